What follows belongs to an exercise in optimizing a design on an open flow for small area; a production flow would make more cautious choices.
The RTL was checked by simulation tests, not by an equivalence proof against the original design.
The runs stand in the order in which they began. Some may have run side by side, so a run need not build on the results above it, and the first need not be the original design.
Some runs may be left out. An edit can pass the tests and still lose a function that they never use.
Power figures rest on the tool's default switching activity, not on a simulated workload.

===== flow/config.mk =====
export PLATFORM = sky130hd
export DESIGN_NAME = stm32bl_update
export DESIGN_NICKNAME = stm32bl_update
export VERILOG_FILES = /design/flow/design.v
export SDC_FILE = /design/flow/constraint.sdc
export NUM_CORES = 4
export LEC_CHECK = 0
export CAP_MARGIN = 20
export CORE_MARGIN = 2
export CORE_UTILIZATION = 40
export SLEW_MARGIN = 20

===== flow/constraint.sdc =====
create_clock -name core_clock -period 10.0 [get_ports {clk}]
set_input_delay 2.0000 -clock core_clock [delete_from_list [all_inputs] [get_ports {clk}]]
set_output_delay 2.0000 -clock core_clock [all_outputs]
set_load 0.01 [all_outputs]

===== flow/design.v =====
module stm32bl_update (
    input  wire        clk,
    input  wire        rst,           
    input  wire        rx_valid,      
    input  wire [7:0]  rx_data,
    input  wire        idle,          
    input  wire        tick,          
    input  wire        te,            
    input  wire [63:0] app_vec,       
    input  wire [63:0] boot_vec,      
    output reg         fl_erase,      
    output reg         fl_we,         
    output reg  [31:0] fl_addr,
    output reg  [31:0] fl_wdata,
    output reg         rep_valid,     
    output reg  [31:0] rep_pages,
    output reg         nf_valid,      
    output reg         ho_valid,      
    output reg         rb_valid,      
    output reg  [31:0] vec_sp,
    output reg  [31:0] vec_entry,
    output wire [1:0]  mode,          
    output wire        rx_listen,     
    output wire        halted,
    output wire        gone,
    output wire [1:0]  fault          
);
    localparam [7:0]  START_SENTINEL  = 8'h5A;
    localparam [7:0]  ACTIVATION_BYTE = 8'hA5;
    localparam [7:0]  CMD_RUN_APP     = 8'h01;
    localparam [7:0]  CMD_ENTER_PROG  = 8'h02;
    localparam [7:0]  CMD_REBOOT      = 8'h03;
    localparam [31:0] APP_BASE        = 32'h0000_4000;
    localparam [31:0] APP_LIMIT       = 32'h0000_8000;
    localparam [31:0] SP_SENTINEL     = 32'h2000_2000;
    localparam [7:0]  TIMEOUT_TICKS   = 8'd5;
    localparam [31:0] HALF_BYTES      = 32'd128;
    localparam [31:0] PAGE_BYTES      = 32'd256;
    localparam [4:0] A_POLL     = 5'd0,
                     C_ENTER    = 5'd1,
                     C_RECV     = 5'd2,
                     C_DISPATCH = 5'd3,
                     R_TEARDOWN = 5'd4,
                     R_JUMP     = 5'd5,
                     G_CLEAR    = 5'd6,
                     G_ARM      = 5'd7,
                     B_TEARDOWN = 5'd8,
                     B_JUMP     = 5'd9,
                     P_CHECK    = 5'd10,
                     P_ERASE    = 5'd11,
                     P_WRITE    = 5'd12,
                     P_ADVANCE  = 5'd13,
                     P_CLEAR    = 5'd14,
                     E_STOP     = 5'd15,
                     E_REPORT   = 5'd16,
                     E_REWIND   = 5'd17,
                     E_CLEAR    = 5'd18,
                     E_FALLBACK = 5'd19,
                     S_GONE     = 5'd20,
                     S_FAULTED  = 5'd21;
    localparam [1:0] M_AWAIT = 2'd0, M_CMD = 2'd1, M_PROG = 2'd2;
    localparam [1:0] CS_NONE = 2'd0, CS_FIRST = 2'd1, CS_SECOND = 2'd2;
    localparam [1:0] FR_IDLE = 2'd0, FR_ONCE = 2'd1, FR_ACTIVE = 2'd2;
    localparam [1:0] SUP_ARMED = 2'd0, SUP_EXPIRED = 2'd1, SUP_DISARMED = 2'd2;
    localparam [1:0] F_NONE = 2'd0, F_CONTRACT = 2'd1, F_RANGE = 2'd2, F_RXOVF = 2'd3;
    reg [7:0]  buf_mem [0:255];       
    reg [1:0]  r_mode;
    reg [4:0]  r_seq;
    reg        r_latch;               
    reg [4:0]  r_burst;               
    reg [8:0]  r_rxlen;
    reg [1:0]  r_frame;
    reg [1:0]  r_idlecnt;
    reg        r_msgdone;
    reg [1:0]  r_capstat;
    reg [8:0]  r_dma_idx;
    reg        r_rx_en, r_rx_dma, r_idle_ie, r_idle_if;
    reg        r_dma_en, r_htif, r_tcif, r_teif, r_tif;
    reg [31:0] r_cur_addr;
    reg [31:0] r_cur_pages;
    reg [1:0]  r_sup;
    reg [7:0]  r_remain;
    reg        r_halted;
    reg [1:0]  r_fault;
    reg [1:0]  n_mode;
    reg [4:0]  n_seq;
    reg        n_latch;
    reg [4:0]  n_burst;
    reg [8:0]  n_rxlen;
    reg [1:0]  n_frame;
    reg [1:0]  n_idlecnt;
    reg        n_msgdone;
    reg [1:0]  n_capstat;
    reg [8:0]  n_dma_idx;
    reg        n_rx_en, n_rx_dma, n_idle_ie, n_idle_if;
    reg        n_dma_en, n_htif, n_tcif, n_teif, n_tif;
    reg [31:0] n_cur_addr;
    reg [31:0] n_cur_pages;
    reg [1:0]  n_sup;
    reg [7:0]  n_remain;
    reg        n_halted;
    reg [1:0]  n_fault;
    reg        buf_clear;             
    reg        buf_we;                
    reg [7:0]  buf_widx;
    reg [7:0]  buf_wdata;
    reg        o_erase, o_we;
    reg [31:0] o_addr, o_wdata;
    reg        o_rep, o_nf, o_ho, o_rb;
    reg [31:0] o_rep_pages, o_sp, o_entry;
    reg        warm;                  
    reg        live;
    reg        in_burst;
    reg [7:0]  rd_base;
    reg [31:0] rd_word;
    reg [32:0] end_addr;
    always @* begin
        rd_base = {r_latch, r_burst, 2'b00};
        rd_word = {buf_mem[rd_base + 8'd3], buf_mem[rd_base + 8'd2],
                   buf_mem[rd_base + 8'd1], buf_mem[rd_base]};
    end
    always @* begin
        n_mode      = r_mode;
        n_seq       = r_seq;
        n_latch     = r_latch;
        n_burst     = r_burst;
        n_rxlen     = r_rxlen;
        n_frame     = r_frame;
        n_idlecnt   = r_idlecnt;
        n_msgdone   = r_msgdone;
        n_capstat   = r_capstat;
        n_dma_idx   = r_dma_idx;
        n_rx_en     = r_rx_en;
        n_rx_dma    = r_rx_dma;
        n_idle_ie   = r_idle_ie;
        n_idle_if   = r_idle_if;
        n_dma_en    = r_dma_en;
        n_htif      = r_htif;
        n_tcif      = r_tcif;
        n_teif      = r_teif;
        n_tif       = r_tif;
        n_cur_addr  = r_cur_addr;
        n_cur_pages = r_cur_pages;
        n_sup       = r_sup;
        n_remain    = r_remain;
        n_halted    = r_halted;
        n_fault     = r_fault;
        buf_clear   = 1'b0;
        buf_we      = 1'b0;
        buf_widx    = 8'd0;
        buf_wdata   = 8'd0;
        o_erase     = 1'b0;
        o_we        = 1'b0;
        o_addr      = 32'd0;
        o_wdata     = 32'd0;
        o_rep       = 1'b0;
        o_nf        = 1'b0;
        o_ho        = 1'b0;
        o_rb        = 1'b0;
        o_rep_pages = 32'd0;
        o_sp        = 32'd0;
        o_entry     = 32'd0;
        warm        = 1'b0;
        end_addr    = 33'd0;
        live     = !r_halted && r_seq != S_GONE && r_seq != S_FAULTED;
        in_burst = r_seq == P_WRITE && r_burst != 5'd0;
        if (!live) begin
        end else if (in_burst) begin
            o_we    = 1'b1;
            o_addr  = r_cur_addr + {25'd0, r_burst, 2'b00};
            o_wdata = rd_word;
            if (r_burst == 5'd31) begin
                n_burst = 5'd0;
                n_seq   = P_ADVANCE;
            end else begin
                n_burst = r_burst + 5'd1;
            end
        end else if (r_teif && r_dma_en) begin
            n_halted = 1'b1;
        end else if (r_tcif && r_dma_en) begin
            n_tcif    = 1'b0;
            n_capstat = CS_SECOND;
            n_dma_idx = 9'd0;
            n_rx_en   = 1'b1;
        end else if (r_htif && r_dma_en) begin
            n_htif    = 1'b0;
            n_capstat = CS_FIRST;
        end else if (r_idle_if && r_idle_ie) begin
            n_idle_if = 1'b0;
            n_idlecnt = r_idlecnt + 2'd1;
            if (r_idlecnt + 2'd1 == 2'd2) begin
                n_msgdone = 1'b1;
                n_idle_ie = 1'b0;
            end
        end else if (r_tif && r_sup == SUP_ARMED) begin
            n_tif    = 1'b0;
            n_remain = r_remain - 8'd1;
            if (r_remain == 8'd1) begin
                n_sup = SUP_EXPIRED;
                n_tif = 1'b0;
                if (app_vec[31:0] == SP_SENTINEL) begin
                    o_ho    = 1'b1;
                    o_sp    = app_vec[31:0];
                    o_entry = app_vec[63:32];
                    n_seq   = S_GONE;
                end else begin
                    o_nf = 1'b1;
                end
            end
        end else begin
            case (r_seq)
                A_POLL: begin
                end
                C_ENTER: begin
                    n_frame   = FR_IDLE;
                    n_idlecnt = 2'd0;
                    n_msgdone = 1'b0;
                    n_rxlen   = 9'd0;
                    n_idle_if = 1'b0;
                    n_idle_ie = 1'b1;
                    n_seq     = C_RECV;
                end
                C_RECV: begin
                    if (r_msgdone)
                        n_seq = C_DISPATCH;
                end
                C_DISPATCH: begin
                    if (r_rxlen == 9'd0)
                        n_seq = C_ENTER;
                    else if (buf_mem[0] == CMD_RUN_APP)
                        n_seq = R_TEARDOWN;
                    else if (buf_mem[0] == CMD_ENTER_PROG)
                        n_seq = G_CLEAR;
                    else if (buf_mem[0] == CMD_REBOOT)
                        n_seq = B_TEARDOWN;
                    else
                        n_seq = C_ENTER;
                end
                R_TEARDOWN: begin
                    n_dma_en  = 1'b0;
                    n_htif    = 1'b0;
                    n_tcif    = 1'b0;
                    n_teif    = 1'b0;
                    n_rx_dma  = 1'b0;
                    n_idle_ie = 1'b0;
                    n_idle_if = 1'b0;
                    n_rx_en   = 1'b0;
                    if (r_sup == SUP_ARMED) begin
                        n_sup = SUP_DISARMED;
                        n_tif = 1'b0;
                    end
                    n_seq = R_JUMP;
                end
                R_JUMP: begin
                    if (app_vec[31:0] == SP_SENTINEL) begin
                        o_ho    = 1'b1;
                        o_sp    = app_vec[31:0];
                        o_entry = app_vec[63:32];
                        n_seq   = S_GONE;
                    end else begin
                        o_nf  = 1'b1;
                        n_seq = C_ENTER;
                    end
                end
                G_CLEAR: begin
                    buf_clear = 1'b1;
                    n_seq     = G_ARM;
                end
                G_ARM: begin
                    if (r_sup == SUP_ARMED) begin
                        n_sup = SUP_DISARMED;
                        n_tif = 1'b0;
                    end
                    n_cur_addr  = APP_BASE;
                    n_cur_pages = 32'd0;
                    n_idlecnt   = 2'd0;
                    n_msgdone   = 1'b0;
                    n_idle_if   = 1'b0;
                    n_htif      = 1'b0;
                    n_tcif      = 1'b0;
                    n_teif      = 1'b0;
                    n_capstat   = CS_NONE;
                    n_dma_idx   = 9'd0;
                    n_rx_dma    = 1'b1;
                    n_dma_en    = 1'b1;
                    n_idle_ie   = 1'b1;
                    n_mode      = M_PROG;
                    n_seq       = P_CHECK;
                end
                B_TEARDOWN: begin
                    n_dma_en  = 1'b0;
                    n_htif    = 1'b0;
                    n_tcif    = 1'b0;
                    n_teif    = 1'b0;
                    n_rx_dma  = 1'b0;
                    n_idle_ie = 1'b0;
                    n_idle_if = 1'b0;
                    n_rx_en   = 1'b0;
                    if (r_sup == SUP_ARMED) begin
                        n_sup = SUP_DISARMED;
                        n_tif = 1'b0;
                    end
                    n_seq = B_JUMP;
                end
                B_JUMP: begin
                    o_rb    = 1'b1;
                    o_sp    = boot_vec[31:0];
                    o_entry = boot_vec[63:32];
                    warm    = 1'b1;
                end
                P_CHECK: begin
                    if (r_msgdone) begin
                        n_seq = E_STOP;
                    end else if (r_capstat == CS_FIRST) begin
                        n_latch = 1'b0;
                        n_seq   = P_ERASE;
                    end else if (r_capstat == CS_SECOND) begin
                        n_latch = 1'b1;
                        n_seq   = P_WRITE;
                    end
                end
                P_ERASE: begin
                    end_addr = {1'b0, r_cur_addr} + {1'b0, PAGE_BYTES};
                    if (r_cur_addr[7:0] != 8'd0) begin
                        n_fault = F_CONTRACT;
                        n_seq   = S_FAULTED;
                    end else if (r_cur_addr < APP_BASE || end_addr > {1'b0, APP_LIMIT}) begin
                        n_fault = F_RANGE;
                        n_seq   = S_FAULTED;
                    end else begin
                        o_erase = 1'b1;
                        o_addr  = r_cur_addr;
                        n_seq   = P_WRITE;
                    end
                end
                P_WRITE: begin
                    end_addr = {1'b0, r_cur_addr} + {1'b0, HALF_BYTES};
                    if (r_cur_addr[7:0] != (r_latch ? 8'd128 : 8'd0)) begin
                        n_fault = F_CONTRACT;
                        n_seq   = S_FAULTED;
                    end else if (r_cur_addr < APP_BASE || end_addr > {1'b0, APP_LIMIT}) begin
                        n_fault = F_RANGE;
                        n_seq   = S_FAULTED;
                    end else begin
                        o_we    = 1'b1;
                        o_addr  = r_cur_addr;
                        o_wdata = rd_word;
                        n_burst = 5'd1;
                    end
                end
                P_ADVANCE: begin
                    n_cur_addr = r_cur_addr + HALF_BYTES;
                    if (r_latch)
                        n_cur_pages = r_cur_pages + 32'd1;
                    n_seq = P_CLEAR;
                end
                P_CLEAR: begin
                    n_capstat = CS_NONE;
                    n_seq     = P_CHECK;
                end
                E_STOP: begin
                    n_dma_en  = 1'b0;
                    n_htif    = 1'b0;
                    n_tcif    = 1'b0;
                    n_teif    = 1'b0;
                    n_rx_dma  = 1'b0;
                    n_idle_ie = 1'b0;
                    n_idle_if = 1'b0;
                    n_seq     = E_REPORT;
                end
                E_REPORT: begin
                    o_rep       = 1'b1;
                    o_rep_pages = r_cur_pages;
                    n_cur_pages = 32'd0;
                    n_seq       = E_REWIND;
                end
                E_REWIND: begin
                    n_cur_addr = APP_BASE;
                    n_seq      = E_CLEAR;
                end
                E_CLEAR: begin
                    buf_clear = 1'b1;
                    n_capstat = CS_NONE;
                    n_msgdone = 1'b0;
                    n_idlecnt = 2'd0;
                    n_dma_idx = 9'd0;
                    n_seq     = E_FALLBACK;
                end
                E_FALLBACK: begin
                    n_mode = M_CMD;
                    n_seq  = C_ENTER;
                end
                default: begin
                end
            endcase
        end
        if (warm) begin
            n_mode      = M_AWAIT;
            n_seq       = A_POLL;
            n_burst     = 5'd0;
            n_rxlen     = 9'd0;
            n_frame     = FR_IDLE;
            n_idlecnt   = 2'd0;
            n_msgdone   = 1'b0;
            n_capstat   = CS_NONE;
            n_dma_idx   = 9'd0;
            n_rx_en     = 1'b1;
            n_rx_dma    = 1'b0;
            n_idle_ie   = 1'b0;
            n_idle_if   = 1'b0;
            n_dma_en    = 1'b0;
            n_htif      = 1'b0;
            n_tcif      = 1'b0;
            n_teif      = 1'b0;
            n_tif       = 1'b0;
            n_cur_addr  = APP_BASE;
            n_cur_pages = 32'd0;
            n_sup       = SUP_ARMED;
            n_remain    = TIMEOUT_TICKS;
            n_halted    = 1'b0;
            n_fault     = F_NONE;
        end
        live = !n_halted && n_seq != S_GONE && n_seq != S_FAULTED;
        if (te && live && n_dma_en)
            n_teif = 1'b1;
        if (rx_valid && live && n_rx_en) begin
            n_idlecnt = 2'd0;
            if (n_rx_dma) begin
                if (n_dma_en && n_dma_idx != 9'd256) begin
                    buf_we    = 1'b1;
                    buf_widx  = n_dma_idx[7:0];
                    buf_wdata = rx_data;
                    n_dma_idx = n_dma_idx + 9'd1;
                    if (n_dma_idx == 9'd128) n_htif = 1'b1;
                    if (n_dma_idx == 9'd256) n_tcif = 1'b1;
                end
            end else if (n_seq == A_POLL) begin
                if (rx_data == ACTIVATION_BYTE) begin
                    if (n_sup == SUP_ARMED) begin
                        n_sup = SUP_DISARMED;
                        n_tif = 1'b0;
                    end
                    n_mode = M_CMD;
                    n_seq  = C_ENTER;
                end
            end else if (n_seq == C_RECV && !n_msgdone) begin
                case (n_frame)
                    FR_IDLE:
                        if (rx_data == START_SENTINEL) n_frame = FR_ONCE;
                    FR_ONCE:
                        n_frame = (rx_data == START_SENTINEL) ? FR_ACTIVE : FR_IDLE;
                    default: begin
                        if (n_rxlen == 9'd256) begin
                            n_fault = F_RXOVF;
                            n_seq   = S_FAULTED;
                        end else begin
                            buf_we    = 1'b1;
                            buf_widx  = n_rxlen[7:0];
                            buf_wdata = rx_data;
                            n_rxlen   = n_rxlen + 9'd1;
                        end
                    end
                endcase
            end
        end
        live = !n_halted && n_seq != S_GONE && n_seq != S_FAULTED;
        if (idle && live && n_rx_en && n_idle_ie)
            n_idle_if = 1'b1;
        if (tick && live && n_sup == SUP_ARMED)
            n_tif = 1'b1;
    end
    always @(posedge clk) begin
        if (rst) begin
            r_mode      <= M_AWAIT;
            r_seq       <= A_POLL;
            r_burst     <= 5'd0;
            r_rxlen     <= 9'd0;
            r_frame     <= FR_IDLE;
            r_idlecnt   <= 2'd0;
            r_msgdone   <= 1'b0;
            r_capstat   <= CS_NONE;
            r_dma_idx   <= 9'd0;
            r_rx_en     <= 1'b1;
            r_rx_dma    <= 1'b0;
            r_idle_ie   <= 1'b0;
            r_idle_if   <= 1'b0;
            r_dma_en    <= 1'b0;
            r_htif      <= 1'b0;
            r_tcif      <= 1'b0;
            r_teif      <= 1'b0;
            r_tif       <= 1'b0;
            r_cur_addr  <= APP_BASE;
            r_cur_pages <= 32'd0;
            r_sup       <= SUP_ARMED;
            r_remain    <= TIMEOUT_TICKS;
            r_halted    <= 1'b0;
            r_fault     <= F_NONE;
            fl_erase    <= 1'b0;
            fl_we       <= 1'b0;
            rep_valid   <= 1'b0;
            nf_valid    <= 1'b0;
            ho_valid    <= 1'b0;
            rb_valid    <= 1'b0;
        end else begin
            r_mode      <= n_mode;
            r_seq       <= n_seq;
            r_burst     <= n_burst;
            r_rxlen     <= n_rxlen;
            r_frame     <= n_frame;
            r_idlecnt   <= n_idlecnt;
            r_msgdone   <= n_msgdone;
            r_capstat   <= n_capstat;
            r_dma_idx   <= n_dma_idx;
            r_rx_en     <= n_rx_en;
            r_rx_dma    <= n_rx_dma;
            r_idle_ie   <= n_idle_ie;
            r_idle_if   <= n_idle_if;
            r_dma_en    <= n_dma_en;
            r_htif      <= n_htif;
            r_tcif      <= n_tcif;
            r_teif      <= n_teif;
            r_tif       <= n_tif;
            r_cur_addr  <= n_cur_addr;
            r_cur_pages <= n_cur_pages;
            r_sup       <= n_sup;
            r_remain    <= n_remain;
            r_halted    <= n_halted;
            r_fault     <= n_fault;
            fl_erase    <= o_erase;
            fl_we       <= o_we;
            rep_valid   <= o_rep;
            nf_valid    <= o_nf;
            ho_valid    <= o_ho;
            rb_valid    <= o_rb;
        end
    end
    always @(posedge clk) begin
        r_latch <= n_latch;
        if (o_erase || o_we)
            fl_addr <= o_addr;
        if (o_we)
            fl_wdata <= o_wdata;
        if (o_rep)
            rep_pages <= o_rep_pages;
        if (o_ho || o_rb) begin
            vec_sp    <= o_sp;
            vec_entry <= o_entry;
        end
    end
    integer k;
    always @(posedge clk) begin
        if (!rst) begin
            if (buf_clear)
                for (k = 0; k < 256; k = k + 1)
                    buf_mem[k] <= 8'h00;
            if (buf_we)
                buf_mem[buf_widx] <= buf_wdata;
        end
    end
    assign mode      = r_mode;
    assign rx_listen = r_seq == C_RECV && !r_msgdone;
    assign halted    = r_halted;
    assign gone      = r_seq == S_GONE;
    assign fault     = r_fault;
endmodule

===== flow/run.sh =====
#!/bin/bash
# synth_recipe.tcl (not shown) runs the flow's synth.tcl, then flattens the netlist and writes it again
# the make line also repeats each setting of config.mk as NAME=value (left out here)
make -C /OpenROAD-flow-scripts/flow DESIGN_CONFIG=/design/flow/config.mk WORK_HOME=/design/flow/orfs CLKGATE_MAP_FILE= SYNTH_SCRIPT=/design/flow/synth_recipe.tcl finish

==> results of run 1 <==
[sequential cells by signal, indices dropped and copies added (netlist names), 2 cells and up]
name	count
r_fault	2
r_frame	2
rep_pages	32
r_remain	8
fl_addr	31
r_seq	5
r_cur_addr	25
vec_sp	32
buf_mem	2048
r_sup	2
r_mode	2
fl_wdata	32
r_capstat	2
r_dma_idx	9
r_burst	5
r_cur_pages	32
r_idlecnt	2
r_rxlen	9
vec_entry	32
[cells by family after synthesis]
family	count (synthesis)	share of synthesized area
and+or+nand+nor	2907	0.1469
DFF	2330	0.6317
buffers and inverters	1044	0.03848
muxes	679	0.1397
AOI/OAI and AO/OA	570	0.03630
xor gates and xnor gates	62	0.004989
adders and majority gates	17	0.001954
other	1	0.00003446
[final timing paths]
kind / endpoint / slack (ps) / cells past startpoint / start
max: buf_mem[163][5] / 1680 / 20 / r_burst[0]
min: r_frame[0] / 490 / 2 / r_frame[0]
max reg2reg: buf_mem[163][5] / 1680 / 20 / r_burst[0]
min reg2reg: r_frame[0] / 490 / 2 / r_frame[0]
[through the flow]
step | cells | instance area, um2 | util | total power [mW] | hold WS (ps)
after global routing | 11330 | 124200 | 0.4585 | 22.99 | 517.7
after detailed placement | 10880 | 116200 | 0.4291 | 13.68 | 481.2
after global placement | 10880 | 116200 | 0.4290 | 13.64 | 469.0
final | 11330 | 124200 | 0.4585 | 22.38 | 487.5
after CTS | 11320 | 123900 | 0.4576 | 22.44 | 489.9
after floorplan | 7610 | 108800 | - | 12.83 | 449.2
[per-layer routing]
metal  vias to the layer above  share of wire  wire length, um  track usage
met4                         0          0.042            14070      0.09047
met3                       575          0.096            32290      0.03773
met2                      4207           0.47           159200       0.3833
met5                         -              0                0            0
li1                      30390              -                -            -
met1                     36840           0.39           130800       0.3277
[report_power, final]
group          switching (mW)  internal (mW)  leakage (nW)  total [mW]
sequential              0.230           11.3          17.1        11.5
combinational            1.22          0.779          9.10        2.00
clock                    3.89           4.97          3.76        8.86
total                    5.34           17.0          30.0        22.4
[cells in the final DEF, fill, tap and decap left out, types with 50 or more instances in the layout]
master	instances
nor4_1	501
edfxtp_1	2208
o21ai_0	133
o21ai_1	62
nand3_1	90
mux4_2	672
a21oi_1	71
nor4_2	83
clkdlybuf4s50_1	313
and3_1	118
buf_4	356
nand2_1	138
clkinv_2	50
clkbuf_16	238
o31ai_1	92
nor3_1	1285
dfxtp_1	117
nor2_1	425
clkinv_1	52
[Yosys cell counts, types with 12 or more instances]
master    count
clkbuf_1    683
inv_1        28
nand3_1     100
buf_4        12
o21ai_1      17
mux4_2      672
nor2b_1      36
nor2_1      429
or3_1        24
nand2b_1     12
nor3_1     1287
xnor2_1      25
or4_1        13
nand4_1      45
and2_1       14
nor4_2       83
ha_1         17
nand2_1     148
buf_1       171
dfxtp_1     122
a22o_1       32
xor2_1       37
nor4_1      501
edfxtp_1   2208
o21ai_0     180
buf_2       143
o31ai_1     130
a21oi_1      72
and3_1      118
[cell type report]
type	instances	area, um2	share of cell area
Antenna cell	2	5.005	0.00004031
Clock buffer	289	6187	0.04983
Clock inverter	151	1528	0.01231
Inverter	29	108.9	0.0008768
Multi-Input combinational cell	4236	36390	0.2931
Sequential cell	2330	68760	0.5539
Tap cell	3570	4467	0.03598
Timing Repair Buffer	720	6705	0.05401
[tightest hold or removal path, cell delays in order, from the launching register on]
cell and delay, ps:
dfxtp_1 320, nand3_1 70, a21oi_1 60
==> metrics.yaml, run 1 <==
critical_path:
  endpoint_kind: "register"
  crit_type: "register to register"
  required_ps: 10540
  crit_path_top_delay_cell: "dfxtp_4"
  crit_family: "compound AO/OA/AOI/OAI gates"
  start_kind: "register"
  worst-path-buf-inv: 3
  worst_path_largest_cell_delay_ps: 960
  crit_chain: "inv_1 -> ha_1 -> nor4b_4 -> o311ai_4 -> nor2_1 -> a21oi_1 -> nand2_1 -> ha_1 -> nor4bb_1 -> nand3_1 -> a21oi_1 -> a2111oi_2 -> nor3b_1 -> and2b_1 -> o21ai_4 -> buf_4 -> o22ai_4 -> nand4_4 -> buf_4 -> o21ai_0"
  cp_max_fo: 45
  arrival_ps: 8860
power:
  max-vdd-ir-drop_mv: 0.1849
  powerDensity_nw_per_um2: 180.2
  leakage_nw: 29.97
cts:
  clkSinkCount: 2330
  cts_tree: "done"
  cts_setup_buffers: 0
  ctsHoldBuffers: 0
  clock_path_buffers: 3
  cts_buffers: 237
  htree_levels: 4
  clockRootBuffer: "clkbuf_16"
  clk_pin_slew_ps: 60
  cts_resized: 0
  clk_latency_ps: 910
final_layout:
  drive_gt1_frac: 0.2134
  nFillCells: 23340
  area_delta_synth_final_pct: 14.08
  nets: 7713
yosys:
  synth_cell_types: 115
  synth_area_um2: 108800
  synth_edf_count: 2208
  synth_seq_cells: 2330
  synthFlopType: "edfxtp_1"
  yosysSeqAreaShare: 0.6317
  syn_area_per_cell_um2: 14.30
  async_flop_share: 0
  synth_cells: 7610
  yosysTopAreaCell: "edfxtp_1"
  synth_top_area_frac: 0.6092
  synthTopCellsByArea: "edfxtp_1, mux4_2, nor3_1"
  ys_warn_count: 1
route:
  post_drt_wl_per_cell_um: 29.69
  drtIter0Drc: 10210
  vias_per_cell: 6.357
  wl_um: 336300
  firstDrtPassIters: 6
  drc: 0
  final_antenna_net_count: 0
  vias: 72010
sta:
  hold_viol_final: 0
  fin_ws_ps: 1680
  report.final.slew_viol_count: 0
  fin_crit_ps: 8320
  setup_viol: 0
  fin_crit_sh: 0.8320
  rsz0062_at_grt: "false"
  tightest_slew_ps: 1145
  fmax_ghz: 0.1202
  skew_ps: 73.88
  fin_tns_setup_ps: 0
  slew-limit-headroom: 0.2286
place:
  hpwl_um: 215900
  io_buffers: 314
  place_congestion: 0.9460
  pre_cts_slack_ps: 1359
floorplanning:
  start_util: 0.4019
  core-area_um2: 270800
  io_pins: 315
  die_w_um: 525.6
  die_h_um: 525.6
  rows: 191
  die-area_um2: 276300
min_path:
  hp-class: "register to register"
grt:
  grt_use_total: 0.2389
  grt_max_degree: 146
  grt_overflow_total: 0
  grt_pass1_vias: 69720
  grt_pass1_wl_um: 491500
  antenna_found_initial: 11
job:
  maxCapViolCount: 0
outcome:
  status: "timing/DRC/antenna clean"
==> run 2, diff against run 1 <==
==> flow/design.v (replaced) <==
module stm32bl_update (
    input  wire        clk,
    input  wire        rst,           
    input  wire        rx_valid,
    input  wire [7:0]  rx_data,
    input  wire        idle,
    input  wire        tick,
    input  wire        te,
    input  wire [63:0] app_vec,
    input  wire [63:0] boot_vec,
    output reg         fl_erase,
    output reg         fl_we,
    output wire [31:0] fl_addr,
    output reg  [31:0] fl_wdata,
    output reg         rep_valid,
    output wire [31:0] rep_pages,
    output reg         nf_valid,
    output reg         ho_valid,
    output reg         rb_valid,
    output reg  [31:0] vec_sp,
    output reg  [31:0] vec_entry,
    output wire [1:0]  mode,
    output wire        rx_listen,
    output wire        halted,
    output wire        gone,
    output wire [1:0]  fault
);
    localparam [7:0]  START_SENTINEL  = 8'h5A;
    localparam [7:0]  ACTIVATION_BYTE = 8'hA5;
    localparam [7:0]  CMD_RUN_APP     = 8'h01;
    localparam [7:0]  CMD_ENTER_PROG  = 8'h02;
    localparam [7:0]  CMD_REBOOT      = 8'h03;
    localparam [31:0] SP_SENTINEL     = 32'h2000_2000;
    localparam [4:0] A_POLL     = 5'd0,
                     C_ENTER    = 5'd1,
                     C_RECV     = 5'd2,
                     C_DISPATCH = 5'd3,
                     R_TEARDOWN = 5'd4,
                     R_JUMP     = 5'd5,
                     G_CLEAR    = 5'd6,
                     G_ARM      = 5'd7,
                     B_TEARDOWN = 5'd8,
                     B_JUMP     = 5'd9,
                     P_CHECK    = 5'd10,
                     P_ERASE    = 5'd11,
                     P_WRITE    = 5'd12,
                     P_ADVANCE  = 5'd13,
                     P_CLEAR    = 5'd14,
                     E_STOP     = 5'd15,
                     E_REPORT   = 5'd16,
                     E_REWIND   = 5'd17,
                     E_CLEAR    = 5'd18,
                     E_FALLBACK = 5'd19,
                     S_GONE     = 5'd20,
                     S_FAULTED  = 5'd21;
    localparam [1:0] M_AWAIT = 2'd0, M_CMD = 2'd1, M_PROG = 2'd2;
    localparam [1:0] CS_NONE = 2'd0, CS_FIRST = 2'd1, CS_SECOND = 2'd2;
    localparam [1:0] FR_IDLE = 2'd0, FR_ONCE = 2'd1, FR_ACTIVE = 2'd2;
    localparam [1:0] F_NONE = 2'd0, F_CONTRACT = 2'd1, F_RANGE = 2'd2, F_RXOVF = 2'd3;
    reg [7:0]  buf_mem [0:255];
    reg [1:0]  r_mode;
    reg [4:0]  r_seq;
    reg        r_latch;
    reg [4:0]  r_burst;
    reg [8:0]  r_ptr;                 
    reg [1:0]  r_frame;
    reg [1:0]  r_idlecnt;
    reg        r_msgdone;
    reg [1:0]  r_capstat;
    reg        r_rx_en, r_idle_ie, r_idle_if;
    reg        r_dma_en;              
    reg        r_htif, r_tcif, r_teif, r_tif;
    reg [7:0]  r_half;                
    reg [6:0]  r_pages;
    reg        r_armed;               
    reg [2:0]  r_remain;
    reg        r_halted;
    reg [1:0]  r_fault;
    reg [1:0]  n_mode;
    reg [4:0]  n_seq;
    reg        n_latch;
    reg [4:0]  n_burst;
    reg [8:0]  n_ptr;
    reg [1:0]  n_frame;
    reg [1:0]  n_idlecnt;
    reg        n_msgdone;
    reg [1:0]  n_capstat;
    reg        n_rx_en, n_idle_ie, n_idle_if;
    reg        n_dma_en;
    reg        n_htif, n_tcif, n_teif, n_tif;
    reg [7:0]  n_half;
    reg [6:0]  n_pages;
    reg        n_armed;
    reg [2:0]  n_remain;
    reg        n_halted;
    reg [1:0]  n_fault;
    reg        buf_we;
    reg        o_erase, o_we, o_rep, o_nf, o_ho, o_rb;
    reg        warm;
    reg        live;
    wire [5:0]  rd_w = {r_latch, r_burst};
    wire [31:0] rd_word = {buf_mem[{rd_w, 2'd3}], buf_mem[{rd_w, 2'd2}],
                           buf_mem[{rd_w, 2'd1}], buf_mem[{rd_w, 2'd0}]};
    wire [7:0]  cmd_byte = buf_mem[0];
    wire        app_ok = app_vec[31:0] == SP_SENTINEL;
    always @* begin
        n_mode    = r_mode;
        n_seq     = r_seq;
        n_latch   = r_latch;
        n_burst   = r_burst;
        n_ptr     = r_ptr;
        n_frame   = r_frame;
        n_idlecnt = r_idlecnt;
        n_msgdone = r_msgdone;
        n_capstat = r_capstat;
        n_rx_en   = r_rx_en;
        n_idle_ie = r_idle_ie;
        n_idle_if = r_idle_if;
        n_dma_en  = r_dma_en;
        n_htif    = r_htif;
        n_tcif    = r_tcif;
        n_teif    = r_teif;
        n_tif     = r_tif;
        n_half    = r_half;
        n_pages   = r_pages;
        n_armed   = r_armed;
        n_remain  = r_remain;
        n_halted  = r_halted;
        n_fault   = r_fault;
        buf_we  = 1'b0;
        o_erase = 1'b0;
        o_we    = 1'b0;
        o_rep   = 1'b0;
        o_nf    = 1'b0;
        o_ho    = 1'b0;
        o_rb    = 1'b0;
        warm    = 1'b0;
        live = !r_halted && r_seq != S_GONE && r_seq != S_FAULTED;
        if (!live) begin
        end else if (r_burst != 5'd0) begin
            o_we = 1'b1;
            n_burst = r_burst + 5'd1;
            if (r_burst == 5'd31)
                n_seq = P_ADVANCE;
        end else if (r_teif && r_dma_en) begin
            n_halted = 1'b1;
        end else if (r_tcif && r_dma_en) begin
            n_tcif    = 1'b0;
            n_capstat = CS_SECOND;
            n_ptr     = 9'd0;
            n_rx_en   = 1'b1;
        end else if (r_htif && r_dma_en) begin
            n_htif    = 1'b0;
            n_capstat = CS_FIRST;
        end else if (r_idle_if && r_idle_ie) begin
            n_idle_if = 1'b0;
            n_idlecnt = r_idlecnt + 2'd1;
            if (r_idlecnt == 2'd1) begin
                n_msgdone = 1'b1;
                n_idle_ie = 1'b0;
            end
        end else if (r_tif && r_armed) begin
            n_tif    = 1'b0;
            n_remain = r_remain - 3'd1;
            if (r_remain == 3'd1) begin
                n_armed = 1'b0;
                if (app_ok) begin
                    o_ho  = 1'b1;
                    n_seq = S_GONE;
                end else begin
                    o_nf = 1'b1;
                end
            end
        end else begin
            case (r_seq)
                C_ENTER: begin
                    n_frame   = FR_IDLE;
                    n_idlecnt = 2'd0;
                    n_msgdone = 1'b0;
                    n_ptr     = 9'd0;
                    n_idle_if = 1'b0;
                    n_idle_ie = 1'b1;
                    n_seq     = C_RECV;
                end
                C_RECV: begin
                    if (r_msgdone)
                        n_seq = C_DISPATCH;
                end
                C_DISPATCH: begin
                    if (r_ptr == 9'd0)
                        n_seq = C_ENTER;
                    else if (cmd_byte == CMD_RUN_APP)
                        n_seq = R_TEARDOWN;
                    else if (cmd_byte == CMD_ENTER_PROG)
                        n_seq = G_CLEAR;
                    else if (cmd_byte == CMD_REBOOT)
                        n_seq = B_TEARDOWN;
                    else
                        n_seq = C_ENTER;
                end
                R_TEARDOWN, B_TEARDOWN: begin
                    n_dma_en  = 1'b0;
                    n_htif    = 1'b0;
                    n_tcif    = 1'b0;
                    n_teif    = 1'b0;
                    n_idle_ie = 1'b0;
                    n_idle_if = 1'b0;
                    n_rx_en   = 1'b0;
                    if (r_armed) begin
                        n_armed = 1'b0;
                        n_tif   = 1'b0;
                    end
                    n_seq = (r_seq == R_TEARDOWN) ? R_JUMP : B_JUMP;
                end
                R_JUMP: begin
                    if (app_ok) begin
                        o_ho  = 1'b1;
                        n_seq = S_GONE;
                    end else begin
                        o_nf  = 1'b1;
                        n_seq = C_ENTER;
                    end
                end
                G_CLEAR: begin
                    n_seq = G_ARM;
                end
                G_ARM: begin
                    if (r_armed) begin
                        n_armed = 1'b0;
                        n_tif   = 1'b0;
                    end
                    n_half    = 8'd0;
                    n_pages   = 7'd0;
                    n_idlecnt = 2'd0;
                    n_msgdone = 1'b0;
                    n_idle_if = 1'b0;
                    n_htif    = 1'b0;
                    n_tcif    = 1'b0;
                    n_teif    = 1'b0;
                    n_capstat = CS_NONE;
                    n_ptr     = 9'd0;
                    n_dma_en  = 1'b1;
                    n_idle_ie = 1'b1;
                    n_mode    = M_PROG;
                    n_seq     = P_CHECK;
                end
                B_JUMP: begin
                    o_rb = 1'b1;
                    warm = 1'b1;
                end
                P_CHECK: begin
                    if (r_msgdone) begin
                        n_seq = E_STOP;
                    end else if (r_capstat == CS_FIRST) begin
                        n_latch = 1'b0;
                        n_seq   = P_ERASE;
                    end else if (r_capstat == CS_SECOND) begin
                        n_latch = 1'b1;
                        n_seq   = P_WRITE;
                    end
                end
                P_ERASE: begin
                    if (r_half[0]) begin
                        n_fault = F_CONTRACT;
                        n_seq   = S_FAULTED;
                    end else if (r_half[7]) begin
                        n_fault = F_RANGE;
                        n_seq   = S_FAULTED;
                    end else begin
                        o_erase = 1'b1;
                        n_seq   = P_WRITE;
                    end
                end
                P_WRITE: begin
                    if (r_half[0] != r_latch) begin
                        n_fault = F_CONTRACT;
                        n_seq   = S_FAULTED;
                    end else if (r_half[7]) begin
                        n_fault = F_RANGE;
                        n_seq   = S_FAULTED;
                    end else begin
                        o_we    = 1'b1;
                        n_burst = 5'd1;
                    end
                end
                P_ADVANCE: begin
                    n_half = r_half + 8'd1;
                    if (r_latch)
                        n_pages = r_pages + 7'd1;
                    n_seq = P_CLEAR;
                end
                P_CLEAR: begin
                    n_capstat = CS_NONE;
                    n_seq     = P_CHECK;
                end
                E_STOP: begin
                    n_dma_en  = 1'b0;
                    n_htif    = 1'b0;
                    n_tcif    = 1'b0;
                    n_teif    = 1'b0;
                    n_idle_ie = 1'b0;
                    n_idle_if = 1'b0;
                    n_seq     = E_REPORT;
                end
                E_REPORT: begin
                    o_rep = 1'b1;
                    n_seq = E_REWIND;
                end
                E_REWIND: begin
                    n_half = 8'd0;
                    n_seq  = E_CLEAR;
                end
                E_CLEAR: begin
                    n_capstat = CS_NONE;
                    n_msgdone = 1'b0;
                    n_idlecnt = 2'd0;
                    n_seq     = E_FALLBACK;
                end
                E_FALLBACK: begin
                    n_mode = M_CMD;
                    n_seq  = C_ENTER;
                end
                default: begin
                end
            endcase
        end
        if (warm) begin
            n_mode    = M_AWAIT;
            n_seq     = A_POLL;
            n_ptr     = 9'd0;
            n_frame   = FR_IDLE;
            n_idlecnt = 2'd0;
            n_msgdone = 1'b0;
            n_capstat = CS_NONE;
            n_rx_en   = 1'b1;
            n_idle_ie = 1'b0;
            n_idle_if = 1'b0;
            n_dma_en  = 1'b0;
            n_htif    = 1'b0;
            n_tcif    = 1'b0;
            n_teif    = 1'b0;
            n_tif     = 1'b0;
            n_half    = 8'd0;
            n_armed   = 1'b1;
            n_remain  = 3'd5;
            n_halted  = 1'b0;
            n_fault   = F_NONE;
        end
        live = !n_halted && n_seq != S_GONE && n_seq != S_FAULTED;
        if (te && live && n_dma_en)
            n_teif = 1'b1;
        if (rx_valid && live && n_rx_en) begin
            n_idlecnt = 2'd0;
            if (n_dma_en) begin
                if (!n_ptr[8]) begin
                    buf_we = 1'b1;
                    n_ptr  = n_ptr + 9'd1;
                    if (n_ptr == 9'd128) n_htif = 1'b1;
                    if (n_ptr == 9'd256) n_tcif = 1'b1;
                end
            end else if (n_seq == A_POLL) begin
                if (rx_data == ACTIVATION_BYTE) begin
                    if (n_armed) begin
                        n_armed = 1'b0;
                        n_tif   = 1'b0;
                    end
                    n_mode = M_CMD;
                    n_seq  = C_ENTER;
                end
            end else if (n_seq == C_RECV && !n_msgdone) begin
                case (n_frame)
                    FR_IDLE:
                        if (rx_data == START_SENTINEL) n_frame = FR_ONCE;
                    FR_ONCE:
                        n_frame = (rx_data == START_SENTINEL) ? FR_ACTIVE : FR_IDLE;
                    default: begin
                        if (n_ptr[8]) begin
                            n_fault = F_RXOVF;
                            n_seq   = S_FAULTED;
                        end else begin
                            buf_we = 1'b1;
                            n_ptr  = n_ptr + 9'd1;
                        end
                    end
                endcase
            end
        end
        live = !n_halted && n_seq != S_GONE && n_seq != S_FAULTED;
        if (idle && live && n_rx_en && n_idle_ie)
            n_idle_if = 1'b1;
        if (tick && live && n_armed)
            n_tif = 1'b1;
    end
    reg [7:0] widx;
    always @* begin
        widx = r_ptr[7:0];
        if (r_seq == G_ARM || (r_tcif && r_dma_en && r_burst == 5'd0 && !r_teif))
            widx = 8'd0;
    end
    always @(posedge clk) begin
        if (rst) begin
            r_mode    <= M_AWAIT;
            r_seq     <= A_POLL;
            r_burst   <= 5'd0;
            r_ptr     <= 9'd0;
            r_frame   <= FR_IDLE;
            r_idlecnt <= 2'd0;
            r_msgdone <= 1'b0;
            r_capstat <= CS_NONE;
            r_rx_en   <= 1'b1;
            r_idle_ie <= 1'b0;
            r_idle_if <= 1'b0;
            r_dma_en  <= 1'b0;
            r_htif    <= 1'b0;
            r_tcif    <= 1'b0;
            r_teif    <= 1'b0;
            r_tif     <= 1'b0;
            r_half    <= 8'd0;
            r_pages   <= 7'd0;
            r_armed   <= 1'b1;
            r_remain  <= 3'd5;
            r_halted  <= 1'b0;
            r_fault   <= F_NONE;
            fl_erase  <= 1'b0;
            fl_we     <= 1'b0;
            rep_valid <= 1'b0;
            nf_valid  <= 1'b0;
            ho_valid  <= 1'b0;
            rb_valid  <= 1'b0;
        end else begin
            r_mode    <= n_mode;
            r_seq     <= n_seq;
            r_burst   <= n_burst;
            r_ptr     <= n_ptr;
            r_frame   <= n_frame;
            r_idlecnt <= n_idlecnt;
            r_msgdone <= n_msgdone;
            r_capstat <= n_capstat;
            r_rx_en   <= n_rx_en;
            r_idle_ie <= n_idle_ie;
            r_idle_if <= n_idle_if;
            r_dma_en  <= n_dma_en;
            r_htif    <= n_htif;
            r_tcif    <= n_tcif;
            r_teif    <= n_teif;
            r_tif     <= n_tif;
            r_half    <= n_half;
            r_pages   <= n_pages;
            r_armed   <= n_armed;
            r_remain  <= n_remain;
            r_halted  <= n_halted;
            r_fault   <= n_fault;
            fl_erase  <= o_erase;
            fl_we     <= o_we;
            rep_valid <= o_rep;
            nf_valid  <= o_nf;
            ho_valid  <= o_ho;
            rb_valid  <= o_rb;
        end
    end
    always @(posedge clk) begin
        r_latch   <= n_latch;
        fl_wdata  <= rd_word;
        vec_sp    <= (r_seq == B_JUMP) ? boot_vec[31:0]  : SP_SENTINEL;
        vec_entry <= (r_seq == B_JUMP) ? boot_vec[63:32] : app_vec[63:32];
    end
    always @(posedge clk) begin
        if (buf_we)
            buf_mem[widx] <= rx_data;
    end
    wire [4:0] wr_word = fl_erase ? 5'd0 : r_burst - 5'd1;
    assign fl_addr   = {17'd0, 1'b1, r_half[6:0], wr_word, 2'b00};
    assign rep_pages = {25'd0, r_pages};
    assign mode      = r_mode;
    assign rx_listen = r_seq == C_RECV && !r_msgdone;
    assign halted    = r_halted;
    assign gone      = r_seq == S_GONE;
    assign fault     = r_fault;
endmodule
==> run 2 against run 1 <==
Critical path type is now input port to register. First-iteration DRC count down 46%. Global-route usage down 3.4 points. Synthesized area down 21%. Still clean on timing, DRC and antenna. Critical endpoint is now buf_mem[54][7]. Combinational power up 130%. Non-clock buffer count down 382. Clock power down 5.8%.
==> metrics.yaml, run 2 <==
route:
  firstDrtPassIters: 8  # +2
  final_antenna_net_count: 0  # unchanged
  vias: 42710  # -41%
  drc: 0  # unchanged
  drtIter0Drc: 5561  # -46%
  post_drt_wl_per_cell_um: 30.28  # +2.0%
  wl_um: 225700  # -33%
  vias_per_cell: 5.732  # -9.8%
final_layout:
  final_cells: 7451  # -34%
  nFillCells: 17500  # -25%
  seq_area_um2: 64750  # -5.8%
  drive_gt1_frac: 0.2482  # +0.03474
  nets: 4578  # -41%
  multi_input_comb_area_um2: 20520  # -44%
  largest_reg_flops: 2048  # unchanged
  area_delta_synth_final_pct: 15.28
  layout_commonest_cell: "edfxtp_1"
  layout_common_cells: "edfxtp_1, mux4_2, nor2_1"
  largest-register: "buf_mem"
critical_path:
  start_kind: "input port"
  crit_type: "input port to register"
  crit_path_top_delay_cell: "nand4_4"
  crit_family: "simple AND/OR/NAND/NOR gates"
  reg2regPathDepth: 11  # -45%
  cp_max_fo: 33  # -27%
  required_ps: 10470  # -70 ps
  r2r_start: "r_seq[0]"
  endpoint_kind: "register"
  r2r_end: "buf_mem[54][7]"
  reg2reg_slack_ps: 3120  # +1440 ps
  worst-path-buf-inv: 2  # -1
  worst_path_largest_cell_delay_ps: 910  # -50 ps
  arrival_ps: 7560  # -1300 ps
  cp-startpoint: "app_vec[11]"
  crit_path_frequent_cell: "nor4_1"
  crit_chain: "clkdlybuf4s50_1 -> nor4_1 -> nand4_1 -> nor4_1 -> nor2b_1 -> nor4_1 -> nor3_2 -> a31o_1 -> nand4_4 -> buf_4 -> nor2_1"
power:
  max-vdd-ir-drop_mv: 0.2221  # +20%
  p_total_mw: 23.28  # +4.0%
  leakage_nw: 29.87  # -0.31%
  powerDensity_nw_per_um2: 233.7  # +30%
yosys:
  syn_area_per_cell_um2: 21.05  # +47%
  synth_comb_area_leader: "multiplexers"
  ys_warn_count: 1  # unchanged
  synth_cell_types: 89  # -23%
  synthFlopType: "edfxtp_1"
  synth-adder-area-share: 0.001883  # -0.00007160
  synth_area_um2: 86390  # -21%
  yosysTopAreaCell: "edfxtp_1"
  synthTopCellsByArea: "edfxtp_1, mux4_2, dfxtp_1"
  yosysMostFrequentCell: "edfxtp_1"
  muxShareOfSynthArea: 0.1801  # +0.04034
  async_flop_share: 0  # unchanged
  synth-xor-area-share: 0.002433  # -0.002556
  synth_compound_area_frac: 0.01172  # -0.02458
  synth_top_area_frac: 0.7122  # +0.1030
  synth_cells: 4104  # -46%
  synth_edf_count: 2049  # -7.2%
  yosysSeqAreaShare: 0.7493  # +0.1176
  synth_seq_cells: 2209  # -5.2%
  synth_common_cells: "edfxtp_1, mux4_2, nor2_1, dfxtp_1, clkbuf_1"
  yosys.area_share.simple: 0.03873  # -0.1081
floorplanning:
  start_util: 0.4025  # +0.0005810
  die_h_um: 468.7  # -11%
  io_pins: 315  # unchanged
  die-area_um2: 219700  # -20%
  rows: 170  # -11%
  die_w_um: 468.7  # -11%
  core-area_um2: 214600  # -21%
min_path:
  min_from: "r_idlecnt[1]"
  hp-class: "register to register"
  hold_end: "r_idlecnt[1]"
  hold_depth: 2  # unchanged
sta:
  setup_viol: 0  # unchanged
  skew_ps: 30.10  # -43.78 ps
  report.final.slew_viol_count: 0  # unchanged
  tightest_slew_ps: 1106  # -39.54 ps
  fin_crit_ps: 7090  # -1230 ps
  fin_crit_sh: 0.7090  # -0.1230
  slew-limit-headroom: 0.2630  # +0.03443
  fmax_ghz: 0.1410  # +17%
  fin_tns_setup_ps: 0  # unchanged
  hold_viol_final: 0  # unchanged
  rsz0062_at_grt: "false"
place:
  dp_cells: 7040  # -35%
  io_buffers: 269  # -14%
  hpwl_um: 143100  # -34%
  place_congestion: 0.8883  # -6.1%
grt:
  grt_use_total: 0.2044  # -0.03449
  antenna_found_initial: 10  # -1
  grt_pass1_vias: 42870  # -39%
  grt_pass1_wl_um: 323600  # -34%
  grt_overflow_total: 0  # unchanged
  grt_max_degree: 161  # +10%
outcome:
  status: "timing/DRC/antenna clean"
cts:
  clk_pin_slew_ps: 60  # about the same
  cts_tree: "done"
  clkSinkCount: 2209  # -5.2%
  cts_setup_buffers: 0  # unchanged
  htree_levels: 4  # unchanged
  clock_path_buffers: 3  # unchanged
  ctsHoldBuffers: 0  # unchanged
  cts_resized: 0  # unchanged
  cts_buffers: 218  # -8.0%
  clk_latency_ps: 840  # -70 ps
  clockRootBuffer: "clkbuf_16"
job:
  maxCapViolCount: 0  # unchanged
## run 2: where the power goes
group	total [mW]	leakage (nW)	switching (mW)	internal, mW
combinational	4.52	6.56	2.40	2.12
sequential	10.4	19.7	0.203	10.2
clock	8.35	3.58	3.51	4.84
total	23.3	29.9	6.11	17.2
## run 2: metal layers
metal,vias up,wire length [um],track usage
li1,17600,-,-
met4,2,5656,0.05910
met5,-,13,0
met2,2121,110100,0.3274
met3,300,16950,0.03540
met1,22690,92970,0.2886
## run 2: worst max path at each step
stage	end	slack (ps)	depth (start not counted)
2_1_floorplan	buf_mem[12][0]	4810	10
3_3_place_gp	buf_mem[63][0]	2270	11
3_5_place_dp	buf_mem[54][1]	2160	11
4_1_cts	buf_mem[54][1]	2880	10
5_1_grt	buf_mem[241][5]	2680	11
6_report	buf_mem[54][7]	2910	11
## run 2: logic make-up after synthesis
group,Yosys count
flip-flops,2209
multiplexers,710
AND/OR/NAND/NOR,699
buffers and inverters,299
AO/OA/AOI/OAI,148
XOR/XNOR,24
adder cells (fa/ha/maj),13
other,2
## run 2: area by class of cell
type                    instances  area share
flip-flops and latches       2209      0.6502
multi-input cells            1639      0.2060
clock buffers                 259     0.05748
well taps                    2838     0.03565
repair buffers                338     0.03328
clock inverters               144     0.01661
inverters                      17   0.0006407
diodes                          7   0.0001759
## run 2: worst reg2reg max path: stages (launching register included)
cell and delay [ps]:
dfxtp_1 870, nor3b_2 290, buf_4 300, and2_2 790, nand3_1 580, o21ai_0 230, a211oi_1 150, nor3_2 400
a31o_1 590, nand4_4 910, buf_4 720, nor2_1 670
## run 2: stage by stage
step,area [um2],hold slack [ps],setup WS (ps),util
finish,99590,496.2,2910,0.4640
CTS,99540,494.0,2885,0.4638
global placement,92160,470.8,2271,0.4294
detailed placement,92160,480.5,2163,0.4294
floorplan,86550,450.3,4808,-
global route,99590,513.5,2682,0.4640
==> run 3, diff against run 2 <==
--- a/flow/design.v
+++ b/flow/design.v
@@ -99,8 +99,17 @@
     reg        warm;
     reg        live;
     wire [5:0]  rd_w = {r_latch, r_burst};
-    wire [31:0] rd_word = {buf_mem[{rd_w, 2'd3}], buf_mem[{rd_w, 2'd2}],
-                           buf_mem[{rd_w, 2'd1}], buf_mem[{rd_w, 2'd0}]};
+    reg [63:0] rd_sel;
+    reg [31:0] rd_word;
+    integer j;
+    always @* begin
+        rd_sel  = 64'd0;
+        rd_sel[rd_w] = 1'b1;
+        rd_word = 32'd0;
+        for (j = 0; j < 64; j = j + 1)
+            rd_word = rd_word | ({32{rd_sel[j]}} &
+                      {buf_mem[4*j+3], buf_mem[4*j+2], buf_mem[4*j+1], buf_mem[4*j]});
+    end
     wire [7:0]  cmd_byte = buf_mem[0];
     wire        app_ok = app_vec[31:0] == SP_SENTINEL;
     always @* begin
==> run 3 against run 2 <==
Design area fell by 1.7%. Clock skew rose by 65 ps. Wire length rose by 62%. Sequential share of layout area rose by 1.1 points. Critical endpoint is now buf_mem[187][0]. Largest cell class unchanged.
==> metrics.yaml, run 3 <==
grt:
  antenna_found_initial: 21  # +11
  grt_max_degree: 142  # -12%
  grt_pass1_vias: 52840  # +23%
  grt_use_total: 0.3384  # +0.1341
  grt_overflow_total: 0  # unchanged
  grt_pass1_wl_um: 481800  # +49%
power:
  p_sw_mw: 6.507  # +6.5%
  powerDensity_nw_per_um2: 228.6  # -2.2%
  intPower_mw: 15.86  # -7.6%
  p_comb_frac: 0.161  # -0.033
  pwr-share-seq: 0.460  # +0.013
  max-vdd-ir-drop_mv: 0.4087  # +84%
  leakage_nw: 29.74  # -0.44%
  clock_power_share: 0.379  # +0.020
  p_sw_frac: 0.2909  # +0.02837
final_layout:
  drive_gt1_frac: 0.1585  # -0.08966
  layout_commonest_cell: "edfxtp_1"
  stdcell_area_um2: 97860  # -1.7%
  nets: 5460  # +19%
  layout_common_cells: "edfxtp_1, a22oi_1, clkdlybuf4s50_1"
  largest_reg_flops: 2048  # unchanged
  largest-register: "buf_mem"
  area_delta_synth_final_pct: 18.30
  final_cells: 8188  # +9.9%
cts:
  clock_path_buffers: 3  # unchanged
  clk_latency_ps: 930  # +90 ps
  clkSinkCount: 2209  # unchanged
  clk_pin_slew_ps: 60  # about the same
  ctsHoldBuffers: 0  # unchanged
  cts_resized: 0  # unchanged
  clockRootBuffer: "clkbuf_16"
  cts_buffers: 220  # +0.92%
  cts_tree: "done"
  htree_levels: 4  # unchanged
  cts_setup_buffers: 0  # unchanged
job:
  maxCapViolCount: 0  # unchanged
sta:
  tightest_slew_ps: 1342  # +236.5 ps
  fin_tns_setup_ps: 0  # unchanged
  fin_crit_sh: 0.6963  # -0.01275
  rsz0062_at_grt: "false"
  fin_ws_ps: 3037  # +127.5 ps
  slew-limit-headroom: 0.1020  # -0.1610
  fin_crit_ps: 6963  # -127.5 ps
  setup_viol: 0  # unchanged
  fmax_ghz: 0.1436  # +1.8%
  hold_viol_final: 0  # unchanged
  skew_ps: 94.67  # +64.58 ps
  report.final.slew_viol_count: 0  # unchanged
floorplanning:
  io_pins: 315  # unchanged
  die_h_um: 458.7  # -2.1%
  start_util: 0.4035  # +0.0009744
  core-area_um2: 205000  # -4.5%
  die_w_um: 458.7  # -2.1%
  die-area_um2: 210400  # -4.2%
  rows: 166  # -2.4%
critical_path:
  cp_max_fo: 64  # +94%
  arrival_ps: 7470  # -90 ps
  required_ps: 10510  # +40 ps
  endpoint_kind: "register"
  crit_type: "register to register"
  start_kind: "register"
min_path:
  hp-class: "register to register"
yosys:
  synth_area_um2: 82720  # -4.3%
  yosysSeqAreaShare: 0.7826  # +0.03327
  synth_edf_count: 2049  # unchanged
  syn_area_per_cell_um2: 16.57  # -21%
  synth_common_cells: "edfxtp_1, a22oi_1, nor4_1, clkbuf_1, a22o_1"
  yosysMostFrequentCell: "edfxtp_1"
  async_flop_share: 0  # unchanged
  synthFlopType: "edfxtp_1"
  yosysTopAreaCell: "edfxtp_1"
  synth_top_area_frac: 0.7438  # +0.03162
  synth_cells: 4993  # +22%
  synth_cell_types: 87  # -2.2%
  synthTopCellsByArea: "edfxtp_1, a22oi_1, dfxtp_1"
  synth_seq_cells: 2209  # unchanged
  ys_warn_count: 1  # unchanged
place:
  dpl-instance-area_um2: 90510  # -1.8%
  io_buffers: 269  # unchanged
  place_congestion: 1.053  # +18%
  dp_cells: 7766  # +10%
  pre_cts_slack_ps: 2506  # +343.6 ps
  hpwl_um: 239500  # +67%
route:
  wl_um: 364700  # +62%
  vias: 57900  # +36%
  final_antenna_net_count: 0  # unchanged
  drtIter0Drc: 12830  # +130%
  drc: 0  # unchanged
  post_drt_wl_per_cell_um: 44.54  # +47%
  firstDrtPassIters: 9  # +1
  vias_per_cell: 7.072  # +23%
outcome:
  status: "timing/DRC/antenna clean"
run 3: cell count changes after synthesis, sizes merged, moves of 12 or more:
cell    before  now
mux4       672    0
a22oi        4  640
nor4        21  308
a22o         1  197
a221oi       1  196
nor2       319  141
nand3       26  142
clkbuf     135  250
nand4       24  139
nand2      128  177
and3        40   10
and2        14   42
buf        147  134
nor3b        4   16
run 3: final cells by class:
cell class / instances / area (um2)
Clock buffer: 271 / 5808
Multi-Input combinational cell: 2420 / 18380
Inverter: 23 / 86.33
Timing Repair Buffer: 427 / 3976
Sequential cell: 2209 / 64730
Clock inverter: 139 / 1488
Tap cell: 2688 / 3363
Fill cell: 17070 / 107100
Antenna cell: 11 / 27.53
run 3: cells by family after synthesis:
logic type	Yosys count	synth area share
DFF	2209	0.7826
AOI/OAI and AO/OA	1189	0.1122
and+or+nand+nor	1106	0.07329
buffers and inverters	407	0.02160
muxes	36	0.004856
xor gates and xnor gates	27	0.002859
adders and majority gates	17	0.002571
other	2	0.00009079
run 3: through the flow:
stage | utilization | hold WS (ps) | power, mW
after global routing | 0.4773 | 506.5 | 22.71
after floorplan | - | 447.8 | 11.95
after detailed placement | 0.4415 | 474.2 | 13.87
after global placement | 0.4415 | 464.0 | 13.89
final | 0.4774 | 479.4 | 22.37
after CTS | 0.4771 | 482.0 | 22.12
run 3: path summary, 6_finish.rpt:
check,to,cells after the start,start,slack (ps)
max reg2reg,buf_mem[187][0],14,r_burst[0],3040
max,buf_mem[187][0],14,r_burst[0],3040
min,r_frame[1],2,r_frame[1],480
min reg2reg,r_frame[1],2,r_frame[1],480
run 3: worst max-delay path: stages (launching register included):
cell,delay [ps]
dfxtp_1,450
inv_1,140
ha_1,370
nor3b_2,380
ha_1,620
nand2b_1,230
nor2_1,370
nand3_1,320
a22oi_1,270
a21boi_1,370
a41o_1,450
nand3_4,670
buf_12,550
buf_4,390
nor4_2,900
run 3: power by group through the flow:
stage | Combinational [mW] | Clock (mW) | Sequential [mW]
floorplan | 1.46 | 0 | 10.5
global placement | 3.40 | 0 | 10.5
detailed placement | 3.38 | 0 | 10.5
CTS | 3.39 | 8.44 | 10.3
global route | 3.60 | 8.81 | 10.3
finish | 3.60 | 8.47 | 10.3
run 3: layer usage:
| metal | vias to the layer above | GRT usage | wire, um |
|---|---|---|---|
| met1 | 28630 | 0.4342 | 122500 |
| met5 | - | 0 | 132 |
| li1 | 21360 | - | - |
| met4 | 20 | 0.1953 | 28320 |
| met3 | 1360 | 0.1277 | 60020 |
| met2 | 6540 | 0.4902 | 153600 |
==> run 4, diff against run 3 <==
--- a/flow/config.mk
+++ b/flow/config.mk
@@ -8,4 +8,6 @@
 export CAP_MARGIN = 20
 export CORE_MARGIN = 2
 export CORE_UTILIZATION = 40
+export CTS_BUF_LIST = sky130_fd_sc_hd__clkbuf_8
+export CTS_CLUSTER_SIZE = 30
 export SLEW_MARGIN = 20
==> run 4 against run 3 <==
Wire length grew 1.0%. Final cell count grew 2.9%. Clock power shrank 11%. Critical path depth grew 1. Global-route usage grew 0.29 points. Sequential power is essentially flat. Critical endpoint is now buf_mem[42][0].
==> metrics.yaml, run 4 <==
route:
  final_antenna_net_count: 0  # unchanged
  drc: 0  # unchanged
  vias: 58730  # +1.4%
  post_drt_wl_per_cell_um: 43.70  # -1.9%
  vias_per_cell: 6.968  # -1.5%
  wl_um: 368400  # +1.0%
  firstDrtPassIters: 11  # +2
  drtIter0Drc: 12820  # -0.070%
power:
  leakage_nw: 30.06  # +1.1%
  powerDensity_nw_per_um2: 220.7  # -3.5%
  max-vdd-ir-drop_mv: 0.3504  # -14%
sta:
  hold_viol_final: 0  # unchanged
  fin_worst_hold_slack_ps: 477.8  # -1.565 ps
  skew_ps: 145.2  # +50.54 ps
  fin_ws_ps: 3090  # +53.07 ps
  fin_tns_setup_ps: 0  # unchanged
  fin_crit_ps: 6910  # -53.07 ps
  report.final.slew_viol_count: 0  # unchanged
  rsz0062_at_grt: "false"
  setup_viol: 0  # unchanged
  fmax_ghz: 0.1447  # +0.77%
  slew-limit-headroom: 0.05979  # -0.04224
  fin_crit_sh: 0.6910  # -0.005307
  tightest_slew_ps: 1405  # +63.13 ps
place:
  pre_cts_slack_ps: 2506  # unchanged
  place_congestion: 1.053  # unchanged
  dpl-instance-area_um2: 90510  # unchanged
  io_buffers: 269  # unchanged
  hpwl_um: 239500  # unchanged
cts:
  clockRootBuffer: "clkbuf_8"
  clk_latency_ps: 1150  # +220 ps
  clock_path_buffers: 4  # +1
  clk_pin_slew_ps: 60  # about the same
  cts_setup_buffers: 0  # unchanged
  clkSinkCount: 2209  # unchanged
  cts_buffers: 370  # +68%
  cts_tree: "done"
  ctsHoldBuffers: 0  # unchanged
  htree_levels: 5  # +1
  cts_resized: 0  # unchanged
grt:
  grt_max_degree: 142  # unchanged
  grtUsageMet1: 0.4316  # -0.002605
  gr-usage-met3: 0.1377  # +0.009962
  met2_usage: 0.4849  # -0.005299
  grt_overflow_total: 0  # unchanged
  grt_pass1_wl_um: 487200  # +1.1%
  busiest_layer: "met2"
  grt_use_total: 0.3414  # +0.002919
  grt_pass1_vias: 54280  # +2.7%
  antenna_found_initial: 31  # +48%
final_layout:
  layout_common_cells: "edfxtp_1, a22oi_1, clkbuf_8"
  area_delta_synth_final_pct: 17.52
  largest-register: "buf_mem"
  largest_reg_flops: 2048  # unchanged
  layout_commonest_cell: "edfxtp_1"
  nets: 5611  # +2.8%
  utilization: 0.4742  # -0.003161
  drive_gt1_frac: 0.1718  # +0.01332
  stdcell_area_um2: 97210  # -0.66%
critical_path:
  required_ps: 10730  # +220 ps
  arrival_ps: 7640  # +170 ps
  crit_chain: "inv_1 -> ha_1 -> nor3b_2 -> ha_1 -> nor2b_1 -> and4_1 -> o21ai_1 -> a22oi_1 -> o21ai_1 -> nor2_1 -> a41o_1 -> nand3_4 -> buf_12 -> buf_4 -> nor4_2"
  crit_type: "register to register"
  worst_path_largest_cell_delay_ps: 860  # -40 ps
  cp_max_fo: 64  # unchanged
  endpoint_kind: "register"
  crit_path_top_delay_cell: "nor4_2"
  start_kind: "register"
floorplanning:
  die_h_um: 458.7  # unchanged
  core-area_um2: 205000  # unchanged
  rows: 166  # unchanged
  die-area_um2: 210400  # unchanged
  start_util: 0.4035  # unchanged
  io_pins: 315  # unchanged
  die_w_um: 458.7  # unchanged
job:
  maxCapViolCount: 0  # unchanged
yosys:
  synth_area_um2: 82720  # unchanged
  synthFlopType: "edfxtp_1"
  synth_common_cells: "edfxtp_1, a22oi_1, nor4_1, clkbuf_1, a22o_1"
  synthTopCellsByArea: "edfxtp_1, a22oi_1, dfxtp_1"
  syn_area_per_cell_um2: 16.57  # unchanged
  async_flop_share: 0  # unchanged
  yosysMostFrequentCell: "edfxtp_1"
  synth_top_area_frac: 0.7438  # unchanged
  synth_edf_count: 2049  # unchanged
  yosysSeqAreaShare: 0.7826  # unchanged
  synth_cell_types: 87  # unchanged
  ys_warn_count: 1  # unchanged
  synth_seq_cells: 2209  # unchanged
  synth_cells: 4993  # unchanged
  yosysTopAreaCell: "edfxtp_1"
outcome:
  status: "timing/DRC/antenna clean"
min_path:
  hp-class: "register to register"
[run 4: cell families (layout without fill, tap and decap cells)]
group,Yosys count,count (layout),synth area share
adder cells (fa/ha/maj),17,17,0.002571
XOR/XNOR,27,27,0.002859
flip-flops,2209,2209,0.7826
AND/OR/NAND/NOR,1106,1106,0.07329
buffers and inverters,407,1098,0.02160
AO/OA/AOI/OAI,1189,1189,0.1122
other,2,59,0.00009079
multiplexers,36,36,0.004856
[run 4: final cells by class]
| cell class | count | area, um2 |
|---|---|---|
| multi-input combinational | 2420 | 18380 |
| antenna | 14 | 35.03 |
| clock inverter | 264 | 1355 |
| inverter | 23 | 86.33 |
| sequential | 2209 | 64730 |
| fill | 17220 | 107800 |
| timing repair buffer | 428 | 3981 |
| clock buffer | 383 | 5271 |
| tap | 2688 | 3363 |
[run 4: where the power goes]
group | leakage, nW | switching (mW) | internal, mW
Sequential | 19.7 | 0.0794 | 10.2
Clock | 3.84 | 3.78 | 3.79
Combinational | 6.50 | 2.67 | 0.914
[run 4: metal layers]
layer  vias up  routed length, um
li1      21690                  -
met1     28690             123000
met2      6792             152900
met3      1534              62160
met4        28              30170
met5         -                177
[run 4: worst paths after layout]
check	startpoint	to	slack (ps)	cells past startpoint
worst max register to register	r_burst[0]	buf_mem[42][0]	3090	15
worst min register to register	r_frame[1]	r_frame[1]	480	2
worst min-delay path	r_frame[1]	r_frame[1]	480	2
worst max-delay path	r_burst[0]	buf_mem[42][0]	3090	15
[run 4: worst max-delay path, delay by kind of cell (launching register included)]
family | cells | cell delay, ps
AO/OA/AOI/OAI | 4 | 1250
flip-flops | 1 | 450
AND/OR/NAND/NOR | 6 | 2650
adder cells (fa/ha/maj) | 2 | 980
buffers and inverters | 3 | 1080
[run 4: per-stage QoR]
step	cells	power [mW]
detailed placement	7766	13.87
global route	8423	21.84
floorplan	5036	11.95
CTS	8413	21.22
global placement	7765	13.89
finish	8429	21.45
==> run 5, diff against run 4 <==
--- a/flow/design.v
+++ b/flow/design.v
@@ -11,7 +11,7 @@
     output reg         fl_erase,
     output reg         fl_we,
     output wire [31:0] fl_addr,
-    output reg  [31:0] fl_wdata,
+    output wire [31:0] fl_wdata,
     output reg         rep_valid,
     output wire [31:0] rep_pages,
     output reg         nf_valid,
@@ -71,7 +71,6 @@
     reg        r_dma_en;              
     reg        r_htif, r_tcif, r_teif, r_tif;
     reg [7:0]  r_half;                
-    reg [6:0]  r_pages;
     reg        r_armed;               
     reg [2:0]  r_remain;
     reg        r_halted;
@@ -89,7 +88,6 @@
     reg        n_dma_en;
     reg        n_htif, n_tcif, n_teif, n_tif;
     reg [7:0]  n_half;
-    reg [6:0]  n_pages;
     reg        n_armed;
     reg [2:0]  n_remain;
     reg        n_halted;
@@ -98,7 +96,8 @@
     reg        o_erase, o_we, o_rep, o_nf, o_ho, o_rb;
     reg        warm;
     reg        live;
-    wire [5:0]  rd_w = {r_latch, r_burst};
+    wire [4:0]  wr_word = r_burst - 5'd1;
+    wire [5:0]  rd_w = {r_latch, wr_word};
     reg [63:0] rd_sel;
     reg [31:0] rd_word;
     integer j;
@@ -131,7 +130,6 @@
         n_teif    = r_teif;
         n_tif     = r_tif;
         n_half    = r_half;
-        n_pages   = r_pages;
         n_armed   = r_armed;
         n_remain  = r_remain;
         n_halted  = r_halted;
@@ -239,7 +237,6 @@
                         n_tif   = 1'b0;
                     end
                     n_half    = 8'd0;
-                    n_pages   = 7'd0;
                     n_idlecnt = 2'd0;
                     n_msgdone = 1'b0;
                     n_idle_if = 1'b0;
@@ -294,8 +291,6 @@
                 end
                 P_ADVANCE: begin
                     n_half = r_half + 8'd1;
-                    if (r_latch)
-                        n_pages = r_pages + 7'd1;
                     n_seq = P_CLEAR;
                 end
                 P_CLEAR: begin
@@ -425,7 +420,6 @@
             r_teif    <= 1'b0;
             r_tif     <= 1'b0;
             r_half    <= 8'd0;
-            r_pages   <= 7'd0;
             r_armed   <= 1'b1;
             r_remain  <= 3'd5;
             r_halted  <= 1'b0;
@@ -454,7 +448,6 @@
             r_teif    <= n_teif;
             r_tif     <= n_tif;
             r_half    <= n_half;
-            r_pages   <= n_pages;
             r_armed   <= n_armed;
             r_remain  <= n_remain;
             r_halted  <= n_halted;
@@ -469,17 +462,21 @@
     end
     always @(posedge clk) begin
         r_latch   <= n_latch;
-        fl_wdata  <= rd_word;
         vec_sp    <= (r_seq == B_JUMP) ? boot_vec[31:0]  : SP_SENTINEL;
         vec_entry <= (r_seq == B_JUMP) ? boot_vec[63:32] : app_vec[63:32];
     end
+    reg       w_en;
+    reg [7:0] w_idx, w_data;
     always @(posedge clk) begin
-        if (buf_we)
-            buf_mem[widx] <= rx_data;
+        w_en   <= buf_we;
+        w_idx  <= widx;
+        w_data <= rx_data;
+        if (w_en)
+            buf_mem[w_idx] <= w_data;
     end
-    wire [4:0] wr_word = fl_erase ? 5'd0 : r_burst - 5'd1;
-    assign fl_addr   = {17'd0, 1'b1, r_half[6:0], wr_word, 2'b00};
-    assign rep_pages = {25'd0, r_pages};
+    assign fl_addr   = {17'd0, 1'b1, r_half[6:0], fl_erase ? 5'd0 : wr_word, 2'b00};
+    assign rep_pages = {25'd0, r_half[7:1]};    
+    assign fl_wdata  = rd_word;
     assign mode      = r_mode;
     assign rx_listen = r_seq == C_RECV && !r_msgdone;
     assign halted    = r_halted;
--- a/flow/config.mk
+++ b/flow/config.mk
@@ -8,6 +8,4 @@
 export CAP_MARGIN = 20
 export CORE_MARGIN = 2
 export CORE_UTILIZATION = 40
-export CTS_BUF_LIST = sky130_fd_sc_hd__clkbuf_8
-export CTS_CLUSTER_SIZE = 30
 export SLEW_MARGIN = 20
==> run 5 against run 4 <==
Synthesized cell count up 0.16%. Worst hold slack better by 2.6 ps. Largest cell class unchanged. Critical path depth down 1.
==> metrics.yaml, run 5 <==
final_layout:
  utilization: 0.4712  # -0.002999
  largest-register: "buf_mem"
  reg_top3: "buf_mem: 2048 flops, vec_entry: 32 flops, vec_sp: 32 flops"
  nets: 5583  # -0.50%
  drive_gt1_frac: 0.1290  # -0.04284
  largest_reg_flops: 2048  # unchanged
  layout_commonest_cell: "edfxtp_1"
  layout_common_cells: "edfxtp_1, a22oi_1, clkdlybuf4s50_1"
  area_delta_synth_final_pct: 17.33
sta:
  hold_viol_final: 0  # unchanged
  fmax_ghz: 0.1094  # -24%
  slew-limit-headroom: 0.1676  # +0.1078
  setup_viol: 0  # unchanged
  skew_ps: 43.57  # -101.6 ps
  fin_crit_sh: 0.9143  # +0.2233
  report.final.slew_viol_count: 0  # unchanged
  fin_crit_ps: 9143  # +2233 ps
  rsz0062_at_grt: "false"
  tightest_slew_ps: 1244  # -161.1 ps
  fin_tns_setup_ps: 0  # unchanged
cts:
  clockRootBuffer: "clkbuf_16"
  clkSinkCount: 2187  # -1.0%
  cts_tree: "done"
  htree_levels: 4  # -1
  cts_setup_buffers: 0  # unchanged
  clk_latency_ps: 880  # -270 ps
  clk_pin_slew_ps: 70  # about the same
  clock_path_buffers: 3  # -1
  cts_buffers: 204  # -45%
  ctsHoldBuffers: 0  # unchanged
  cts_resized: 0  # unchanged
yosys:
  syn_area_per_cell_um2: 16.41  # -0.94%
  synthFlopType: "edfxtp_1"
  synth-xor-area-share: 0.003247  # +0.0003883
  synth_top_area_frac: 0.7497  # +0.005840
  yosysSeqAreaShare: 0.7833  # about the same
  synth_comb_area_leader: "compound AO/OA/AOI/OAI gates"
  ys_warn_count: 1  # unchanged
  synth_seq_cells: 2187  # -1.0%
  yosysTopAreaCell: "edfxtp_1"
  synth-adder-area-share: 0.002439  # -0.0001323
  synth_cells: 5001  # +0.16%
  synth_cell_types: 92  # +5.7%
  yosys.area_share.simple: 0.06959  # -0.003693
  synth_compound_area_frac: 0.1183  # +0.006125
  synthTopCellsByArea: "edfxtp_1, a22oi_1, dfxtp_1"
  synth_common_cells: "edfxtp_1, a22oi_1, nor2_1, nand2_1, a22o_1"
  synth_area_um2: 82070  # -0.78%
  async_flop_share: 0  # unchanged
  synth_edf_count: 2049  # unchanged
  muxShareOfSynthArea: 0.0007470  # -0.004108
  yosysMostFrequentCell: "edfxtp_1"
route:
  firstDrtPassIters: 7  # -4
  vias: 53560  # -8.8%
  vias_per_cell: 6.469  # -7.2%
  drc: 0  # unchanged
  final_antenna_net_count: 0  # unchanged
  drtIter0Drc: 9897  # -23%
  wl_um: 297500  # -19%
  post_drt_wl_per_cell_um: 35.93  # -18%
power:
  powerDensity_nw_per_um2: 219.7  # -0.47%
  max-vdd-ir-drop_mv: 0.1708  # -51%
  leakage_nw: 30.08  # about the same
critical_path:
  crit_type: "register to primary output"
  crit_path_frequent_cell: "buf_4"
  endpoint_kind: "primary output"
  worst_path_largest_cell_delay_ps: 910  # +50 ps
  arrival_ps: 7140  # -500 ps
  crit_chain: "inv_1 -> ha_1 -> xnor2_2 -> a21oi_2 -> xnor2_4 -> buf_4 -> a2111oi_4 -> buf_4 -> a22o_1 -> a221oi_1 -> nand4_1 -> or4_1 -> or3_1 -> clkdlybuf4s50_1"
  start_kind: "register"
  required_ps: 8000  # -2730 ps
  cp_max_fo: 28  # -56%
  crit_path_top_delay_cell: "a221oi_1"
grt:
  grt_max_degree: 212  # +49%
  grt_pass1_vias: 50130  # -7.6%
  grt_pass1_wl_um: 407300  # -16%
  grt_use_total: 0.2778  # -0.06360
  grt_overflow_total: 0  # unchanged
  antenna_found_initial: 19  # -39%
floorplanning:
  rows: 166  # unchanged
  die-area_um2: 208800  # -0.77%
  io_pins: 315  # unchanged
  start_util: 0.4016  # -0.001923
  die_h_um: 457.0  # -0.39%
  die_w_um: 457.0  # -0.39%
  core-area_um2: 204400  # -0.30%
min_path:
  hp-class: "register to register"
place:
  hpwl_um: 187100  # -22%
  place_congestion: 0.9362  # -11%
  io_buffers: 269  # unchanged
job:
  maxCapViolCount: 0  # unchanged
outcome:
  status: "timing/DRC/antenna clean"
## run 5: changes by cell type after synthesis, sizes merged, moves of 23 or more
cell    before  now
a21oi       40  105
or4          6   32
buf        134  189
clkbuf     250  163
and2        42   19
nand3      142   98
nand2      177  251
a22oi      640  536
nor4       308   43
mux2        33    1
a222oi       0   39
nor2       141  334
and3        10   53
nand4      139  170
## run 5: report_power, final
group          leakage, nW  total, mW  switching, mW  internal [mW]
Clock                 3.13       7.65           3.42           4.22
Combinational         7.41       3.40           2.30           1.10
Sequential            19.5       10.1         0.0636           10.0
## run 5: logic make-up after synthesis
logic type / after synthesis
AO/OA/AOI/OAI: 1234
other: 2
AND/OR/NAND/NOR: 1142
XOR/XNOR: 27
adder cells (fa/ha/maj): 16
multiplexers: 6
flip-flops: 2187
buffers and inverters: 387
## run 5: worst max-delay path, delay by kind of cell (launching register included)
kind	cells	cell delay (ps)
compound gates	4	1540
buf+inv	4	1490
simple gates	3	1150
xor+xnor	2	1090
flops	1	570
fa+ha+maj	1	380
## run 5: area by class of cell
cell class	count	area, um2
fill	17260	108100
sequential	2187	64320
multi-input combinational	2470	17200
clock buffer	253	5416
timing repair buffer	527	4822
tap	2688	3363
clock inverter	118	1039
inverter	35	131.4
antenna	2	5.005
## run 5: per-layer routing
metal,vias to the layer above,global-route usage,routed length [um]
li1,21230,-,-
met1,27350,0.3934,113700
met2,4249,0.4088,129500
met3,701,0.07336,41120
met4,24,0.1078,12970
met5,-,0.002755,220
## run 5: final timing paths
| path | startpoint | end | slack (ps) | cells after the start |
|---|---|---|---|---|
| worst max-delay path | r_burst[0] | fl_wdata[22] | 860 | 14 |
| worst min-delay path | r_idlecnt[0] | r_idlecnt[0] | 480 | 1 |
| worst max register to register | r_burst[0] | r_ptr[7] | 4740 | 12 |
| worst min register to register | r_idlecnt[0] | r_idlecnt[0] | 480 | 1 |
## run 5: metrics by stage
| step | power, mW | hold slack [ps] | setup WS (ps) | std cells | area (um2) |
|---|---|---|---|---|---|
| after floorplan | 11.79 | 441.6 | 4312 | 5044 | 82240 |
| final | 21.15 | 480.5 | 857.5 | 8280 | 96300 |
| after detailed placement | 13.57 | 470.6 | 1972 | 7898 | 89670 |
| after CTS | 21.05 | 482.7 | 1037 | 8269 | 96120 |
| after global placement | 13.56 | 456.3 | 1935 | 7892 | 89490 |
| after global routing | 21.59 | 509.8 | 553.8 | 8279 | 96300 |
==> run 6, diff against run 5 <==
==> flow/flow/run.sh (new file) <==
#!/bin/bash
# Standard layout; CTS without dummy loads; ports buffered with buf_1.
export CTS_ARGS="-sink_clustering_enable -repair_clock_nets -dont_use_dummy_load"
export BUFFER_PORTS_ARGS="-buffer_cell sky130_fd_sc_hd__buf_1"
bash standard.sh > standard.log 2>&1
==> flow/standard.sh (new file) <==
#!/bin/bash
# synth_recipe.tcl (not shown) runs the flow's synth.tcl, then flattens the netlist and writes it again
# the make line also repeats each setting of config.mk as NAME=value (left out here)
make -C /OpenROAD-flow-scripts/flow DESIGN_CONFIG=/design/flow/config.mk WORK_HOME=/design/flow/orfs CLKGATE_MAP_FILE= SYNTH_SCRIPT=/design/flow/synth_recipe.tcl "${@:-finish}"
--- a/flow/config.mk
+++ b/flow/config.mk
@@ -5,7 +5,7 @@
 export SDC_FILE = /design/flow/constraint.sdc
 export NUM_CORES = 4
 export LEC_CHECK = 0
-export CAP_MARGIN = 20
+export CAP_MARGIN = 0
 export CORE_MARGIN = 2
 export CORE_UTILIZATION = 40
-export SLEW_MARGIN = 20
+export SLEW_MARGIN = 0
removed: flow/run.sh
==> run 6 against run 5 <==
The layout now fails its checks (max-capacitance violations, max-slew violations). Clock skew grew 49 ps. Critical path depth decreased by 2. Power is 5.9% lower. Wire length decreased by 0.35%. Critical path type unchanged. Largest cell class unchanged.
==> metrics.yaml, run 6 <==
critical_path:
  worst_path_largest_cell_delay_ps: 890  # -20 ps
  endpoint_kind: "primary output"
  reg2regPathDepth: 11  # -1
  r2r_start: "r_burst[0]"
  crit_chain: "inv_1 -> ha_1 -> or4b_1 -> a211o_2 -> a211oi_4 -> buf_4 -> a22o_1 -> a221oi_1 -> nand4_1 -> or4_1 -> or4_1 -> buf_1"
  arrival_ps: 6970  # -170 ps
  r2r_end: "r_ptr[7]"
  crit_path_top_delay_cell: "a221oi_1"
  reg2reg_slack_ps: 4660  # -80 ps
  required_ps: 8000  # about the same
  cp_max_fo: 31  # +11%
  crit_type: "register to primary output"
  crit_path_frequent_cell: "or4_1"
  start_kind: "register"
grt:
  grt_overflow_total: 0  # unchanged
  grt_pass1_vias: 49710  # -0.83%
  grt_max_degree: 193  # -9.0%
  antenna_found_initial: 20  # +1
  grt_pass1_wl_um: 405200  # -0.51%
  grt_use_total: 0.2768  # -0.0009203
yosys:
  synth_area_um2: 82070  # unchanged
  synth_cells: 5001  # unchanged
  synth_common_cells: "edfxtp_1, a22oi_1, nor2_1, nand2_1, a22o_1"
  syn_area_per_cell_um2: 16.41  # unchanged
  yosysSeqAreaShare: 0.7833  # unchanged
  synth_top_area_frac: 0.7497  # unchanged
  yosysMostFrequentCell: "edfxtp_1"
  synthTopCellsByArea: "edfxtp_1, a22oi_1, dfxtp_1"
  synth_seq_cells: 2187  # unchanged
  synth_cell_types: 92  # unchanged
  yosysTopAreaCell: "edfxtp_1"
  synthFlopType: "edfxtp_1"
  async_flop_share: 0  # unchanged
  synth_edf_count: 2049  # unchanged
  ys_warn_count: 1  # unchanged
final_layout:
  layout_commonest_cell: "edfxtp_1"
  drive_gt1_frac: 0.1071  # -0.02187
  area_delta_synth_final_pct: 13.22
  largest_reg_flops: 2048  # unchanged
  stdcell_area_um2: 92920  # -3.5%
  nets: 5575  # -0.14%
  layout_common_cells: "edfxtp_1, a22oi_1, nor2_1"
  largest-register: "buf_mem"
  reg_top3: "buf_mem: 2048 flops, vec_entry: 32 flops, vec_sp: 32 flops"
route:
  drc: 0  # unchanged
  firstDrtPassIters: 16  # +9
  vias: 53190  # -0.69%
  post_drt_wl_per_cell_um: 36.54  # +1.7%
  final_antenna_net_count: 0  # unchanged
  vias_per_cell: 6.556  # +1.3%
  drtIter0Drc: 9237  # -6.7%
  wl_um: 296500  # -0.35%
floorplanning:
  die_h_um: 457.0  # unchanged
  core-area_um2: 204400  # unchanged
  die-area_um2: 208800  # unchanged
  rows: 166  # unchanged
  die_w_um: 457.0  # unchanged
  io_pins: 315  # unchanged
  start_util: 0.4016  # unchanged
power:
  max-vdd-ir-drop_mv: 0.1821  # +6.6%
  p_sw_mw: 5.484  # -5.2%
  pwr-share-seq: 0.507  # +0.029
  p_sw_frac: 0.2756  # +0.002037
  intPower_mw: 14.41  # -6.2%
  leakage_nw: 28.68  # -4.7%
  p_comb_frac: 0.158  # -0.003
  powerDensity_nw_per_um2: 214.1  # -2.5%
  clock_power_share: 0.334  # -0.028
  p_total_mw: 19.90  # -5.9%
cts:
  cts_resized: 0  # unchanged
  cts_buffers: 204  # unchanged
  cts_tree: "done"
  clk_latency_ps: 880  # about the same
  clock_path_buffers: 3  # unchanged
  clk_pin_slew_ps: 60  # about the same
  cts_setup_buffers: 0  # unchanged
  ctsHoldBuffers: 0  # unchanged
  clkSinkCount: 2187  # unchanged
  clockRootBuffer: "clkbuf_16"
  htree_levels: 4  # unchanged
min_path:
  hold_end: "r_idlecnt[0]"
  min_from: "r_idlecnt[0]"
  hold_depth: 1  # unchanged
  hp-class: "register to register"
place:
  dpl-instance-area_um2: 87790  # -2.1%
  hpwl_um: 187900  # +0.45%
  io_buffers: 269  # unchanged
  place_congestion: 0.9407  # +0.48%
outcome:
  so.violations: "max-capacitance violations, max-slew violations"
  status: "complete, but fails checks"
sta:
  fin_worst_hold_slack_ps: 485.4  # +4.890 ps
  fin_crit_ps: 8973  # -170.0 ps
  fin_crit_sh: 0.8973  # -0.01700
  report.final.slew_viol_count: 9  # +9
  fin_tns_setup_ps: 0  # unchanged
  tightest_slew_ps: 1558  # +313.7 ps
  rsz0062_at_grt: "false"
  slew-limit-headroom: -0.04232  # -0.2099
  setup_viol: 0  # unchanged
  hold_viol_final: 0  # unchanged
  skew_ps: 92.67  # +49.09 ps
  fmax_ghz: 0.1115  # +1.9%
job:
  maxCapViolCount: 2  # +2
==> run 6: per-layer routing <==
metal	global-route usage	wire length [um]
met1	0.3840	112000
met2	0.4091	130100
met3	0.08284	41200
met4	0.1083	13130
met5	0	110
==> run 6: cell type report <==
cell class	count	area [um2]
antenna	10	25.02
inverter	35	131.4
fill	17560	111500
multi-input combinational	2470	17000
tap	2688	3363
sequential	2187	64320
timing repair buffer	519	2974
clock buffer	204	5105
==> run 6: through the flow <==
step	instances	setup slack [ps]	utilization
after floorplan	5044	4312	-
after global placement	7899	1793	0.4295
after detailed placement	7899	2362	0.4296
after CTS	8103	1464	0.4545
after global routing	8104	1120	0.4545
final	8113	1027	0.4547
==> run 6: kinds of logic after synthesis <==
family,share of synthesized area
multiplexers,0.0007470
buffers and inverters,0.02224
other,0.00009150
XOR/XNOR,0.003247
AO/OA/AOI/OAI,0.1183
adder cells (fa/ha/maj),0.002439
AND/OR/NAND/NOR,0.06959
flip-flops,0.7833
==> run 6: worst max-delay path by stage <==
stage	start	to	slack, ps
after floorplan	r_burst[0]	fl_wdata[26]	4310
after global placement	r_burst[0]	fl_wdata[11]	1790
after detailed placement	r_burst[0]	fl_wdata[21]	2360
after CTS	r_burst[0]	fl_wdata[21]	1460
after global routing	r_burst[0]	fl_wdata[7]	1120
final	r_burst[0]	fl_wdata[21]	1030
==> run 6: worst max-delay path: cells and delay by family (launching register included) <==
| family | cells | cell delay [ps] |
|---|---|---|
| flops | 1 | 570 |
| compound gates | 4 | 2090 |
| buf+inv | 3 | 660 |
| simple gates | 4 | 2430 |
| fa+ha+maj | 1 | 380 |
==> run 6: power groups by stage <==
stage,Sequential [mW],Combinational [mW],Clock (mW)
floorplan,10.4,1.43,0
global placement,10.3,3.02,0
detailed placement,10.3,3.02,0
CTS,10.1,3.03,6.66
global route,10.1,3.27,6.99
finish,10.1,3.15,6.65
==> run 7, diff against run 6 <==
--- a/flow/config.mk
+++ b/flow/config.mk
@@ -5,7 +5,7 @@
 export SDC_FILE = /design/flow/constraint.sdc
 export NUM_CORES = 4
 export LEC_CHECK = 0
-export CAP_MARGIN = 0
+export CAP_MARGIN = 20
 export CORE_MARGIN = 2
 export CORE_UTILIZATION = 40
-export SLEW_MARGIN = 0
+export SLEW_MARGIN = 20
==> run 7 against run 6 <==
Now clean on timing, DRC and antenna. Register-to-register slack improved by 50 ps. Sequential share of layout area down 0.21 points. Core utilization grew 0.14 points. Worst hold slack worse by 4.9 ps. Die area is the same. Maximum frequency shrank 0.16%. Global-route usage rose by 0.096 points. Design area grew 0.30%. Wire length up 0.32%. Setup slack got worse by 15 ps. Via count rose by 0.15%. Largest cell class unchanged.
==> metrics.yaml, run 7 <==
sta:
  rsz0062_at_grt: "false"
  fin_ws_ps: 1013  # -14.64 ps
  fin_tns_setup_ps: 0  # unchanged
  fmax_ghz: 0.1113  # -0.16%
  fin_crit_sh: 0.8987  # +0.001464
  fin_worst_hold_slack_ps: 480.4  # -4.930 ps
  tightest_slew_ps: 1320  # -237.9 ps
  skew_ps: 84.37  # -8.295 ps
  slew-limit-headroom: 0.1120  # +0.1543
  report.final.slew_viol_count: 0  # -9
  fin_crit_ps: 8987  # +14.64 ps
  hold_viol_final: 0  # unchanged
  setup_viol: 0  # unchanged
outcome:
  status: "timing/DRC/antenna clean"
place:
  pre_cts_slack_ps: 2323  # -39.67 ps
  dpl-instance-area_um2: 87950  # +0.18%
  io_buffers: 269  # unchanged
  hpwl_um: 188200  # +0.11%
  place_congestion: 0.9407  # unchanged
route:
  wl_met2_um: 131100  # +0.78%
  drc: 0  # unchanged
  drtIter0Drc: 9559  # +3.5%
  highest_layer: "met5"
  post_drt_wl_per_cell_um: 36.61  # +0.19%
  dr_wl_met3_um: 41440  # +0.59%
  final_antenna_net_count: 0  # unchanged
  firstDrtPassIters: 9  # -7
  vias_per_cell: 6.558  # about the same
  wl_um: 297400  # +0.32%
  met1Wirelength_um: 111900  # about the same
  vias: 53270  # +0.15%
critical_path:
  start_kind: "register"
  crit_type: "register to primary output"
  crit_path_top_delay_cell: "a221oi_1"
  crit_family: "simple AND/OR/NAND/NOR gates"
  cp_max_fo: 31  # unchanged
  worst_path_largest_cell_delay_ps: 890  # about the same
  crit_path_frequent_cell: "or4_1"
  endpoint_kind: "primary output"
  required_ps: 8000  # about the same
  worst-path-buf-inv: 3  # unchanged
  arrival_ps: 6990  # +20 ps
  cp.depth: 12  # unchanged
  crit_chain: "inv_1 -> ha_1 -> or4b_1 -> a211o_2 -> a211oi_4 -> buf_4 -> a22o_1 -> a221oi_1 -> nand4_1 -> or4_1 -> or4_1 -> buf_1"
  reg2regPathDepth: 11  # unchanged
final_layout:
  largest_reg_flops: 2048  # unchanged
  largest-register: "buf_mem"
  stdcell_area_um2: 93200  # +0.30%
  layout_commonest_cell: "edfxtp_1"
  nFillCells: 17560  # -0.040%
  drive_gt1_frac: 0.1188  # +0.01172
  reg_top3: "buf_mem: 2048 flops, vec_entry: 32 flops, vec_sp: 32 flops"
  area_delta_synth_final_pct: 13.55
  nets: 5588  # +0.23%
  layout_common_cells: "edfxtp_1, a22oi_1, nor2_1"
yosys:
  yosysTopAreaCell: "edfxtp_1"
  syn_area_per_cell_um2: 16.41  # unchanged
  synth_top_area_frac: 0.7497  # unchanged
  async_flop_share: 0  # unchanged
  synth_cell_types: 92  # unchanged
  synthTopCellsByArea: "edfxtp_1, a22oi_1, dfxtp_1"
  synth_area_um2: 82070  # unchanged
  yosysSeqAreaShare: 0.7833  # unchanged
  yosysMostFrequentCell: "edfxtp_1"
  synth_seq_cells: 2187  # unchanged
  synthFlopType: "edfxtp_1"
  ys_warn_count: 1  # unchanged
  synth_edf_count: 2049  # unchanged
  synth_cells: 5001  # unchanged
  synth_common_cells: "edfxtp_1, a22oi_1, nor2_1, nand2_1, a22o_1"
grt:
  grt_overflow_total: 0  # unchanged
  grt_use_total: 0.2778  # +0.0009617
  grt_pass1_wl_um: 407000  # +0.45%
  antenna_found_initial: 15  # -25%
  grt_max_degree: 193  # unchanged
  grt_pass1_vias: 49870  # +0.31%
power:
  p_total_mw: 19.95  # +0.28%
  max-vdd-ir-drop_mv: 0.1563  # -14%
  powerDensity_nw_per_um2: 214.1  # about the same
  leakage_nw: 28.78  # +0.35%
floorplanning:
  rows: 166  # unchanged
  die_w_um: 457.0  # unchanged
  io_pins: 315  # unchanged
  start_util: 0.4016  # unchanged
  die-area_um2: 208800  # unchanged
  die_h_um: 457.0  # unchanged
  core-area_um2: 204400  # unchanged
cts:
  clk_latency_ps: 880  # about the same
  clk_pin_slew_ps: 60  # about the same
  clock_path_buffers: 3  # unchanged
  cts_resized: 0  # unchanged
  cts_buffers: 205  # +0.49%
  ctsHoldBuffers: 0  # unchanged
  clockRootBuffer: "clkbuf_16"
  cts_setup_buffers: 0  # unchanged
  cts_tree: "done"
  clkSinkCount: 2187  # unchanged
  htree_levels: 4  # unchanged
min_path:
  hold_depth: 1  # unchanged
  hp-class: "register to register"
job:
  maxCapViolCount: 0  # -2
run 7: cell counts after synthesis:
No cell type changed its count.
run 7: metrics by stage:
step,instances,util
global placement,7899,0.4295
CTS,8109,0.4554
detailed placement,7904,0.4303
finish,8123,0.4560
floorplan,5044,-
global route,8117,0.4559
run 7: report_power, final:
part           switching, mW  internal [mW]
Sequential            0.0511           10.0
Combinational           2.33          0.824
Clock                   3.14           3.57
Total                   5.52           14.4
run 7: worst reg2reg max path, delay by kind of cell, from the launching register on:
family          cells  cell delay [ps]
buf+inv             1              170
flops               1              430
compound gates      4             1400
simple gates        5             2760
fa+ha+maj           1              440
run 7: logic make-up (layout without fill, tap and decap cells):
logic type / after synthesis / in the layout / share of synthesized area
XOR/XNOR: 27 / 27 / 0.003247
buffers and inverters: 387 / 771 / 0.02224
adder cells (fa/ha/maj): 16 / 16 / 0.002439
multiplexers: 6 / 6 / 0.0007470
AO/OA/AOI/OAI: 1234 / 1234 / 0.1183
other: 2 / 52 / 0.00009150
AND/OR/NAND/NOR: 1142 / 1142 / 0.06959
flip-flops: 2187 / 2187 / 0.7833
run 7: final timing paths:
kind / slack (ps) / start / to
hold reg to reg: 480 / r_idlecnt[0] / r_idlecnt[0]
setup reg to reg: 4710 / r_burst[0] / r_ptr[7]
setup / recovery: 1010 / r_burst[0] / fl_wdata[21]
hold / removal: 480 / r_idlecnt[0] / r_idlecnt[0]
run 7: layout make-up:
| class | count | area [um2] | share of cell area |
|---|---|---|---|
| sequential | 2187 | 64320 | 0.6902 |
| clock buffer | 205 | 5130 | 0.05504 |
| timing repair buffer | 531 | 3089 | 0.03315 |
| tap | 2688 | 3363 | 0.03609 |
| inverter | 35 | 131.4 | 0.001410 |
| multi-input combinational | 2470 | 17150 | 0.1840 |
| antenna | 7 | 17.52 | 0.0001880 |
run 7: routing by layer:
metal | global-route usage | vias up
met3 | 0.07345 | 689
met5 | 0 | -
met4 | 0.1054 | 8
li1 | - | 21070
met1 | 0.3885 | 27240
met2 | 0.4157 | 4269
==> run 8, diff against run 7 <==
==> flow/flow/run.sh (replaced) <==
#!/bin/bash
# Standard layout; CTS with larger sink clusters and no dummy loads; ports buffered with buf_1.
export CTS_ARGS="-sink_clustering_enable -repair_clock_nets -dont_use_dummy_load -sink_clustering_size 25 -sink_clustering_max_diameter 60"
export BUFFER_PORTS_ARGS="-buffer_cell sky130_fd_sc_hd__buf_1"
bash standard.sh > standard.log 2>&1
--- a/flow/config.mk
+++ b/flow/config.mk
@@ -7,5 +7,5 @@
 export LEC_CHECK = 0
 export CAP_MARGIN = 20
 export CORE_MARGIN = 2
-export CORE_UTILIZATION = 40
+export CORE_UTILIZATION = 55
 export SLEW_MARGIN = 20
==> run 8 against run 7 <==
Still clean on timing, DRC and antenna. Sequential power hardly changed. Maximum frequency is 4.9% lower. Register-to-register slack worse by 230 ps. Final cell count is 10% lower. Largest cell class unchanged.
==> metrics.yaml, run 8 <==
final_layout:
  stdcell_area_um2: 90760  # -2.6%
  seq_area_um2: 64320  # unchanged
  multi_input_comb_area_um2: 17180  # +0.18%
  nFillCells: 10890  # -38%
  largest_reg_flops: 2048  # unchanged
  area_delta_synth_final_pct: 10.58
  layout_commonest_cell: "edfxtp_1"
  largest-register: "buf_mem"
  drive_gt1_frac: 0.1101  # -0.008690
  reg_top3: "buf_mem: 2048 flops, vec_entry: 32 flops, vec_sp: 32 flops"
  nets: 5526  # -1.1%
  layout_common_cells: "edfxtp_1, a22oi_1, nor2_1"
min_path:
  hold_end: "r_idlecnt[0]"
  min_from: "r_idlecnt[0]"
  hp-class: "register to register"
  hold_depth: 1  # unchanged
power:
  powerDensity_nw_per_um2: 205.6  # -4.0%
  leakage_nw: 28.02  # -2.6%
  max-vdd-ir-drop_mv: 0.1959  # +25%
floorplanning:
  core-area_um2: 148000  # -28%
  io_pins: 315  # unchanged
  die-area_um2: 152300  # -27%
  rows: 141  # -15%
  start_util: 0.5545  # +0.1529
  die_w_um: 390.3  # -15%
  die_h_um: 390.3  # -15%
cts:
  cts_setup_buffers: 0  # unchanged
  cts_resized: 0  # unchanged
  clk_latency_ps: 820  # -60 ps
  ctsHoldBuffers: 0  # unchanged
  htree_levels: 4  # unchanged
  clock_path_buffers: 3  # unchanged
  cts_tree: "done"
  clkSinkCount: 2187  # unchanged
  cts_buffers: 141  # -31%
  clk_pin_slew_ps: 50  # about the same
  clockRootBuffer: "clkbuf_16"
critical_path:
  endpoint_kind: "primary output"
  cp_max_fo: 16  # -48%
  reg2reg_slack_ps: 4480  # -230 ps
  crit_type: "register to primary output"
  arrival_ps: 7450  # +460 ps
  r2r_start: "r_burst[0]"
  r2r_end: "r_ptr[7]"
  required_ps: 8000  # about the same
  reg2regPathDepth: 11  # unchanged
  start_kind: "register"
place:
  place_congestion: 0.9608  # +2.1%
  io_buffers: 269  # unchanged
  dpl-instance-area_um2: 87020  # -1.1%
  hpwl_um: 188200  # about the same
sta:
  slew-limit-headroom: 0.1550  # +0.04301
  fmax_ghz: 0.1058  # -4.9%
  rsz0062_at_grt: "false"
  tightest_slew_ps: 1267  # -52.34 ps
  fin_crit_ps: 9450  # +462.6 ps
  setup_viol: 0  # unchanged
  skew_ps: 53.35  # -31.03 ps
  fin_tns_setup_ps: 0  # unchanged
  fin_crit_sh: 0.9450  # +0.04626
  hold_viol_final: 0  # unchanged
  report.final.slew_viol_count: 0  # unchanged
yosys:
  synth_seq_cells: 2187  # unchanged
  synthTopCellsByArea: "edfxtp_1, a22oi_1, dfxtp_1"
  synth_edf_count: 2049  # unchanged
  synth_top_area_frac: 0.7497  # unchanged
  synthFlopType: "edfxtp_1"
  synth_cell_types: 92  # unchanged
  yosysSeqAreaShare: 0.7833  # unchanged
  yosysMostFrequentCell: "edfxtp_1"
  synth_cells: 5001  # unchanged
  ys_warn_count: 1  # unchanged
  syn_area_per_cell_um2: 16.41  # unchanged
  async_flop_share: 0  # unchanged
  synth_area_um2: 82070  # unchanged
  yosysTopAreaCell: "edfxtp_1"
  synth_common_cells: "edfxtp_1, a22oi_1, nor2_1, nand2_1, a22o_1"
grt:
  grt_use_total: 0.3853  # +0.1075
  grt_max_degree: 213  # +10%
  grt_overflow_total: 0  # unchanged
  antenna_found_initial: 15  # unchanged
  grt_pass1_wl_um: 400900  # -1.5%
  grt_pass1_vias: 48130  # -3.5%
route:
  vias_per_cell: 7.223  # +10%
  wl_um: 295600  # -0.61%
  post_drt_wl_per_cell_um: 40.46  # +10%
  vias: 52780  # -0.92%
  drtIter0Drc: 10100  # +5.6%
  final_antenna_net_count: 0  # unchanged
  drc: 0  # unchanged
  firstDrtPassIters: 7  # -2
outcome:
  status: "timing/DRC/antenna clean"
job:
  maxCapViolCount: 0  # unchanged
## run 8: cell counts after synthesis
Identical to the previous run, type by type.
## run 8: worst max-delay path by stage
stage                               to       start  cells past startpoint  slack, ps
final                     fl_wdata[28]  r_burst[0]                     13        550
after global routing      fl_wdata[28]  r_burst[0]                     13        310
after detailed placement  fl_wdata[28]  r_burst[0]                     13       1910
after global placement    fl_wdata[28]  r_burst[0]                     13       1410
after floorplan           fl_wdata[26]  r_burst[0]                     14       4310
after CTS                 fl_wdata[28]  r_burst[0]                     13       1050
## run 8: critical path, stage by stage (launching register included)
cell       delay, ps
dfxtp_1          580
inv_1            150
ha_1             380
or4b_1           660
a211o_1          540
buf_4            410
a2111oi_2        150
buf_4            270
a22o_1           280
a221oi_1         790
nand4_1          710
nor3_2          1110
nand4_1          390
buf_1            230
## run 8: per-layer routing
layer  share of wire  vias up  GRT usage
met5         0.00039        -    0.01053
li1                -    20930          -
met4           0.035       16     0.1175
met1            0.39    26990     0.5809
met2            0.42     4304     0.5438
met3            0.15      547     0.1113
## run 8: layout make-up
class / count / share of cell area
flip-flops and latches: 2187 / 0.7087
multi-input cells: 2470 / 0.1893
clock buffers: 141 / 0.03888
repair buffers: 533 / 0.03480
well taps: 1930 / 0.02661
inverters: 35 / 0.001448
diodes: 11 / 0.0003033
## run 8: cells by family after synthesis
group,after synthesis,share of synthesized area
multiplexers,6,0.0007470
buffers and inverters,387,0.02224
AO/OA/AOI/OAI,1234,0.1183
flip-flops,2187,0.7833
other,2,0.00009150
XOR/XNOR,27,0.003247
adder cells (fa/ha/maj),16,0.002439
AND/OR/NAND/NOR,1142,0.06959
## run 8: stage by stage
| stage | instances | hold WS [ps] | setup WS [ps] | util | power [mW] |
|---|---|---|---|---|---|
| floorplan | 5044 | 441.6 | 4312 | - | 11.79 |
| global placement | 7142 | 458.0 | 1407 | 0.5868 | 13.33 |
| detailed placement | 7149 | 461.2 | 1905 | 0.5879 | 13.34 |
| CTS | 7290 | 470.9 | 1046 | 0.6117 | 18.49 |
| global route | 7305 | 505.2 | 308.6 | 0.6131 | 19.06 |
| finish | 7307 | 472.8 | 550.2 | 0.6132 | 18.66 |
## run 8: report_power, final
group | internal (mW) | leakage, nW | total (mW) | switching [mW]
Sequential | 10.0 | 19.5 | 10.1 | 0.0509
Combinational | 0.850 | 6.74 | 3.22 | 2.37
Clock | 2.50 | 1.74 | 5.36 | 2.86
Total | 13.4 | 28.0 | 18.7 | 5.28
==> run 9, diff against run 8 <==
--- a/flow/config.mk
+++ b/flow/config.mk
@@ -7,5 +7,5 @@
 export LEC_CHECK = 0
 export CAP_MARGIN = 20
 export CORE_MARGIN = 2
-export CORE_UTILIZATION = 55
+export CORE_UTILIZATION = 40
 export SLEW_MARGIN = 20
==> run 9 against run 8 <==
Still clean. Clock skew is 35 ps higher. Clock power is 3% lower. Clock-buffer cell count is 9 lower. Sequential share of layout area is 0.47 points lower. Non-clock buffer count is 2 lower. Die area is 37% higher. Combinational power is 2% lower. Core utilization is 17 points lower. Synthesized area stayed put. First-iteration DRC count is 7.7% lower. Final cell count is 10% higher. Sequential power hardly changed. Critical endpoint is now fl_wdata[21]. Largest cell class unchanged.
==> metrics.yaml, run 9 <==
outcome:
  status: "timing/DRC/antenna clean"
yosys:
  synthFlopType: "edfxtp_1"
  synthTopCellsByArea: "edfxtp_1, a22oi_1, dfxtp_1"
  synth_common_cells: "edfxtp_1, a22oi_1, nor2_1, nand2_1, a22o_1"
  yosysSeqAreaShare: 0.7833  # unchanged
  synth_cell_types: 92  # unchanged
  ys_warn_count: 1  # unchanged
  synth_cells: 5001  # unchanged
  synth_seq_cells: 2187  # unchanged
  synth_edf_count: 2049  # unchanged
  syn_area_per_cell_um2: 16.41  # unchanged
  yosysTopAreaCell: "edfxtp_1"
  synth_top_area_frac: 0.7497  # unchanged
  async_flop_share: 0  # unchanged
  synth_area_um2: 82070  # unchanged
  yosysMostFrequentCell: "edfxtp_1"
floorplanning:
  start_util: 0.4016  # -0.1529
  rows: 166  # +18%
  core-area_um2: 204400  # +38%
  die_w_um: 457.0  # +17%
  die-area_um2: 208800  # +37%
  io_pins: 315  # unchanged
  die_h_um: 457.0  # +17%
final_layout:
  area_delta_synth_final_pct: 11.32
  layout_common_cells: "edfxtp_1, a22oi_1, nor2_1"
  drive_gt1_frac: 0.1072  # -0.002948
  reg_top3: "buf_mem: 2048 flops, vec_entry: 32 flops, vec_sp: 32 flops"
  largest-register: "buf_mem"
  utilization: 0.4470  # -0.1661
  layout_commonest_cell: "edfxtp_1"
  largest_reg_flops: 2048  # unchanged
  nets: 5515  # -0.20%
critical_path:
  arrival_ps: 6960  # -490 ps
  crit_chain: "inv_1 -> ha_1 -> xnor2_2 -> nor3_1 -> o21ai_1 -> nor2_4 -> buf_4 -> a221oi_1 -> nand4_1 -> or4_1 -> or4_1 -> buf_1"
  crit_path_top_delay_cell: "a221oi_1"
  crit_path_frequent_cell: "or4_1"
  cp_max_fo: 13  # -3
  endpoint_kind: "primary output"
  start_kind: "register"
  worst_path_largest_cell_delay_ps: 940  # -170 ps
  crit_type: "register to primary output"
  required_ps: 8000  # about the same
cts:
  cts_tree: "done"
  clk_pin_slew_ps: 80  # +30 ps
  htree_levels: 4  # unchanged
  cts_setup_buffers: 0  # unchanged
  clock_path_buffers: 3  # unchanged
  ctsHoldBuffers: 0  # unchanged
  clockRootBuffer: "clkbuf_16"
  clkSinkCount: 2187  # unchanged
  clk_latency_ps: 840  # +20 ps
  cts_buffers: 132  # -6.4%
  cts_resized: 0  # unchanged
power:
  max-vdd-ir-drop_mv: 0.1772  # -9.5%
  p_total_mw: 18.45  # -1.1%
  leakage_nw: 27.88  # -0.50%
  powerDensity_nw_per_um2: 201.9  # -1.8%
grt:
  grt_overflow_total: 0  # unchanged
  antenna_found_initial: 16  # +1
  grt_pass1_vias: 49210  # +2.3%
  grt_pass1_wl_um: 404200  # +0.83%
  grt_max_degree: 193  # -9.4%
  grt_use_total: 0.2760  # -0.1093
job:
  maxCapViolCount: 0  # unchanged
place:
  place_congestion: 0.9407  # -2.1%
  hpwl_um: 188200  # about the same
  io_buffers: 269  # unchanged
sta:
  setup_viol: 0  # unchanged
  rsz0062_at_grt: "false"
  hold_viol_final: 0  # unchanged
  slew-limit-headroom: 0.1288  # -0.02627
  report.final.slew_viol_count: 0  # unchanged
  tightest_slew_ps: 1295  # +27.47 ps
  fin_tns_setup_ps: 0  # unchanged
  fin_crit_sh: 0.8965  # -0.04849
  fmax_ghz: 0.1115  # +5.4%
  skew_ps: 88.63  # +35.28 ps
  fin_crit_ps: 8965  # -484.9 ps
route:
  final_antenna_net_count: 0  # unchanged
  post_drt_wl_per_cell_um: 36.73  # -9.2%
  drc: 0  # unchanged
  drtIter0Drc: 9322  # -7.7%
  vias_per_cell: 6.559  # -9.2%
  wl_um: 295500  # about the same
  vias: 52770  # -0.021%
  firstDrtPassIters: 8  # +1
min_path:
  hp-class: "register to register"
-- run 9: cell count changes in the layout (fill, tap and decap cells not counted), moves of 3 or more --
cell       previous run  this run
buf_4               247       251
diode_2              11         2
nor2_1              271       274
nor2_2               59        56
clkbuf_16           141       132
buf_6                 5         2
-- run 9: per-stage QoR --
step | instance area, um2 | hold slack (ps) | setup slack (ps) | cells
6_report | 91360 | 480.1 | 1035 | 8045
5_1_grt | 91360 | 492.7 | 1090 | 8044
4_1_cts | 91250 | 480.9 | 1411 | 8036
3_5_place_dp | 87950 | 469.7 | 2323 | 7904
3_3_place_gp | 87780 | 455.9 | 1793 | 7899
2_1_floorplan | 82240 | 441.6 | 4312 | 5044
-- run 9: final timing paths --
check	start	end	slack, ps	cells after the start
hold / removal	r_idlecnt[0]	r_idlecnt[0]	480	1
hold reg to reg	r_idlecnt[0]	r_idlecnt[0]	480	1
setup reg to reg	r_burst[0]	r_ptr[7]	4570	11
setup / recovery	r_burst[0]	fl_wdata[21]	1040	12
-- run 9: critical path: cells and delay by family, from the launching register on --
family,cells,cell delay [ps]
AND/OR/NAND/NOR,5,2210
AO/OA/AOI/OAI,2,1800
adder cells (fa/ha/maj),1,380
flip-flops,1,580
XOR/XNOR,1,480
buffers and inverters,3,670
-- run 9: layout make-up --
class	instances	area, um2
Inverter	35	131.4
Fill cell	17740	113000
Clock buffer	132	3303
Multi-Input combinational cell	2470	17150
Tap cell	2688	3363
Timing Repair Buffer	531	3089
Sequential cell	2187	64320
Antenna cell	2	5.005
-- run 9: logic make-up (layout without fill, tap and decap cells) --
family | after synthesis | in the layout | synth area share
simple gates | 1142 | 1142 | 0.06959
flops | 2187 | 2187 | 0.7833
mux | 6 | 6 | 0.0007470
other cells | 2 | 47 | 0.00009150
buf+inv | 387 | 698 | 0.02224
compound gates | 1234 | 1234 | 0.1183
xor+xnor | 27 | 27 | 0.003247
fa+ha+maj | 16 | 16 | 0.002439
-- run 9: report_power, final --
group / internal, mW / switching [mW]
logic: 0.824 / 2.33
clock network: 2.35 / 2.87
registers: 10.0 / 0.0510
total: 13.2 / 5.25
-- run 9: per-layer routing --
layer | GRT usage | up-vias | wire length (um)
met3 | 0.07161 | 624 | 39870
li1 | - | 20880 | -
met5 | 0 | - | 93
met4 | 0.1041 | 14 | 12720
met2 | 0.4127 | 4136 | 130200
met1 | 0.3873 | 27110 | 112700
==> run 10, diff against run 9 <==
==> flow/flow/run.sh (replaced) <==
#!/bin/bash
# Standard layout with three changes:
#  - after floorplan, OpenROAD's restructure re-maps the combinational logic for area
#    (registers untouched);
#  - CTS with larger sink clusters and no dummy loads;
#  - ports buffered with buf_1.
export POST_FLOORPLAN_TCL="$PWD/flow/restructure.tcl"
export CTS_ARGS="-sink_clustering_enable -repair_clock_nets -dont_use_dummy_load -sink_clustering_size 25 -sink_clustering_max_diameter 60"
export BUFFER_PORTS_ARGS="-buffer_cell sky130_fd_sc_hd__buf_1"
bash standard.sh > standard.log 2>&1
==> flow/flow/restructure.tcl (new file) <==
# Area-oriented re-mapping of the combinational logic (ABC through OpenROAD).
set_dont_use $::env(DONT_USE_CELLS)
set rst_dir $::env(RESULTS_DIR)/restructure
file mkdir $rst_dir
report_design_area
restructure -target area \
  -liberty_file $::env(PLATFORM_DIR)/lib/sky130_fd_sc_hd__tt_025C_1v80.lib \
  -tielo_port sky130_fd_sc_hd__conb_1/LO -tiehi_port sky130_fd_sc_hd__conb_1/HI \
  -work_dir $rst_dir -abc_logfile $rst_dir/abc.log
report_design_area
==> run 10 against run 9 <==
Still clean on timing, DRC and antenna. Global-route usage up 0.53 points. Maximum frequency fell by 5.3%. Wire length rose by 2.1%. Core utilization down 0.78 points. Die area unchanged.
==> metrics.yaml, run 10 <==
power:
  powerDensity_nw_per_um2: 212.8  # +5.4%
  clock_power_share: 0.282  # about the same
  p_comb_frac: 0.189  # +0.018
  p_sw_mw: 5.643  # +7.5%
  leakage_nw: 27.06  # -2.9%
  p_sw_frac: 0.2954  # +0.01079
  p_total_mw: 19.10  # +3.6%
  intPower_mw: 13.46  # +2.0%
  max-vdd-ir-drop_mv: 0.1857  # +4.8%
  pwr-share-seq: 0.529  # -0.017
final_layout:
  layout_commonest_cell: "edfxtp_1"
  drive_gt1_frac: 0.1015  # -0.005699
  nets: 5376  # -2.5%
  nFillCells: 17880  # +0.80%
  reg_top3: "buf_mem: 2048 flops, vec_entry: 32 flops, vec_sp: 32 flops"
  largest-register: "buf_mem"
  layout_common_cells: "edfxtp_1, a22oi_1, nor2_1"
  area_delta_synth_final_pct: 9.380
  largest_reg_flops: 2048  # unchanged
sta:
  skew_ps: 103.0  # +14.36 ps
  slew-limit-headroom: 0.1559  # +0.02709
  hold_viol_final: 0  # unchanged
  fmax_ghz: 0.1057  # -5.3%
  report.final.slew_viol_count: 0  # unchanged
  fin_crit_ps: 9462  # +496.8 ps
  fin_worst_hold_slack_ps: 466.4  # -13.70 ps
  fin_tns_setup_ps: 0  # unchanged
  rsz0062_at_grt: "false"
  fin_crit_sh: 0.9462  # +0.04968
  tightest_slew_ps: 1262  # -32.46 ps
  setup_viol: 0  # unchanged
yosys:
  synth_seq_cells: 2187  # unchanged
  synthTopCellsByArea: "edfxtp_1, a22oi_1, dfxtp_1"
  synth_top_area_frac: 0.7497  # unchanged
  yosysTopAreaCell: "edfxtp_1"
  async_flop_share: 0  # unchanged
  yosysSeqAreaShare: 0.7833  # unchanged
  synthFlopType: "edfxtp_1"
  syn_area_per_cell_um2: 16.41  # unchanged
  synth_area_um2: 82070  # unchanged
  synth_cells: 5001  # unchanged
  ys_warn_count: 1  # unchanged
  synth_edf_count: 2049  # unchanged
  synth_common_cells: "edfxtp_1, a22oi_1, nor2_1, nand2_1, a22o_1"
  yosysMostFrequentCell: "edfxtp_1"
  synth_cell_types: 92  # unchanged
critical_path:
  r2r_end: "r_tif"
  crit_type: "register to primary output"
  r2r_start: "r_burst[3]"
  reg2reg_slack_ps: 2760  # -1810 ps
  endpoint_kind: "primary output"
  arrival_ps: 7460  # +500 ps
  worst_path_largest_cell_delay_ps: 860  # -80 ps
  start_kind: "register"
  crit_chain: "clkinv_1 -> a21oi_1 -> a31oi_1 -> nor2_1 -> clkinv_1 -> nor2_1 -> clkinv_1 -> o21ai_0 -> clkinv_1 -> o22ai_1 -> clkinv_1 -> nor2_4 -> buf_4 -> a22oi_1 -> nand3_1 -> a221oi_1 -> nor4b_1 -> nand3_1 -> or3_1 -> buf_1"
  crit_path_frequent_cell: "clkinv_1"
  cp_max_fo: 17  # +4
  crit_path_top_delay_cell: "nor2_4"
  required_ps: 8000  # about the same
  reg2regPathDepth: 24  # +13
route:
  drtIter0Drc: 10420  # +12%
  wl_um: 301700  # +2.1%
  final_antenna_net_count: 0  # unchanged
  vias_per_cell: 6.592  # +0.49%
  firstDrtPassIters: 10  # +2
  drc: 0  # unchanged
  vias: 52230  # -1.0%
  post_drt_wl_per_cell_um: 38.08  # +3.7%
grt:
  grt_overflow_total: 0  # unchanged
  antenna_found_initial: 10  # -6
  grt_max_degree: 103  # -47%
  grt_pass1_vias: 48670  # -1.1%
  grt_pass1_wl_um: 406900  # +0.66%
  grt_use_total: 0.2813  # +0.005344
min_path:
  min_from: "r_ptr[7]"
  hold_depth: 2  # +1
  hp-class: "register to register"
  hold_end: "w_idx[7]"
cts:
  htree_levels: 4  # unchanged
  cts_setup_buffers: 0  # unchanged
  clock_path_buffers: 3  # unchanged
  clkSinkCount: 2187  # unchanged
  cts_buffers: 141  # +6.8%
  cts_resized: 0  # unchanged
  clk_pin_slew_ps: 60  # -20 ps
  clk_latency_ps: 850  # about the same
  cts_tree: "done"
  ctsHoldBuffers: 0  # unchanged
  clockRootBuffer: "clkbuf_16"
place:
  io_buffers: 269  # unchanged
  hpwl_um: 193600  # +2.9%
  place_congestion: 0.9378  # -0.31%
floorplanning:
  start_util: 0.4016  # unchanged
  core-area_um2: 204400  # unchanged
  io_pins: 315  # unchanged
  rows: 166  # unchanged
  die_w_um: 457.0  # unchanged
  die_h_um: 457.0  # unchanged
  die-area_um2: 208800  # unchanged
outcome:
  status: "timing/DRC/antenna clean"
job:
  maxCapViolCount: 0  # unchanged
==> run 10: cell count changes in the layout (fill, tap and decap cells not counted), moves of 35 or more <==
cell and delta:
nor2_1 +42, a221oi_1 -109, a22o_1 -160, nand2_1 -110, a21oi_1 -42, conb_1 +45
clkinv_1 +120, nor2_4 +62, and3_1 -46, a222oi_1 +141, inv_1 -35, a22oi_1 +104
==> run 10: worst max-delay path by stage <==
stage	start	endpoint	slack (ps)	depth (start not counted)
after floorplan	r_burst[0]	fl_wdata[26]	4310	14
after global placement	r_burst[3]	fl_wdata[26]	1500	20
after detailed placement	r_burst[3]	fl_wdata[22]	1490	18
after CTS	r_burst[3]	fl_wdata[22]	650	18
after global routing	r_burst[3]	fl_wdata[26]	310	20
final	r_burst[3]	fl_wdata[26]	540	20
==> run 10: stage by stage <==
step | instances | utilization | instance area, um2 | worst slack [ps]
floorplan | 5044 | - | 82240 | 4312
detailed placement | 7768 | 0.4209 | 86020 | 1495
CTS | 7909 | 0.4382 | 89550 | 652.4
finish | 7923 | 0.4393 | 89770 | 538.2
global route | 7921 | 0.4392 | 89770 | 308.7
global placement | 7759 | 0.4199 | 85810 | 1501
==> run 10: logic make-up (layout without fill, tap and decap cells) <==
family	after synthesis	in the layout	share of synthesized area
flops	2187	2187	0.7833
compound gates	1234	1112	0.1183
simple gates	1142	1058	0.06959
buf+inv	387	785	0.02224
xor+xnor	27	0	0.003247
fa+ha+maj	16	0	0.002439
mux	6	0	0.0007470
other cells	2	93	0.00009150
==> run 10: per-layer routing <==
layer,GRT usage,vias up,part of all wire
met2,0.4262,4408,0.44
met4,0.1346,10,0.057
met3,0.07842,785,0.14
li1,-,20220,-
met5,0,-,0.00021
met1,0.3748,26810,0.36
==> run 10: layout make-up <==
type                            instances  area (um2)  area share
Tap cell                             2688        3363     0.03746
Inverter                              120       450.4    0.005017
Timing Repair Buffer                  524        3197     0.03561
Clock buffer                          141        3528     0.03930
Multi-Input combinational cell       2260       14900      0.1660
Antenna cell                            3       7.507  0.00008362
Sequential cell                      2187       64320      0.7165
==> run 10: power groups by stage <==
stage	logic, mW	registers [mW]	clock network, mW
3_5_place_dp	3.51	10.3	0
4_1_cts	3.52	10.1	5.40
3_3_place_gp	3.51	10.3	0
5_1_grt	3.71	10.1	5.68
2_1_floorplan	1.43	10.4	0
6_report	3.61	10.1	5.39
==> run 10: worst max-delay path: cells and delay by family, from the launching register on <==
kind            cells  cell delay (ps)
buf+inv             7             2530
simple gates        7             2360
compound gates      6             1260
flops               1              520
==> run 11, diff against run 10 <==
==> flow/flow/run.sh (replaced) <==
#!/bin/bash
# Standard layout with three changes:
#  - after floorplan, OpenROAD's restructure re-maps the combinational logic for area
#    (registers untouched);
#  - CTS with larger sink clusters and no dummy loads;
#  - ports buffered with buf_1.
export POST_FLOORPLAN_TCL="$PWD/flow/restructure.tcl"
export CTS_ARGS="-sink_clustering_enable -repair_clock_nets -dont_use_dummy_load -sink_clustering_size 25 -sink_clustering_max_diameter 90"
export BUFFER_PORTS_ARGS="-buffer_cell sky130_fd_sc_hd__buf_1"
bash standard.sh > standard.log 2>&1
==> run 11 against run 10 <==
Critical endpoint unchanged. Wire length decreased by 0.55%. Highest routed layer unchanged. Sequential share of layout area increased by 0.78 points. Maximum frequency increased by 0.58%. Via count decreased by 1.2%. Worst hold slack got worse by 0.63 ps. Combinational power about the same. Die area unchanged. First-iteration DRC count decreased by 6.6%. Clock skew increased by 46 ps. Synthesized cell count unchanged. Largest cell class unchanged.
==> metrics.yaml, run 11 <==
outcome:
  status: "timing/DRC/antenna clean"
sta:
  fin_crit_ps: 9407  # -54.43 ps
  fin_ws_ps: 592.6  # +54.43 ps
  fin_crit_sh: 0.9407  # -0.005443
  fin_tns_setup_ps: 0  # unchanged
  fmax_ghz: 0.1063  # +0.58%
  slew-limit-headroom: 0.1639  # +0.008078
  fin_worst_hold_slack_ps: 465.8  # -0.6290 ps
  report.final.slew_viol_count: 0  # unchanged
  skew_ps: 148.5  # +45.52 ps
  tightest_slew_ps: 1249  # -12.97 ps
  hold_viol_final: 0  # unchanged
  setup_viol: 0  # unchanged
  rsz0062_at_grt: "false"
floorplanning:
  start_util: 0.4016  # unchanged
  core-area_um2: 204400  # unchanged
  die-area_um2: 208800  # unchanged
  rows: 166  # unchanged
  io_pins: 315  # unchanged
  die_h_um: 457.0  # unchanged
  die_w_um: 457.0  # unchanged
min_path:
  hp-class: "register to register"
  hold_end: "buf_mem[107][5]"
  hold_depth: 0  # -2
  min_from: "w_data[5]"
route:
  drc: 0  # unchanged
  wl_um: 300100  # -0.55%
  vias_per_cell: 6.547  # -0.68%
  drtIter0Drc: 9726  # -6.6%
  post_drt_wl_per_cell_um: 38.06  # about the same
  vias: 51620  # -1.2%
  final_antenna_net_count: 0  # unchanged
  firstDrtPassIters: 8  # -2
cts:
  clk_latency_ps: 830  # -20 ps
  ctsHoldBuffers: 0  # unchanged
  clk_pin_slew_ps: 90  # +30 ps
  clockRootBuffer: "clkbuf_16"
  clock_path_buffers: 3  # unchanged
  cts_tree: "done"
  clkSinkCount: 2187  # unchanged
  cts_buffers: 102  # -28%
  cts_resized: 0  # unchanged
  cts_setup_buffers: 0  # unchanged
  htree_levels: 3  # -1
yosys:
  syn_area_per_cell_um2: 16.41  # unchanged
  synthTopCellsByArea: "edfxtp_1, a22oi_1, dfxtp_1"
  synth_cells: 5001  # unchanged
  yosysTopAreaCell: "edfxtp_1"
  synthFlopType: "edfxtp_1"
  yosysSeqAreaShare: 0.7833  # unchanged
  synth_cell_types: 92  # unchanged
  synth_common_cells: "edfxtp_1, a22oi_1, nor2_1, nand2_1, a22o_1"
  synth_top_area_frac: 0.7497  # unchanged
  ys_warn_count: 1  # unchanged
  synth_area_um2: 82070  # unchanged
  async_flop_share: 0  # unchanged
  synth_seq_cells: 2187  # unchanged
  synth_edf_count: 2049  # unchanged
  yosysMostFrequentCell: "edfxtp_1"
grt:
  antenna_found_initial: 10  # unchanged
  grt_overflow_total: 0  # unchanged
  grt_pass1_wl_um: 405400  # -0.37%
  grt_pass1_vias: 48390  # -0.57%
  grt_use_total: 0.2796  # -0.001733
  grt_max_degree: 103  # unchanged
final_layout:
  multi_input_comb_area_um2: 14900  # unchanged
  layout_commonest_cell: "edfxtp_1"
  area_delta_synth_final_pct: 8.205
  largest_reg_flops: 2048  # unchanged
  reg_top3: "buf_mem: 2048 flops, vec_entry: 32 flops, vec_sp: 32 flops"
  largest-register: "buf_mem"
  nFillCells: 17960  # +0.47%
  seq_area_um2: 64320  # unchanged
  utilization: 0.4345  # -0.004720
  layout_common_cells: "edfxtp_1, a22oi_1, nor2_1"
  drive_gt1_frac: 0.09509  # -0.006399
  nets: 5339  # -0.69%
critical_path:
  required_ps: 8000  # about the same
  r2r_start: "r_burst[3]"
  worst_path_largest_cell_delay_ps: 810  # -50 ps
  crit_chain: "clkinv_1 -> a31oi_1 -> nor2_1 -> clkinv_1 -> nor2_1 -> clkinv_1 -> o21ai_0 -> clkinv_1 -> nor2_1 -> nor2_1 -> clkinv_1 -> nand2_1 -> nor2_4 -> buf_4 -> a222oi_1 -> nand4_1 -> nor4b_1 -> nand3_1 -> or3_1 -> buf_1"
  worst-path-buf-inv: 7  # unchanged
  cp_max_fo: 16  # -1
  endpoint_kind: "primary output"
  crit_path_top_delay_cell: "a31oi_1"
  start_kind: "register"
  reg2reg_slack_ps: 2810  # +50 ps
  crit_type: "register to primary output"
  crit_family: "simple AND/OR/NAND/NOR gates"
  arrival_ps: 7410  # -50 ps
  reg2regPathDepth: 23  # -4.2%
  r2r_end: "r_idle_if"
  crit_path_frequent_cell: "clkinv_1"
power:
  max-vdd-ir-drop_mv: 0.1530  # -18%
  powerDensity_nw_per_um2: 205.6  # -3.4%
  leakage_nw: 26.59  # -1.7%
place:
  place_congestion: 0.9378  # unchanged
  pre_cts_slack_ps: 1495  # unchanged
  hpwl_um: 193600  # unchanged
  io_buffers: 269  # unchanged
job:
  maxCapViolCount: 0  # unchanged
## run 11: cell counts after synthesis
No cell type changed its count.
## run 11: through the flow
step / total power [mW] / cells / cell area (um2)
floorplan: 11.79 / 5044 / 82240
global placement: 13.83 / 7759 / 85810
detailed placement: 13.83 / 7768 / 86020
CTS: 18.19 / 7870 / 88580
global route: 18.65 / 7883 / 88800
finish: 18.26 / 7885 / 88810
## run 11: power by group
group          internal [mW]  leakage [nW]  total (mW)  switching [mW]
Combinational          0.935          5.79        3.60            2.66
Clock                   1.82          1.26        4.55            2.73
Sequential              10.0          19.5        10.1          0.0795
Total                   12.8          26.6        18.3            5.48
## run 11: cell families after synthesis
family	Yosys count	share of synthesized area
AO/OA/AOI/OAI	1234	0.1183
XOR/XNOR	27	0.003247
adder cells (fa/ha/maj)	16	0.002439
buffers and inverters	387	0.02224
flip-flops	2187	0.7833
multiplexers	6	0.0007470
other	2	0.00009150
AND/OR/NAND/NOR	1142	0.06959
## run 11: area by class of cell
class	count	area share
clock buffer	102	0.02874
antenna	2	0.00005636
timing repair buffer	526	0.03615
sequential	2187	0.7243
inverter	120	0.005072
tap	2688	0.03787
multi-input combinational	2260	0.1678
## run 11: worst max path at each step
stage | from | to | slack (ps) | cells after the start
2_1_floorplan | r_burst[0] | fl_wdata[26] | 4310 | 14
3_3_place_gp | r_burst[3] | fl_wdata[26] | 1500 | 20
3_5_place_dp | r_burst[3] | fl_wdata[22] | 1490 | 18
4_1_cts | r_burst[3] | fl_wdata[22] | 720 | 18
5_1_grt | r_burst[3] | fl_wdata[26] | 370 | 20
6_report | r_burst[3] | fl_wdata[26] | 590 | 20
## run 11: metal layers
| layer | up-vias | part of all wire | wire, um | GRT usage |
|---|---|---|---|---|
| met5 | - | 0.00024 | 71 | 0 |
| met4 | 12 | 0.055 | 16600 | 0.1322 |
| met3 | 719 | 0.14 | 41640 | 0.07360 |
| met2 | 4231 | 0.45 | 133700 | 0.4251 |
| met1 | 26530 | 0.36 | 108000 | 0.3747 |
| li1 | 20130 | - | - | - |
==> run 12, diff against run 11 <==
--- a/flow/design.v
+++ b/flow/design.v
@@ -98,16 +98,20 @@
     reg        live;
     wire [4:0]  wr_word = r_burst - 5'd1;
     wire [5:0]  rd_w = {r_latch, wr_word};
-    reg [63:0] rd_sel;
-    reg [31:0] rd_word;
-    integer j;
+    reg [7:0]  rd_hi, rd_lo;
+    reg [31:0] rd_word, rd_grp;
+    integer j, m;
     always @* begin
-        rd_sel  = 64'd0;
-        rd_sel[rd_w] = 1'b1;
+        rd_hi = 8'd0; rd_hi[rd_w[5:3]] = 1'b1;
+        rd_lo = 8'd0; rd_lo[rd_w[2:0]] = 1'b1;
         rd_word = 32'd0;
-        for (j = 0; j < 64; j = j + 1)
-            rd_word = rd_word | ({32{rd_sel[j]}} &
-                      {buf_mem[4*j+3], buf_mem[4*j+2], buf_mem[4*j+1], buf_mem[4*j]});
+        for (m = 0; m < 8; m = m + 1) begin
+            rd_grp = 32'd0;
+            for (j = 0; j < 8; j = j + 1)
+                rd_grp = rd_grp | ({32{rd_lo[j]}} &
+                         {buf_mem[32*m+4*j+3], buf_mem[32*m+4*j+2], buf_mem[32*m+4*j+1], buf_mem[32*m+4*j]});
+            rd_word = rd_word | ({32{rd_hi[m]}} & rd_grp);
+        end
     end
     wire [7:0]  cmd_byte = buf_mem[0];
     wire        app_ok = app_vec[31:0] == SP_SENTINEL;
==> run 12 against run 11 <==
Still clean on timing, DRC and antenna. Power rose by 11%. Clock-buffer cell count fell by 2. Worst hold slack improved by 14 ps.
==> metrics.yaml, run 12 <==
cts:
  clock_path_buffers: 3  # unchanged
  cts_buffers: 100  # -2.0%
  cts_setup_buffers: 0  # unchanged
  cts_tree: "done"
  ctsHoldBuffers: 0  # unchanged
  htree_levels: 3  # unchanged
  clk_pin_slew_ps: 100  # about the same
  clk_latency_ps: 770  # -60 ps
  clkSinkCount: 2187  # unchanged
  clockRootBuffer: "clkbuf_16"
  cts_resized: 0  # unchanged
floorplanning:
  start_util: 0.4022  # +0.0005708
  die_h_um: 457.5  # +0.12%
  core-area_um2: 204600  # +0.10%
  die-area_um2: 209300  # +0.24%
  io_pins: 315  # unchanged
  rows: 166  # unchanged
  die_w_um: 457.5  # +0.12%
place:
  hpwl_um: 138600  # -28%
  dp_cells: 7624  # -1.9%
  io_buffers: 269  # unchanged
  place_congestion: 0.8761  # -6.6%
  pre_cts_slack_ps: 3109  # +1615 ps
yosys:
  synth_common_cells: "edfxtp_1, a22oi_1, nor2_1, nand2_1, clkbuf_1"
  synthFlopType: "edfxtp_1"
  synth_area_um2: 82270  # +0.24%
  synth_cell_types: 87  # -5.4%
  synth_seq_cells: 2187  # unchanged
  synthTopCellsByArea: "edfxtp_1, a22oi_1, dfxtp_1"
  ys_warn_count: 1  # unchanged
  syn_area_per_cell_um2: 16.12  # -1.8%
  yosysTopAreaCell: "edfxtp_1"
  synth_edf_count: 2049  # unchanged
  synth_cells: 5103  # +2.0%
  async_flop_share: 0  # unchanged
  synth_top_area_frac: 0.7479  # -0.001824
  yosysSeqAreaShare: 0.7814  # -0.001906
  yosysMostFrequentCell: "edfxtp_1"
final_layout:
  reg_top3: "buf_mem: 2048 flops, vec_entry: 32 flops, vec_sp: 32 flops"
  largest-register: "buf_mem"
  final_cells: 7728  # -2.0%
  nets: 5180  # -3.0%
  largest_reg_flops: 2048  # unchanged
  area_delta_synth_final_pct: 6.731
  multi_input_comb_area_um2: 15390  # +3.3%
  layout_commonest_cell: "edfxtp_1"
  utilization: 0.4292  # -0.005310
  seq_area_um2: 64330  # about the same
  layout_common_cells: "edfxtp_1, nor2_1, a222oi_1"
  drive_gt1_frac: 0.04369  # -0.05141
  nFillCells: 17950  # -0.056%
grt:
  grt_max_degree: 189  # +83%
  grt_overflow_total: 0  # unchanged
  antenna_found_initial: 13  # +3
  grt_use_total: 0.2195  # -0.06014
  grt_pass1_wl_um: 339200  # -16%
  grt_pass1_vias: 45990  # -5.0%
critical_path:
  worst-path-buf-inv: 6  # -1
  crit_family: "buffers and inverters"
  crit_chain: "clkinv_1 -> o22ai_4 -> buf_4 -> inv_8 -> buf_4 -> buf_4 -> a22o_1 -> a222oi_1 -> a31oi_1 -> or4_1 -> or4_1 -> buf_1"
  required_ps: 8000  # about the same
  r2r_end: "r_ptr[5]"
  reg2regPathDepth: 20  # -13%
  r2r_start: "r_seq[3]"
  arrival_ps: 5710  # -1700 ps
  start_kind: "register"
  reg2reg_slack_ps: 2840  # +30 ps
  crit_path_top_delay_cell: "or4_1"
  crit_type: "register to primary output"
  cp_max_fo: 60  # +44
  cp.depth: 12  # -40%
  crit_path_frequent_cell: "buf_4"
  endpoint_kind: "primary output"
  worst_path_largest_cell_delay_ps: 610  # -200 ps
min_path:
  min_from: "r_ptr[7]"
  hold_end: "w_idx[7]"
  hold_depth: 2  # +2
  hp-class: "register to register"
route:
  post_drt_wl_per_cell_um: 30.76  # -19%
  firstDrtPassIters: 9  # +1
  drtIter0Drc: 7695  # -21%
  vias: 48790  # -5.5%
  final_antenna_net_count: 0  # unchanged
  vias_per_cell: 6.314  # -3.6%
  wl_um: 237700  # -21%
  drc: 0  # unchanged
outcome:
  status: "timing/DRC/antenna clean"
sta:
  hold_viol_final: 0  # unchanged
  fin_crit_sh: 0.7707  # -0.1701
  report.final.slew_viol_count: 0  # unchanged
  fmax_ghz: 0.1298  # +22%
  skew_ps: 103.0  # -45.49 ps
  fin_tns_setup_ps: 0  # unchanged
  fin_crit_ps: 7707  # -1701 ps
  tightest_slew_ps: 1151  # -98.54 ps
  fin_worst_hold_slack_ps: 479.4  # +13.65 ps
  rsz0062_at_grt: "false"
  slew-limit-headroom: 0.2327  # +0.06877
  setup_viol: 0  # unchanged
  fin_ws_ps: 2293  # +1701 ps
power:
  max-vdd-ir-drop_mv: 0.3009  # +97%
  powerDensity_nw_per_um2: 230.0  # +12%
  leakage_nw: 26.04  # -2.1%
job:
  maxCapViolCount: 0  # unchanged
==> run 12: metrics by stage <==
step,power [mW],instance area [um2]
after CTS,20.19,87800
after detailed placement,15.85,85290
after global placement,15.83,85290
after global routing,20.77,87800
final,20.20,87810
after floorplan,11.94,82440
==> run 12: report_power, final <==
part / total [mW] / internal (mW) / switching (mW)
registers: 10.1 / 10.0 / 0.102
logic: 5.57 / 1.53 / 4.04
clock network: 4.48 / 1.79 / 2.70
total: 20.2 / 13.4 / 6.84
==> run 12: per-layer routing <==
layer / part of all wire / up-vias / wire, um / global-route usage
li1: - / 20270 / - / -
met1: 0.41 / 25390 / 96380 / 0.3149
met2: 0.47 / 2809 / 112200 / 0.3493
met3: 0.092 / 314 / 21910 / 0.03102
met4: 0.030 / 4 / 7234 / 0.06302
met5: 0.00011 / - / 27 / 0
==> run 12: cell families after synthesis <==
logic type | count (synthesis) | share of synthesized area
AOI/OAI and AO/OA | 1217 | 0.1110
xor gates and xnor gates | 20 | 0.002129
adders and majority gates | 21 | 0.003194
buffers and inverters | 414 | 0.02231
DFF | 2187 | 0.7814
muxes | 104 | 0.01417
other | 2 | 0.00009128
and+or+nand+nor | 1138 | 0.06562
==> run 12: area by class of cell <==
cell class,count,share of cell area
Antenna cell,4,0.0001140
Clock buffer,100,0.02850
Inverter,92,0.004104
Multi-Input combinational cell,2303,0.1753
Sequential cell,2187,0.7325
Tap cell,2688,0.03830
Timing Repair Buffer,354,0.02119
==> run 12: worst register-to-register path: cells and delay by family (launching register included) <==
kind	cells	cell delay (ps)
compound gates	5	2240
flops	1	630
buf+inv	6	1740
simple gates	9	2510
==> run 12: worst max-delay path by stage <==
| stage | start | end | slack (ps) |
|---|---|---|---|
| after floorplan | r_burst[2] | fl_wdata[10] | 4600 |
| after global placement | r_burst[1] | fl_wdata[12] | 3160 |
| after detailed placement | r_burst[1] | fl_wdata[8] | 3110 |
| after CTS | r_burst[1] | fl_wdata[8] | 2300 |
| after global routing | r_burst[2] | fl_wdata[18] | 2130 |
| final | r_burst[1] | fl_wdata[10] | 2290 |
==> run 13, diff against run 12 <==
--- a/flow/design.v
+++ b/flow/design.v
@@ -98,18 +98,19 @@
     reg        live;
     wire [4:0]  wr_word = r_burst - 5'd1;
     wire [5:0]  rd_w = {r_latch, wr_word};
-    reg [7:0]  rd_hi, rd_lo;
+    reg [3:0]  rd_hi;
+    reg [15:0] rd_lo;
     reg [31:0] rd_word, rd_grp;
     integer j, m;
     always @* begin
-        rd_hi = 8'd0; rd_hi[rd_w[5:3]] = 1'b1;
-        rd_lo = 8'd0; rd_lo[rd_w[2:0]] = 1'b1;
+        rd_hi = 4'd0;  rd_hi[rd_w[5:4]] = 1'b1;
+        rd_lo = 16'd0; rd_lo[rd_w[3:0]] = 1'b1;
         rd_word = 32'd0;
-        for (m = 0; m < 8; m = m + 1) begin
+        for (m = 0; m < 4; m = m + 1) begin
             rd_grp = 32'd0;
-            for (j = 0; j < 8; j = j + 1)
+            for (j = 0; j < 16; j = j + 1)
                 rd_grp = rd_grp | ({32{rd_lo[j]}} &
-                         {buf_mem[32*m+4*j+3], buf_mem[32*m+4*j+2], buf_mem[32*m+4*j+1], buf_mem[32*m+4*j]});
+                         {buf_mem[64*m+4*j+3], buf_mem[64*m+4*j+2], buf_mem[64*m+4*j+1], buf_mem[64*m+4*j]});
             rd_word = rd_word | ({32{rd_hi[m]}} & rd_grp);
         end
     end
==> run 13 against run 12 <==
Largest cell class unchanged. Still clean. Highest routed layer unchanged. Critical path depth shrank 1. Die area fell by 1.3%. Maximum frequency grew 16%. Combinational power decreased by 47%.
==> metrics.yaml, run 13 <==
job:
  maxCapViolCount: 0  # unchanged
critical_path:
  start_kind: "register"
  reg2regPathDepth: 20  # unchanged
  crit_path_end: "fl_wdata[25]"
  reg2reg_slack_ps: 3580  # +740 ps
  arrival_ps: 4640  # -1070 ps
  r2r_start: "r_seq[1]"
  r2r_end: "r_tif"
  endpoint_kind: "primary output"
  crit_type: "register to primary output"
  cp-startpoint: "r_burst[0]"
  cp_max_fo: 58  # -3.3%
  required_ps: 8000  # about the same
sta:
  tightest_slew_ps: 1155  # +3.588 ps
  setup_viol: 0  # unchanged
  fin_ws_ps: 3362  # +1069 ps
  skew_ps: 110.3  # +7.238 ps
  slew-limit-headroom: 0.2303  # -0.002392
  hold_viol_final: 0  # unchanged
  rsz0062_at_grt: "false"
  fin_crit_ps: 6638  # -1069 ps
  report.final.slew_viol_count: 0  # unchanged
  fin_tns_setup_ps: 0  # unchanged
  fmax_ghz: 0.1506  # +16%
  fin_crit_sh: 0.6638  # -0.1069
final_layout:
  drive_gt1_frac: 0.04393  # +0.0002454
  area_delta_synth_final_pct: 6.546
  largest-register: "buf_mem"
  reg_top3: "buf_mem: 2048 flops, vec_entry: 32 flops, vec_sp: 32 flops"
  nets: 4947  # -4.5%
  final_cells: 7478  # -3.2%
  largest_reg_flops: 2048  # unchanged
  layout_common_cells: "edfxtp_1, a222oi_1, a22oi_1"
  layout_commonest_cell: "edfxtp_1"
yosys:
  synth_area_um2: 81200  # -1.3%
  yosysSeqAreaShare: 0.7918  # +0.01037
  async_flop_share: 0  # unchanged
  synth_top_area_frac: 0.7578  # +0.009922
  synth_edf_count: 2049  # unchanged
  yosysTopAreaCell: "edfxtp_1"
  synth_seq_cells: 2187  # unchanged
  synth_cell_types: 77  # -11%
  synth_common_cells: "edfxtp_1, a22oi_1, nor2_1, clkbuf_1, nand4_1"
  synth_cells: 4987  # -2.3%
  synthTopCellsByArea: "edfxtp_1, a22oi_1, dfxtp_1"
  syn_area_per_cell_um2: 16.28  # +0.99%
  synthFlopType: "edfxtp_1"
  ys_warn_count: 1  # unchanged
  yosysMostFrequentCell: "edfxtp_1"
floorplanning:
  die-area_um2: 206600  # -1.3%
  die_h_um: 454.5  # -0.65%
  core-area_um2: 201900  # -1.3%
  die_w_um: 454.5  # -0.65%
  io_pins: 315  # unchanged
  start_util: 0.4022  # about the same
  rows: 165  # -0.60%
cts:
  clock_path_buffers: 3  # unchanged
  cts_resized: 0  # unchanged
  ctsHoldBuffers: 0  # unchanged
  clk_pin_slew_ps: 100  # about the same
  cts_tree: "done"
  clk_latency_ps: 800  # +30 ps
  cts_setup_buffers: 0  # unchanged
  clkSinkCount: 2187  # unchanged
  clockRootBuffer: "clkbuf_16"
  cts_buffers: 108  # +8.0%
  htree_levels: 3  # unchanged
grt:
  grt_pass1_vias: 43410  # -5.6%
  grt_max_degree: 201  # +6.3%
  antenna_found_initial: 8  # -5
  grt_overflow_total: 0  # unchanged
  grt_use_total: 0.2066  # -0.01282
  grt_pass1_wl_um: 312800  # -7.8%
place:
  hpwl_um: 129900  # -6.3%
  dp_cells: 7366  # -3.4%
  place_congestion: 0.8737  # -0.27%
  pre_cts_slack_ps: 3805  # +695.1 ps
  io_buffers: 269  # unchanged
power:
  max-vdd-ir-drop_mv: 0.1641  # -45%
  leakage_nw: 24.87  # -4.5%
  powerDensity_nw_per_um2: 205.2  # -11%
outcome:
  status: "timing/DRC/antenna clean"
route:
  wl_um: 219700  # -7.6%
  vias_per_cell: 6.120  # -3.1%
  post_drt_wl_per_cell_um: 29.38  # -4.5%
  drc: 0  # unchanged
  vias: 45770  # -6.2%
  drtIter0Drc: 6892  # -10%
  final_antenna_net_count: 0  # unchanged
  firstDrtPassIters: 6  # -3
min_path:
  hp-class: "register to register"
==> run 13: kinds of logic (layout without fill, tap and decap cells) <==
kind of cell	Yosys count	after routing	share of synthesized area
AO/OA/AOI/OAI	1315	1209	0.1162
XOR/XNOR	24	0	0.002589
adder cells (fa/ha/maj)	16	0	0.002465
buffers and inverters	389	572	0.02060
flip-flops	2187	2187	0.7918
multiplexers	4	0	0.0004931
other	2	93	0.00009249
AND/OR/NAND/NOR	1050	745	0.06572
==> run 13: final cells by class <==
type / count / area [um2]
antenna: 3 / 7.507
clock buffer: 108 / 2703
fill: 17700 / 115400
inverter: 122 / 457.9
multi-input combinational: 2044 / 13890
sequential: 2187 / 64320
tap: 2672 / 3343
timing repair buffer: 342 / 1790
==> run 13: where the power goes <==
part / leakage (nW) / switching (mW) / internal [mW]
sequential: 19.5 / 0.101 / 10.1
combinational: 4.00 / 2.10 / 0.851
clock: 1.33 / 2.72 / 1.92
total: 24.9 / 4.92 / 12.8
==> run 13: how the worst min path moves through the flow <==
stage                  from           end  slack, ps  cells after the start
3_5_place_dp   r_capstat[1]  r_capstat[1]        460                      2
3_3_place_gp   r_capstat[1]  r_capstat[1]        450                      2
6_report       r_capstat[1]  r_capstat[1]        470                      2
4_1_cts        r_capstat[1]  r_capstat[1]        470                      2
5_1_grt          r_burst[1]    r_burst[1]        510                      2
2_1_floorplan       r_rx_en       r_rx_en        450                      2
==> run 13: per-stage QoR <==
| step | instance area, um2 | util | hold WS, ps | power, mW |
|---|---|---|---|---|
| final | 86510 | 0.4285 | 473.0 | 17.75 |
| after global routing | 86510 | 0.4285 | 513.2 | 18.29 |
| after CTS | 86480 | 0.4283 | 474.7 | 17.81 |
| after detailed placement | 83770 | 0.4149 | 461.6 | 13.30 |
| after global placement | 83770 | 0.4149 | 452.8 | 13.30 |
| after floorplan | 81360 | - | 452.2 | 12.16 |
==> run 13: critical path, stage by stage (launching register included) <==
cell and delay (ps):
dfxtp_1 350, nor2_1 210, clkinv_1 310, nor3_2 360, buf_4 500, buf_4 700, a222oi_1 270, and4_1 270
o211ai_1 80, a221oi_1 120, o2111ai_1 440, buf_1 200
==> run 13: per-layer routing <==
layer / up-vias / GRT usage / share of wire
li1: 19350 / - / -
met1: 23690 / 0.2836 / 0.40
met2: 2420 / 0.3423 / 0.49
met3: 294 / 0.02439 / 0.082
met4: 6 / 0.06948 / 0.033
met5: - / 0 / 0.00014
==> run 14, diff against run 13 <==
==> flow/flow/restructure.tcl (replaced) <==
# Area-oriented re-mapping of the combinational logic (ABC through OpenROAD).
# restructure ignores set_dont_use, so ABC is given a copy of the library
# without the platform's don't-use cells.
set rst_dir $::env(RESULTS_DIR)/restructure
file mkdir $rst_dir
set lib_in $::env(PLATFORM_DIR)/lib/sky130_fd_sc_hd__tt_025C_1v80.lib
set lib_out $rst_dir/abc_cells.lib
set dont_use {}
foreach c $::env(DONT_USE_CELLS) { dict set dont_use $c 1 }
set fi [open $lib_in r]
set fo [open $lib_out w]
set skip 0
set depth 0
while { [gets $fi line] >= 0 } {
  if { !$skip && [regexp {^\s*cell\s*\(\s*"?([A-Za-z0-9_]+)"?\s*\)} $line -> name] \
       && [dict exists $dont_use $name] } {
    set skip 1
    set depth 0
  }
  if { $skip } {
    incr depth [expr { [regexp -all {\{} $line] - [regexp -all {\}} $line] }]
    if { $depth <= 0 && [regexp {\}} $line] } { set skip 0 }
    continue
  }
  puts $fo $line
}
close $fi
close $fo
set_dont_use $::env(DONT_USE_CELLS)
report_design_area
restructure -target area -liberty_file $lib_out \
  -tielo_port sky130_fd_sc_hd__conb_1/LO -tiehi_port sky130_fd_sc_hd__conb_1/HI \
  -work_dir $rst_dir -abc_logfile $rst_dir/abc.log
report_design_area
==> run 14 against run 13 <==
Worst hold slack improved by 15 ps. Clock skew decreased by 54 ps. Power increased by 2.8%. Still clean on timing, DRC and antenna. Design area increased by 0.36%. Largest power group unchanged. Clock-buffer cell count decreased by 8. Critical endpoint is now r_ptr[3]. Setup slack got worse by 110 ps. Final cell count about the same. Combinational power increased by 24%.
==> metrics.yaml, run 14 <==
sta:
  report.final.slew_viol_count: 0  # unchanged
  tightest_slew_ps: 1169  # +14.00 ps
  fin_worst_hold_slack_ps: 487.9  # +14.92 ps
  rsz0062_at_grt: "false"
  slew-limit-headroom: 0.2181  # -0.01221
  fmax_ghz: 0.1482  # -1.7%
  setup_viol: 0  # unchanged
  fin_crit_ps: 6749  # +111.6 ps
  skew_ps: 56.03  # -54.22 ps
  fin_crit_sh: 0.6749  # +0.01116
  fin_tns_setup_ps: 0  # unchanged
  hold_viol_final: 0  # unchanged
route:
  vias: 46400  # +1.4%
  drc: 0  # unchanged
  final_antenna_net_count: 0  # unchanged
  wl_um: 225300  # +2.5%
  vias_per_cell: 6.210  # +1.5%
  drtIter0Drc: 7310  # +6.1%
  firstDrtPassIters: 9  # +3
  post_drt_wl_per_cell_um: 30.15  # +2.6%
critical_path:
  endpoint_kind: "register"
  start_kind: "register"
  crit_path_top_delay_cell: "dfxtp_1"
  required_ps: 10660  # +2660 ps
  crit_family: "simple AND/OR/NAND/NOR gates"
  worst-path-buf-inv: 7  # +3
  crit_path_frequent_cell: "clkinv_1"
  crit_type: "register to register"
  worst_path_largest_cell_delay_ps: 530  # -170 ps
  cp_max_fo: 16  # -72%
  arrival_ps: 7410  # +2770 ps
  crit_chain: "clkinv_1 -> a31oi_1 -> clkinv_1 -> nor2_1 -> clkinv_1 -> nor2_1 -> clkinv_1 -> nor2_1 -> clkinv_1 -> nor2_1 -> clkinv_1 -> o2111ai_1 -> o21ai_0 -> nand4b_1 -> o21a_1 -> or3_1 -> nor2_1 -> clkinv_1 -> o32a_1 -> nor2_1"
final_layout:
  layout_commonest_cell: "edfxtp_1"
  final_cells: 7472  # -0.080%
  seq_area_um2: 64320  # unchanged
  layout_common_cells: "edfxtp_1, a222oi_1, nor2_1"
  nFillCells: 17680  # -0.14%
  drive_gt1_frac: 0.04418  # +0.0002450
  area_delta_synth_final_pct: 6.934
  largest_reg_flops: 2048  # unchanged
  nets: 4943  # -0.081%
  reg_top3: "buf_mem: 2048 flops, vec_entry: 32 flops, vec_sp: 32 flops"
  multi_input_comb_area_um2: 14410  # +3.7%
  largest-register: "buf_mem"
grt:
  grt_pass1_wl_um: 321200  # +2.7%
  grt_max_degree: 194  # -3.5%
  antenna_found_initial: 4  # -4
  grt_overflow_total: 0  # unchanged
  grt_pass1_vias: 43860  # +1.0%
  grt_use_total: 0.2118  # +0.005128
floorplanning:
  core-area_um2: 201900  # unchanged
  die-area_um2: 206600  # unchanged
  io_pins: 315  # unchanged
  die_w_um: 454.5  # unchanged
  start_util: 0.4022  # unchanged
  rows: 165  # unchanged
  die_h_um: 454.5  # unchanged
yosys:
  synthTopCellsByArea: "edfxtp_1, a22oi_1, dfxtp_1"
  synth_seq_cells: 2187  # unchanged
  synth_common_cells: "edfxtp_1, a22oi_1, nor2_1, clkbuf_1, nand4_1"
  synth_cells: 4987  # unchanged
  yosysTopAreaCell: "edfxtp_1"
  synth_edf_count: 2049  # unchanged
  yosysMostFrequentCell: "edfxtp_1"
  synth_cell_types: 77  # unchanged
  synthFlopType: "edfxtp_1"
  synth_top_area_frac: 0.7578  # unchanged
  synth_area_um2: 81200  # unchanged
  yosysSeqAreaShare: 0.7918  # unchanged
  ys_warn_count: 1  # unchanged
  syn_area_per_cell_um2: 16.28  # unchanged
  async_flop_share: 0  # unchanged
place:
  hpwl_um: 132300  # +1.9%
  place_congestion: 0.9091  # +4.1%
  dp_cells: 7367  # +0.014%
  io_buffers: 269  # unchanged
power:
  max-vdd-ir-drop_mv: 0.1931  # +18%
  leakage_nw: 25.43  # +2.3%
  powerDensity_nw_per_um2: 210.2  # +2.5%
cts:
  clk_latency_ps: 770  # -30 ps
  clkSinkCount: 2187  # unchanged
  clockRootBuffer: "clkbuf_16"
  cts_setup_buffers: 0  # unchanged
  clock_path_buffers: 3  # unchanged
  cts_buffers: 100  # -7.4%
  ctsHoldBuffers: 0  # unchanged
  cts_resized: 0  # unchanged
  clk_pin_slew_ps: 90  # about the same
  cts_tree: "done"
  htree_levels: 3  # unchanged
outcome:
  status: "timing/DRC/antenna clean"
min_path:
  hp-class: "register to register"
job:
  maxCapViolCount: 0  # unchanged
[run 14: area by class of cell]
type,count,area share
Sequential cell,2187,0.7408
Multi-Input combinational cell,2064,0.1659
Tap cell,2672,0.03850
Clock buffer,100,0.02882
Timing Repair Buffer,350,0.02170
Inverter,98,0.004237
Antenna cell,1,0.00002882
[run 14: power by group]
group / internal [mW] / leakage, nW / switching, mW
registers: 10.1 / 19.5 / 0.0891
clock network: 1.79 / 1.23 / 2.67
logic: 1.08 / 4.65 / 2.57
total: 12.9 / 25.4 / 5.32
[run 14: per-layer routing]
| layer | global-route usage | routed length, um | up-vias |
|---|---|---|---|
| li1 | - | - | 19340 |
| met1 | 0.3027 | 91460 | 24150 |
| met2 | 0.3435 | 107900 | 2661 |
| met3 | 0.02840 | 20760 | 249 |
| met4 | 0.05148 | 5115 | 0 |
| met5 | 0 | 0 | - |
[run 14: final timing paths]
path	to	cells after the start	start	slack, ps
worst max-delay path	r_ptr[3]	20	r_seq[1]	3250
worst min-delay path	r_idlecnt[0]	1	r_idlecnt[0]	490
worst max register to register	r_ptr[3]	20	r_seq[1]	3250
worst min register to register	r_idlecnt[0]	1	r_idlecnt[0]	490
[run 14: kinds of logic after synthesis]
logic type      after synthesis  synth area share
simple gates               1050           0.06572
xor+xnor                     24          0.002589
other cells                   2        0.00009249
mux                           4         0.0004931
flops                      2187            0.7918
fa+ha+maj                    16          0.002465
compound gates             1315            0.1162
buf+inv                     389           0.02060
[run 14: per-stage QoR]
step	setup WS (ps)	area, um2	utilization	power, mW
floorplan	4935	81360	-	12.16
global placement	3850	84200	0.4170	13.98
detailed placement	3484	84240	0.4172	13.99
CTS	3342	86740	0.4296	18.32
global route	2612	86830	0.4300	18.79
finish	3251	86830	0.4300	18.25
==> run 15, diff against run 14 <==
--- a/flow/config.mk
+++ b/flow/config.mk
@@ -8,4 +8,5 @@
 export CAP_MARGIN = 20
 export CORE_MARGIN = 2
 export CORE_UTILIZATION = 40
+export PLACE_DENSITY = 0.8
 export SLEW_MARGIN = 20
==> run 15 against run 14 <==
Still clean on timing, DRC and antenna. Non-clock buffer count is 10 lower. Setup slack worse by 160 ps. Wire length is 7.0% lower. Clock-buffer cell count stayed put. Global-route usage is 1.7 points lower. Die area stayed put. Via count is 0.96% higher. Power is 0.84% lower. Critical path depth is 2 higher. Critical path type unchanged.
==> metrics.yaml, run 15 <==
outcome:
  status: "timing/DRC/antenna clean"
power:
  max-vdd-ir-drop_mv: 0.2781  # +44%
  leakage_nw: 25.35  # -0.30%
  p_total_mw: 18.10  # -0.84%
  powerDensity_nw_per_um2: 208.9  # -0.65%
yosys:
  yosysTopAreaCell: "edfxtp_1"
  async_flop_share: 0  # unchanged
  synthTopCellsByArea: "edfxtp_1, a22oi_1, dfxtp_1"
  ys_warn_count: 1  # unchanged
  synthFlopType: "edfxtp_1"
  synth_common_cells: "edfxtp_1, a22oi_1, nor2_1, clkbuf_1, nand4_1"
  synth_cell_types: 77  # unchanged
  synth_area_um2: 81200  # unchanged
  yosysMostFrequentCell: "edfxtp_1"
  synth_cells: 4987  # unchanged
  synth_top_area_frac: 0.7578  # unchanged
  syn_area_per_cell_um2: 16.28  # unchanged
  synth_edf_count: 2049  # unchanged
  yosysSeqAreaShare: 0.7918  # unchanged
  synth_seq_cells: 2187  # unchanged
critical_path:
  reg2reg_slack_ps: 3090  # -160 ps
  crit_family: "simple AND/OR/NAND/NOR gates"
  cp-startpoint: "r_burst[0]"
  crit_chain: "nor2_1 -> nand2_1 -> nor2_4 -> nand2_1 -> nor2_1 -> clkinv_1 -> nor2_1 -> clkinv_1 -> nor2_1 -> clkinv_1 -> nor2_1 -> clkinv_1 -> o2111ai_1 -> o21ai_0 -> nand4b_1 -> nor2_1 -> nand2_1 -> nor3_1 -> clkinv_1 -> a31oi_1 -> nor3_1 -> o22a_1"
  crit_path_frequent_cell: "nor2_1"
  crit_path_top_delay_cell: "nor2_4"
  cp_max_fo: 26  # +10
  start_kind: "register"
  worst-path-buf-inv: 5  # -2
  r2r_end: "r_tif"
  endpoint_kind: "register"
  r2r_start: "r_burst[0]"
  worst_path_largest_cell_delay_ps: 630  # +100 ps
  cp.depth: 22  # +10%
  reg2regPathDepth: 22  # +10%
  crit_path_end: "r_tif"
  arrival_ps: 7520  # +110 ps
  required_ps: 10610  # -50 ps
  crit_type: "register to register"
route:
  vias: 46840  # +0.96%
  vias_per_cell: 6.278  # +1.1%
  firstDrtPassIters: 10  # +1
  post_drt_wl_per_cell_um: 28.07  # -6.9%
  wl_um: 209400  # -7.0%
  drtIter0Drc: 8496  # +16%
  drc: 0  # unchanged
  final_antenna_net_count: 0  # unchanged
sta:
  tightest_slew_ps: 1186  # +17.14 ps
  rsz0062_at_grt: "false"
  fmax_ghz: 0.1448  # -2.3%
  report.final.slew_viol_count: 0  # unchanged
  fin_crit_ps: 6908  # +158.9 ps
  setup_viol: 0  # unchanged
  skew_ps: 112.3  # +56.28 ps
  slew-limit-headroom: 0.2095  # -0.008550
  hold_viol_final: 0  # unchanged
  fin_crit_sh: 0.6908  # +0.01589
  fin_tns_setup_ps: 0  # unchanged
grt:
  antenna_found_initial: 4  # unchanged
  grt_use_total: 0.1952  # -0.01657
  grt_overflow_total: 0  # unchanged
  grt_pass1_vias: 44800  # +2.1%
  grt_pass1_wl_um: 302000  # -6.0%
  grt_max_degree: 129  # -34%
min_path:
  hp-class: "register to register"
  hold_depth: 1  # unchanged
cts:
  cts_tree: "done"
  clock_path_buffers: 3  # unchanged
  cts_setup_buffers: 0  # unchanged
  clkSinkCount: 2187  # unchanged
  clockRootBuffer: "clkbuf_16"
  ctsHoldBuffers: 0  # unchanged
  clk_latency_ps: 800  # +30 ps
  clk_pin_slew_ps: 110  # +20 ps
  cts_buffers: 100  # unchanged
  cts_resized: 0  # unchanged
  htree_levels: 3  # unchanged
final_layout:
  layout_commonest_cell: "edfxtp_1"
  layout_common_cells: "edfxtp_1, a222oi_1, nor2_1"
  nets: 4933  # -0.20%
  reg_top3: "buf_mem: 2048 flops, vec_entry: 32 flops, vec_sp: 32 flops"
  antennaDiodeCount: 0  # -1
  largest_reg_flops: 2048  # unchanged
  largest-register: "buf_mem"
  drive_gt1_frac: 0.04218  # -0.001996
  area_delta_synth_final_pct: 6.726
floorplanning:
  rows: 165  # unchanged
  die_h_um: 454.5  # unchanged
  die_w_um: 454.5  # unchanged
  start_util: 0.4022  # unchanged
  die-area_um2: 206600  # unchanged
  io_pins: 315  # unchanged
  core-area_um2: 201900  # unchanged
place:
  io_buffers: 269  # unchanged
  hpwl_um: 123700  # -6.5%
  place_congestion: 0.8953  # -1.5%
job:
  maxCapViolCount: 0  # unchanged
## run 15: cell counts after synthesis
Identical to the previous run, type by type.
## run 15: cell type report
cell class | instances | area, um2
clock buffers | 100 | 2502
well taps | 2672 | 3343
multi-input cells | 2064 | 14410
repair buffers | 340 | 1718
fillers | 17160 | 115200
flip-flops and latches | 2187 | 64320
inverters | 98 | 367.9
## run 15: layer usage
layer  wire (um)  track usage
met1       73770       0.2610
met2       99100       0.3158
met3       27240      0.03945
met4        9248      0.07181
met5          57            0
## run 15: cells by family after synthesis
family                     synth area share
AOI/OAI and AO/OA                    0.1162
xor gates and xnor gates           0.002589
adders and majority gates          0.002465
buffers and inverters               0.02060
DFF                                  0.7918
muxes                             0.0004931
other                            0.00009249
and+or+nand+nor                     0.06572
## run 15: worst min path at each step
stage	slack, ps	from	end
3_3_place_gp	460	r_remain[2]	r_remain[2]
3_5_place_dp	480	r_remain[2]	r_remain[2]
5_1_grt	510	r_idlecnt[0]	r_idlecnt[0]
6_report	490	r_remain[2]	r_remain[2]
2_1_floorplan	450	r_rx_en	r_rx_en
4_1_cts	490	r_idlecnt[0]	r_idlecnt[0]
## run 15: per-stage QoR
step	instance area, um2	util	std cells	worst slack, ps	hold slack, ps
2_1_floorplan	81360	-	5030	4935	452.2
3_3_place_gp	84060	0.4163	7358	3416	463.1
3_5_place_dp	84060	0.4163	7358	3308	475.5
4_1_cts	86560	0.4287	7458	3179	493.8
5_1_grt	86660	0.4292	7461	2564	512.9
6_report	86660	0.4292	7461	3092	487.3
## run 15: report_power, final
group	internal, mW	switching (mW)	leakage [nW]	total, mW
Clock	1.78	2.58	1.23	4.37
Combinational	1.07	2.51	4.58	3.58
Sequential	10.1	0.0942	19.5	10.2
==> run 16, diff against run 15 <==
--- a/flow/design.v
+++ b/flow/design.v
@@ -17,8 +17,8 @@
     output reg         nf_valid,
     output reg         ho_valid,
     output reg         rb_valid,
-    output reg  [31:0] vec_sp,
-    output reg  [31:0] vec_entry,
+    output wire [31:0] vec_sp,
+    output wire [31:0] vec_entry,
     output wire [1:0]  mode,
     output wire        rx_listen,
     output wire        halted,
@@ -467,8 +467,6 @@
     end
     always @(posedge clk) begin
         r_latch   <= n_latch;
-        vec_sp    <= (r_seq == B_JUMP) ? boot_vec[31:0]  : SP_SENTINEL;
-        vec_entry <= (r_seq == B_JUMP) ? boot_vec[63:32] : app_vec[63:32];
     end
     reg       w_en;
     reg [7:0] w_idx, w_data;
@@ -478,7 +476,15 @@
         w_data <= rx_data;
         if (w_en)
             buf_mem[w_idx] <= w_data;
+        if (o_ho || o_rb) begin
+            {buf_mem[255], buf_mem[254], buf_mem[253], buf_mem[252]} <=
+                o_rb ? boot_vec[31:0] : SP_SENTINEL;
+            {buf_mem[251], buf_mem[250], buf_mem[249], buf_mem[248]} <=
+                o_rb ? boot_vec[63:32] : app_vec[63:32];
+        end
     end
+    assign vec_sp    = {buf_mem[255], buf_mem[254], buf_mem[253], buf_mem[252]};
+    assign vec_entry = {buf_mem[251], buf_mem[250], buf_mem[249], buf_mem[248]};
     assign fl_addr   = {17'd0, 1'b1, r_half[6:0], fl_erase ? 5'd0 : wr_word, 2'b00};
     assign rep_pages = {25'd0, r_half[7:1]};    
     assign fl_wdata  = rd_word;
==> flow/flow/run.sh (replaced) <==
#!/bin/bash
# Standard layout with three changes:
#  - after floorplan, OpenROAD's restructure re-maps the combinational logic for area
#    (registers untouched);
#  - CTS with larger sink clusters and no dummy loads;
#  - ports buffered with buf_1.
export POST_FLOORPLAN_TCL="$PWD/flow/restructure.tcl"
export CTS_ARGS="-sink_clustering_enable -repair_clock_nets -dont_use_dummy_load -sink_clustering_size 28 -sink_clustering_max_diameter 90"
export BUFFER_PORTS_ARGS="-buffer_cell sky130_fd_sc_hd__buf_1"
bash standard.sh > standard.log 2>&1
--- a/flow/config.mk
+++ b/flow/config.mk
@@ -8,5 +8,4 @@
 export CAP_MARGIN = 20
 export CORE_MARGIN = 2
 export CORE_UTILIZATION = 40
-export PLACE_DENSITY = 0.8
 export SLEW_MARGIN = 20
==> run 16 against run 15 <==
Final cell count increased by 2.3%. Combinational power increased by 25%. Sequential power fell by 3%. Synthesized area decreased by 1.3%. Critical path type is now register to primary output.
==> metrics.yaml, run 16 <==
route:
  wl_um: 240200  # +15%
  final_antenna_net_count: 0  # unchanged
  vias_per_cell: 6.222  # -0.90%
  vias: 47480  # +1.4%
  post_drt_wl_per_cell_um: 31.47  # +12%
  firstDrtPassIters: 8  # -2
  drc: 0  # unchanged
  drtIter0Drc: 7094  # -17%
cts:
  ctsHoldBuffers: 0  # unchanged
  clockRootBuffer: "clkbuf_16"
  clkSinkCount: 2123  # -2.9%
  cts_buffers: 86  # -14%
  cts_setup_buffers: 0  # unchanged
  cts_tree: "done"
  htree_levels: 3  # unchanged
  clock_path_buffers: 3  # unchanged
  cts_resized: 0  # unchanged
  clk_pin_slew_ps: 110  # about the same
  clk_latency_ps: 750  # -50 ps
power:
  clock_power_share: 0.223  # -0.018
  max-vdd-ir-drop_mv: 0.1751  # -37%
  p_sw_mw: 5.846  # +13%
  intPower_mw: 12.62  # -2.3%
  leakage_nw: 25.26  # -0.37%
  p_sw_frac: 0.3165  # +0.03004
  p_comb_frac: 0.243  # +0.045
  powerDensity_nw_per_um2: 215.4  # +3.2%
  pwr-share-seq: 0.534  # -0.027
critical_path:
  reg2regPathDepth: 21  # -4.5%
  cp_max_fo: 60  # +130%
  required_ps: 8000  # -2610 ps
  r2r_start: "r_burst[3]"
  arrival_ps: 5980  # -1540 ps
  endpoint_kind: "primary output"
  reg2reg_slack_ps: 3060  # -30 ps
  r2r_end: "r_tif"
  crit_type: "register to primary output"
  cp-startpoint: "r_burst[3]"
  start_kind: "register"
sta:
  fin_crit_ps: 7977  # +1069 ps
  slew-limit-headroom: 0.1149  # -0.09469
  skew_ps: 42.84  # -69.48 ps
  tightest_slew_ps: 1328  # +142.0 ps
  rsz0062_at_grt: "false"
  fin_tns_setup_ps: 0  # unchanged
  fin_crit_sh: 0.7977  # +0.1069
  setup_viol: 0  # unchanged
  fmax_ghz: 0.1254  # -13%
  report.final.slew_viol_count: 0  # unchanged
  hold_viol_final: 0  # unchanged
yosys:
  yosysSeqAreaShare: 0.7859  # -0.005922
  synthFlopType: "edfxtp_1"
  syn_area_per_cell_um2: 16.19  # -0.56%
  async_flop_share: 0  # unchanged
  ys_warn_count: 1  # unchanged
  synth_seq_cells: 2123  # -2.9%
  synth_common_cells: "edfxtp_1, a22oi_1, nor2_1, nand4_1, clkbuf_1"
  synth_area_um2: 80180  # -1.3%
  synth_edf_count: 2049  # unchanged
  yosysMostFrequentCell: "edfxtp_1"
  synthTopCellsByArea: "edfxtp_1, a22oi_1, nand4_1"
  synth_top_area_frac: 0.7674  # +0.009626
  synth_cells: 4952  # -0.70%
  yosysTopAreaCell: "edfxtp_1"
  synth_cell_types: 83  # +7.8%
place:
  hpwl_um: 146000  # +18%
  io_buffers: 269  # unchanged
  dp_cells: 7542  # +2.5%
  place_congestion: 0.8798  # -1.7%
final_layout:
  largest_reg_flops: 2048  # unchanged
  reg_top3: "buf_mem: 2048 flops, r_ptr: 9 flops"
  nFillCells: 17690  # +3.1%
  largest-register: "buf_mem"
  layout_commonest_cell: "edfxtp_1"
  area_delta_synth_final_pct: 6.912
  layout_common_cells: "edfxtp_1, a22oi_1, nor2_1"
  multi_input_comb_area_um2: 14600  # +1.3%
  final_cells: 7632  # +2.3%
  seq_area_um2: 63040  # -2.0%
  drive_gt1_frac: 0.04965  # +0.007468
  nets: 5119  # +3.8%
grt:
  antenna_found_initial: 1  # -3
  grt_pass1_vias: 45090  # +0.64%
  grt_overflow_total: 0  # unchanged
  grt_use_total: 0.2280  # +0.03283
  grt_pass1_wl_um: 337400  # +12%
  grt_max_degree: 107  # -17%
outcome:
  status: "timing/DRC/antenna clean"
job:
  maxCapViolCount: 0  # unchanged
floorplanning:
  core-area_um2: 199500  # -1.2%
  die_w_um: 451.7  # -0.62%
  die-area_um2: 204000  # -1.2%
  rows: 164  # -0.61%
  start_util: 0.4020  # about the same
  die_h_um: 451.7  # -0.62%
  io_pins: 315  # unchanged
min_path:
  min_from: "r_idlecnt[0]"
  hold_end: "r_idlecnt[0]"
  hp-class: "register to register"
  hold_depth: 1  # unchanged
==> run 16: cell types whose count changed after synthesis, sizes merged, moves of 31 or more <==
cell,previous run,this run
a21o,1,32
dfxtp,138,74
and3,52,21
nand2,173,85
a21oi,47,104
nor2,334,365
==> run 16: worst max path at each step <==
stage	to	depth (start not counted)
global placement	fl_wdata[0]	13
CTS	fl_wdata[0]	13
global route	fl_wdata[0]	13
detailed placement	fl_wdata[0]	13
finish	fl_wdata[0]	13
floorplan	fl_wdata[14]	14
==> run 16: logic make-up after synthesis <==
logic type	count (synthesis)	share of synthesized area
compound gates	1404	0.1239
xor+xnor	20	0.002185
fa+ha+maj	16	0.002497
buf+inv	399	0.02171
flops	2123	0.7859
mux	2	0.0002497
other cells	2	0.00009367
simple gates	986	0.06351
==> run 16: area by class of cell <==
type / instances / area share
Antenna cell: 1 / 0.00002919
Clock buffer: 86 / 0.02511
Inverter: 158 / 0.006919
Multi-Input combinational cell: 2221 / 0.1703
Sequential cell: 2123 / 0.7354
Tap cell: 2656 / 0.03877
Timing Repair Buffer: 387 / 0.02347
==> run 16: metal layers <==
layer,vias up,wire [um],track usage
li1,19710,-,-
met1,24760,92120,0.3065
met2,2714,115500,0.3732
met3,305,20930,0.02734
met4,0,11670,0.1024
met5,-,0,0
==> run 16: critical path, cell delays in order (launching register included) <==
cell	delay, ps
dfxtp_1	470
clkinv_1	270
a31oi_1	930
clkinv_1	440
a31oi_1	520
nor2_4	60
buf_4	310
buf_4	360
buf_4	430
a222oi_1	430
nand4_1	140
nor2_1	260
o221ai_1	280
buf_1	220
==> run 16: stage by stage <==
stage | hold slack [ps] | utilization | setup WS, ps | total power, mW | cell area (um2)
2_1_floorplan | 454.4 | - | 5006 | 11.95 | 80340
3_3_place_gp | 468.4 | 0.4187 | 3057 | 14.48 | 83510
3_5_place_dp | 489.7 | 0.4188 | 2885 | 14.49 | 83530
4_1_cts | 504.3 | 0.4296 | 2060 | 18.45 | 85690
5_1_grt | 529.1 | 0.4298 | 1800 | 18.97 | 85720
6_report | 503.8 | 0.4298 | 2023 | 18.47 | 85720
==> run 16: power by group through the flow <==
stage	Clock, mW	Sequential (mW)	Combinational [mW]
after floorplan	0	10.1	1.86
after global placement	0	10.0	4.43
after detailed placement	0	10.1	4.44
after CTS	4.15	9.85	4.45
after global routing	4.42	9.86	4.69
final	4.12	9.85	4.49
==> run 17, diff against run 16 <==
==> flow/flow/run.sh (replaced) <==
#!/bin/bash
# Standard layout with three changes:
#  - after floorplan, OpenROAD's restructure re-maps the combinational logic for area
#    (registers untouched);
#  - CTS with larger sink clusters and no dummy loads;
#  - ports buffered with buf_1.
export POST_FLOORPLAN_TCL="$PWD/flow/restructure.tcl"
export CTS_ARGS="-sink_clustering_enable -repair_clock_nets -dont_use_dummy_load -sink_clustering_size 25 -sink_clustering_max_diameter 90"
export BUFFER_PORTS_ARGS="-buffer_cell sky130_fd_sc_hd__buf_1"
bash standard.sh > standard.log 2>&1
==> run 17 against run 16 <==
Power increased by 1.2%. Non-clock buffer count is the same. Critical path type unchanged. Largest power group unchanged. Clock skew rose by 41 ps. Global-route usage hardly changed. Clock power rose by 5.1%. Still clean. Worst hold slack lost 2.9 ps. Critical path depth stayed put. Combinational power about the same. Flip-flop and latch count unchanged. Clock-buffer cell count rose by 10. Die area unchanged. Sequential power hardly changed.
==> metrics.yaml, run 17 <==
floorplanning:
  die_w_um: 451.7  # unchanged
  io_pins: 315  # unchanged
  start_util: 0.4020  # unchanged
  rows: 164  # unchanged
  core-area_um2: 199500  # unchanged
  die_h_um: 451.7  # unchanged
  die-area_um2: 204000  # unchanged
route:
  firstDrtPassIters: 8  # unchanged
  vias: 47560  # +0.17%
  post_drt_wl_per_cell_um: 31.44  # about the same
  drc: 0  # unchanged
  vias_per_cell: 6.224  # about the same
  wl_met2_um: 115000  # -0.41%
  drtIter0Drc: 7437  # +4.8%
  dr_wl_met3_um: 21180  # +1.2%
  final_antenna_net_count: 0  # unchanged
  met1Wirelength_um: 92020  # -0.11%
  wl_um: 240300  # about the same
  highest_layer: "met5"
critical_path:
  required_ps: 8000  # about the same
  cp_max_fo: 60  # unchanged
  r2r_end: "r_tif"
  cp.depth: 13  # unchanged
  crit_chain: "clkinv_1 -> a31oi_1 -> clkinv_1 -> a31oi_1 -> nor2_4 -> buf_4 -> buf_4 -> buf_4 -> a222oi_1 -> nand4_1 -> nor2_1 -> o221ai_1 -> buf_1"
  arrival_ps: 5940  # -40 ps
  worst-path-buf-inv: 6  # unchanged
  crit_path_frequent_cell: "buf_4"
  start_kind: "register"
  crit_path_top_delay_cell: "a31oi_1"
  r2r_start: "r_burst[3]"
  worst_path_largest_cell_delay_ps: 930  # about the same
  crit_type: "register to primary output"
  endpoint_kind: "primary output"
  reg2reg_slack_ps: 3180  # +120 ps
  crit_family: "compound AO/OA/AOI/OAI gates"
  reg2regPathDepth: 21  # unchanged
power:
  p_sw_frac: 0.3155  # -0.001082
  p_sw_mw: 5.893  # +0.81%
  intPower_mw: 12.79  # +1.3%
  leakage_nw: 25.38  # +0.49%
  powerDensity_nw_per_um2: 217.3  # +0.86%
  max-vdd-ir-drop_mv: 0.1733  # -1.0%
  clock_power_share: 0.232  # +0.009
  pwr-share-seq: 0.527  # -0.007
  p_comb_frac: 0.241  # -0.002
cts:
  cts_buffers: 96  # +12%
  clkSinkCount: 2123  # unchanged
  clock_path_buffers: 3  # unchanged
  ctsHoldBuffers: 0  # unchanged
  htree_levels: 3  # unchanged
  clk_pin_slew_ps: 100  # about the same
  cts_setup_buffers: 0  # unchanged
  clk_latency_ps: 770  # +20 ps
  clockRootBuffer: "clkbuf_16"
  cts_tree: "done"
  cts_resized: 0  # unchanged
sta:
  setup_viol: 0  # unchanged
  fin_crit_ps: 7943  # -34.25 ps
  slew-limit-headroom: 0.2089  # +0.09399
  report.final.slew_viol_count: 0  # unchanged
  rsz0062_at_grt: "false"
  tightest_slew_ps: 1182  # -145.4 ps
  fmax_ghz: 0.1259  # +0.43%
  hold_viol_final: 0  # unchanged
  skew_ps: 83.60  # +40.75 ps
  fin_crit_sh: 0.7943  # -0.003425
  fin_tns_setup_ps: 0  # unchanged
yosys:
  yosysSeqAreaShare: 0.7859  # unchanged
  synthTopCellsByArea: "edfxtp_1, a22oi_1, nand4_1"
  synth_cells: 4952  # unchanged
  synthFlopType: "edfxtp_1"
  async_flop_share: 0  # unchanged
  synth_edf_count: 2049  # unchanged
  syn_area_per_cell_um2: 16.19  # unchanged
  ys_warn_count: 1  # unchanged
  synth_cell_types: 83  # unchanged
  synth_top_area_frac: 0.7674  # unchanged
  synth_area_um2: 80180  # unchanged
  synth_common_cells: "edfxtp_1, a22oi_1, nor2_1, nand4_1, clkbuf_1"
  synth_seq_cells: 2123  # unchanged
  yosysTopAreaCell: "edfxtp_1"
  yosysMostFrequentCell: "edfxtp_1"
final_layout:
  nFillCells: 17650  # -0.22%
  layout_commonest_cell: "edfxtp_1"
  area_delta_synth_final_pct: 7.224
  final_cells: 7642  # +0.13%
  drive_gt1_frac: 0.05155  # +0.001906
  nets: 5129  # +0.20%
  largest_reg_flops: 2048  # unchanged
  layout_common_cells: "edfxtp_1, a22oi_1, nor2_1"
  reg_top3: "buf_mem: 2048 flops, r_ptr: 9 flops"
  largest-register: "buf_mem"
place:
  dp_cells: 7542  # unchanged
  hpwl_um: 146000  # unchanged
  io_buffers: 269  # unchanged
  place_congestion: 0.8798  # unchanged
min_path:
  hp-class: "register to register"
  min_from: "r_idlecnt[0]"
  hold_depth: 1  # unchanged
  hold_end: "r_idlecnt[0]"
grt:
  grt_overflow_total: 0  # unchanged
  antenna_found_initial: 2  # +1
  grt_pass1_wl_um: 337800  # +0.14%
  grt_use_total: 0.2282  # about the same
  grt_max_degree: 107  # unchanged
  grt_pass1_vias: 45150  # +0.15%
outcome:
  status: "timing/DRC/antenna clean"
job:
  maxCapViolCount: 0  # unchanged
==> run 17: changes by cell type in the layout (fill, tap and decap cells not counted) <==
cell / delta
clkbuf_16: +10
or2_0: -1
or2_1: +1
==> run 17: logic make-up (layout without fill, tap and decap cells) <==
logic type	count (synthesis)	count (layout)	synth area share
AO/OA/AOI/OAI	1404	1210	0.1239
flip-flops	2123	2123	0.7859
multiplexers	2	0	0.0002497
AND/OR/NAND/NOR	986	921	0.06351
other	2	91	0.00009367
adder cells (fa/ha/maj)	16	0	0.002497
buffers and inverters	399	641	0.02171
XOR/XNOR	20	0	0.002185
==> run 17: per-stage QoR <==
stage          utilization  instance area [um2]  hold WS (ps)  power [mW]  setup slack [ps]
6_report            0.4310                85970         500.9       18.68              2057
5_1_grt             0.4310                85970         527.4       19.19              1817
4_1_cts             0.4309                85940         502.7       18.67              2054
3_5_place_dp        0.4188                83530         489.7       14.49              2885
3_3_place_gp        0.4187                83510         468.4       14.48              3057
2_1_floorplan            -                80340         454.4       11.95              5006
==> run 17: layout make-up <==
type / instances / area [um2] / share of cell area
Antenna cell: 1 / 2.502 / 0.00002911
Clock buffer: 96 / 2402 / 0.02794
Inverter: 158 / 593.1 / 0.006899
Multi-Input combinational cell: 2221 / 14600 / 0.1698
Sequential cell: 2123 / 63040 / 0.7333
Tap cell: 2656 / 3323 / 0.03866
Timing Repair Buffer: 387 / 2012 / 0.02340
==> run 17: power by group through the flow <==
stage | Combinational (mW) | Clock [mW] | Sequential [mW]
after global routing | 4.70 | 4.63 | 9.86
after CTS | 4.45 | 4.36 | 9.85
after floorplan | 1.86 | 0 | 10.1
after global placement | 4.43 | 0 | 10.0
after detailed placement | 4.44 | 0 | 10.1
final | 4.50 | 4.33 | 9.85
==> run 17: worst max path at each step <==
stage	from	endpoint
3_3_place_gp	r_burst[3]	fl_wdata[0]
6_report	r_burst[3]	fl_wdata[0]
3_5_place_dp	r_burst[3]	fl_wdata[0]
5_1_grt	r_burst[3]	fl_wdata[0]
2_1_floorplan	r_burst[0]	fl_wdata[14]
4_1_cts	r_burst[3]	fl_wdata[0]
==> run 17: layer usage <==
metal | GRT usage | vias to the layer above
met5 | 0 | -
li1 | - | 19720
met1 | 0.3072 | 24730
met2 | 0.3727 | 2779
met4 | 0.1041 | 2
met3 | 0.02662 | 341
==> run 17: worst register-to-register path, cell delays in order (launching register included) <==
cell and delay [ps]:
dfxtp_1 460, clkinv_1 270, a31oi_1 930, nor2_4 70, buf_4 320, nand2_1 300
nor2_1 190, o21ai_0 250, clkinv_1 280, nand2_4 430, clkinv_1 720, a21oi_1 410
nor3_1 130, nand4_1 160, nor2_1 80, nand2_1 130, a21oi_1 110, nor2_1 220
clkinv_1 190, nor4_1 700, clkinv_1 160, o21a_1 210
==> run 18, diff against run 17 <==
--- a/flow/flow/restructure.tcl
+++ b/flow/flow/restructure.tcl
@@ -32,3 +32,27 @@
   -tielo_port sky130_fd_sc_hd__conb_1/LO -tiehi_port sky130_fd_sc_hd__conb_1/HI \
   -work_dir $rst_dir -abc_logfile $rst_dir/abc.log
 report_design_area
+
+# restructure leaves some of its constant drivers with no load; drop them
+set n_removed 0
+foreach inst [[ord::get_db_block] getInsts] {
+  if { [[$inst getMaster] getName] ne "sky130_fd_sc_hd__conb_1" } { continue }
+  set used 0
+  set nets {}
+  foreach it [$inst getITerms] {
+    if { [[$it getMTerm] getSigType] in {POWER GROUND} } { continue }
+    set n [$it getNet]
+    if { $n eq "NULL" } { continue }
+    lappend nets $n
+    if { [llength [$n getITerms]] > 1 || [llength [$n getBTerms]] > 0 } { set used 1 }
+  }
+  if { !$used } {
+    odb::dbInst_destroy $inst
+    foreach n $nets {
+      if { [llength [$n getITerms]] == 0 && [llength [$n getBTerms]] == 0 } { odb::dbNet_destroy $n }
+    }
+    incr n_removed
+  }
+}
+puts "Removed $n_removed unused constant drivers"
+report_design_area
==> run 18 against run 17 <==
Power about the same. Flip-flop and latch count did not move. Worst hold slack worse by 14 ps. Die area unchanged. Final cell count decreased by 0.67%. Critical path depth decreased by 1. Sequential share of layout area rose by 0.12 points. Global-route usage is essentially flat. Synthesized area unchanged. Sequential power about the same. Critical endpoint is now fl_wdata[29].
==> metrics.yaml, run 18 <==
cts:
  clk_latency_ps: 760  # about the same
  clkSinkCount: 2123  # unchanged
  clock_path_buffers: 3  # unchanged
  ctsHoldBuffers: 0  # unchanged
  cts_tree: "done"
  cts_resized: 0  # unchanged
  cts_buffers: 98  # +2.1%
  cts_setup_buffers: 0  # unchanged
  clockRootBuffer: "clkbuf_16"
  clk_pin_slew_ps: 90  # about the same
  htree_levels: 3  # unchanged
yosys:
  synth_comb_area_leader: "compound AO/OA/AOI/OAI gates"
  async_flop_share: 0  # unchanged
  synthTopCellsByArea: "edfxtp_1, a22oi_1, nand4_1"
  synth_cells: 4952  # unchanged
  synth_compound_area_frac: 0.1239  # unchanged
  synthFlopType: "edfxtp_1"
  yosys.area_share.simple: 0.06351  # unchanged
  ys_warn_count: 1  # unchanged
  synth_area_um2: 80180  # unchanged
  synth_edf_count: 2049  # unchanged
  synth-adder-area-share: 0.002497  # unchanged
  yosysSeqAreaShare: 0.7859  # unchanged
  synth_seq_cells: 2123  # unchanged
  synth-xor-area-share: 0.002185  # unchanged
  muxShareOfSynthArea: 0.0002497  # unchanged
  syn_area_per_cell_um2: 16.19  # unchanged
  synth_top_area_frac: 0.7674  # unchanged
  synth_common_cells: "edfxtp_1, a22oi_1, nor2_1, nand4_1, clkbuf_1"
  synth_cell_types: 83  # unchanged
  yosysMostFrequentCell: "edfxtp_1"
  yosysTopAreaCell: "edfxtp_1"
grt:
  gr-usage-met3: 0.03182  # +0.005198
  busiest_layer: "met2"
  antenna_found_initial: 0  # -2
  grt_max_degree: 249  # +130%
  grt_pass1_vias: 45020  # -0.28%
  grt_use_total: 0.2281  # about the same
  met2_usage: 0.3681  # -0.004546
  grtUsageMet1: 0.3076  # +0.0004207
  grt_pass1_wl_um: 337100  # -0.20%
  grt_overflow_total: 0  # unchanged
final_layout:
  largest_reg_flops: 2048  # unchanged
  layout_commonest_cell: "edfxtp_1"
  antennaDiodeCount: 0  # -1
  reg_top3: "buf_mem: 2048 flops, r_ptr: 9 flops"
  final_cells: 7591  # -0.67%
  largest-register: "buf_mem"
  layout_common_cells: "edfxtp_1, a22oi_1, nor2_1"
  area_delta_synth_final_pct: 7.049
  drive_gt1_frac: 0.05066  # -0.0008961
  nets: 5079  # -0.97%
floorplanning:
  start_util: 0.4020  # unchanged
  die_h_um: 451.7  # unchanged
  die_w_um: 451.7  # unchanged
  core-area_um2: 199500  # unchanged
  io_pins: 315  # unchanged
  rows: 164  # unchanged
  die-area_um2: 204000  # unchanged
place:
  io_buffers: 269  # unchanged
  hpwl_um: 143200  # -1.9%
  place_congestion: 0.8920  # +1.4%
  dp_cells: 7490  # -0.69%
  pre_cts_slack_ps: 3014  # +129.0 ps
critical_path:
  crit_chain: "clkinv_1 -> a31oi_1 -> clkinv_1 -> a31oi_1 -> nor2_4 -> buf_12 -> buf_4 -> nand2_1 -> nand2_1 -> a211oi_1 -> o221ai_1 -> buf_1"
  crit_path_top_delay_cell: "a31oi_1"
  start_kind: "register"
  endpoint_kind: "primary output"
  crit_family: "compound AO/OA/AOI/OAI gates"
  crit_type: "register to primary output"
  worst_path_largest_cell_delay_ps: 940  # about the same
  arrival_ps: 5730  # -210 ps
  required_ps: 8000  # about the same
  cp_max_fo: 93  # +55%
  worst-path-buf-inv: 5  # -1
route:
  firstDrtPassIters: 10  # +2
  drc: 0  # unchanged
  vias_per_cell: 6.243  # +0.31%
  post_drt_wl_per_cell_um: 31.55  # +0.34%
  final_antenna_net_count: 0  # unchanged
  drtIter0Drc: 7374  # -0.85%
  vias: 47390  # -0.36%
  wl_um: 239500  # -0.33%
sta:
  report.final.slew_viol_count: 0  # unchanged
  fin_crit_sh: 0.7727  # -0.02154
  fmax_ghz: 0.1294  # +2.8%
  rsz0062_at_grt: "false"
  fin_ws_ps: 2273  # +215.4 ps
  fin_tns_setup_ps: 0  # unchanged
  fin_worst_hold_slack_ps: 486.6  # -14.34 ps
  setup_viol: 0  # unchanged
  tightest_slew_ps: 1202  # +19.61 ps
  fin_crit_ps: 7727  # -215.4 ps
  slew-limit-headroom: 0.1957  # -0.01312
  hold_viol_final: 0  # unchanged
  skew_ps: 93.03  # +9.438 ps
power:
  powerDensity_nw_per_um2: 217.5  # about the same
  leakage_nw: 25.24  # -0.57%
  max-vdd-ir-drop_mv: 0.1964  # +13%
min_path:
  hp-class: "register to register"
job:
  maxCapViolCount: 0  # unchanged
outcome:
  status: "timing/DRC/antenna clean"
-- run 18: cell counts after synthesis --
No cell type changed its count.
-- run 18: worst paths after layout --
path	start	end	slack, ps	cells after the start
setup reg to reg	r_burst[3]	r_tif	2950	20
hold reg to reg	r_remain[2]	r_remain[2]	490	1
setup / recovery	r_burst[3]	fl_wdata[29]	2270	12
hold / removal	r_remain[2]	r_remain[2]	490	1
-- run 18: area by class of cell --
type	instances	area, um2
repair buffers	380	2009
multi-input cells	2176	14410
inverters	158	593.1
well taps	2656	3323
flip-flops and latches	2123	63040
fillers	17520	113600
clock buffers	98	2452
-- run 18: power by group --
group / switching (mW) / leakage, nW / total [mW] / internal [mW]
Combinational: 3.15 / 5.01 / 4.45 / 1.29
Clock: 2.62 / 1.21 / 4.37 / 1.75
Sequential: 0.0817 / 19.0 / 9.85 / 9.77
-- run 18: kinds of logic after synthesis --
group	Yosys count
other	2
XOR/XNOR	20
multiplexers	2
AND/OR/NAND/NOR	986
AO/OA/AOI/OAI	1404
buffers and inverters	399
adder cells (fa/ha/maj)	16
flip-flops	2123
-- run 18: worst register-to-register path, delay by kind of cell (launching register included) --
kind                   cells  cell delay [ps]
AOI/OAI and AO/OA          5             1950
buffers and inverters      5             1660
DFF                        1              460
and+or+nand+nor           10             2850
-- run 18: per-stage QoR --
| stage | cell area, um2 | power [mW] | util |
|---|---|---|---|
| global placement | 83320 | 14.43 | 0.4178 |
| global route | 85830 | 19.19 | 0.4303 |
| floorplan | 80340 | 11.95 | - |
| finish | 85830 | 18.67 | 0.4303 |
| detailed placement | 83340 | 14.44 | 0.4179 |
| CTS | 85800 | 18.66 | 0.4302 |
-- run 18: per-layer routing --
layer	vias up	share of wire
li1	19710	-
met2	2683	0.47
met5	-	0
met1	24660	0.39
met4	0	0.050
met3	338	0.090

[separate check: timing with driven ports]
No port has a modelled driver above. Below, the same layouts with a new extraction and two added sets of constraints. Step 1 sets driving cells, clkbuf_16 on the clock port and buf_2 on the other inputs (assumed; they add their load-dependent delay and slew). Step 2 also shifts input and output timing later by t, the mid clock arrival at the registers, as if the neighbouring blocks saw the same clock. Slacks: no drivers / after step 1 / after step 2; pairs: no drivers / after step 1.
run | t, ns | setup slack, ns | hold WS [ns] | latest minus earliest clock arrival (ns)
run 1 | 0.976 | 1.680 / 1.680 / 1.215 | 0.487 / 0.487 / 0.487 | 0.089 / 0.089
run 2 | 0.918 | 2.910 / 2.972 / 2.053 | 0.496 / 0.496 / 0.496 | 0.043 / 0.043
run 3 | 0.971 | 3.037 / 3.037 / 2.319 | 0.479 / 0.479 / 0.479 | 0.098 / 0.098
run 4 | 1.163 | 3.090 / 3.090 / 2.396 | 0.478 / 0.478 / 0.478 | 0.157 / 0.157
run 5 | 0.953 | 0.857 / 0.761 / 1.713 | 0.480 / 0.480 / 0.480 | 0.045 / 0.045
run 6 | 0.921 | 1.027 / 0.932 / 1.854 | 0.485 / 0.485 / 0.485 | 0.107 / 0.107
run 7 | 0.927 | 1.013 / 0.918 / 1.845 | 0.480 / 0.480 / 0.480 | 0.098 / 0.098
run 8 | 0.880 | 0.550 / 0.458 / 1.338 | 0.473 / 0.473 / 0.473 | 0.080 / 0.080
run 9 | 0.892 | 1.035 / 0.940 / 1.832 | 0.480 / 0.480 / 0.480 | 0.090 / 0.090
run 10 | 0.894 | 0.538 / 0.444 / 1.339 | 0.466 / 0.466 / 0.466 | 0.107 / 0.107
run 11 | 0.842 | 0.593 / 0.509 / 1.351 | 0.466 / 0.466 / 0.466 | 0.148 / 0.149
run 12 | 0.807 | 2.293 / 2.206 / 2.840 | 0.479 / 0.479 / 0.479 | 0.116 / 0.116
run 13 | 0.835 | 3.362 / 3.264 / 3.580 | 0.473 / 0.473 / 0.473 | 0.128 / 0.128
run 14 | 0.828 | 3.251 / 3.251 / 3.251 | 0.488 / 0.488 / 0.488 | 0.082 / 0.081
run 15 | 0.812 | 3.092 / 3.059 / 3.092 | 0.487 / 0.487 / 0.487 | 0.153 / 0.153
run 16 | 0.824 | 2.023 / 1.934 / 2.758 | 0.504 / 0.504 / 0.504 | 0.061 / 0.060
run 17 | 0.818 | 2.057 / 1.975 / 2.792 | 0.501 / 0.501 / 0.501 | 0.098 / 0.097
run 18 | 0.807 | 2.273 / 2.188 / 2.724 | 0.487 / 0.487 / 0.487 | 0.102 / 0.102
For run 2, which loses most, drivers alone change the setup slack by +0.062 ns; drivers and shift together by -0.857 ns.
